This is an optimization exercise on Yosys and OpenROAD, whose aim is small area, a short achievable clock period and few clock cycles, not a production implementation. RTL that was checked went through simulation tests only; none was proved equivalent to the original. Order is by start time. A run may have started before the one above it ended, and the first run may already hold edits. The series may have gaps, and a smaller design here may also do less where the tests do not look. No functional check of the RTL was part of runs 6, 8 and 9.

<file path="design/flow/design.v">
module dvb_voice (
    input  wire        clk,
    input  wire        rst,
    input  wire        cfg_we,
    input  wire [6:0]  cfg_addr,
    input  wire [7:0]  cfg_data,
    input  wire        cmd_valid,
    output wire        cmd_ready,
    input  wire [1:0]  cmd_op,
    input  wire [6:0]  cmd_note,
    input  wire [6:0]  cmd_vel,
    input  wire [15:0] cmd_count,
    output wire        out_valid,
    input  wire        out_ready,
    output wire [15:0] out_sample,
    output wire        active
);
    localparam [1:0] OP_NOTE_ON  = 2'd0;
    localparam [1:0] OP_NOTE_OFF = 2'd1;
    localparam [1:0] OP_RENDER   = 2'd2;
    localparam [2:0] ENV_OFF     = 3'd0;
    localparam [2:0] ENV_ATTACK  = 3'd1;
    localparam [2:0] ENV_DECAY   = 3'd2;
    localparam [2:0] ENV_SUSTAIN = 3'd3;
    localparam [2:0] ENV_RELEASE = 3'd4;
    localparam [2:0] ST_IDLE   = 3'd0;
    localparam [2:0] ST_FRAME  = 3'd1;
    localparam [2:0] ST_TICK   = 3'd2;
    localparam [2:0] ST_RECOMP = 3'd3;
    localparam [2:0] ST_OUT    = 3'd4;
    reg [1:0]  initial_wave;
    reg [7:0]  seq_speed;
    reg [4:0]  seq_length;
    reg [7:0]  attack_length;
    reg [6:0]  attack_level;
    reg [7:0]  decay_length;
    reg [6:0]  decay_level;
    reg [7:0]  sustain_length;
    reg [6:0]  sustain_level;
    reg [7:0]  release_length;
    reg [7:0]  vib_delay;
    reg [7:0]  vib_speed;
    reg [7:0]  vib_depth;
    reg [4:0]  arp_length;
    reg [31:0]  seq_waves;      
    reg [127:0] arp_offsets;    
    reg [15:0] sample_rate;
    function [1:0] clamp_wave(input [7:0] v);
        clamp_wave = (v > 8'd3) ? 2'd3 : v[1:0];
    endfunction
    function [6:0] clamp_level(input [7:0] v);
        clamp_level = (v > 8'd64) ? 7'd64 : v[6:0];
    endfunction
    function [4:0] clamp_len16(input [7:0] v);
        clamp_len16 = (v > 8'd16) ? 5'd16 : v[4:0];
    endfunction
    always @(posedge clk) begin
        if (rst) begin
            initial_wave   <= 2'd0;
            seq_speed      <= 8'd0;
            seq_length     <= 5'd0;
            attack_length  <= 8'd0;
            attack_level   <= 7'd0;
            decay_length   <= 8'd0;
            decay_level    <= 7'd0;
            sustain_length <= 8'd0;
            sustain_level  <= 7'd0;
            release_length <= 8'd0;
            vib_delay      <= 8'd0;
            vib_speed      <= 8'd0;
            vib_depth      <= 8'd0;
            arp_length     <= 5'd0;
            sample_rate    <= 16'd50;
            seq_waves      <= 32'd0;
            arp_offsets    <= 128'd0;
        end else if (cfg_we) begin
            case (cfg_addr)
                7'd1:  initial_wave   <= clamp_wave(cfg_data);
                7'd2:  seq_speed      <= cfg_data;
                7'd3:  seq_length     <= clamp_len16(cfg_data);
                7'd4:  attack_length  <= cfg_data;
                7'd5:  attack_level   <= clamp_level(cfg_data);
                7'd6:  decay_length   <= cfg_data;
                7'd7:  decay_level    <= clamp_level(cfg_data);
                7'd8:  sustain_length <= cfg_data;
                7'd9:  sustain_level  <= clamp_level(cfg_data);
                7'd10: release_length <= cfg_data;
                7'd11: vib_delay      <= cfg_data;
                7'd12: vib_speed      <= cfg_data;
                7'd13: vib_depth      <= cfg_data;
                7'd14: arp_length     <= clamp_len16(cfg_data);
                7'd96: sample_rate[7:0]  <= cfg_data;
                7'd97: sample_rate[15:8] <= cfg_data;
                default: begin
                    if (cfg_addr >= 7'd16 && cfg_addr < 7'd64 && ((cfg_addr - 7'd16) % 7'd3) == 7'd0)
                        seq_waves[2 * ((cfg_addr - 7'd16) / 7'd3) +: 2] <= clamp_wave(cfg_data);
                    if (cfg_addr >= 7'd64 && cfg_addr < 7'd80)
                        arp_offsets[8 * cfg_addr[3:0] +: 8] <= cfg_data;
                end
            endcase
        end
    end
    wire [6:0] decay_level_eff = (decay_level > attack_level) ? attack_level : decay_level;
    wire [15:0] rate_eff = (sample_rate < 16'd50) ? 16'd50 : sample_rate;
    wire [22:0] attack_step  = (attack_length == 8'd0) ? 23'd0 :
                               ({attack_level, 16'd0} / {15'd0, attack_length});
    wire [22:0] decay_step   = (decay_length == 8'd0) ? 23'd0 :
                               ({attack_level - decay_level_eff, 16'd0} / {15'd0, decay_length});
    wire [22:0] release_step = (release_length == 8'd0) ? 23'd0 :
                               ({sustain_level, 16'd0} / {15'd0, release_length});
    reg [2:0]  state;
    reg [15:0] frames_left;
    reg [15:0] tick_acc;
    reg [6:0]  base_note;
    reg [6:0]  velocity;
    reg [21:0] phase;           
    reg [21:0] phase_inc;
    reg [1:0]  active_wave;
    reg [3:0]  seq_step;
    reg [7:0]  seq_counter;
    reg [3:0]  arp_index;
    reg [5:0]  vib_phase;       
    reg [7:0]  vib_delay_left;
    reg [2:0]  env_state;
    reg [7:0]  env_ticks;
    reg [22:0] env_volume;      
    reg        recomp_to_idle;
    assign active = (env_state != ENV_OFF);
    wire [6:0]  len_active  = (active_wave == 2'd0) ? 7'd16 : (active_wave == 2'd3) ? 7'd64 : 7'd32;
    wire [21:0] mask_active = (active_wave == 2'd0) ? 22'h0fffff : (active_wave == 2'd3) ? 22'h3fffff : 22'h1fffff;
    reg signed [8:0] wave_rd;
    always @(*) begin
        wave_rd = 9'sd0;
        case (active_wave)
            2'd0: wave_rd = $signed({1'b0, phase[19:16], 4'd0}) - 9'sd128;
            2'd1: wave_rd = phase[20] ? -9'sd64 : 9'sd64;
            2'd2: case (phase[20:16])
                5'd0: wave_rd = -9'sd128;
                5'd1: wave_rd = -9'sd112;
                5'd2: wave_rd = -9'sd96;
                5'd3: wave_rd = -9'sd80;
                5'd4: wave_rd = -9'sd64;
                5'd5: wave_rd = -9'sd48;
                5'd6: wave_rd = -9'sd32;
                5'd7: wave_rd = -9'sd16;
                5'd8: wave_rd = 9'sd0;
                5'd9: wave_rd = 9'sd16;
                5'd10: wave_rd = 9'sd32;
                5'd11: wave_rd = 9'sd48;
                5'd12: wave_rd = 9'sd64;
                5'd13: wave_rd = 9'sd80;
                5'd14: wave_rd = 9'sd96;
                5'd15: wave_rd = 9'sd112;
                5'd16: wave_rd = 9'sd128;
                5'd17: wave_rd = 9'sd112;
                5'd18: wave_rd = 9'sd96;
                5'd19: wave_rd = 9'sd80;
                5'd20: wave_rd = 9'sd64;
                5'd21: wave_rd = 9'sd48;
                5'd22: wave_rd = 9'sd32;
                5'd23: wave_rd = 9'sd16;
                5'd24: wave_rd = 9'sd0;
                5'd25: wave_rd = -9'sd16;
                5'd26: wave_rd = -9'sd32;
                5'd27: wave_rd = -9'sd48;
                5'd28: wave_rd = -9'sd64;
                5'd29: wave_rd = -9'sd80;
                5'd30: wave_rd = -9'sd96;
                5'd31: wave_rd = -9'sd112;
                default: wave_rd = 9'sd0;
            endcase
            default: case (phase[21:16])
                6'd0: wave_rd = 9'sd0;
                6'd1: wave_rd = 9'sd12;
                6'd2: wave_rd = 9'sd25;
                6'd3: wave_rd = 9'sd37;
                6'd4: wave_rd = 9'sd49;
                6'd5: wave_rd = 9'sd60;
                6'd6: wave_rd = 9'sd71;
                6'd7: wave_rd = 9'sd81;
                6'd8: wave_rd = 9'sd90;
                6'd9: wave_rd = 9'sd98;
                6'd10: wave_rd = 9'sd106;
                6'd11: wave_rd = 9'sd112;
                6'd12: wave_rd = 9'sd117;
                6'd13: wave_rd = 9'sd122;
                6'd14: wave_rd = 9'sd125;
                6'd15: wave_rd = 9'sd126;
                6'd16: wave_rd = 9'sd127;
                6'd17: wave_rd = 9'sd126;
                6'd18: wave_rd = 9'sd125;
                6'd19: wave_rd = 9'sd122;
                6'd20: wave_rd = 9'sd117;
                6'd21: wave_rd = 9'sd112;
                6'd22: wave_rd = 9'sd106;
                6'd23: wave_rd = 9'sd98;
                6'd24: wave_rd = 9'sd90;
                6'd25: wave_rd = 9'sd81;
                6'd26: wave_rd = 9'sd71;
                6'd27: wave_rd = 9'sd60;
                6'd28: wave_rd = 9'sd49;
                6'd29: wave_rd = 9'sd37;
                6'd30: wave_rd = 9'sd25;
                6'd31: wave_rd = 9'sd12;
                6'd32: wave_rd = 9'sd0;
                6'd33: wave_rd = -9'sd12;
                6'd34: wave_rd = -9'sd25;
                6'd35: wave_rd = -9'sd37;
                6'd36: wave_rd = -9'sd49;
                6'd37: wave_rd = -9'sd60;
                6'd38: wave_rd = -9'sd71;
                6'd39: wave_rd = -9'sd81;
                6'd40: wave_rd = -9'sd90;
                6'd41: wave_rd = -9'sd98;
                6'd42: wave_rd = -9'sd106;
                6'd43: wave_rd = -9'sd112;
                6'd44: wave_rd = -9'sd117;
                6'd45: wave_rd = -9'sd122;
                6'd46: wave_rd = -9'sd125;
                6'd47: wave_rd = -9'sd126;
                6'd48: wave_rd = -9'sd127;
                6'd49: wave_rd = -9'sd126;
                6'd50: wave_rd = -9'sd125;
                6'd51: wave_rd = -9'sd122;
                6'd52: wave_rd = -9'sd117;
                6'd53: wave_rd = -9'sd112;
                6'd54: wave_rd = -9'sd106;
                6'd55: wave_rd = -9'sd98;
                6'd56: wave_rd = -9'sd90;
                6'd57: wave_rd = -9'sd81;
                6'd58: wave_rd = -9'sd71;
                6'd59: wave_rd = -9'sd60;
                6'd60: wave_rd = -9'sd49;
                6'd61: wave_rd = -9'sd37;
                6'd62: wave_rd = -9'sd25;
                6'd63: wave_rd = -9'sd12;
                default: wave_rd = 9'sd0;
            endcase
        endcase
    end
    reg signed [15:0] vib_sin_rd;
    always @(*) begin
        case (vib_phase)
            6'd0: vib_sin_rd = 16'sd0;
            6'd1: vib_sin_rd = 16'sd1606;
            6'd2: vib_sin_rd = 16'sd3196;
            6'd3: vib_sin_rd = 16'sd4756;
            6'd4: vib_sin_rd = 16'sd6270;
            6'd5: vib_sin_rd = 16'sd7723;
            6'd6: vib_sin_rd = 16'sd9102;
            6'd7: vib_sin_rd = 16'sd10394;
            6'd8: vib_sin_rd = 16'sd11585;
            6'd9: vib_sin_rd = 16'sd12665;
            6'd10: vib_sin_rd = 16'sd13623;
            6'd11: vib_sin_rd = 16'sd14449;
            6'd12: vib_sin_rd = 16'sd15137;
            6'd13: vib_sin_rd = 16'sd15679;
            6'd14: vib_sin_rd = 16'sd16069;
            6'd15: vib_sin_rd = 16'sd16305;
            6'd16: vib_sin_rd = 16'sd16384;
            6'd17: vib_sin_rd = 16'sd16305;
            6'd18: vib_sin_rd = 16'sd16069;
            6'd19: vib_sin_rd = 16'sd15679;
            6'd20: vib_sin_rd = 16'sd15137;
            6'd21: vib_sin_rd = 16'sd14449;
            6'd22: vib_sin_rd = 16'sd13623;
            6'd23: vib_sin_rd = 16'sd12665;
            6'd24: vib_sin_rd = 16'sd11585;
            6'd25: vib_sin_rd = 16'sd10394;
            6'd26: vib_sin_rd = 16'sd9102;
            6'd27: vib_sin_rd = 16'sd7723;
            6'd28: vib_sin_rd = 16'sd6270;
            6'd29: vib_sin_rd = 16'sd4756;
            6'd30: vib_sin_rd = 16'sd3196;
            6'd31: vib_sin_rd = 16'sd1606;
            6'd32: vib_sin_rd = 16'sd0;
            6'd33: vib_sin_rd = -16'sd1606;
            6'd34: vib_sin_rd = -16'sd3196;
            6'd35: vib_sin_rd = -16'sd4756;
            6'd36: vib_sin_rd = -16'sd6270;
            6'd37: vib_sin_rd = -16'sd7723;
            6'd38: vib_sin_rd = -16'sd9102;
            6'd39: vib_sin_rd = -16'sd10394;
            6'd40: vib_sin_rd = -16'sd11585;
            6'd41: vib_sin_rd = -16'sd12665;
            6'd42: vib_sin_rd = -16'sd13623;
            6'd43: vib_sin_rd = -16'sd14449;
            6'd44: vib_sin_rd = -16'sd15137;
            6'd45: vib_sin_rd = -16'sd15679;
            6'd46: vib_sin_rd = -16'sd16069;
            6'd47: vib_sin_rd = -16'sd16305;
            6'd48: vib_sin_rd = -16'sd16384;
            6'd49: vib_sin_rd = -16'sd16305;
            6'd50: vib_sin_rd = -16'sd16069;
            6'd51: vib_sin_rd = -16'sd15679;
            6'd52: vib_sin_rd = -16'sd15137;
            6'd53: vib_sin_rd = -16'sd14449;
            6'd54: vib_sin_rd = -16'sd13623;
            6'd55: vib_sin_rd = -16'sd12665;
            6'd56: vib_sin_rd = -16'sd11585;
            6'd57: vib_sin_rd = -16'sd10394;
            6'd58: vib_sin_rd = -16'sd9102;
            6'd59: vib_sin_rd = -16'sd7723;
            6'd60: vib_sin_rd = -16'sd6270;
            6'd61: vib_sin_rd = -16'sd4756;
            6'd62: vib_sin_rd = -16'sd3196;
            6'd63: vib_sin_rd = -16'sd1606;
            default: vib_sin_rd = 16'sd0;
        endcase
    end
    wire [3:0] semi_sel;
    reg [16:0] semi_rd;
    always @(*) begin
        case (semi_sel)
            4'd0: semi_rd = 17'd65536;
            4'd1: semi_rd = 17'd69433;
            4'd2: semi_rd = 17'd73562;
            4'd3: semi_rd = 17'd77936;
            4'd4: semi_rd = 17'd82570;
            4'd5: semi_rd = 17'd87480;
            4'd6: semi_rd = 17'd92682;
            4'd7: semi_rd = 17'd98193;
            4'd8: semi_rd = 17'd104032;
            4'd9: semi_rd = 17'd110218;
            4'd10: semi_rd = 17'd116772;
            4'd11: semi_rd = 17'd123715;
            default: semi_rd = 17'd65536;
        endcase
    end
    wire [7:0]         arp_entry  = arp_offsets[8 * arp_index +: 8];
    wire signed [9:0]  arp_offset = (arp_length != 5'd0) ? $signed({{2{arp_entry[7]}}, arp_entry}) : 10'sd0;
    wire signed [9:0]  note_eff   = $signed({3'b000, base_note}) + arp_offset;
    wire signed [24:0] vib_prod   = vib_sin_rd * $signed({1'b0, vib_depth});
    wire signed [24:0] vib_q8     = vib_prod >>> 6;                  
    wire signed [24:0] pitch_raw  = ($signed({{15{note_eff[9]}}, note_eff}) - 25'sd9) * 25'sd256 + vib_q8;
    wire signed [24:0] pitch_cl   = (pitch_raw < -25'sd12288) ? -25'sd12288 :
                                    (pitch_raw >  25'sd36863) ?  25'sd36863 : pitch_raw;
    wire [15:0]        pitch_u    = pitch_cl[15:0] + 16'd12288;       
    wire [15:0]        pitch_oct  = pitch_u / 16'd3072;
    wire [15:0]        pitch_mod  = pitch_u % 16'd3072;
    wire [3:0]         octave     = pitch_oct[3:0];
    wire [11:0]        pitch_rem  = pitch_mod[11:0];
    wire [3:0]         semitone   = pitch_rem[11:8];
    assign semi_sel = semitone;
    wire [7:0]         pitch_frac = pitch_rem[7:0];
    wire [19:0]        fine_prod  = {12'd0, pitch_frac} * 20'd3897;
    wire [16:0]        fine_ratio = 17'd65536 + {5'd0, fine_prod[19:8]};
    wire [33:0]        ratio_prod = semi_rd * fine_ratio;
    wire [16:0]        ratio      = ratio_prod[32:16];
    wire [44:0]        inc_num    = ({28'd0, ratio} * 45'd55 * len_active) << octave;
    wire [21:0]        inc_den    = {rate_eff, 6'd0};
    wire [44:0]        inc_quot   = inc_num / {23'd0, inc_den};
    wire signed [8:0]  wave_now  = wave_rd;
    wire signed [40:0] scaled    = wave_now * $signed({1'b0, env_volume}) * $signed({1'b0, velocity});
    wire signed [40:0] scaled_q  = scaled / 41'sd4161536;            
    assign out_sample = (state == ST_OUT && active) ? scaled_q[15:0] : 16'd0;
    assign out_valid  = (state == ST_OUT);
    assign cmd_ready  = (state == ST_IDLE);
    reg [2:0]  env_state_n;
    reg [7:0]  env_ticks_n;
    reg [22:0] env_volume_n;
    reg [8:0]  ticks_inc;
    reg [23:0] vol_add;
    reg signed [24:0] vol_sub;
    always @(*) begin
        env_state_n  = env_state;
        env_ticks_n  = env_ticks;
        env_volume_n = env_volume;
        ticks_inc    = {1'b0, env_ticks} + 9'd1;
        vol_add      = {1'b0, env_volume} + {1'b0, attack_step};
        vol_sub      = 25'sd0;
        case (env_state)
            ENV_ATTACK: begin
                env_ticks_n  = ticks_inc[7:0];
                env_volume_n = vol_add[22:0];
                if (vol_add >= {1'b0, attack_level, 16'd0} || ticks_inc >= {1'b0, attack_length}) begin
                    env_volume_n = {attack_level, 16'd0};
                    env_ticks_n  = 8'd0;
                    if (decay_length == 8'd0) begin
                        env_state_n  = ENV_SUSTAIN;
                        env_volume_n = {sustain_level, 16'd0};
                    end else begin
                        env_state_n  = ENV_DECAY;
                    end
                end
            end
            ENV_DECAY: begin
                env_ticks_n  = ticks_inc[7:0];
                vol_sub      = $signed({2'b00, env_volume}) - $signed({2'b00, decay_step});
                env_volume_n = vol_sub[22:0];
                if (vol_sub <= $signed({2'b00, decay_level_eff, 16'd0}) || ticks_inc >= {1'b0, decay_length}) begin
                    env_ticks_n  = 8'd0;
                    env_state_n  = ENV_SUSTAIN;
                    env_volume_n = {sustain_level, 16'd0};
                end
            end
            ENV_SUSTAIN: begin
                env_volume_n = {sustain_level, 16'd0};
                if (sustain_length != 8'd0) begin
                    env_ticks_n = ticks_inc[7:0];
                    if (ticks_inc >= {1'b0, sustain_length}) begin
                        env_ticks_n = 8'd0;
                        if (release_length == 8'd0) begin
                            env_state_n  = ENV_OFF;
                            env_volume_n = 23'd0;
                        end else begin
                            env_state_n  = ENV_RELEASE;
                        end
                    end
                end
            end
            ENV_RELEASE: begin
                env_ticks_n  = ticks_inc[7:0];
                vol_sub      = $signed({2'b00, env_volume}) - $signed({2'b00, release_step});
                env_volume_n = vol_sub[22:0];
                if (vol_sub <= 25'sd0 || ticks_inc >= {1'b0, release_length}) begin
                    env_state_n  = ENV_OFF;
                    env_volume_n = 23'd0;
                end
            end
            default: ;
        endcase
        if (env_state_n != ENV_OFF && env_volume_n > {7'd64, 16'd0})
            env_volume_n = {7'd64, 16'd0};
    end
    wire [16:0] tick_sum  = {1'b0, tick_acc} + 17'd50;
    wire        tick_due  = (tick_sum >= {1'b0, rate_eff});
    wire [16:0] tick_next = tick_due ? (tick_sum - {1'b0, rate_eff}) : tick_sum;
    wire [1:0]  seq_new_wave = seq_waves[2 * seq_step +: 2];
    wire [21:0] mask_seq    = (seq_new_wave == 2'd0) ? 22'h0fffff : (seq_new_wave == 2'd3) ? 22'h3fffff : 22'h1fffff;
    wire [4:0]  seq_step_inc = {1'b0, seq_step} + 5'd1;
    always @(posedge clk) begin
        if (rst) begin
            state          <= ST_IDLE;
            frames_left    <= 16'd0;
            tick_acc       <= 16'd0;
            base_note      <= 7'd0;
            velocity       <= 7'd0;
            phase          <= 22'd0;
            phase_inc      <= 22'd0;
            active_wave    <= 2'd0;
            seq_step       <= 4'd0;
            seq_counter    <= 8'd0;
            arp_index      <= 4'd0;
            vib_phase      <= 6'd0;
            vib_delay_left <= 8'd0;
            env_state      <= ENV_OFF;
            env_ticks      <= 8'd0;
            env_volume     <= 23'd0;
            recomp_to_idle <= 1'b0;
        end else begin
            case (state)
                ST_IDLE: begin
                    if (cmd_valid) begin
                        case (cmd_op)
                            OP_NOTE_ON: begin
                                base_note      <= cmd_note;
                                velocity       <= cmd_vel;
                                phase          <= 22'd0;
                                seq_step       <= 4'd0;
                                seq_counter    <= 8'd0;
                                active_wave    <= initial_wave;
                                arp_index      <= 4'd0;
                                vib_phase      <= 6'd0;
                                vib_delay_left <= vib_delay;
                                env_ticks      <= 8'd0;
                                if (attack_length != 8'd0) begin
                                    env_state  <= ENV_ATTACK;
                                    env_volume <= 23'd0;
                                end else if (decay_length != 8'd0) begin
                                    env_state  <= ENV_DECAY;
                                    env_volume <= {attack_level, 16'd0};
                                end else begin
                                    env_state  <= ENV_SUSTAIN;
                                    env_volume <= {sustain_level, 16'd0};
                                end
                                recomp_to_idle <= 1'b1;
                                state          <= ST_RECOMP;
                            end
                            OP_NOTE_OFF: begin
                                if (env_state == ENV_ATTACK || env_state == ENV_DECAY ||
                                    env_state == ENV_SUSTAIN) begin
                                    env_ticks <= 8'd0;
                                    if (release_length == 8'd0) begin
                                        env_state  <= ENV_OFF;
                                        env_volume <= 23'd0;
                                    end else begin
                                        env_state  <= ENV_RELEASE;
                                    end
                                end
                            end
                            OP_RENDER: begin
                                if (cmd_count != 16'd0) begin
                                    frames_left <= cmd_count;
                                    state       <= ST_FRAME;
                                end
                            end
                            default: ;
                        endcase
                    end
                end
                ST_FRAME: begin
                    if (!active) begin
                        state <= ST_OUT;
                    end else begin
                        tick_acc <= tick_next[15:0];
                        state    <= tick_due ? ST_TICK : ST_OUT;
                    end
                end
                ST_TICK: begin
                    env_state  <= env_state_n;
                    env_ticks  <= env_ticks_n;
                    env_volume <= env_volume_n;
                    if (env_state_n == ENV_OFF) begin
                        state <= ST_OUT;
                    end else begin
                        if (vib_delay_left != 8'd0)
                            vib_delay_left <= vib_delay_left - 8'd1;
                        else
                            vib_phase <= vib_phase + vib_speed[5:0];
                        if (arp_length != 5'd0)
                            arp_index <= (({1'b0, arp_index} + 5'd1) >= arp_length) ? 4'd0 : (arp_index + 4'd1);
                        if (seq_length != 5'd0 && seq_speed != 8'd0) begin
                            if (({1'b0, seq_counter} + 9'd1) >= {1'b0, seq_speed}) begin
                                seq_counter <= 8'd0;
                                active_wave <= seq_new_wave;
                                seq_step    <= (seq_step_inc >= seq_length) ? 4'd0 : seq_step_inc[3:0];
                                phase       <= phase & mask_seq;
                            end else begin
                                seq_counter <= seq_counter + 8'd1;
                            end
                        end
                        recomp_to_idle <= 1'b0;
                        state          <= ST_RECOMP;
                    end
                end
                ST_RECOMP: begin
                    phase_inc <= inc_quot[21:0];
                    state     <= recomp_to_idle ? ST_IDLE : ST_OUT;
                end
                ST_OUT: begin
                    if (out_ready) begin
                        if (active)
                            phase <= (phase + phase_inc) & mask_active;
                        frames_left <= frames_left - 16'd1;
                        state       <= (frames_left == 16'd1) ? ST_IDLE : ST_FRAME;
                    end
                end
                default: state <= ST_IDLE;
            endcase
        end
    end
endmodule
</file>
<file path="design/flow/run.sh">
#!/bin/bash
# synth_recipe.tcl (not shown) runs the flow's synth.tcl, then flattens the netlist and writes it again
# the make line also repeats each setting of config.mk as NAME=value (left out here)
make -C /OpenROAD-flow-scripts/flow DESIGN_CONFIG=/design/flow/config.mk WORK_HOME=/design/flow/orfs CLKGATE_MAP_FILE= SYNTH_SCRIPT=/design/flow/synth_recipe.tcl finish
</file>
<file path="design/flow/config.mk">
export PLATFORM = sky130hd
export DESIGN_NAME = dvb_voice
export DESIGN_NICKNAME = dvb_voice
export VERILOG_FILES = /design/flow/design.v
export SDC_FILE = /design/flow/constraint.sdc
export NUM_CORES = 4
export LEC_CHECK = 0
export ABC_CLOCK_PERIOD_IN_PS = 100000
export CAP_MARGIN = 20
export CORE_MARGIN = 2
export CORE_UTILIZATION = 40
export PLACE_DENSITY = 0.6
export SLEW_MARGIN = 20
</file>
<file path="design/flow/constraint.sdc">
create_clock -name core_clock -period 180.0 [get_ports {clk}]
set_input_delay 36.0000 -clock core_clock [delete_from_list [all_inputs] [get_ports {clk}]]
set_output_delay 36.0000 -clock core_clock [all_outputs]
set_load 0.01 [all_outputs]
</file>
==> flow_summary.toml, run 1 <==
[outcome]
status = "finished clean"

[yosys]
synth_area_leader_cell = "ha_1"
ys_ff_latch = 460
synth_top_cell_area_share_pct = 16.7
async_flop_share_pct = 0
syn_area_um2 = 126000
ys_seq_area_share_pct = 7.31
synth_commonest_cells = "1,705 x nor2_1, 1,687 x ha_1, 1,538 x nand2_1"
post-synth-top-count-cell = "nor2_1"
synth_top_flop_cell = "dfxtp_1"
synthTopCellsByArea = "ha_1 17%, fa_1 11%, dfxtp_1 7.3%, nor2_1 5.1%, nand2_1 4.6%"
synth-warning-count = 1
synth_cell_types = 147
synth_area_per_cell_um2 = 7.43
synth_edf_count = 0
netlist_instances = 17000

[route]
drc = 0
dr.pass1.iters = 6
avgViaCountPerCell = 5.76
ant_nets = 0
wirelength_um = 388000
vias = 121000
wl_per_cell_um = 18.5
dr.first_iter.drc_count = 8854

[critical_path]
critPathLaunchType = "flip-flop"
worstSetupEndpoint = "phase_inc[0]$_SDFFE_PP0P_"
reg2reg_from = "vib_depth[2]$_SDFFE_PP0P_"
crit_buf_inv = 36
r2r_slack_ps = 17120
cp_max_fo = 38
critPathTopFamily = "compound AO/OA/AOI/OAI gates"
critPathKind = "reg2reg"
crit_start = "vib_depth[2]$_SDFFE_PP0P_"
cp-end-kind = "flip-flop"
crit_arrival_ps = 163580
critPathSlowestCell = "a211oi_1"
worstPathRequired_ps = 180700
r2r_end = "phase_inc[0]$_SDFFE_PP0P_"
crit_cells = 723
crit_path_frequent_cell = "o21a_1"
reg2reg_depth = 723
critical_path.max_stage_delay_ps = 810

[cts]
clk_pin_slew_ps = 100
clk_latency_ps = 840
clock_sinks = 460
root_buffer = "clkbuf_16"
cts_setup_buffers = 0
clockBufferDepth = 3
holdBufCountCts = 0
htreeDepth = 2
cts_buffers = 60
ctsResizeCount = 0
cts_tree = "done"

[floorplanning]
initial_core_util_pct = 40.1
die-area_um2 = 320000
coreArea_um2 = 314000
dieHeight_um = 565
rows = 206
chipWidth_um = 565
ioPinCount = 71

[timing]
fmax_ghz = 0.00614
finalSetupViolations = 0
finalSetupTns_ps = 0
hold_violations = 0
min_period_over_period_pct = 90.5
rsz0062_at_grt = "false"
clock_skew_ps = 155
finalCriticalPeriod_ps = 162880
relSlewSlack_pct = 23.1
slew_viol_final = 0
tightest_slew_ps = 1140

[placement]
globalplace.congestion = 0.943
hpwlAfterDp_um = 306000
io_buffers = 70

[finish]
area_growth_pct = 5.91
fillers = 32600
drive_above_1_share_pct = 5.96
fin_nets = 19100

[worst_hold_path]
holdPathStages = 2
hp-start = "vib_delay[4]$_SDFFE_PP0P_"
holdPathEnd = "vib_delay[4]$_SDFFE_PP0P_"
worstHoldPathType = "reg2reg"

[global_route]
antenna_found_initial = 3
grt_pass1_vias = 113000
grt_max_degree = 94
gr-total-overflow = 0
grt_pass1_wl_um = 621000
grt_usage_pct = 23.6

[job]
cap_violations = 0
-- placed cells by master, fill, tap and decap left out, types with 357 or more instances in the layout --
cell and count:
a21o_1 411, a21oi_1 1056, and2_1 430, dfxtp_1 459, fa_1 670, ha_1 1684, inv_1 1283, nand2_1 1534
nand3_1 357, nor2_1 1692, nor3_1 766, o21a_1 664, o21ai_0 740, xnor2_1 547
-- flip-flops by register name (all words and copies together) (netlist names), 22 cells and up, named ones only --
name	count
phase	22
arp_offsets	128
env_volume	23
phase_inc	22
seq_waves	32
-- metal layers --
metal  up-vias  share of wire (%)  wire [um]  track usage [%]
met5         -             0.0034         13                0
met4         2                3.6      14000             7.43
met3       504                4.8      18700             2.22
met2      2922                 45     175000             39.1
met1     57000                 46     180000             32.1
li1      60200                  -          -                -
-- logic make-up (layout without fill, tap and decap cells) --
kind of cell	count (synthesis)	count (layout)	share of synthesized area [%]
mux	532	532	4.96
xor+xnor	871	871	6.06
other cells	1	7	0.00297
fa+ha+maj	2365	2365	27.4
compound gates	4507	4507	23.9
buf+inv	1923	1705	5.89
simple gates	6305	6305	24.5
flops	460	460	7.31
-- metrics by stage --
step	instance area, um2	utilization [%]	hold WS [ps]	setup WS (ps)	instances
finish	133000	42.5	455	17120	20900
detailed placement	131000	41.8	447	19830	20800
global placement	131000	41.8	444	23410	20800
global route	133000	42.5	484	3410	20900
CTS	133000	42.5	456	19290	20900
floorplan	126000	-	436	29000	17000
-- cell type report --
type	instances	area [um2]	share of cell area (%)
sequential	460	9210	6.90
multi-input combinational	14600	110000	82.2
tap	4160	5200	3.90
timing repair buffer	291	2320	1.74
clock buffer	81	1720	1.29
inverter	1302	4890	3.66
clock inverter	31	389	0.291
antenna	4	10.0	0.00750
Testbench counts, summed over its fixed seeds: cycles 1,258,416.
Power of run 1 is not shown: the default activity estimate is doubtful for this run.
==> run 2: changes to the inputs <==
==> design/flow/design.v (replaced) <==
module dvb_voice (
    input  wire        clk,
    input  wire        rst,
    input  wire        cfg_we,
    input  wire [6:0]  cfg_addr,
    input  wire [7:0]  cfg_data,
    input  wire        cmd_valid,
    output wire        cmd_ready,
    input  wire [1:0]  cmd_op,
    input  wire [6:0]  cmd_note,
    input  wire [6:0]  cmd_vel,
    input  wire [15:0] cmd_count,
    output wire        out_valid,
    input  wire        out_ready,
    output wire [15:0] out_sample,
    output wire        active
);
    localparam [2:0] ENV_OFF     = 3'b000;
    localparam [2:0] ENV_ATTACK  = 3'b100;
    localparam [2:0] ENV_DECAY   = 3'b101;
    localparam [2:0] ENV_SUSTAIN = 3'b110;
    localparam [2:0] ENV_RELEASE = 3'b111;
    localparam [1:0] C_IDLE   = 2'd0;
    localparam [1:0] C_CMD    = 2'd1;
    localparam [1:0] C_NOTEON = 2'd2;
    localparam [1:0] C_RENDER = 2'd3;
    localparam [3:0] U_START = 4'd0;
    localparam [3:0] U_VIB   = 4'd1;
    localparam [3:0] U_U     = 4'd2;
    localparam [3:0] U_F     = 4'd3;
    localparam [3:0] U_FMOV  = 4'd4;
    localparam [3:0] U_FINE  = 4'd5;
    localparam [3:0] U_RMOV  = 4'd6;
    localparam [3:0] U_X     = 4'd7;
    localparam [3:0] U_DSET  = 4'd8;
    localparam [3:0] U_DIV   = 4'd9;
    localparam [3:0] U_SSET  = 4'd10;
    localparam [3:0] U_SDIV  = 4'd11;
    localparam [3:0] U_KSET  = 4'd12;
    localparam [3:0] U_KMUL  = 4'd13;
    localparam [3:0] U_DONE  = 4'd14;
    reg [1:0]   initial_wave;
    reg [7:0]   seq_speed;
    reg [4:0]   seq_length;
    reg [7:0]   attack_length;
    reg [6:0]   attack_level;
    reg [7:0]   decay_length;
    reg [6:0]   decay_level;
    reg [7:0]   sustain_length;
    reg [6:0]   sustain_level;
    reg [7:0]   release_length;
    reg [7:0]   vib_delay;
    reg [5:0]   vib_speed;       
    reg [7:0]   vib_depth;
    reg [4:0]   arp_length;
    reg [31:0]  seq_waves;       
    reg [127:0] arp_offsets;     
    reg [15:0]  sample_rate;
    wire [1:0] cfg_wave  = (cfg_data > 8'd3)  ? 2'd3  : cfg_data[1:0];
    wire [6:0] cfg_level = (cfg_data > 8'd64) ? 7'd64 : cfg_data[6:0];
    wire [4:0] cfg_len16 = (cfg_data > 8'd16) ? 5'd16 : cfg_data[4:0];
    integer k;
    always @(posedge clk) begin
        if (rst) begin
            initial_wave   <= 2'd0;
            seq_speed      <= 8'd0;
            seq_length     <= 5'd0;
            attack_length  <= 8'd0;
            attack_level   <= 7'd0;
            decay_length   <= 8'd0;
            decay_level    <= 7'd0;
            sustain_length <= 8'd0;
            sustain_level  <= 7'd0;
            release_length <= 8'd0;
            vib_delay      <= 8'd0;
            vib_speed      <= 6'd0;
            vib_depth      <= 8'd0;
            arp_length     <= 5'd0;
            sample_rate    <= 16'd50;
            seq_waves      <= 32'd0;
            arp_offsets    <= 128'd0;
        end else if (cfg_we) begin
            case (cfg_addr)
                7'd1:  initial_wave   <= cfg_wave;
                7'd2:  seq_speed      <= cfg_data;
                7'd3:  seq_length     <= cfg_len16;
                7'd4:  attack_length  <= cfg_data;
                7'd5:  attack_level   <= cfg_level;
                7'd6:  decay_length   <= cfg_data;
                7'd7:  decay_level    <= cfg_level;
                7'd8:  sustain_length <= cfg_data;
                7'd9:  sustain_level  <= cfg_level;
                7'd10: release_length <= cfg_data;
                7'd11: vib_delay      <= cfg_data;
                7'd12: vib_speed      <= cfg_data[5:0];
                7'd13: vib_depth      <= cfg_data;
                7'd14: arp_length     <= cfg_len16;
                7'd96: sample_rate[7:0]  <= cfg_data;
                7'd97: sample_rate[15:8] <= cfg_data;
                default: ;
            endcase
            for (k = 0; k < 16; k = k + 1)
                if (cfg_addr == 7'd16 + 7'd3 * k[6:0])
                    seq_waves[2 * k +: 2] <= cfg_wave;
            if (cfg_addr[6:4] == 3'b100)
                arp_offsets[8 * cfg_addr[3:0] +: 8] <= cfg_data;
        end
    end
    wire [6:0]  decay_level_eff = (decay_level > attack_level) ? attack_level : decay_level;
    wire [15:0] rate_eff        = (sample_rate < 16'd50) ? 16'd50 : sample_rate;
    reg [15:0] tick_acc;
    reg [6:0]  base_note;
    reg [6:0]  velocity;
    reg [21:0] phase;
    reg [21:0] phase_inc;
    reg [1:0]  active_wave;
    reg [3:0]  seq_step;
    reg [7:0]  seq_counter;
    reg [3:0]  arp_index;
    reg [5:0]  vib_phase;
    reg [7:0]  vib_delay_left;
    reg [2:0]  env_state;
    reg [7:0]  env_ticks;
    reg [22:0] env_volume;
    reg [28:0] vol_vel;         
    assign active = env_state[2];
    reg [3:0]  ust;
    reg [5:0]  cnt;
    reg        eng_next;        
    reg [32:0] acc;
    reg [15:0] rem;
    reg [22:0] qr;
    reg [21:0] pin;             
    wire       vdl_nz  = (vib_delay_left != 8'd0);
    wire [7:0] vdl_n   = vdl_nz ? vib_delay_left - 8'd1 : vib_delay_left;
    wire [5:0] vp_n    = vdl_nz ? vib_phase : vib_phase + vib_speed;
    wire [4:0] ai_inc  = {1'b0, arp_index} + 5'd1;
    wire [3:0] ai_n    = (arp_length == 5'd0) ? arp_index : ((ai_inc >= arp_length) ? 4'd0 : ai_inc[3:0]);
    wire       seq_on  = (seq_length != 5'd0) && (seq_speed != 8'd0);
    wire [8:0] sc_inc  = {1'b0, seq_counter} + 9'd1;
    wire       seq_adv = seq_on && (sc_inc >= {1'b0, seq_speed});
    wire [4:0] ss_inc  = {1'b0, seq_step} + 5'd1;
    wire [1:0] seq_w   = seq_waves[2 * seq_step +: 2];
    wire [1:0] aw_n    = seq_adv ? seq_w : active_wave;
    wire [3:0] ss_n    = seq_adv ? ((ss_inc >= seq_length) ? 4'd0 : ss_inc[3:0]) : seq_step;
    wire [7:0] sc_n    = seq_adv ? 8'd0 : (seq_on ? sc_inc[7:0] : seq_counter);
    function [21:0] wave_mask(input [1:0] w);
        wave_mask = (w == 2'd0) ? 22'h0fffff : (w == 2'd3) ? 22'h3fffff : 22'h1fffff;
    endfunction
    wire [8:0]  n_ticks = {1'b0, env_ticks} + 9'd1;
    wire        env_sub = (env_state != ENV_ATTACK);
    wire [24:0] v_step  = {2'b00, env_volume} + (env_sub ? ~{2'b00, qr} : {2'b00, qr}) + {24'd0, env_sub};
    reg  [2:0]  st_n;
    reg  [7:0]  tk_n;
    reg  [22:0] vol_n;
    reg         cond;
    always @(*) begin
        st_n  = env_state;
        tk_n  = env_ticks;
        vol_n = env_volume;
        cond  = 1'b0;
        case (env_state)
            ENV_ATTACK: begin
                cond = (v_step[23:16] >= {1'b0, attack_level}) || (n_ticks >= {1'b0, attack_length});
                if (cond) begin
                    tk_n = 8'd0;
                    if (decay_length == 8'd0) begin
                        st_n  = ENV_SUSTAIN;
                        vol_n = {sustain_level, 16'd0};
                    end else begin
                        st_n  = ENV_DECAY;
                        vol_n = {attack_level, 16'd0};
                    end
                end else begin
                    tk_n  = n_ticks[7:0];
                    vol_n = v_step[22:0];
                end
            end
            ENV_DECAY: begin
                cond = ($signed(v_step) <= $signed({2'b00, decay_level_eff, 16'd0})) || (n_ticks >= {1'b0, decay_length});
                if (cond) begin
                    tk_n  = 8'd0;
                    st_n  = ENV_SUSTAIN;
                    vol_n = {sustain_level, 16'd0};
                end else begin
                    tk_n  = n_ticks[7:0];
                    vol_n = v_step[22:0];
                end
            end
            ENV_SUSTAIN: begin
                vol_n = {sustain_level, 16'd0};
                if (sustain_length != 8'd0) begin
                    tk_n = n_ticks[7:0];
                    if (n_ticks >= {1'b0, sustain_length}) begin
                        tk_n = 8'd0;
                        if (release_length == 8'd0) begin
                            st_n  = ENV_OFF;
                            vol_n = 23'd0;
                        end else begin
                            st_n  = ENV_RELEASE;
                        end
                    end
                end
            end
            ENV_RELEASE: begin
                tk_n = n_ticks[7:0];
                if ($signed(v_step) <= 25'sd0 || n_ticks >= {1'b0, release_length}) begin
                    st_n  = ENV_OFF;
                    vol_n = 23'd0;
                end else begin
                    vol_n = v_step[22:0];
                end
            end
            default: ;
        endcase
    end
    wire [5:0] e_vp = eng_next ? vp_n : vib_phase;
    wire [3:0] e_ai = eng_next ? ai_n : arp_index;
    wire [1:0] e_aw = eng_next ? aw_n : active_wave;
    wire [4:0] sin_i = e_vp[4] ? (5'd16 - {1'b0, e_vp[3:0]}) : {1'b0, e_vp[3:0]};
    reg [14:0] sin_mag;
    always @(*) begin
        case (sin_i)
            5'd0:  sin_mag = 15'd0;
            5'd1:  sin_mag = 15'd1606;
            5'd2:  sin_mag = 15'd3196;
            5'd3:  sin_mag = 15'd4756;
            5'd4:  sin_mag = 15'd6270;
            5'd5:  sin_mag = 15'd7723;
            5'd6:  sin_mag = 15'd9102;
            5'd7:  sin_mag = 15'd10394;
            5'd8:  sin_mag = 15'd11585;
            5'd9:  sin_mag = 15'd12665;
            5'd10: sin_mag = 15'd13623;
            5'd11: sin_mag = 15'd14449;
            5'd12: sin_mag = 15'd15137;
            5'd13: sin_mag = 15'd15679;
            5'd14: sin_mag = 15'd16069;
            5'd15: sin_mag = 15'd16305;
            default: sin_mag = 15'd16384;
        endcase
    end
    wire sin_neg = e_vp[5];
    wire [5:0]  u_hi  = rem[15:10];
    reg  [3:0]  u_oct;
    reg  [1:0]  u_m3;
    always @(*) begin
        u_oct = u_hi / 6'd3;
        u_m3  = u_hi % 6'd3;
    end
    wire [3:0] u_semi = {u_m3, rem[9:8]};
    reg [16:0] semi_rd;
    always @(*) begin
        case (u_semi)
            4'd0:  semi_rd = 17'd65536;
            4'd1:  semi_rd = 17'd69433;
            4'd2:  semi_rd = 17'd73562;
            4'd3:  semi_rd = 17'd77936;
            4'd4:  semi_rd = 17'd82570;
            4'd5:  semi_rd = 17'd87480;
            4'd6:  semi_rd = 17'd92682;
            4'd7:  semi_rd = 17'd98193;
            4'd8:  semi_rd = 17'd104032;
            4'd9:  semi_rd = 17'd110218;
            4'd10: semi_rd = 17'd116772;
            4'd11: semi_rd = 17'd123715;
            default: semi_rd = 17'd65536;
        endcase
    end
    wire [7:0]  arp_entry = arp_offsets[8 * e_ai +: 8];
    wire [10:0] note_a    = {4'd0, base_note} + 11'd39 +
                            ((arp_length != 5'd0) ? {{3{arp_entry[7]}}, arp_entry} : 11'd0);
    wire [5:0] div_n = 6'd17 + {2'd0, u_oct} + ((e_aw == 2'd0) ? 6'd4 : (e_aw == 2'd3) ? 6'd6 : 6'd5);
    reg [6:0] st_lvl;
    reg [7:0] st_len;
    always @(*) begin
        case (env_state)
            ENV_ATTACK: begin st_lvl = attack_level;                   st_len = attack_length;  end
            ENV_DECAY:  begin st_lvl = attack_level - decay_level_eff; st_len = decay_length;   end
            default:    begin st_lvl = sustain_level;                  st_len = release_length; end
        endcase
    end
    localparam [5:0] C55 = 6'd55;
    reg        mbit;
    always @(*) begin
        case (ust)
            U_VIB:   mbit = vib_depth[cnt[2:0]];
            U_F:     mbit = rem[cnt[2:0]];
            U_FINE:  mbit = qr[16];
            U_X:     mbit = C55[cnt[2:0]];
            U_KMUL:  mbit = velocity[cnt[2:0]];
            default: mbit = 1'b0;
        endcase
    end
    reg [32:0] mval;
    reg        mneg;
    always @(*) begin
        mneg = 1'b0;
        case (ust)
            U_START: mval = {{16{note_a[10]}}, note_a, 6'd0};
            U_VIB:   begin mval = {18'd0, sin_mag}; mneg = sin_neg; end
            U_F:     mval = 33'd3897;
            U_FINE:  mval = {16'd0, semi_rd};
            U_X:     mval = {16'd0, qr[16:0]};
            U_SSET:  mval = {26'd0, st_lvl};
            U_KMUL:  mval = {10'd0, eng_next ? vol_n : env_volume};
            default: mval = 33'd0;
        endcase
    end
    wire acc_clr = (ust == U_START) || (ust == U_U) || (ust == U_FMOV) || (ust == U_RMOV) ||
                   (ust == U_SSET) || (ust == U_KSET);
    wire acc_add = (ust == U_START) || (ust == U_SSET) || mbit;
    wire [32:0] acc_a   = acc_clr ? 33'd0 : {acc[31:0], 1'b0};
    wire [32:0] acc_b   = acc_add ? (mneg ? ~mval : mval) : 33'd0;
    wire [32:0] acc_sum = acc_a + acc_b + {32'd0, acc_add & mneg};
    wire [26:0] u_raw = acc[32:6];
    wire [15:0] u_cl  = u_raw[26] ? 16'd0 : (u_raw > 27'd49151) ? 16'd49151 : u_raw[15:0];
    wire        div_bit = (ust == U_SDIV) ? acc[6] : acc[22];
    wire [16:0] div_r2  = {rem, div_bit};
    wire [15:0] div_d   = (ust == U_SDIV) ? {8'd0, st_len} : rate_eff;
    wire [17:0] div_df  = {1'b0, div_r2} - {2'b00, div_d};
    wire        div_q   = ~div_df[17];
    wire [15:0] div_rn  = div_q ? div_df[15:0] : div_r2[15:0];
    wire eng_ready = (ust == U_DONE) && eng_next;
    wire [4:0] wi32 = phase[20:16];
    reg  [7:0] w_mag;
    reg        w_neg;
    reg  [4:0] sq;
    always @(*) begin
        w_mag = 8'd0;
        w_neg = 1'b0;
        sq    = phase[20] ? (5'd0 - phase[20:16]) : phase[20:16];
        case (active_wave)
            2'd0: begin    
                w_neg = ~phase[19];
                w_mag = phase[19] ? {1'b0, phase[18:16], 4'd0} : (8'd128 - {1'b0, phase[18:16], 4'd0});
            end
            2'd1: begin    
                w_neg = phase[20];
                w_mag = 8'd64;
            end
            2'd2: begin    
                if (!phase[20]) begin
                    w_neg = ~phase[19];
                    w_mag = phase[19] ? {1'b0, phase[18:16], 4'd0} : (8'd128 - {1'b0, phase[18:16], 4'd0});
                end else begin
                    w_neg = phase[19];
                    w_mag = phase[19] ? {1'b0, phase[18:16], 4'd0} : (8'd128 - {1'b0, phase[18:16], 4'd0});
                end
            end
            default: begin    
                w_neg = phase[21];
                case (sq)
                    5'd0:  w_mag = 8'd0;
                    5'd1:  w_mag = 8'd12;
                    5'd2:  w_mag = 8'd25;
                    5'd3:  w_mag = 8'd37;
                    5'd4:  w_mag = 8'd49;
                    5'd5:  w_mag = 8'd60;
                    5'd6:  w_mag = 8'd71;
                    5'd7:  w_mag = 8'd81;
                    5'd8:  w_mag = 8'd90;
                    5'd9:  w_mag = 8'd98;
                    5'd10: w_mag = 8'd106;
                    5'd11: w_mag = 8'd112;
                    5'd12: w_mag = 8'd117;
                    5'd13: w_mag = 8'd122;
                    5'd14: w_mag = 8'd125;
                    5'd15: w_mag = 8'd126;
                    default: w_mag = 8'd127;
                endcase
            end
        endcase
    end
    wire [36:0] s_prod = w_mag * vol_vel;
    wire [20:0] s_x    = s_prod[35:15];
    wire [21:0] s_y    = {1'b0, s_x} + 22'd1;
    wire [29:0] s_t    = {1'b0, s_y, 7'd0} + {8'd0, s_y} + {15'd0, s_y[21:7]};
    wire [15:0] s_q    = {1'b0, s_t[28:14]};
    wire [15:0] sample = w_neg ? (16'd0 - s_q) : s_q;
    wire [16:0] tick_sum = {1'b0, tick_acc} + 17'd50;
    wire [17:0] tick_dif = {1'b0, tick_sum} - {2'b00, rate_eff};
    wire        tick_due = ~tick_dif[17];
    reg [1:0]  ctl;
    reg        cmd_ready_q;
    reg        out_valid_q;
    reg [15:0] out_sample_q;
    reg [15:0] frames_left;
    reg [1:0]  op_q;
    reg        ticked;
    assign cmd_ready  = cmd_ready_q;
    assign out_valid  = out_valid_q;
    assign out_sample = out_sample_q;
    wire take     = cmd_valid & cmd_ready_q;
    wire out_free = ~out_valid_q | out_ready;
    wire do_tick  = (ctl == C_RENDER) && out_free && (frames_left != 16'd0) &&
                    !ticked && active && tick_due && eng_ready;
    always @(posedge clk) begin
        if (rst) begin
            ctl            <= C_IDLE;
            cmd_ready_q    <= 1'b1;
            out_valid_q    <= 1'b0;
            out_sample_q   <= 16'd0;
            frames_left    <= 16'd0;
            op_q           <= 2'd0;
            ticked         <= 1'b0;
            tick_acc       <= 16'd0;
            base_note      <= 7'd0;
            velocity       <= 7'd0;
            phase          <= 22'd0;
            phase_inc      <= 22'd0;
            active_wave    <= 2'd0;
            seq_step       <= 4'd0;
            seq_counter    <= 8'd0;
            arp_index      <= 4'd0;
            vib_phase      <= 6'd0;
            vib_delay_left <= 8'd0;
            env_state      <= ENV_OFF;
            env_ticks      <= 8'd0;
            env_volume     <= 23'd0;
            vol_vel        <= 29'd0;
        end else begin
            case (ctl)
                C_IDLE: begin
                    frames_left <= cmd_count;
                    op_q        <= cmd_op;
                    if (take) begin
                        cmd_ready_q <= 1'b0;
                        ctl         <= C_CMD;
                        if (cmd_op == 2'd0) begin
                            base_note <= cmd_note;
                            velocity  <= cmd_vel;
                        end
                    end
                end
                C_CMD: begin
                    case (op_q)
                        2'd0: begin
                            phase          <= 22'd0;
                            seq_step       <= 4'd0;
                            seq_counter    <= 8'd0;
                            active_wave    <= initial_wave;
                            arp_index      <= 4'd0;
                            vib_phase      <= 6'd0;
                            vib_delay_left <= vib_delay;
                            env_ticks      <= 8'd0;
                            if (attack_length != 8'd0) begin
                                env_state  <= ENV_ATTACK;
                                env_volume <= 23'd0;
                            end else if (decay_length != 8'd0) begin
                                env_state  <= ENV_DECAY;
                                env_volume <= {attack_level, 16'd0};
                            end else begin
                                env_state  <= ENV_SUSTAIN;
                                env_volume <= {sustain_level, 16'd0};
                            end
                            ctl <= C_NOTEON;
                        end
                        2'd1: begin
                            if (env_state == ENV_ATTACK || env_state == ENV_DECAY ||
                                env_state == ENV_SUSTAIN) begin
                                env_ticks <= 8'd0;
                                if (release_length == 8'd0) begin
                                    env_state  <= ENV_OFF;
                                    env_volume <= 23'd0;
                                end else begin
                                    env_state  <= ENV_RELEASE;
                                end
                            end
                            ctl         <= C_IDLE;
                            cmd_ready_q <= 1'b1;
                        end
                        2'd2: begin
                            if (frames_left == 16'd0) begin
                                ctl         <= C_IDLE;
                                cmd_ready_q <= 1'b1;
                            end else begin
                                ctl <= C_RENDER;
                            end
                        end
                        default: begin
                            ctl         <= C_IDLE;
                            cmd_ready_q <= 1'b1;
                        end
                    endcase
                end
                C_NOTEON: begin
                    if (ust == U_DONE && !eng_next) begin
                        phase_inc   <= pin;
                        vol_vel     <= acc[28:0];
                        ctl         <= C_IDLE;
                        cmd_ready_q <= 1'b1;
                    end
                end
                default: begin    
                    if (out_free) begin
                        if (frames_left == 16'd0) begin
                            out_valid_q <= 1'b0;
                            ctl         <= C_IDLE;
                            cmd_ready_q <= 1'b1;
                        end else if (!ticked && active && tick_due) begin
                            out_valid_q <= 1'b0;
                            if (eng_ready) begin
                                ticked     <= 1'b1;
                                tick_acc   <= tick_dif[15:0];
                                env_state  <= st_n;
                                env_ticks  <= tk_n;
                                env_volume <= vol_n;
                                if (st_n[2]) begin
                                    vib_delay_left <= vdl_n;
                                    vib_phase      <= vp_n;
                                    arp_index      <= ai_n;
                                    seq_counter    <= sc_n;
                                    seq_step       <= ss_n;
                                    active_wave    <= aw_n;
                                    phase          <= phase & wave_mask(aw_n);
                                    phase_inc      <= pin;
                                    vol_vel        <= acc[28:0];
                                end
                            end
                        end else begin
                            ticked      <= 1'b0;
                            out_valid_q <= 1'b1;
                            frames_left <= frames_left - 16'd1;
                            if (active) begin
                                out_sample_q <= sample;
                                phase        <= (phase + phase_inc) & wave_mask(active_wave);
                                if (!ticked)
                                    tick_acc <= tick_sum[15:0];
                            end else begin
                                out_sample_q <= 16'd0;
                            end
                        end
                    end
                end
            endcase
        end
    end
    always @(posedge clk) begin
        if (rst) begin
            ust      <= U_DONE;
            eng_next <= 1'b0;
            cnt      <= 6'd0;
            acc      <= 33'd0;
            rem      <= 16'd0;
            qr       <= 23'd0;
            pin      <= 22'd0;
        end else begin
            acc <= acc_sum;
            case (ust)
                U_START: begin cnt <= 6'd7; ust <= U_VIB; end
                U_VIB: begin
                    cnt <= cnt - 6'd1;
                    if (cnt == 6'd0) ust <= U_U;
                end
                U_U: begin rem <= u_cl; cnt <= 6'd7; ust <= U_F; end
                U_F: begin
                    cnt <= cnt - 6'd1;
                    if (cnt == 6'd0) ust <= U_FMOV;
                end
                U_FMOV: begin qr <= {6'd0, 5'b10000, acc[19:8]}; cnt <= 6'd16; ust <= U_FINE; end
                U_FINE: begin
                    qr  <= {qr[21:0], 1'b0};
                    cnt <= cnt - 6'd1;
                    if (cnt == 6'd0) ust <= U_RMOV;
                end
                U_RMOV: begin qr <= {6'd0, acc[32:16]}; cnt <= 6'd5; ust <= U_X; end
                U_X: begin
                    cnt <= cnt - 6'd1;
                    if (cnt == 6'd0) ust <= U_DSET;
                end
                U_DSET: begin
                    cnt <= div_n - 6'd1;
                    rem <= 16'd0;
                    pin <= 22'd0;
                    acc <= acc;
                    ust <= U_DIV;
                end
                U_DIV: begin
                    rem <= div_rn;
                    pin <= {pin[20:0], div_q};
                    cnt <= cnt - 6'd1;
                    if (cnt == 6'd0) ust <= eng_next ? U_SSET : U_KSET;
                end
                U_SSET: begin rem <= 16'd0; cnt <= 6'd22; ust <= U_SDIV; end
                U_SDIV: begin
                    rem <= div_rn;
                    qr  <= {qr[21:0], div_q};
                    cnt <= cnt - 6'd1;
                    if (cnt == 6'd0) ust <= U_KSET;
                end
                U_KSET: begin cnt <= 6'd6; ust <= U_KMUL; end
                U_KMUL: begin
                    cnt <= cnt - 6'd1;
                    if (cnt == 6'd0) ust <= U_DONE;
                end
                default: begin
                    acc <= acc;
                    if (!eng_next && ctl == C_NOTEON) begin
                        eng_next <= 1'b1;
                        ust      <= U_START;
                    end
                end
            endcase
            if (cfg_we || do_tick) begin
                eng_next <= 1'b1;
                ust      <= U_START;
            end else if (ctl == C_CMD && op_q == 2'd0) begin
                eng_next <= 1'b0;
                ust      <= U_START;
            end else if (ctl == C_CMD && op_q == 2'd1 && eng_next &&
                         (ust == U_SSET || ust == U_SDIV || ust == U_KSET || ust == U_KMUL || ust == U_DONE)) begin
                ust <= U_SSET;
            end
        end
    end
endmodule
==> run 2 against run 1 <==
Compared with the run above:
- final cell count decreased by 65%
- critical path type is now in2reg
- final area decreased by 62%
- critical endpoint is now phase[21]$_SDFFE_PP0P_
- critical path depth decreased by 714
- synthesized area decreased by 63%
- sequential cell count increased by 124
- worst setup slack improved by 120000 ps
- sequential share of layout area increased by 16 points
- non-clock buffer count decreased by 143
- die area decreased by 63%
- still clean
- via count decreased by 65%
- core utilization increased by 1.8 points
==> flow_summary.toml, run 2 <==
[outcome]
status = "finished clean"

[worst_hold_path]
holdPathStages = 2
worstHoldPathType = "reg2reg"
hp-start = "out_sample_q[5]$_SDFFE_PP0P_"
holdPathEnd = "out_sample_q[5]$_SDFFE_PP0P_"

[yosys]
synth-warning-count = 1
post-synth-top-count-cell = "nor2_1"
synth_area_leader_cell = "dfxtp_1"
netlist_instances = 5900
syn_area_um2 = 46400
synth_top_flop_cell = "dfxtp_1"
ys_ff_latch = 584
synthTopCellsByArea = "dfxtp_1 25%, ha_1 9.0%, fa_1 7.6%, nor2_1 5.3%, nand2_1 5.2%"
synth_top_cell_area_share_pct = 25.2
synth_area_per_cell_um2 = 7.87
synth_commonest_cells = "660 x nor2_1, 641 x nand2_1, 584 x dfxtp_1"
async_flop_share_pct = 0
synth_edf_count = 0
ys_seq_area_share_pct = 25.2
synth_cell_types = 101

[route]
avgViaCountPerCell = 5.79
wl_per_cell_um = 19.8
wirelength_um = 146000
wl_met3_um = 8690
ant_nets = 0
vias = 42600
met2_length_um = 65400
dr.pass1.iters = 5
drc = 0
top_layer_used = "met5"
wl_met1_um = 65700
dr.first_iter.drc_count = 3746

[floorplanning]
dieHeight_um = 345
die-area_um2 = 119000
chipWidth_um = 345
initial_core_util_pct = 40.5
rows = 124
ioPinCount = 71
coreArea_um2 = 115000

[critical_path]
worstPathRequired_ps = 180490
reg2reg_from = "phase[16]$_SDFFE_PP0P_"
critical_path.max_stage_delay_ps = 800
reg2reg_depth = 44
r2r_slack_ps = 166110
r2r_end = "out_sample_q[12]$_SDFFE_PP0P_"
cp_max_fo = 23
critPathKind = "in2reg"
crit_arrival_ps = 39480
path_cells = "clkdlybuf4s50_1, nor2b_1, nor2_1, o21ai_1, nor3_2, nor2_2, o41ai_1, o21ai_0, a31oi_1"
cp-end-kind = "flip-flop"
critPathSlowestCell = "nor2_2"
crit_start = "out_ready"
critPathLaunchType = "input port"

[global_route]
antenna_found_initial = 3
gr-total-overflow = 0
grt_pass1_vias = 40400
grt_pass1_wl_um = 230000
grt_usage_pct = 24.1
grt_max_degree = 166

[finish]
fin_util_pct = 44.3
drive_above_1_share_pct = 5.17
fin_nets = 6350
fillers = 11400
area_growth_pct = 9.44
largest_register_ffs = 128
most-common-layout-cells = "655 x nor2_1, 641 x nand2_1, 584 x dfxtp_1, 432 x a21oi_1, 340 x inv_1"
seqCellArea_um2 = 11700
largestRegisters = "arp_offsets: 128 flops, acc: 33 flops, seq_waves: 32 flops"
multi_input_comb_area_um2 = 32200
largest-register = "arp_offsets"
final_common_cell = "nor2_1"

[timing]
finalCriticalPeriod_ps = 38990
finalSetupTns_ps = 0
clock_skew_ps = 62.8
slew_viol_final = 0
fmax_ghz = 0.0256
relSlewSlack_pct = 23.4
min_period_over_period_pct = 21.7
finalSetupViolations = 0
rsz0062_at_grt = "false"
tightest_slew_ps = 1140
hold_violations = 0

[placement]
hpwlAfterDp_um = 108000
io_buffers = 70
globalplace.congestion = 1.00

[cts]
clock_sinks = 584
htreeDepth = 3
cts_setup_buffers = 0
cts_buffers = 69
clk_pin_slew_ps = 60
ctsResizeCount = 0
clk_latency_ps = 670
root_buffer = "clkbuf_16"
clockBufferDepth = 3
cts_tree = "done"
holdBufCountCts = 0

[job]
cap_violations = 0
-- run 2: changes by cell type in the layout (fill, tap and decap cells not counted), sizes merged, moves of 308 or more --
| cell | change |
|---|---|
| a21oi | -633 |
| ha | -1354 |
| xnor2 | -396 |
| nand2 | -898 |
| nor2 | -1048 |
| a21o | -308 |
| fa | -493 |
| o21ai | -539 |
| nor3 | -671 |
| inv | -947 |
| o21a | -634 |
-- run 2: through the flow --
| step | cells | instance area [um2] | hold WS [ps] | setup WS [ps] |
|---|---|---|---|---|
| 2_1_floorplan | 5900 | 46400 | 432 | 141700 |
| 3_3_place_gp | 7227 | 48400 | 440 | 140490 |
| 3_5_place_dp | 7228 | 48400 | 446 | 140510 |
| 4_1_cts | 7355 | 50800 | 455 | 141200 |
| 5_1_grt | 7356 | 50800 | 472 | 140860 |
| 6_report | 7357 | 50800 | 454 | 141010 |
-- run 2: layer usage --
metal / vias up / GRT usage [%]
met5: - / 0
met4: 6 / 9.63
met3: 287 / 3.49
met2: 1271 / 38.9
met1: 20500 / 32.4
li1: 20500 / -
-- run 2: worst max path at each step --
stage / slack, ps / cells after the start / to
final: 141010 / 9 / phase[21]$_SDFFE_PP0P_
after global routing: 140860 / 9 / phase[21]$_SDFFE_PP0P_
after CTS: 141200 / 9 / phase[21]$_SDFFE_PP0P_
after global placement: 140490 / 9 / phase[21]$_SDFFE_PP0P_
after detailed placement: 140510 / 9 / phase[21]$_SDFFE_PP0P_
after floorplan: 141700 / 13 / arp_offsets[100]$_SDFFE_PP0P_
-- run 2: worst max-delay path, delay by kind of cell --
| kind | cells | cell delay [ps] |
|---|---|---|
| simple gates | 4 | 1690 |
| compound gates | 4 | 1360 |
| buf+inv | 1 | 420 |
-- run 2: final cells by class --
class / instances / share of cell area (%)
multi-input combinational: 4642 / 63.4
sequential: 584 / 23.0
inverter: 343 / 2.53
tap: 1512 / 3.72
antenna: 1 / 0.00493
clock buffer: 96 / 3.97
timing repair buffer: 148 / 2.57
clock inverter: 31 / 0.729
-- run 2: cell families after synthesis --
logic type,after synthesis,share of synthesized area (%)
AOI/OAI and AO/OA,1491,21.1
DFF,584,25.2
and+or+nand+nor,2218,22.5
muxes,210,4.84
adders and majority gates,510,16.6
buffers and inverters,674,5.69
xor gates and xnor gates,213,4.08
Testbench counts for the RTL of run 2, summed over its fixed seeds: cycles 655,357.
Power of run 2 is not shown: the default activity estimate is doubtful for this run.
==> run 3: changes to the inputs <==
==> design/flow/design.v (replaced) <==
module dvb_rca #(parameter W = 8) (
    input  wire [W-1:0] a,
    input  wire [W-1:0] b,
    input  wire         ci,
    output wire [W-1:0] s,
    output wire         co
);
    wire [W:0] c;
    assign c[0] = ci;
    genvar i;
    generate
        for (i = 0; i < W; i = i + 1) begin : g_bit
            assign s[i]   = a[i] ^ b[i] ^ c[i];
            assign c[i+1] = (a[i] & b[i]) | (c[i] & (a[i] ^ b[i]));
        end
    endgenerate
    assign co = c[W];
endmodule
module dvb_voice (
    input  wire        clk,
    input  wire        rst,
    input  wire        cfg_we,
    input  wire [6:0]  cfg_addr,
    input  wire [7:0]  cfg_data,
    input  wire        cmd_valid,
    output wire        cmd_ready,
    input  wire [1:0]  cmd_op,
    input  wire [6:0]  cmd_note,
    input  wire [6:0]  cmd_vel,
    input  wire [15:0] cmd_count,
    output wire        out_valid,
    input  wire        out_ready,
    output wire [15:0] out_sample,
    output wire        active
);
    localparam [2:0] ENV_OFF     = 3'b000;
    localparam [2:0] ENV_ATTACK  = 3'b100;
    localparam [2:0] ENV_DECAY   = 3'b101;
    localparam [2:0] ENV_SUSTAIN = 3'b110;
    localparam [2:0] ENV_RELEASE = 3'b111;
    localparam [1:0] C_IDLE   = 2'd0;
    localparam [1:0] C_CMD    = 2'd1;
    localparam [1:0] C_NOTEON = 2'd2;
    localparam [1:0] C_RENDER = 2'd3;
    localparam [3:0] U_START = 4'd0;
    localparam [3:0] U_VIB   = 4'd1;
    localparam [3:0] U_U     = 4'd2;
    localparam [3:0] U_F     = 4'd3;
    localparam [3:0] U_FMOV  = 4'd4;
    localparam [3:0] U_FINE  = 4'd5;
    localparam [3:0] U_RMOV  = 4'd6;
    localparam [3:0] U_X     = 4'd7;
    localparam [3:0] U_DSET  = 4'd8;
    localparam [3:0] U_DIV   = 4'd9;
    localparam [3:0] U_SSET  = 4'd10;
    localparam [3:0] U_SDIV  = 4'd11;
    localparam [3:0] U_KSET  = 4'd12;
    localparam [3:0] U_KMUL  = 4'd13;
    localparam [3:0] U_DONE  = 4'd14;
    reg [1:0]   initial_wave;
    reg [7:0]   seq_speed;
    reg [4:0]   seq_length;
    reg [7:0]   attack_length;
    reg [6:0]   attack_level;
    reg [7:0]   decay_length;
    reg [6:0]   decay_level;
    reg [7:0]   sustain_length;
    reg [6:0]   sustain_level;
    reg [7:0]   release_length;
    reg [7:0]   vib_delay;
    reg [5:0]   vib_speed;       
    reg [7:0]   vib_depth;
    reg [4:0]   arp_length;
    reg [31:0]  seq_waves;       
    reg [127:0] arp_offsets;     
    reg [15:0]  sample_rate;
    wire [1:0] cfg_wave  = (cfg_data[7:2] != 6'd0) ? 2'd3 : cfg_data[1:0];
    wire [6:0] cfg_level = (cfg_data[7] || (cfg_data[6] && cfg_data[5:0] != 6'd0)) ? 7'd64 : cfg_data[6:0];
    wire [4:0] cfg_len16 = ((cfg_data[7:5] != 3'd0) || (cfg_data[4] && cfg_data[3:0] != 4'd0)) ? 5'd16 : cfg_data[4:0];
    integer k;
    always @(posedge clk) begin
        if (rst) begin
            initial_wave   <= 2'd0;
            seq_speed      <= 8'd0;
            seq_length     <= 5'd0;
            attack_length  <= 8'd0;
            attack_level   <= 7'd0;
            decay_length   <= 8'd0;
            decay_level    <= 7'd0;
            sustain_length <= 8'd0;
            sustain_level  <= 7'd0;
            release_length <= 8'd0;
            vib_delay      <= 8'd0;
            vib_speed      <= 6'd0;
            vib_depth      <= 8'd0;
            arp_length     <= 5'd0;
            sample_rate    <= 16'd50;
            seq_waves      <= 32'd0;
            arp_offsets    <= 128'd0;
        end else if (cfg_we) begin
            case (cfg_addr)
                7'd1:  initial_wave   <= cfg_wave;
                7'd2:  seq_speed      <= cfg_data;
                7'd3:  seq_length     <= cfg_len16;
                7'd4:  attack_length  <= cfg_data;
                7'd5:  attack_level   <= cfg_level;
                7'd6:  decay_length   <= cfg_data;
                7'd7:  decay_level    <= cfg_level;
                7'd8:  sustain_length <= cfg_data;
                7'd9:  sustain_level  <= cfg_level;
                7'd10: release_length <= cfg_data;
                7'd11: vib_delay      <= cfg_data;
                7'd12: vib_speed      <= cfg_data[5:0];
                7'd13: vib_depth      <= cfg_data;
                7'd14: arp_length     <= cfg_len16;
                7'd96: sample_rate[7:0]  <= cfg_data;
                7'd97: sample_rate[15:8] <= cfg_data;
                default: ;
            endcase
            for (k = 0; k < 16; k = k + 1)
                if (cfg_addr == 7'd16 + 7'd3 * k[6:0])
                    seq_waves[2 * k +: 2] <= cfg_wave;
            if (cfg_addr[6:4] == 3'b100)
                arp_offsets[8 * cfg_addr[3:0] +: 8] <= cfg_data;
        end
    end
    wire       dl_gt;        
    wire [6:0] dl_dummy;
    wire       dl_ge_n;      
    dvb_rca #(7) u_dlcmp (.a(attack_level), .b(~decay_level), .ci(1'b1), .s(dl_dummy), .co(dl_ge_n));
    assign dl_gt = ~dl_ge_n;
    wire [6:0] decay_level_eff = dl_gt ? attack_level : decay_level;
    wire       sr_lt50  = (sample_rate[15:6] == 10'd0) &&
                          !(sample_rate[5] && sample_rate[4] && (sample_rate[3] || sample_rate[2] || sample_rate[1]));
    wire [15:0] rate_eff = sr_lt50 ? 16'd50 : sample_rate;
    reg [15:0] tick_acc;
    reg [6:0]  base_note;
    reg [6:0]  velocity;
    reg [21:0] phase;
    reg [21:0] phase_inc;
    reg [1:0]  active_wave;
    reg [3:0]  seq_step;
    reg [7:0]  seq_counter;
    reg [3:0]  arp_index;
    reg [5:0]  vib_phase;
    reg [7:0]  vib_delay_left;
    reg [2:0]  env_state;
    reg        active_q;        
    reg [7:0]  env_ticks;
    reg [22:0] env_volume;
    reg [28:0] vol_vel;         
    assign active = active_q;
    reg [3:0]  ust;
    reg [5:0]  cnt;
    reg        eng_next;        
    reg [32:0] acc;
    reg [15:0] rem;
    reg [22:0] qr;
    reg [21:0] pin;             
    wire       vdl_nz  = (vib_delay_left != 8'd0);
    wire [7:0] vdl_dec;
    wire       vdl_co;
    dvb_rca #(8) u_vdl (.a(vib_delay_left), .b(8'hff), .ci(1'b0), .s(vdl_dec), .co(vdl_co));
    wire [7:0] vdl_n   = vdl_nz ? vdl_dec : vib_delay_left;
    wire [5:0] vp_add;
    wire       vp_co;
    dvb_rca #(6) u_vp (.a(vib_phase), .b(vib_speed), .ci(1'b0), .s(vp_add), .co(vp_co));
    wire [5:0] vp_n    = vdl_nz ? vib_phase : vp_add;
    wire [4:0] ai_inc  = {1'b0, arp_index} + 5'd1;
    wire [4:0] ai_cmp_s;
    wire       ai_ge;           
    dvb_rca #(5) u_aic (.a(ai_inc), .b(~arp_length), .ci(1'b1), .s(ai_cmp_s), .co(ai_ge));
    wire [3:0] ai_n    = (arp_length == 5'd0) ? arp_index : (ai_ge ? 4'd0 : ai_inc[3:0]);
    wire       seq_on  = (seq_length != 5'd0) && (seq_speed != 8'd0);
    wire [7:0] sc_inc;
    wire       sc_co;
    dvb_rca #(8) u_sci (.a(seq_counter), .b(8'd0), .ci(1'b1), .s(sc_inc), .co(sc_co));
    wire [7:0] sc_cmp_s;
    wire       sc_cmp_co;       
    dvb_rca #(8) u_scc (.a(sc_inc), .b(~seq_speed), .ci(1'b1), .s(sc_cmp_s), .co(sc_cmp_co));
    wire       sc_ge   = sc_co | sc_cmp_co;
    wire       seq_adv = seq_on && sc_ge;
    wire [4:0] ss_inc  = {1'b0, seq_step} + 5'd1;
    wire [4:0] ss_cmp_s;
    wire       ss_ge;
    dvb_rca #(5) u_ssc (.a(ss_inc), .b(~seq_length), .ci(1'b1), .s(ss_cmp_s), .co(ss_ge));
    wire [1:0] seq_w   = seq_waves[2 * seq_step +: 2];
    wire [1:0] aw_n    = seq_adv ? seq_w : active_wave;
    wire [3:0] ss_n    = seq_adv ? (ss_ge ? 4'd0 : ss_inc[3:0]) : seq_step;
    wire [7:0] sc_n    = seq_adv ? 8'd0 : (seq_on ? sc_inc : seq_counter);
    function [21:0] wave_mask(input [1:0] w);
        wave_mask = (w == 2'd0) ? 22'h0fffff : (w == 2'd3) ? 22'h3fffff : 22'h1fffff;
    endfunction
    wire [7:0]  tk_inc;
    wire        tk_co;
    dvb_rca #(8) u_tki (.a(env_ticks), .b(8'd0), .ci(1'b1), .s(tk_inc), .co(tk_co));
    reg  [7:0]  len_sel;
    always @(*) begin
        case (env_state[1:0])
            2'b00:   len_sel = attack_length;
            2'b01:   len_sel = decay_length;
            2'b10:   len_sel = sustain_length;
            default: len_sel = release_length;
        endcase
    end
    wire [7:0]  tk_cmp_s;
    wire        tk_cmp_co;
    dvb_rca #(8) u_tkc (.a(tk_inc), .b(~len_sel), .ci(1'b1), .s(tk_cmp_s), .co(tk_cmp_co));
    wire        n_ge    = tk_co | tk_cmp_co;           
    wire        env_sub = (env_state[1:0] != 2'b00);
    wire [24:0] v_step;
    wire        v_co;
    dvb_rca #(25) u_vst (.a({2'b00, env_volume}), .b(env_sub ? ~{2'b00, qr} : {2'b00, qr}),
                         .ci(env_sub), .s(v_step), .co(v_co));
    wire [7:0]  va_s;
    wire        va_ge;
    dvb_rca #(8) u_vac (.a(v_step[23:16]), .b(~{1'b0, attack_level}), .ci(1'b1), .s(va_s), .co(va_ge));
    wire [7:0]  vd_s;
    wire        vd_ge;
    dvb_rca #(8) u_vdc (.a(v_step[23:16]), .b(~{1'b0, decay_level_eff}), .ci(v_step[15:0] != 16'd0), .s(vd_s), .co(vd_ge));
    wire        v_neg   = v_step[24];
    wire        vd_le   = v_neg | ~vd_ge;
    wire        vr_le   = v_neg | (v_step[23:0] == 24'd0);
    reg  [2:0]  st_n;
    reg  [7:0]  tk_n;
    reg  [22:0] vol_n;
    always @(*) begin
        st_n  = env_state;
        tk_n  = env_ticks;
        vol_n = env_volume;
        case (env_state)
            ENV_ATTACK: begin
                if (va_ge || n_ge) begin
                    tk_n = 8'd0;
                    if (decay_length == 8'd0) begin
                        st_n  = ENV_SUSTAIN;
                        vol_n = {sustain_level, 16'd0};
                    end else begin
                        st_n  = ENV_DECAY;
                        vol_n = {attack_level, 16'd0};
                    end
                end else begin
                    tk_n  = tk_inc;
                    vol_n = v_step[22:0];
                end
            end
            ENV_DECAY: begin
                if (vd_le || n_ge) begin
                    tk_n  = 8'd0;
                    st_n  = ENV_SUSTAIN;
                    vol_n = {sustain_level, 16'd0};
                end else begin
                    tk_n  = tk_inc;
                    vol_n = v_step[22:0];
                end
            end
            ENV_SUSTAIN: begin
                vol_n = {sustain_level, 16'd0};
                if (sustain_length != 8'd0) begin
                    tk_n = tk_inc;
                    if (n_ge) begin
                        tk_n = 8'd0;
                        if (release_length == 8'd0) begin
                            st_n  = ENV_OFF;
                            vol_n = 23'd0;
                        end else begin
                            st_n  = ENV_RELEASE;
                        end
                    end
                end
            end
            ENV_RELEASE: begin
                tk_n = tk_inc;
                if (vr_le || n_ge) begin
                    st_n  = ENV_OFF;
                    vol_n = 23'd0;
                end else begin
                    vol_n = v_step[22:0];
                end
            end
            default: ;
        endcase
    end
    wire [5:0] e_vp = eng_next ? vp_n : vib_phase;
    wire [3:0] e_ai = eng_next ? ai_n : arp_index;
    wire [1:0] e_aw = eng_next ? aw_n : active_wave;
    wire [3:0] sin_j = e_vp[3:0];
    reg [14:0] sin_mag;
    always @(*) begin
        case ({e_vp[4], sin_j})
            5'd0:  sin_mag = 15'd0;
            5'd1:  sin_mag = 15'd1606;
            5'd2:  sin_mag = 15'd3196;
            5'd3:  sin_mag = 15'd4756;
            5'd4:  sin_mag = 15'd6270;
            5'd5:  sin_mag = 15'd7723;
            5'd6:  sin_mag = 15'd9102;
            5'd7:  sin_mag = 15'd10394;
            5'd8:  sin_mag = 15'd11585;
            5'd9:  sin_mag = 15'd12665;
            5'd10: sin_mag = 15'd13623;
            5'd11: sin_mag = 15'd14449;
            5'd12: sin_mag = 15'd15137;
            5'd13: sin_mag = 15'd15679;
            5'd14: sin_mag = 15'd16069;
            5'd15: sin_mag = 15'd16305;
            5'd16: sin_mag = 15'd16384;
            5'd17: sin_mag = 15'd16305;
            5'd18: sin_mag = 15'd16069;
            5'd19: sin_mag = 15'd15679;
            5'd20: sin_mag = 15'd15137;
            5'd21: sin_mag = 15'd14449;
            5'd22: sin_mag = 15'd13623;
            5'd23: sin_mag = 15'd12665;
            5'd24: sin_mag = 15'd11585;
            5'd25: sin_mag = 15'd10394;
            5'd26: sin_mag = 15'd9102;
            5'd27: sin_mag = 15'd7723;
            5'd28: sin_mag = 15'd6270;
            5'd29: sin_mag = 15'd4756;
            5'd30: sin_mag = 15'd3196;
            default: sin_mag = 15'd1606;
        endcase
    end
    wire sin_neg  = e_vp[5];
    wire vib_zero = (vib_depth == 8'd0) || (e_vp[4:0] == 5'd0);
    reg  [3:0]  u_oct;
    reg  [1:0]  u_m3;
    always @(*) begin
        case (rem[15:10])
            6'd0:  begin u_oct = 4'd0;  u_m3 = 2'd0; end
            6'd1:  begin u_oct = 4'd0;  u_m3 = 2'd1; end
            6'd2:  begin u_oct = 4'd0;  u_m3 = 2'd2; end
            6'd3:  begin u_oct = 4'd1;  u_m3 = 2'd0; end
            6'd4:  begin u_oct = 4'd1;  u_m3 = 2'd1; end
            6'd5:  begin u_oct = 4'd1;  u_m3 = 2'd2; end
            6'd6:  begin u_oct = 4'd2;  u_m3 = 2'd0; end
            6'd7:  begin u_oct = 4'd2;  u_m3 = 2'd1; end
            6'd8:  begin u_oct = 4'd2;  u_m3 = 2'd2; end
            6'd9:  begin u_oct = 4'd3;  u_m3 = 2'd0; end
            6'd10: begin u_oct = 4'd3;  u_m3 = 2'd1; end
            6'd11: begin u_oct = 4'd3;  u_m3 = 2'd2; end
            6'd12: begin u_oct = 4'd4;  u_m3 = 2'd0; end
            6'd13: begin u_oct = 4'd4;  u_m3 = 2'd1; end
            6'd14: begin u_oct = 4'd4;  u_m3 = 2'd2; end
            6'd15: begin u_oct = 4'd5;  u_m3 = 2'd0; end
            6'd16: begin u_oct = 4'd5;  u_m3 = 2'd1; end
            6'd17: begin u_oct = 4'd5;  u_m3 = 2'd2; end
            6'd18: begin u_oct = 4'd6;  u_m3 = 2'd0; end
            6'd19: begin u_oct = 4'd6;  u_m3 = 2'd1; end
            6'd20: begin u_oct = 4'd6;  u_m3 = 2'd2; end
            6'd21: begin u_oct = 4'd7;  u_m3 = 2'd0; end
            6'd22: begin u_oct = 4'd7;  u_m3 = 2'd1; end
            6'd23: begin u_oct = 4'd7;  u_m3 = 2'd2; end
            6'd24: begin u_oct = 4'd8;  u_m3 = 2'd0; end
            6'd25: begin u_oct = 4'd8;  u_m3 = 2'd1; end
            6'd26: begin u_oct = 4'd8;  u_m3 = 2'd2; end
            6'd27: begin u_oct = 4'd9;  u_m3 = 2'd0; end
            6'd28: begin u_oct = 4'd9;  u_m3 = 2'd1; end
            6'd29: begin u_oct = 4'd9;  u_m3 = 2'd2; end
            6'd30: begin u_oct = 4'd10; u_m3 = 2'd0; end
            6'd31: begin u_oct = 4'd10; u_m3 = 2'd1; end
            6'd32: begin u_oct = 4'd10; u_m3 = 2'd2; end
            6'd33: begin u_oct = 4'd11; u_m3 = 2'd0; end
            6'd34: begin u_oct = 4'd11; u_m3 = 2'd1; end
            6'd35: begin u_oct = 4'd11; u_m3 = 2'd2; end
            6'd36: begin u_oct = 4'd12; u_m3 = 2'd0; end
            6'd37: begin u_oct = 4'd12; u_m3 = 2'd1; end
            6'd38: begin u_oct = 4'd12; u_m3 = 2'd2; end
            6'd39: begin u_oct = 4'd13; u_m3 = 2'd0; end
            6'd40: begin u_oct = 4'd13; u_m3 = 2'd1; end
            6'd41: begin u_oct = 4'd13; u_m3 = 2'd2; end
            6'd42: begin u_oct = 4'd14; u_m3 = 2'd0; end
            6'd43: begin u_oct = 4'd14; u_m3 = 2'd1; end
            6'd44: begin u_oct = 4'd14; u_m3 = 2'd2; end
            6'd45: begin u_oct = 4'd15; u_m3 = 2'd0; end
            6'd46: begin u_oct = 4'd15; u_m3 = 2'd1; end
            default: begin u_oct = 4'd15; u_m3 = 2'd2; end
        endcase
    end
    wire [3:0] u_semi = {u_m3, rem[9:8]};
    reg [16:0] semi_rd;
    always @(*) begin
        case (u_semi)
            4'd0:  semi_rd = 17'd65536;
            4'd1:  semi_rd = 17'd69433;
            4'd2:  semi_rd = 17'd73562;
            4'd3:  semi_rd = 17'd77936;
            4'd4:  semi_rd = 17'd82570;
            4'd5:  semi_rd = 17'd87480;
            4'd6:  semi_rd = 17'd92682;
            4'd7:  semi_rd = 17'd98193;
            4'd8:  semi_rd = 17'd104032;
            4'd9:  semi_rd = 17'd110218;
            4'd10: semi_rd = 17'd116772;
            4'd11: semi_rd = 17'd123715;
            default: semi_rd = 17'd65536;
        endcase
    end
    wire [7:0]  arp_entry = arp_offsets[8 * e_ai +: 8];
    wire [7:0]  arp_eff   = (arp_length != 5'd0) ? arp_entry : 8'd0;
    wire [7:0]  note_b;
    wire        note_bc;
    dvb_rca #(7) u_nb (.a(base_note), .b(7'd39), .ci(1'b0), .s(note_b[6:0]), .co(note_bc));
    assign note_b[7] = note_bc;
    wire [10:0] note_a;
    wire        note_co;
    dvb_rca #(11) u_note (.a({3'd0, note_b}), .b({{3{arp_eff[7]}}, arp_eff}), .ci(1'b0),
                          .s(note_a), .co(note_co));
    wire [5:0] div_n0 = (e_aw == 2'd0) ? 6'd20 : (e_aw == 2'd3) ? 6'd22 : 6'd21;    
    wire [5:0] div_n;
    wire       div_n_co;
    dvb_rca #(6) u_divn (.a(div_n0), .b({2'd0, u_oct}), .ci(1'b0), .s(div_n), .co(div_n_co));
    wire [6:0] dec_diff;
    wire       dec_co;
    dvb_rca #(7) u_ddf (.a(attack_level), .b(~decay_level_eff), .ci(1'b1), .s(dec_diff), .co(dec_co));
    reg [6:0] st_lvl;
    reg [7:0] st_len;
    always @(*) begin
        case (env_state[1:0])
            2'b00:   begin st_lvl = attack_level;  st_len = attack_length;  end
            2'b01:   begin st_lvl = dec_diff;      st_len = decay_length;   end
            default: begin st_lvl = sustain_level; st_len = release_length; end
        endcase
    end
    localparam [5:0] C55 = 6'd55;
    reg        mbit;
    always @(*) begin
        case (ust)
            U_VIB:   mbit = vib_depth[cnt[2:0]];
            U_F:     mbit = rem[cnt[2:0]];
            U_FINE:  mbit = qr[16];
            U_X:     mbit = C55[cnt[2:0]];
            U_KMUL:  mbit = velocity[cnt[2:0]];
            default: mbit = 1'b0;
        endcase
    end
    reg [32:0] mval;
    reg        mneg;
    always @(*) begin
        mneg = 1'b0;
        case (ust)
            U_START: mval = vib_zero ? {{8{note_a[10]}}, note_a, 14'd0} : {{16{note_a[10]}}, note_a, 6'd0};
            U_VIB:   begin mval = {18'd0, sin_mag}; mneg = sin_neg; end
            U_F:     mval = 33'd3897;
            U_FINE:  mval = {16'd0, semi_rd};
            U_X:     mval = {16'd0, qr[16:0]};
            U_SSET:  mval = {26'd0, st_lvl};
            U_KMUL:  mval = {10'd0, eng_next ? vol_n : env_volume};
            default: mval = 33'd0;
        endcase
    end
    wire acc_clr = (ust == U_START) || (ust == U_U) || (ust == U_FMOV) || (ust == U_RMOV) ||
                   (ust == U_SSET) || (ust == U_KSET);
    wire acc_add = (ust == U_START) || (ust == U_SSET) || mbit;
    wire [32:0] acc_a = acc_clr ? 33'd0 : {acc[31:0], 1'b0};
    wire [32:0] acc_b = acc_add ? (mneg ? ~mval : mval) : 33'd0;
    wire [32:0] acc_sum;
    wire        acc_co;
    dvb_rca #(33) u_acc (.a(acc_a), .b(acc_b), .ci(acc_add & mneg), .s(acc_sum), .co(acc_co));
    wire [26:0] u_raw  = acc[32:6];
    wire        u_over = (u_raw[25:16] != 10'd0) || (u_raw[15] && u_raw[14]);
    wire [15:0] u_cl   = u_raw[26] ? 16'd0 : u_over ? 16'd49151 : u_raw[15:0];
    wire        div_bit = (ust == U_SDIV) ? acc[6] : acc[22];
    wire [16:0] div_r2  = {rem, div_bit};
    wire [15:0] div_d   = (ust == U_SDIV) ? {8'd0, st_len} : rate_eff;
    wire [16:0] div_df;
    wire        div_q;
    dvb_rca #(17) u_div (.a(div_r2), .b(~{1'b0, div_d}), .ci(1'b1), .s(div_df), .co(div_q));
    wire [15:0] div_rn  = div_q ? div_df[15:0] : div_r2[15:0];
    wire [5:0] cnt_dec;
    wire       cnt_co;
    dvb_rca #(6) u_cnt (.a(cnt), .b(6'h3f), .ci(1'b0), .s(cnt_dec), .co(cnt_co));
    wire       cnt_z = (cnt == 6'd0);
    wire eng_ready = (ust == U_DONE) && eng_next;
    reg  [7:0] w_mag;
    reg        w_neg;
    wire [7:0] w_lin = phase[19] ? {1'b0, phase[18:16], 4'd0} : {~|phase[18:16], phase[18:16] == 3'd0 ? 3'd0 : (3'd0 - phase[18:16]), 4'd0};
    always @(*) begin
        w_mag = 8'd0;
        w_neg = 1'b0;
        case (active_wave)
            2'd0: begin    
                w_neg = ~phase[19];
                w_mag = w_lin;
            end
            2'd1: begin    
                w_neg = phase[20];
                w_mag = 8'd64;
            end
            2'd2: begin    
                w_neg = phase[20] ^ ~phase[19];
                w_mag = w_lin;
            end
            default: begin    
                w_neg = phase[21];
                case (phase[20:16])
                    5'd0:  w_mag = 8'd0;
                    5'd1:  w_mag = 8'd12;
                    5'd2:  w_mag = 8'd25;
                    5'd3:  w_mag = 8'd37;
                    5'd4:  w_mag = 8'd49;
                    5'd5:  w_mag = 8'd60;
                    5'd6:  w_mag = 8'd71;
                    5'd7:  w_mag = 8'd81;
                    5'd8:  w_mag = 8'd90;
                    5'd9:  w_mag = 8'd98;
                    5'd10: w_mag = 8'd106;
                    5'd11: w_mag = 8'd112;
                    5'd12: w_mag = 8'd117;
                    5'd13: w_mag = 8'd122;
                    5'd14: w_mag = 8'd125;
                    5'd15: w_mag = 8'd126;
                    5'd16: w_mag = 8'd127;
                    5'd17: w_mag = 8'd126;
                    5'd18: w_mag = 8'd125;
                    5'd19: w_mag = 8'd122;
                    5'd20: w_mag = 8'd117;
                    5'd21: w_mag = 8'd112;
                    5'd22: w_mag = 8'd106;
                    5'd23: w_mag = 8'd98;
                    5'd24: w_mag = 8'd90;
                    5'd25: w_mag = 8'd81;
                    5'd26: w_mag = 8'd71;
                    5'd27: w_mag = 8'd60;
                    5'd28: w_mag = 8'd49;
                    5'd29: w_mag = 8'd37;
                    5'd30: w_mag = 8'd25;
                    default: w_mag = 8'd12;
                endcase
            end
        endcase
    end
    wire [28:0] pp [0:6];
    wire [35:0] prow [0:6];
    genvar gi;
    generate
        for (gi = 0; gi < 7; gi = gi + 1) begin : g_pp
            assign pp[gi] = w_mag[gi] ? vol_vel : 29'd0;
        end
        assign prow[0] = {7'd0, pp[0]};
        for (gi = 1; gi < 7; gi = gi + 1) begin : g_row
            wire [28:0] rs;
            wire        rc;
            dvb_rca #(29) u_row (.a(prow[gi-1][28+gi:gi]), .b(pp[gi]), .ci(1'b0), .s(rs), .co(rc));
            if (gi < 6) begin : g_mid
                assign prow[gi] = {{(6-gi){1'b0}}, rc, rs, prow[gi-1][gi-1:0]};
            end else begin : g_last
                assign prow[gi] = {rc, rs, prow[gi-1][gi-1:0]};
            end
        end
    endgenerate
    wire [20:0] s_x = w_mag[7] ? vol_vel[28:8] : prow[6][35:15];
    wire [13:0] s_a = s_x[20:7];
    wire [13:0] s_c;
    wire        s_cc;
    dvb_rca #(14) u_dc (.a(s_a), .b({7'd0, s_x[6:0]}), .ci(1'b0), .s(s_c), .co(s_cc));
    wire [7:0]  s_a2 = {s_cc, s_c[13:7]};
    wire [7:0]  s_s;
    wire        s_sc;
    dvb_rca #(8) u_ds (.a(s_a2), .b({1'b0, s_c[6:0]}), .ci(1'b0), .s(s_s), .co(s_sc));
    wire        s_e2 = (s_s[7:1] == 7'h7f);
    wire        s_e1 = s_s[7] | (s_s[6:0] == 7'h7f);
    wire [7:0]  s_t;
    wire        s_tc;
    dvb_rca #(8) u_dt (.a(s_a2), .b({6'd0, s_e2, s_e1 & ~s_e2}), .ci(1'b0), .s(s_t), .co(s_tc));
    wire [13:0] s_q0;
    wire        s_qc;
    dvb_rca #(14) u_dq (.a(s_a), .b({6'd0, s_t}), .ci(1'b0), .s(s_q0), .co(s_qc));
    wire [15:0] s_q = {1'b0, s_qc, s_q0};
    wire [15:0] sample;
    wire        smp_co;
    dvb_rca #(16) u_neg (.a(s_q ^ {16{w_neg}}), .b(16'd0), .ci(w_neg), .s(sample), .co(smp_co));
    wire [21:0] ph_sum;
    wire        ph_co;
    dvb_rca #(22) u_ph (.a(phase), .b(phase_inc), .ci(1'b0), .s(ph_sum), .co(ph_co));
    wire [15:0] tick_sum;
    wire        tick_c;
    dvb_rca #(16) u_ts (.a(tick_acc), .b(16'd50), .ci(1'b0), .s(tick_sum), .co(tick_c));
    wire [15:0] tick_dif;
    wire        tick_dc;
    dvb_rca #(16) u_td (.a(tick_sum), .b(~rate_eff), .ci(1'b1), .s(tick_dif), .co(tick_dc));
    wire        tick_due = tick_c | tick_dc;
    wire [15:0] fl_dec;
    wire        fl_co;
    dvb_rca #(16) u_fl (.a(frames_left), .b(16'hffff), .ci(1'b0), .s(fl_dec), .co(fl_co));
    reg [1:0]  ctl;
    reg        cmd_ready_q;
    reg        out_valid_q;     
    reg        ov;              
    reg [15:0] out_sample_q;
    reg [15:0] frames_left;
    reg [1:0]  op_q;
    reg        ticked;
    assign cmd_ready  = cmd_ready_q;
    assign out_valid  = out_valid_q;
    assign out_sample = out_sample_q;
    wire idle     = (ctl == C_IDLE);
    wire out_free = ~ov | out_ready;
    wire fl_zero  = (frames_left == 16'd0);
    wire need_tick = !ticked && env_state[2] && tick_due;
    wire do_tick  = (ctl == C_RENDER) && out_free && !fl_zero && need_tick && eng_ready;
    always @(posedge clk) begin
        if (rst) begin
            ctl         <= C_IDLE;
            cmd_ready_q <= 1'b1;
            out_valid_q <= 1'b0;
            ov          <= 1'b0;
            ticked      <= 1'b0;
            tick_acc    <= 16'd0;
            env_state   <= ENV_OFF;
            active_q    <= 1'b0;
        end else begin
            case (ctl)
                C_IDLE: begin
                    if (cmd_valid) begin
                        cmd_ready_q <= 1'b0;
                        ctl         <= (cmd_op == 2'd2) ? C_RENDER : C_CMD;
                    end
                end
                C_CMD: begin
                    case (op_q)
                        2'd0: begin
                            if (attack_length != 8'd0) begin
                                env_state <= ENV_ATTACK;
                            end else if (decay_length != 8'd0) begin
                                env_state <= ENV_DECAY;
                            end else begin
                                env_state <= ENV_SUSTAIN;
                            end
                            active_q <= 1'b1;
                            ctl      <= C_NOTEON;
                        end
                        2'd1: begin
                            if (env_state[2] && env_state[1:0] != 2'b11) begin
                                if (release_length == 8'd0) begin
                                    env_state <= ENV_OFF;
                                    active_q  <= 1'b0;
                                end else begin
                                    env_state <= ENV_RELEASE;
                                end
                            end
                            ctl         <= C_IDLE;
                            cmd_ready_q <= 1'b1;
                        end
                        default: begin
                            ctl         <= C_IDLE;
                            cmd_ready_q <= 1'b1;
                        end
                    endcase
                end
                C_NOTEON: begin
                    if (ust == U_DONE && !eng_next) begin
                        ctl         <= C_IDLE;
                        cmd_ready_q <= 1'b1;
                    end
                end
                default: begin    
                    if (out_free) begin
                        if (fl_zero) begin
                            out_valid_q <= 1'b0;
                            ov          <= 1'b0;
                            ctl         <= C_IDLE;
                            cmd_ready_q <= 1'b1;
                        end else if (need_tick) begin
                            out_valid_q <= 1'b0;
                            ov          <= 1'b0;
                            if (eng_ready) begin
                                ticked    <= 1'b1;
                                tick_acc  <= tick_dif;
                                env_state <= st_n;
                                active_q  <= st_n[2];
                            end
                        end else begin
                            ticked      <= 1'b0;
                            out_valid_q <= 1'b1;
                            ov          <= 1'b1;
                            if (env_state[2] && !ticked)
                                tick_acc <= tick_sum;
                        end
                    end
                end
            endcase
        end
    end
    always @(posedge clk) begin
        case (ctl)
            C_IDLE: begin
                frames_left <= cmd_count;
                op_q        <= cmd_op;
                if (cmd_valid && cmd_op == 2'd0) begin
                    base_note <= cmd_note;
                    velocity  <= cmd_vel;
                end
            end
            C_CMD: begin
                if (op_q == 2'd0) begin
                    phase          <= 22'd0;
                    seq_step       <= 4'd0;
                    seq_counter    <= 8'd0;
                    active_wave    <= initial_wave;
                    arp_index      <= 4'd0;
                    vib_phase      <= 6'd0;
                    vib_delay_left <= vib_delay;
                    env_ticks      <= 8'd0;
                    if (attack_length != 8'd0)
                        env_volume <= 23'd0;
                    else if (decay_length != 8'd0)
                        env_volume <= {attack_level, 16'd0};
                    else
                        env_volume <= {sustain_level, 16'd0};
                end else if (op_q == 2'd1) begin
                    if (env_state[2] && env_state[1:0] != 2'b11) begin
                        env_ticks <= 8'd0;
                        if (release_length == 8'd0)
                            env_volume <= 23'd0;
                    end
                end
            end
            C_NOTEON: begin
                if (ust == U_DONE && !eng_next) begin
                    phase_inc <= pin;
                    vol_vel   <= acc[28:0];
                end
            end
            default: begin    
                if (out_free && !fl_zero) begin
                    if (need_tick) begin
                        if (eng_ready) begin
                            env_ticks  <= tk_n;
                            env_volume <= vol_n;
                            if (st_n[2]) begin
                                vib_delay_left <= vdl_n;
                                vib_phase      <= vp_n;
                                arp_index      <= ai_n;
                                seq_counter    <= sc_n;
                                seq_step       <= ss_n;
                                active_wave    <= aw_n;
                                phase          <= phase & wave_mask(aw_n);
                                phase_inc      <= pin;
                                vol_vel        <= acc[28:0];
                            end
                        end
                    end else begin
                        frames_left <= fl_dec;
                        if (env_state[2]) begin
                            out_sample_q <= sample;
                            phase        <= ph_sum & wave_mask(active_wave);
                        end else begin
                            out_sample_q <= 16'd0;
                        end
                    end
                end
            end
        endcase
    end
    always @(posedge clk) begin
        if (rst) begin
            ust      <= U_DONE;
            eng_next <= 1'b0;
        end else begin
            case (ust)
                U_START: ust <= vib_zero ? U_U : U_VIB;
                U_VIB:   if (cnt_z) ust <= U_U;
                U_U:     ust <= (u_cl[7:0] == 8'd0) ? U_RMOV : U_F;
                U_F:     if (cnt_z) ust <= U_FMOV;
                U_FMOV:  ust <= (acc[19:8] == 12'd0) ? U_RMOV : U_FINE;
                U_FINE:  if (cnt_z) ust <= U_RMOV;
                U_RMOV:  ust <= U_X;
                U_X:     if (cnt_z) ust <= U_DSET;
                U_DSET:  ust <= U_DIV;
                U_DIV:   if (cnt_z) ust <= eng_next ? U_SSET : U_KSET;
                U_SSET:  ust <= U_SDIV;
                U_SDIV:  if (cnt_z) ust <= U_KSET;
                U_KSET:  ust <= U_KMUL;
                U_KMUL:  if (cnt_z) ust <= U_DONE;
                default: begin
                    if (!eng_next && ctl == C_NOTEON) begin
                        eng_next <= 1'b1;
                        ust      <= U_START;
                    end
                end
            endcase
            if (cfg_we || do_tick) begin
                eng_next <= 1'b1;
                ust      <= U_START;
            end else if (ctl == C_CMD && op_q == 2'd0) begin
                eng_next <= 1'b0;
                ust      <= U_START;
            end else if (ctl == C_CMD && op_q == 2'd1 && eng_next &&
                         (ust == U_SSET || ust == U_SDIV || ust == U_KSET || ust == U_KMUL || ust == U_DONE)) begin
                ust <= U_SSET;
            end
        end
    end
    always @(posedge clk) begin
        case (ust)
            U_START, U_U, U_FMOV, U_RMOV, U_SSET, U_KSET, U_VIB, U_F, U_FINE, U_X, U_KMUL, U_DIV, U_SDIV:
                acc <= acc_sum;
            default: ;
        endcase
        case (ust)
            U_START: cnt <= 6'd7;
            U_U:     begin rem <= u_cl; cnt <= 6'd7; end
            U_FMOV:  begin qr <= {6'd0, 5'b10000, acc[19:8]}; cnt <= 6'd16; end
            U_FINE:  begin qr <= {qr[21:0], 1'b0}; cnt <= cnt_dec; end
            U_RMOV:  begin qr <= {6'd0, (acc[32:16] == 17'd0) ? semi_rd : acc[32:16]}; cnt <= 6'd5; end
            U_DSET:  begin cnt <= div_n; rem <= 16'd0; pin <= 22'd0; end
            U_DIV:   begin rem <= div_rn; pin <= {pin[20:0], div_q}; cnt <= cnt_dec; end
            U_SSET:  begin rem <= 16'd0; cnt <= 6'd22; end
            U_SDIV:  begin rem <= div_rn; qr <= {qr[21:0], div_q}; cnt <= cnt_dec; end
            U_KSET:  cnt <= 6'd6;
            U_VIB, U_F, U_X, U_KMUL: cnt <= cnt_dec;
            default: ;
        endcase
    end
endmodule
--- a/design/flow/config.mk
+++ b/design/flow/config.mk
@@ -7,2 +7,3 @@
 export LEC_CHECK = 0
+export ABC_AREA = 1
 export ABC_CLOCK_PERIOD_IN_PS = 100000
==> run 3 against run 2 <==
Compared with the run above:
- final cell count decreased by 14%
- non-clock buffer count shrank 14
- die area shrank 12%
- synthesized area decreased by 13%
- critical path depth increased by 3
- sequential cell count is 14 higher
- worst setup slack worse by 67 ps
- synthesized cell count shrank 17%
- largest cell class unchanged
==> flow_summary.toml, run 3 <==
[finish]
drive_above_1_share_pct = 4.71
final_common_cell = "nand2_1"
antennaDiodeCount = 0
fillers = 10000
most-common-layout-cells = "1,002 x nand2_1, 614 x inv_1, 540 x nor2_1, 371 x o21ai_0, 370 x a21oi_1"
area_growth_pct = 11.0
largest_register_ffs = 128
multi_input_comb_area_um2 = 22600
stdcell_count = 6322
seqCellArea_um2 = 14800
fin_nets = 5458
largest-register = "arp_offsets"
largestRegisters = "arp_offsets: 128 flops, acc: 33 flops, seq_waves: 32 flops"

[placement]
hpwlAfterDp_um = 93400
io_buffers = 70
globalplace.congestion = 0.959
dp.cells = 6192

[yosys]
ys_ff_latch = 598
synthTopCellsByArea = "edfxtp_1 21%, dfxtp_1 15%, fa_1 15%, nand2_1 9.3%, ha_1 6.1%"
synth_top_cell_area_share_pct = 21.0
synth_cell_types = 69
synth-warning-count = 1
syn_area_um2 = 40600
synth_top_flop_cell = "dfxtp_1"
async_flop_share_pct = 0
synth_area_leader_cell = "edfxtp_1"
synth_edf_count = 284
ys_seq_area_share_pct = 36.5
synth_area_per_cell_um2 = 8.26
synth_commonest_cells = "1,002 x nand2_1, 616 x inv_1, 545 x nor2_1"
post-synth-top-count-cell = "nand2_1"
netlist_instances = 4912

[timing]
clock_skew_ps = 39.0
tightest_slew_ps = 1060
rsz0062_at_grt = "false"
finalSetupTns_ps = 0
finalSetupViolations = 0
min_period_over_period_pct = 21.7
relSlewSlack_pct = 29.2
slew_viol_final = 0
hold_violations = 0
fmax_ghz = 0.0256
finalCriticalPeriod_ps = 39060

[critical_path]
cp_max_fo = 30
cp-end-kind = "flip-flop"
critPathLaunchType = "input port"
crit_arrival_ps = 39580
critPathKind = "in2reg"
worstPathRequired_ps = 180520

[route]
avgViaCountPerCell = 5.37
drc = 0
vias = 33900
dr.pass1.iters = 6
ant_nets = 0
wirelength_um = 123000
dr.first_iter.drc_count = 3000
wl_per_cell_um = 19.5

[floorplanning]
initial_core_util_pct = 40.5
die-area_um2 = 104000
coreArea_um2 = 100000
dieHeight_um = 323
chipWidth_um = 323
ioPinCount = 71
rows = 116

[outcome]
status = "finished clean"

[cts]
clk_pin_slew_ps = 60
htreeDepth = 3
root_buffer = "clkbuf_16"
cts_buffers = 71
clock_sinks = 598
clockBufferDepth = 3
cts_tree = "done"
holdBufCountCts = 0
clk_latency_ps = 640
ctsResizeCount = 0
cts_setup_buffers = 0

[global_route]
grt_pass1_vias = 32900
gr-total-overflow = 0
grt_max_degree = 93
grt_usage_pct = 23.8
antenna_found_initial = 0
grt_pass1_wl_um = 192000

[job]
cap_violations = 0

[worst_hold_path]
worstHoldPathType = "reg2reg"
[run 3: layer usage]
metal  routed length [um]  up-vias  track usage, %
met2                56800     1103            38.7
met3                 7420      265            2.91
met4                 5770        0            10.4
met1                53300    16300            32.1
met5                    0        -               0
li1                     -    16200               -
[run 3: area by class of cell]
type | count | share of cell area (%)
Clock inverter | 27 | 0.605
Inverter | 641 | 5.34
Timing Repair Buffer | 134 | 2.63
Tap cell | 1357 | 3.77
Multi-Input combinational cell | 3463 | 50.2
Sequential cell | 598 | 32.9
Clock buffer | 102 | 4.59
[run 3: worst paths after layout]
check	from	endpoint	slack, ps	depth (start not counted)
worst min register to register	pin[21]$_SDFFCE_PN0P_	phase_inc[21]$_DFFE_PP_	450	0
worst max-delay path	cfg_addr[0]	arp_offsets[33]$_SDFFE_PP0P_	140940	12
worst max register to register	env_state[1]$_SDFFE_PP0P_	acc[32]$_DFFE_PP_	153770	76
worst min-delay path	pin[21]$_SDFFCE_PN0P_	phase_inc[21]$_DFFE_PP_	450	0
[run 3: logic make-up (layout without fill, tap and decap cells)]
logic type	after synthesis	count (layout)	share of synthesized area, %
AO/OA/AOI/OAI	1036	1036	14.7
adder cells (fa/ha/maj)	497	497	20.9
AND/OR/NAND/NOR	1871	1871	18.7
flip-flops	598	598	36.5
multiplexers	8	8	0.197
XOR/XNOR	51	51	1.10
buffers and inverters	851	904	7.93
[run 3: critical path: stages]
cell and delay (ps):
clkdlybuf4s50_1 800, inv_1 130, ha_1 250, inv_1 150, nor2_1 80, nor2_1 140, inv_1 390, nor4_1 480
nand2_1 170, nor2_1 690, nor2_1 90, a211oi_1 200
[run 3: stage by stage]
| stage | hold slack, ps | utilization [%] | worst slack [ps] | instance area [um2] |
|---|---|---|---|---|
| 2_1_floorplan | 400 | - | 141600 | 40600 |
| 3_3_place_gp | 412 | 42.6 | 140450 | 42700 |
| 3_5_place_dp | 425 | 42.6 | 140410 | 42700 |
| 4_1_cts | 439 | 44.9 | 141050 | 45000 |
| 5_1_grt | 458 | 44.9 | 140560 | 45100 |
| 6_report | 446 | 44.9 | 140940 | 45100 |
Testbench counts for the RTL of run 3, summed over its fixed seeds: cycles 645,731.
Power of run 3 is not shown: the default activity estimate is doubtful for this run.
==> run 4: changes to the inputs <==
--- a/design/flow/design.v
+++ b/design/flow/design.v
@@ -76,50 +76,48 @@
     reg [15:0]  sample_rate;
-    wire [1:0] cfg_wave  = (cfg_data[7:2] != 6'd0) ? 2'd3 : cfg_data[1:0];
-    wire [6:0] cfg_level = (cfg_data[7] || (cfg_data[6] && cfg_data[5:0] != 6'd0)) ? 7'd64 : cfg_data[6:0];
-    wire [4:0] cfg_len16 = ((cfg_data[7:5] != 3'd0) || (cfg_data[4] && cfg_data[3:0] != 4'd0)) ? 5'd16 : cfg_data[4:0];
+    reg        cfg_we_q;
+    reg [6:0]  cfg_addr_q;
+    reg [7:0]  cfg_data_q;
+    reg        rst_q;
+    always @(posedge clk) begin
+        cfg_we_q   <= cfg_we;
+        cfg_addr_q <= cfg_addr;
+        cfg_data_q <= cfg_data;
+        rst_q      <= rst;
+    end
+    wire [1:0] cfg_wave  = (cfg_data_q[7:2] != 6'd0) ? 2'd3 : cfg_data_q[1:0];
+    wire [6:0] cfg_level = (cfg_data_q[7] || (cfg_data_q[6] && cfg_data_q[5:0] != 6'd0)) ? 7'd64 : cfg_data_q[6:0];
+    wire [4:0] cfg_len16 = ((cfg_data_q[7:5] != 3'd0) || (cfg_data_q[4] && cfg_data_q[3:0] != 4'd0)) ? 5'd16 : cfg_data_q[4:0];
+    wire [7:0] wd      = cfg_data_q & {8{~rst_q}};
+    wire [1:0] wd_wave = cfg_wave   & {2{~rst_q}};
+    wire [6:0] wd_lvl  = cfg_level  & {7{~rst_q}};
+    wire [4:0] wd_l16  = cfg_len16  & {5{~rst_q}};
+    wire [7:0] wd_srl  = rst_q ? 8'd50 : cfg_data_q;
+    function sel(input [6:0] a, input [6:0] v);
+        sel = rst_q | (cfg_we_q & (a == v));
+    endfunction
+    localparam [111:0] SEQ_ADDR = {7'd61, 7'd58, 7'd55, 7'd52, 7'd49, 7'd46, 7'd43, 7'd40,
+                                   7'd37, 7'd34, 7'd31, 7'd28, 7'd25, 7'd22, 7'd19, 7'd16};
     integer k;
     always @(posedge clk) begin
-        if (rst) begin
-            initial_wave   <= 2'd0;
-            seq_speed      <= 8'd0;
-            seq_length     <= 5'd0;
-            attack_length  <= 8'd0;
-            attack_level   <= 7'd0;
-            decay_length   <= 8'd0;
-            decay_level    <= 7'd0;
-            sustain_length <= 8'd0;
-            sustain_level  <= 7'd0;
-            release_length <= 8'd0;
-            vib_delay      <= 8'd0;
-            vib_speed      <= 6'd0;
-            vib_depth      <= 8'd0;
-            arp_length     <= 5'd0;
-            sample_rate    <= 16'd50;
-            seq_waves      <= 32'd0;
-            arp_offsets    <= 128'd0;
-        end else if (cfg_we) begin
-            case (cfg_addr)
-                7'd1:  initial_wave   <= cfg_wave;
-                7'd2:  seq_speed      <= cfg_data;
-                7'd3:  seq_length     <= cfg_len16;
-                7'd4:  attack_length  <= cfg_data;
-                7'd5:  attack_level   <= cfg_level;
-                7'd6:  decay_length   <= cfg_data;
-                7'd7:  decay_level    <= cfg_level;
-                7'd8:  sustain_length <= cfg_data;
-                7'd9:  sustain_level  <= cfg_level;
-                7'd10: release_length <= cfg_data;
-                7'd11: vib_delay      <= cfg_data;
-                7'd12: vib_speed      <= cfg_data[5:0];
-                7'd13: vib_depth      <= cfg_data;
-                7'd14: arp_length     <= cfg_len16;
-                7'd96: sample_rate[7:0]  <= cfg_data;
-                7'd97: sample_rate[15:8] <= cfg_data;
-                default: ;
-            endcase
-            for (k = 0; k < 16; k = k + 1)
-                if (cfg_addr == 7'd16 + 7'd3 * k[6:0])
-                    seq_waves[2 * k +: 2] <= cfg_wave;
-            if (cfg_addr[6:4] == 3'b100)
-                arp_offsets[8 * cfg_addr[3:0] +: 8] <= cfg_data;
+        if (sel(cfg_addr_q, 7'd1))  initial_wave   <= wd_wave;
+        if (sel(cfg_addr_q, 7'd2))  seq_speed      <= wd;
+        if (sel(cfg_addr_q, 7'd3))  seq_length     <= wd_l16;
+        if (sel(cfg_addr_q, 7'd4))  attack_length  <= wd;
+        if (sel(cfg_addr_q, 7'd5))  attack_level   <= wd_lvl;
+        if (sel(cfg_addr_q, 7'd6))  decay_length   <= wd;
+        if (sel(cfg_addr_q, 7'd7))  decay_level    <= wd_lvl;
+        if (sel(cfg_addr_q, 7'd8))  sustain_length <= wd;
+        if (sel(cfg_addr_q, 7'd9))  sustain_level  <= wd_lvl;
+        if (sel(cfg_addr_q, 7'd10)) release_length <= wd;
+        if (sel(cfg_addr_q, 7'd11)) vib_delay      <= wd;
+        if (sel(cfg_addr_q, 7'd12)) vib_speed      <= wd[5:0];
+        if (sel(cfg_addr_q, 7'd13)) vib_depth      <= wd;
+        if (sel(cfg_addr_q, 7'd14)) arp_length     <= wd_l16;
+        if (sel(cfg_addr_q, 7'd96)) sample_rate[7:0]  <= wd_srl;
+        if (sel(cfg_addr_q, 7'd97)) sample_rate[15:8] <= wd;
+        for (k = 0; k < 16; k = k + 1) begin
+            if (sel(cfg_addr_q, SEQ_ADDR[7 * k +: 7]))
+                seq_waves[2 * k +: 2] <= wd_wave;
+            if (sel(cfg_addr_q, 7'd64 + k[6:0]))
+                arp_offsets[8 * k +: 8] <= wd;
         end
@@ -591,3 +589,5 @@
     reg [15:0] out_sample_q;
-    reg [15:0] frames_left;
+    reg        sv;              
+    reg [15:0] skid;
+    reg [15:0] frames_left;     
     reg [1:0]  op_q;
@@ -597,9 +597,23 @@
     assign out_sample = out_sample_q;
-    wire idle     = (ctl == C_IDLE);
-    wire out_free = ~ov | out_ready;
-    wire fl_zero  = (frames_left == 16'd0);
-    wire need_tick = !ticked && env_state[2] && tick_due;
-    wire do_tick  = (ctl == C_RENDER) && out_free && !fl_zero && need_tick && eng_ready;
+    wire fl_zero    = (frames_left == 16'd0);
+    wire need_tick  = !ticked && env_state[2] && tick_due;
+    wire prod_slot  = (ctl == C_RENDER) && !sv && !fl_zero;
+    wire prod_frame = prod_slot && !need_tick;
+    wire do_tick    = prod_slot && need_tick && eng_ready;
+    wire [15:0] new_sample = env_state[2] ? sample : 16'd0;
+    wire o_free     = ~ov | out_ready;
     always @(posedge clk) begin
         if (rst) begin
+            active_q <= 1'b0;
+        end else if (ctl == C_CMD) begin
+            if (op_q == 2'd0)
+                active_q <= 1'b1;
+            else if (op_q == 2'd1 && env_state[1:0] != 2'b11 && release_length == 8'd0)
+                active_q <= 1'b0;
+        end else if (do_tick) begin
+            active_q <= st_n[2];
+        end
+    end
+    always @(posedge clk) begin
+        if (rst_q) begin
             ctl         <= C_IDLE;
@@ -608,2 +622,3 @@
             ov          <= 1'b0;
+            sv          <= 1'b0;
             ticked      <= 1'b0;
@@ -611,3 +626,2 @@
             env_state   <= ENV_OFF;
-            active_q    <= 1'b0;
         end else begin
@@ -630,4 +644,3 @@
                             end
-                            active_q <= 1'b1;
-                            ctl      <= C_NOTEON;
+                            ctl <= C_NOTEON;
                         end
@@ -635,8 +648,6 @@
                             if (env_state[2] && env_state[1:0] != 2'b11) begin
-                                if (release_length == 8'd0) begin
+                                if (release_length == 8'd0)
                                     env_state <= ENV_OFF;
-                                    active_q  <= 1'b0;
-                                end else begin
+                                else
                                     env_state <= ENV_RELEASE;
-                                end
                             end
@@ -658,24 +669,22 @@
                 default: begin    
-                    if (out_free) begin
-                        if (fl_zero) begin
-                            out_valid_q <= 1'b0;
-                            ov          <= 1'b0;
+                    if (do_tick) begin
+                        ticked    <= 1'b1;
+                        tick_acc  <= tick_dif;
+                        env_state <= st_n;
+                    end
+                    if (prod_frame) begin
+                        ticked <= 1'b0;
+                        if (env_state[2] && !ticked)
+                            tick_acc <= tick_sum;
+                    end
+                    if (o_free) begin
+                        ov          <= sv | prod_frame;
+                        out_valid_q <= sv | prod_frame;
+                        sv          <= 1'b0;
+                        if (fl_zero && !sv) begin
                             ctl         <= C_IDLE;
                             cmd_ready_q <= 1'b1;
-                        end else if (need_tick) begin
-                            out_valid_q <= 1'b0;
-                            ov          <= 1'b0;
-                            if (eng_ready) begin
-                                ticked    <= 1'b1;
-                                tick_acc  <= tick_dif;
-                                env_state <= st_n;
-                                active_q  <= st_n[2];
-                            end
-                        end else begin
-                            ticked      <= 1'b0;
-                            out_valid_q <= 1'b1;
-                            ov          <= 1'b1;
-                            if (env_state[2] && !ticked)
-                                tick_acc <= tick_sum;
                         end
+                    end else if (prod_frame) begin
+                        sv <= 1'b1;
                     end
@@ -686,2 +695,8 @@
     always @(posedge clk) begin
+        if (ctl == C_RENDER) begin
+            if (o_free && (sv || prod_frame))
+                out_sample_q <= sv ? skid : new_sample;
+            if (!o_free && prod_frame)
+                skid <= new_sample;
+        end
         case (ctl)
@@ -726,29 +741,22 @@
             default: begin    
-                if (out_free && !fl_zero) begin
-                    if (need_tick) begin
-                        if (eng_ready) begin
-                            env_ticks  <= tk_n;
-                            env_volume <= vol_n;
-                            if (st_n[2]) begin
-                                vib_delay_left <= vdl_n;
-                                vib_phase      <= vp_n;
-                                arp_index      <= ai_n;
-                                seq_counter    <= sc_n;
-                                seq_step       <= ss_n;
-                                active_wave    <= aw_n;
-                                phase          <= phase & wave_mask(aw_n);
-                                phase_inc      <= pin;
-                                vol_vel        <= acc[28:0];
-                            end
-                        end
-                    end else begin
-                        frames_left <= fl_dec;
-                        if (env_state[2]) begin
-                            out_sample_q <= sample;
-                            phase        <= ph_sum & wave_mask(active_wave);
-                        end else begin
-                            out_sample_q <= 16'd0;
-                        end
+                if (do_tick) begin
+                    env_ticks  <= tk_n;
+                    env_volume <= vol_n;
+                    if (st_n[2]) begin
+                        vib_delay_left <= vdl_n;
+                        vib_phase      <= vp_n;
+                        arp_index      <= ai_n;
+                        seq_counter    <= sc_n;
+                        seq_step       <= ss_n;
+                        active_wave    <= aw_n;
+                        phase          <= phase & wave_mask(aw_n);
+                        phase_inc      <= pin;
+                        vol_vel        <= acc[28:0];
                     end
                 end
+                if (prod_frame) begin
+                    frames_left <= fl_dec;
+                    if (env_state[2])
+                        phase <= ph_sum & wave_mask(active_wave);
+                end
             end
@@ -757,3 +765,3 @@
     always @(posedge clk) begin
-        if (rst) begin
+        if (rst_q) begin
             ust      <= U_DONE;
@@ -783,3 +791,3 @@
             endcase
-            if (cfg_we || do_tick) begin
+            if (cfg_we_q || do_tick) begin
                 eng_next <= 1'b1;
==> run 4 against run 3 <==
Compared with the run above:
- still clean on timing, DRC and antenna
- non-clock buffer count rose by 6
- register-to-register slack lost 1700 ps
- global-route usage down 2.6 points
- die area is 0.87% higher
- synthesized area rose by 0.88%
- sequential cell count up 34
==> flow_summary.toml, run 4 <==
[outcome]
status = "finished clean"

[yosys]
post-synth-top-count-cell = "nand2_1"
synth_area_per_cell_um2 = 9.57
synth-warning-count = 1
synth_cell_types = 67
ys_ff_latch = 632
synthTopCellsByArea = "edfxtp_1 42%, fa_1 15%, nand2_1 7.3%, ha_1 5.8%, inv_1 5.4%"
syn_area_um2 = 40900
ys_seq_area_share_pct = 44.9
synth.area.mux_share_pct = 0
synth_commonest_cells = "795 x nand2_1, 585 x inv_1, 571 x edfxtp_1"
synth_comb_area_leader = "adder cells"
synth_top_flop_cell = "edfxtp_1"
synthXorXnorAreaFrac_pct = 1.09
synthSimpleGateAreaFrac_pct = 16.1
synthAdderAreaFrac_pct = 20.5
synth_area_leader_cell = "edfxtp_1"
async_flop_share_pct = 0
synth-compound-area-share_pct = 10.2
synth_top_cell_area_share_pct = 41.9
synth_edf_count = 571
netlist_instances = 4277

[placement]
globalplace.congestion = 0.998
hpwlAfterDp_um = 82400
io_buffers = 70

[critical_path]
critPathLaunchType = "flip-flop"
crit_buf_inv = 1
cp-end-kind = "output port"
cp_max_fo = 4
critPathSlowestCell = "clkdlybuf4s50_1"
critPathTopFamily = "buffers and inverters"
worstPathRequired_ps = 144000
critPathKind = "reg2out"
path_cells = "clkdlybuf4s50_1"
critical_path.max_stage_delay_ps = 560
crit_arrival_ps = 1550

[route]
dr.first_iter.drc_count = 2810
wl_per_cell_um = 19.0
wirelength_um = 110000
dr.pass1.iters = 5
drc = 0
avgViaCountPerCell = 5.21
ant_nets = 0
vias = 30100

[cts]
cts_setup_buffers = 0
cts_tree = "done"
clk_pin_slew_ps = 60
htreeDepth = 3
clockBufferDepth = 3
clk_latency_ps = 630
root_buffer = "clkbuf_16"
clock_sinks = 632
holdBufCountCts = 0
cts_buffers = 73
ctsResizeCount = 0

[global_route]
antenna_found_initial = 2
grt_usage_pct = 21.3
gr-total-overflow = 0
grt_pass1_vias = 29300
grt_max_degree = 66
grt_pass1_wl_um = 172000

[floorplanning]
initial_core_util_pct = 40.3
dieHeight_um = 324
rows = 117
ioPinCount = 71
coreArea_um2 = 102000
chipWidth_um = 324
die-area_um2 = 105000

[finish]
largestRegisters = "arp_offsets: 128 flops, acc: 33 flops, seq_waves: 32 flops"
seqCellArea_um2 = 18400
fin_nets = 4880
area_growth_pct = 11.9
drive_above_1_share_pct = 6.07
multi_input_comb_area_um2 = 19700
most-common-layout-cells = "794 x nand2_1, 584 x inv_1, 571 x edfxtp_1, 477 x nor2_1, 300 x fa_1"
fillers = 9844
largest-register = "arp_offsets"
largest_register_ffs = 128
antennaDiodeCount = 0
final_common_cell = "nand2_1"

[timing]
relSlewSlack_pct = 28.3
min_period_over_period_pct = 20.9
slew_viol_final = 0
clock_skew_ps = 22.3
hold_violations = 0
rsz0062_at_grt = "false"
finalSetupViolations = 0
fmax_ghz = 0.0266
finalCriticalPeriod_ps = 37550
tightest_slew_ps = 1070
finalSetupTns_ps = 0

[job]
cap_violations = 0

[worst_hold_path]
worstHoldPathType = "reg2reg"
run 4: cell types whose count changed after synthesis, moves of 31 or more:
| cell | change |
|---|---|
| edfxtp_1 | +287 |
| dfxtp_1 | -253 |
| nand2_1 | -207 |
| a21oi_1 | -201 |
| clkbuf_1 | -69 |
| o21ai_0 | -62 |
| nor2_1 | -56 |
| inv_1 | -31 |
run 4: cell families (layout without fill, tap and decap cells):
family                   count (synthesis)  in the layout
AND/OR/NAND/NOR                       1603           1603
flip-flops                             632            632
XOR/XNOR                                51             51
adder cells (fa/ha/maj)                491            491
AO/OA/AOI/OAI                          726            726
buffers and inverters                  774            893
run 4: path summary, 6_finish.rpt:
check | start | endpoint | slack [ps] | cells past startpoint
worst min-delay path | pin[21]$_SDFFCE_PN0P_ | phase_inc[21]$_DFFE_PP_ | 420 | 0
worst min register to register | pin[21]$_SDFFCE_PN0P_ | phase_inc[21]$_DFFE_PP_ | 420 | 0
worst max register to register | active_wave[0]$_DFFE_PP_ | out_sample_q[15]$_DFFE_PP_ | 152110 | 78
worst max-delay path | ov$_SDFFE_PP0P_ | out_valid | 142450 | 1
run 4: area by class of cell:
cell class / instances / share of cell area, %
multi-input cells: 2871 / 43.1
clock inverters: 43 / 0.989
well taps: 1368 / 3.74
flip-flops and latches: 632 / 40.1
clock buffers: 91 / 4.34
inverters: 619 / 5.07
repair buffers: 140 / 2.69
run 4: through the flow:
step	worst slack [ps]	hold slack [ps]	area (um2)	instances	util, %
finish	142450	421	45800	5764	45.1
global route	142400	428	45800	5764	45.1
CTS	142410	423	45800	5764	45.1
detailed placement	142060	409	43400	5630	42.7
global placement	142070	405	43300	5629	42.7
floorplan	142530	400	40900	4277	-
run 4: per-layer routing:
layer / track usage [%] / part of all wire, % / vias up
met5: 0 / 0 / -
met3: 2.90 / 6.0 / 190
met4: 7.46 / 3.6 / 0
li1: - / - / 14400
met2: 35.1 / 47 / 912
met1: 28.8 / 43 / 14600
Testbench counts for the RTL of run 4, summed over its fixed seeds: cycles 645,731.
Power of run 4 is not shown: the default activity estimate is doubtful for this run.
==> run 5: changes to the inputs <==
--- a/design/flow/design.v
+++ b/design/flow/design.v
@@ -52,3 +52,3 @@
     localparam [3:0] U_X     = 4'd7;
-    localparam [3:0] U_DSET  = 4'd8;
+    localparam [3:0] U_XMOV  = 4'd8;
     localparam [3:0] U_DIV   = 4'd9;
@@ -59,2 +59,3 @@
     localparam [3:0] U_DONE  = 4'd14;
+    localparam [3:0] U_PMOV  = 4'd15;
     reg [1:0]   initial_wave;
@@ -154,3 +155,2 @@
     reg [32:0] acc;
-    reg [15:0] rem;
     reg [22:0] qr;
@@ -323,3 +323,2 @@
     wire sin_neg  = e_vp[5];
-    wire vib_zero = (vib_depth == 8'd0) || (e_vp[4:0] == 5'd0);
     reg  [3:0]  u_oct;
@@ -327,3 +326,3 @@
     always @(*) begin
-        case (rem[15:10])
+        case (pin[15:10])
             6'd0:  begin u_oct = 4'd0;  u_m3 = 2'd0; end
@@ -378,3 +377,3 @@
     end
-    wire [3:0] u_semi = {u_m3, rem[9:8]};
+    wire [3:0] u_semi = {u_m3, pin[9:8]};
     reg [16:0] semi_rd;
@@ -411,2 +410,9 @@
     dvb_rca #(6) u_divn (.a(div_n0), .b({2'd0, u_oct}), .ci(1'b0), .s(div_n), .co(div_n_co));
+    wire [5:0] div_kp;
+    wire       div_kp_co;
+    dvb_rca #(6) u_divk (.a(div_n), .b(6'd42), .ci(1'b0), .s(div_kp), .co(div_kp_co));    
+    wire [5:0] kp_cmp_s;
+    wire       kp_ge;           
+    dvb_rca #(6) u_kpc (.a(cnt), .b(~div_kp), .ci(1'b1), .s(kp_cmp_s), .co(kp_ge));
+    wire       num_live = div_kp[5] | (div_kp == 6'd0) | kp_ge;
     wire [6:0] dec_diff;
@@ -428,3 +434,3 @@
             U_VIB:   mbit = vib_depth[cnt[2:0]];
-            U_F:     mbit = rem[cnt[2:0]];
+            U_F:     mbit = pin[cnt[2:0]];
             U_FINE:  mbit = qr[16];
@@ -440,3 +446,3 @@
         case (ust)
-            U_START: mval = vib_zero ? {{8{note_a[10]}}, note_a, 14'd0} : {{16{note_a[10]}}, note_a, 6'd0};
+            U_START: mval = {{16{note_a[10]}}, note_a, 6'd0};
             U_VIB:   begin mval = {18'd0, sin_mag}; mneg = sin_neg; end
@@ -445,3 +451,4 @@
             U_X:     mval = {16'd0, qr[16:0]};
-            U_SSET:  mval = {26'd0, st_lvl};
+            U_DIV:   begin mval = {17'd0, rate_eff}; mneg = ~acc[32]; end
+            U_SDIV:  begin mval = {25'd0, st_len}; mneg = ~acc[32]; end
             U_KMUL:  mval = {10'd0, eng_next ? vol_n : env_volume};
@@ -450,6 +457,8 @@
     end
+    wire div_st  = (ust == U_DIV) || (ust == U_SDIV);
+    wire div_fd  = qr[22] & ((ust == U_SDIV) | num_live);
     wire acc_clr = (ust == U_START) || (ust == U_U) || (ust == U_FMOV) || (ust == U_RMOV) ||
-                   (ust == U_SSET) || (ust == U_KSET);
-    wire acc_add = (ust == U_START) || (ust == U_SSET) || mbit;
-    wire [32:0] acc_a = acc_clr ? 33'd0 : {acc[31:0], 1'b0};
+                   (ust == U_XMOV) || (ust == U_SSET) || (ust == U_KSET);
+    wire acc_add = (ust == U_START) || div_st || mbit;
+    wire [32:0] acc_a = acc_clr ? 33'd0 : {acc[31:0], div_st & div_fd};
     wire [32:0] acc_b = acc_add ? (mneg ? ~mval : mval) : 33'd0;
@@ -461,9 +470,2 @@
     wire [15:0] u_cl   = u_raw[26] ? 16'd0 : u_over ? 16'd49151 : u_raw[15:0];
-    wire        div_bit = (ust == U_SDIV) ? acc[6] : acc[22];
-    wire [16:0] div_r2  = {rem, div_bit};
-    wire [15:0] div_d   = (ust == U_SDIV) ? {8'd0, st_len} : rate_eff;
-    wire [16:0] div_df;
-    wire        div_q;
-    dvb_rca #(17) u_div (.a(div_r2), .b(~{1'b0, div_d}), .ci(1'b1), .s(div_df), .co(div_q));
-    wire [15:0] div_rn  = div_q ? div_df[15:0] : div_r2[15:0];
     wire [5:0] cnt_dec;
@@ -531,2 +533,4 @@
     end
+    wire [7:0] wm = w_mag & {8{env_state[2]}};
+    wire       wn = w_neg & env_state[2];
     wire [28:0] pp [0:6];
@@ -536,3 +540,3 @@
         for (gi = 0; gi < 7; gi = gi + 1) begin : g_pp
-            assign pp[gi] = w_mag[gi] ? vol_vel : 29'd0;
+            assign pp[gi] = wm[gi] ? vol_vel : 29'd0;
         end
@@ -550,3 +554,3 @@
     endgenerate
-    wire [20:0] s_x = w_mag[7] ? vol_vel[28:8] : prow[6][35:15];
+    wire [20:0] s_x = wm[7] ? vol_vel[28:8] : prow[6][35:15];
     wire [13:0] s_a = s_x[20:7];
@@ -570,3 +574,3 @@
     wire        smp_co;
-    dvb_rca #(16) u_neg (.a(s_q ^ {16{w_neg}}), .b(16'd0), .ci(w_neg), .s(sample), .co(smp_co));
+    dvb_rca #(16) u_neg (.a(s_q ^ {16{wn}}), .b(16'd0), .ci(wn), .s(sample), .co(smp_co));
     wire [21:0] ph_sum;
@@ -602,3 +606,3 @@
     wire do_tick    = prod_slot && need_tick && eng_ready;
-    wire [15:0] new_sample = env_state[2] ? sample : 16'd0;
+    wire [15:0] new_sample = sample;
     wire o_free     = ~ov | out_ready;
@@ -770,3 +774,3 @@
             case (ust)
-                U_START: ust <= vib_zero ? U_U : U_VIB;
+                U_START: ust <= U_VIB;
                 U_VIB:   if (cnt_z) ust <= U_U;
@@ -777,10 +781,11 @@
                 U_RMOV:  ust <= U_X;
-                U_X:     if (cnt_z) ust <= U_DSET;
-                U_DSET:  ust <= U_DIV;
-                U_DIV:   if (cnt_z) ust <= eng_next ? U_SSET : U_KSET;
+                U_X:     if (cnt_z) ust <= U_XMOV;
+                U_XMOV:  ust <= U_DIV;
+                U_DIV:   if (cnt_z) ust <= U_PMOV;
+                U_PMOV:  ust <= eng_next ? U_SSET : U_KSET;
                 U_SSET:  ust <= U_SDIV;
                 U_SDIV:  if (cnt_z) ust <= U_KSET;
-                U_KSET:  ust <= U_KMUL;
+                U_KSET:  ust <= (!eng_next && env_state[1:0] == 2'b00) ? U_DONE : U_KMUL;
                 U_KMUL:  if (cnt_z) ust <= U_DONE;
-                default: begin
+                U_DONE: begin
                     if (!eng_next && ctl == C_NOTEON) begin
@@ -805,3 +810,3 @@
         case (ust)
-            U_START, U_U, U_FMOV, U_RMOV, U_SSET, U_KSET, U_VIB, U_F, U_FINE, U_X, U_KMUL, U_DIV, U_SDIV:
+            U_START, U_U, U_FMOV, U_RMOV, U_XMOV, U_SSET, U_KSET, U_VIB, U_F, U_FINE, U_X, U_KMUL, U_DIV, U_SDIV:
                 acc <= acc_sum;
@@ -811,3 +816,3 @@
             U_START: cnt <= 6'd7;
-            U_U:     begin rem <= u_cl; cnt <= 6'd7; end
+            U_U:     begin pin <= {6'd0, u_cl}; cnt <= 6'd7; end
             U_FMOV:  begin qr <= {6'd0, 5'b10000, acc[19:8]}; cnt <= 6'd16; end
@@ -815,6 +820,7 @@
             U_RMOV:  begin qr <= {6'd0, (acc[32:16] == 17'd0) ? semi_rd : acc[32:16]}; cnt <= 6'd5; end
-            U_DSET:  begin cnt <= div_n; rem <= 16'd0; pin <= 22'd0; end
-            U_DIV:   begin rem <= div_rn; pin <= {pin[20:0], div_q}; cnt <= cnt_dec; end
-            U_SSET:  begin rem <= 16'd0; cnt <= 6'd22; end
-            U_SDIV:  begin rem <= div_rn; qr <= {qr[21:0], div_q}; cnt <= cnt_dec; end
+            U_XMOV:  begin qr <= acc[22:0]; cnt <= div_n; end
+            U_DIV:   begin qr <= {qr[21:0], ~acc_sum[32]}; cnt <= cnt_dec; end
+            U_PMOV:  pin <= {qr[21] & (div_n != 6'd20), qr[20:0]};
+            U_SSET:  begin qr <= {st_lvl, 16'd0}; cnt <= 6'd22; end
+            U_SDIV:  begin qr <= {qr[21:0], ~acc_sum[32]}; cnt <= cnt_dec; end
             U_KSET:  cnt <= 6'd6;
==> run 5 against run 4 <==
Compared with the run above:
- register-to-register slack got worse by 380 ps
- synthesized cell count decreased by 2.6%
- global-route usage increased by 1.4 points
- die area decreased by 2.1%
- worst hold slack got worse by 5.8 ps
- final cell count decreased by 3.1%
- non-clock buffer count increased by 8
- critical endpoint unchanged
- wire length increased by 5.6%
- clock skew increased by 25 ps
==> flow_summary.toml, run 5 <==
[cts]
root_buffer = "clkbuf_16"
clk_latency_ps = 650
ctsResizeCount = 0
clockBufferDepth = 3
clk_pin_slew_ps = 50
cts_setup_buffers = 0
cts_tree = "done"
htreeDepth = 3
holdBufCountCts = 0
cts_buffers = 71
clock_sinks = 616

[yosys]
ys_ff_latch = 616
post-synth-top-count-cell = "nand2_1"
synth_area_leader_cell = "edfxtp_1"
ys_seq_area_share_pct = 44.6
netlist_instances = 4164
synth_area_per_cell_um2 = 9.63
synth-warning-count = 1
async_flop_share_pct = 0
synth_top_cell_area_share_pct = 41.6
synth_commonest_cells = "777 x nand2_1, 555 x edfxtp_1, 554 x inv_1"
synth_top_flop_cell = "edfxtp_1"
synth_edf_count = 555
synthTopCellsByArea = "edfxtp_1 42%, fa_1 14%, nand2_1 7.3%, ha_1 6.1%, inv_1 5.2%"
synth_cell_types = 64
syn_area_um2 = 40100

[finish]
drive_above_1_share_pct = 6.16
final_common_cell = "nand2_1"
fin_nets = 4767
area_growth_pct = 11.6
antennaDiodeCount = 0
largest-register = "arp_offsets"
largest_register_ffs = 128
most-common-layout-cells = "777 x nand2_1, 555 x edfxtp_1, 552 x inv_1, 479 x nor2_1"
fin_util_pct = 44.9
largestRegisters = "arp_offsets: 128 flops, acc: 33 flops, seq_waves: 32 flops"

[floorplanning]
rows = 116
chipWidth_um = 321
dieHeight_um = 321
initial_core_util_pct = 40.2
die-area_um2 = 103000
ioPinCount = 71
coreArea_um2 = 99700

[critical_path]
critPathLaunchType = "flip-flop"
critPathSlowestCell = "clkdlybuf4s50_1"
critPathTopFamily = "buffers and inverters"
worstPathRequired_ps = 144000
cp_max_fo = 3
critPathKind = "reg2out"
cp-end-kind = "output port"
crit_arrival_ps = 1560
path_cells = "clkdlybuf4s50_1"
critical_path.max_stage_delay_ps = 580
crit_buf_inv = 1

[placement]
hpwlAfterDp_um = 87500
io_buffers = 70
globalplace.congestion = 0.969
dp_slack_ps = 142160

[route]
dr.first_iter.drc_count = 3055
vias = 30100
wirelength_um = 116000
ant_nets = 0
wl_per_cell_um = 20.8
avgViaCountPerCell = 5.40
dr.pass1.iters = 6
drc = 0

[global_route]
antenna_found_initial = 3
grt_pass1_vias = 29500
grt_pass1_wl_um = 178000
gr-total-overflow = 0
grt_max_degree = 66
grt_usage_pct = 22.7

[timing]
slew_viol_final = 0
relSlewSlack_pct = 22.8
rsz0062_at_grt = "false"
fmax_ghz = 0.0266
hold_violations = 0
finalSetupViolations = 0
finalSetupTns_ps = 0
finalCriticalPeriod_ps = 37560
min_period_over_period_pct = 20.9
clock_skew_ps = 47.1
tightest_slew_ps = 1150
setup_ws_ps = 142440

[worst_hold_path]
worstHoldPathType = "reg2reg"

[outcome]
status = "finished clean"

[job]
cap_violations = 0
[run 5: cell count changes after synthesis, sizes merged, moves of 7 or more]
cell | previous run | this run
fa | 300 | 286
o22ai | 34 | 26
a22oi | 6 | 16
inv | 609 | 562
o2111ai | 5 | 12
a221oi | 11 | 20
edfxtp | 571 | 555
nand3 | 209 | 184
nor4 | 26 | 19
a21oi | 169 | 161
o21ai | 352 | 323
nand2 | 801 | 794
[run 5: worst paths after layout]
| path | to | start | cells past startpoint | slack, ps |
|---|---|---|---|---|
| worst max-delay path | out_valid | ov$_SDFFE_PP0P_ | 1 | 142440 |
| worst min-delay path | phase_inc[18]$_DFFE_PP_ | pin[18]$_SDFFCE_PN0N_ | 0 | 420 |
| worst max register to register | out_sample_q[14]$_DFFE_PP_ | active_wave[0]$_DFFE_PP_ | 81 | 151730 |
| worst min register to register | phase_inc[18]$_DFFE_PP_ | pin[18]$_SDFFCE_PN0N_ | 0 | 420 |
[run 5: layout make-up]
| class | instances | area (um2) |
|---|---|---|
| fillers | 9488 | 55000 |
| multi-input cells | 2825 | 19500 |
| flip-flops and latches | 616 | 17900 |
| inverters | 570 | 2140 |
| clock buffers | 97 | 1980 |
| well taps | 1298 | 1620 |
| repair buffers | 148 | 1280 |
| clock inverters | 30 | 295 |
[run 5: routing by layer]
metal	up-vias	part of all wire (%)	GRT usage, %
met2	1071	47	37.2
li1	14100	-	-
met4	2	3.4	7.66
met3	202	7.1	3.65
met5	-	0.016	0
met1	14800	42	30.6
[run 5: cells by family (layout without fill, tap and decap cells)]
logic type | after synthesis | after routing | synth area share [%]
xor gates and xnor gates | 51 | 51 | 1.11
AOI/OAI and AO/OA | 726 | 726 | 10.8
DFF | 616 | 616 | 44.6
and+or+nand+nor | 1564 | 1564 | 16.1
buffers and inverters | 723 | 845 | 6.88
muxes | 1 | 1 | 0.0250
adders and majority gates | 483 | 483 | 20.4
[run 5: through the flow]
| step | cell area, um2 | hold WS (ps) | std cells |
|---|---|---|---|
| 2_1_floorplan | 40100 | 400 | 4164 |
| 5_1_grt | 44700 | 412 | 5584 |
| 4_1_cts | 44700 | 416 | 5582 |
| 3_5_place_dp | 42400 | 409 | 5455 |
| 6_report | 44700 | 415 | 5584 |
| 3_3_place_gp | 42400 | 404 | 5455 |
Testbench counts for the RTL of run 5, summed over its fixed seeds: cycles 646,383.
Power of run 5 is not shown: the default activity estimate is doubtful for this run.
==> run 6: changes to the inputs <==
--- a/design/flow/design.v
+++ b/design/flow/design.v
@@ -535,4 +535,4 @@
     wire       wn = w_neg & env_state[2];
-    wire [28:0] pp [0:6];
-    wire [35:0] prow [0:6];
+    wire [28:0] ppn [0:6];
+    wire [35:0] prn [0:6];
     genvar gi;
@@ -540,5 +540,5 @@
         for (gi = 0; gi < 7; gi = gi + 1) begin : g_pp
-            assign pp[gi] = wm[gi] ? vol_vel : 29'd0;
+            assign ppn[gi] = ~({29{wm[gi]}} & vol_vel);
         end
-        assign prow[0] = {7'd0, pp[0]};
+        assign prn[0] = {7'h7f, ppn[0]};
         for (gi = 1; gi < 7; gi = gi + 1) begin : g_row
@@ -546,7 +546,7 @@
             wire        rc;
-            dvb_rca #(29) u_row (.a(prow[gi-1][28+gi:gi]), .b(pp[gi]), .ci(1'b0), .s(rs), .co(rc));
+            dvb_rca #(29) u_row (.a(prn[gi-1][28+gi:gi]), .b(ppn[gi]), .ci(1'b1), .s(rs), .co(rc));
             if (gi < 6) begin : g_mid
-                assign prow[gi] = {{(6-gi){1'b0}}, rc, rs, prow[gi-1][gi-1:0]};
+                assign prn[gi] = {{(6-gi){1'b1}}, rc, rs, prn[gi-1][gi-1:0]};
             end else begin : g_last
-                assign prow[gi] = {rc, rs, prow[gi-1][gi-1:0]};
+                assign prn[gi] = {rc, rs, prn[gi-1][gi-1:0]};
             end
@@ -554,3 +554,3 @@
     endgenerate
-    wire [20:0] s_x = wm[7] ? vol_vel[28:8] : prow[6][35:15];
+    wire [20:0] s_x = wm[7] ? vol_vel[28:8] : ~prn[6][35:15];
     wire [13:0] s_a = s_x[20:7];
@@ -593,4 +593,2 @@
     reg [15:0] out_sample_q;
-    reg        sv;              
-    reg [15:0] skid;
     reg [15:0] frames_left;     
@@ -603,7 +601,7 @@
     wire need_tick  = !ticked && env_state[2] && tick_due;
-    wire prod_slot  = (ctl == C_RENDER) && !sv && !fl_zero;
+    wire prod_slot  = (ctl == C_RENDER) && !fl_zero;
     wire prod_frame = prod_slot && !need_tick;
     wire do_tick    = prod_slot && need_tick && eng_ready;
-    wire [15:0] new_sample = sample;
     wire o_free     = ~ov | out_ready;
+    wire prod       = prod_frame & o_free;
     always @(posedge clk) begin
@@ -626,3 +624,2 @@
             ov          <= 1'b0;
-            sv          <= 1'b0;
             ticked      <= 1'b0;
@@ -678,3 +675,3 @@
                     end
-                    if (prod_frame) begin
+                    if (prod) begin
                         ticked <= 1'b0;
@@ -684,6 +681,5 @@
                     if (o_free) begin
-                        ov          <= sv | prod_frame;
-                        out_valid_q <= sv | prod_frame;
-                        sv          <= 1'b0;
-                        if (fl_zero && !sv) begin
+                        ov          <= prod_frame;
+                        out_valid_q <= prod_frame;
+                        if (fl_zero) begin
                             ctl         <= C_IDLE;
@@ -691,4 +687,2 @@
                         end
-                    end else if (prod_frame) begin
-                        sv <= 1'b1;
                     end
@@ -699,8 +693,4 @@
     always @(posedge clk) begin
-        if (ctl == C_RENDER) begin
-            if (o_free && (sv || prod_frame))
-                out_sample_q <= sv ? skid : new_sample;
-            if (!o_free && prod_frame)
-                skid <= new_sample;
-        end
+        if (prod)
+            out_sample_q <= sample;
         case (ctl)
@@ -760,3 +750,3 @@
                 end
-                if (prod_frame) begin
+                if (prod) begin
                     frames_left <= fl_dec;
--- a/design/flow/config.mk
+++ b/design/flow/config.mk
@@ -12,2 +12,3 @@
 export CORE_UTILIZATION = 40
+export CTS_BUF_LIST = sky130_fd_sc_hd__clkbuf_4
 export PLACE_DENSITY = 0.6
==> run 6 against run 5 <==
Compared with the run above:
- still clean on timing, DRC and antenna
- non-clock buffer count fell by 11
- global-route usage shrank 0.064 points
- worst setup slack lost 1400 ps
- via count up 0.43%
- critical path depth increased by 15
- sequential cell count is 17 lower
- final cell count is 1.4% higher
- fmax decreased by 3.6%
- clock skew rose by 48 ps
- first-iteration DRC count down 2.5%
- worst hold slack better by 5.2 ps
- critical path type is now in2reg
- largest cell class unchanged
- highest routed layer unchanged
==> flow_summary.toml, run 6 <==
[route]
wl_per_cell_um = 20.2
ant_nets = 0
wirelength_um = 114000
top_layer_used = "met5"
wl_met3_um = 8510
met2_length_um = 51900
wl_met1_um = 49200
dr.first_iter.drc_count = 2978
dr.pass1.iters = 6
avgViaCountPerCell = 5.35
vias = 30300
drc = 0

[critical_path]
critPathLaunchType = "input port"
crit_cells = 16
worstPathRequired_ps = 181010
crit_path_frequent_cell = "nand2_1"
r2r_end = "qr[0]$_DFFE_PP_"
crit_buf_inv = 4
critPathTopFamily = "simple AND/OR/NAND/NOR gates"
reg2reg_depth = 75
r2r_slack_ps = 151730
critPathKind = "in2reg"
cp_max_fo = 26
reg2reg_from = "env_state[1]$_SDFFE_PP0P_"
path_cells = "clkdlybuf4s50_1, inv_1, nand2_1, and3_1, nand2_1, nor2_2, nand2_1, o211ai_1, inv_1, o21ai_0, inv_1, ha_1, or2_2, a22oi_1, nand3_1, nand2_1"
crit_start = "out_ready"
crit_arrival_ps = 39980
cp-end-kind = "flip-flop"
critPathSlowestCell = "nor2_2"
critical_path.max_stage_delay_ps = 790

[finish]
multi_input_comb_area_um2 = 19400
fin_nets = 4783
largest-register = "arp_offsets"
largest_register_ffs = 128
area_growth_pct = 11.3
seqCellArea_um2 = 17400
drive_above_1_share_pct = 9.75
final_common_cell = "nand2_1"
most-common-layout-cells = "711 x nand2_1, 550 x inv_1, 539 x edfxtp_1, 495 x nor2_1, 286 x fa_1"
stdcell_count = 5661
fillers = 9445
fin_util_pct = 44.8
largestRegisters = "arp_offsets: 128 flops, acc: 33 flops, seq_waves: 32 flops"

[floorplanning]
rows = 115
initial_core_util_pct = 40.2
ioPinCount = 71
die-area_um2 = 101000
chipWidth_um = 318
dieHeight_um = 318
coreArea_um2 = 98100

[global_route]
grt_pass1_vias = 29200
grt_pass1_wl_um = 175000
grt_usage_pct = 22.6
antenna_found_initial = 3
gr-total-overflow = 0
grt_max_degree = 66

[yosys]
synth.area.mux_share_pct = 0.203
synth_commonest_cells = "711 x nand2_1, 552 x inv_1, 539 x edfxtp_1"
synth_top_cell_area_share_pct = 41.0
synthTopCellsByArea = "edfxtp_1 41%, fa_1 15%, nand2_1 6.8%, ha_1 6.3%, inv_1 5.2%"
synth_comb_area_leader = "adder cells"
synth-warning-count = 1
syn_area_um2 = 39500
synthSimpleGateAreaFrac_pct = 16.0
synth-compound-area-share_pct = 10.8
synth_area_per_cell_um2 = 9.65
synth_edf_count = 539
synth_cell_types = 60
netlist_instances = 4091
async_flop_share_pct = 0
ys_ff_latch = 599
synthXorXnorAreaFrac_pct = 1.13
synth_top_flop_cell = "edfxtp_1"
synth_area_leader_cell = "edfxtp_1"
synthAdderAreaFrac_pct = 20.8
post-synth-top-count-cell = "nand2_1"
ys_seq_area_share_pct = 44.0

[cts]
clk_pin_slew_ps = 60
cts_tree = "done"
holdBufCountCts = 0
clock_sinks = 599
cts_setup_buffers = 0
htreeDepth = 4
cts_buffers = 164
ctsResizeCount = 0
clockBufferDepth = 3
root_buffer = "clkbuf_4"
clk_latency_ps = 1100

[job]
cap_violations = 0

[timing]
fmax_ghz = 0.0257
tightest_slew_ps = 1140
slew_viol_final = 0
rsz0062_at_grt = "false"
clock_skew_ps = 95.5
relSlewSlack_pct = 23.3
finalSetupViolations = 0
hold_violations = 0
min_period_over_period_pct = 21.7
finalSetupTns_ps = 0
setup_ws_ps = 141020
finalCriticalPeriod_ps = 38980

[outcome]
status = "finished clean"

[placement]
io_buffers = 70
globalplace.congestion = 0.992
hpwlAfterDp_um = 84600
dp_slack_ps = 139890
dp.cells = 5367

[worst_hold_path]
worstHoldPathType = "reg2reg"
[run 6: cell type report]
class,instances,area share (%)
Tap cell,1287,3.66
Timing Repair Buffer,137,2.74
Clock buffer,236,4.03
Inverter,583,4.98
Antenna cell,4,0.0228
Clock inverter,53,0.860
Sequential cell,599,39.6
Multi-Input combinational cell,2762,44.1
[run 6: how the worst min path moves through the flow]
stage	startpoint	endpoint	slack, ps	cells past startpoint
after global placement	pin[19]$_SDFFCE_PN0N_	phase_inc[19]$_DFFE_PP_	400	0
after detailed placement	pin[17]$_SDFFCE_PN0N_	phase_inc[17]$_DFFE_PP_	410	0
after floorplan	pin[16]$_SDFFCE_PN0N_	phase_inc[16]$_DFFE_PP_	400	0
final	pin[17]$_SDFFCE_PN0N_	phase_inc[17]$_DFFE_PP_	420	0
after global routing	pin[16]$_SDFFCE_PN0N_	phase_inc[16]$_DFFE_PP_	410	0
after CTS	pin[16]$_SDFFCE_PN0N_	phase_inc[16]$_DFFE_PP_	420	0
[run 6: per-stage QoR]
step / cell area [um2] / hold WS [ps]
floorplan: 39500 / 400
global placement: 41800 / 401
detailed placement: 41800 / 408
CTS: 43900 / 421
global route: 44000 / 407
finish: 44000 / 420
[run 6: cells by family after synthesis]
logic type	count (synthesis)
compound gates	707
xor+xnor	51
fa+ha+maj	484
buf+inv	730
flops	599
mux	8
simple gates	1512
[run 6: per-layer routing]
metal  GRT usage (%)  vias to the layer above
li1                -                    14200
met1            30.7                    14600
met2            35.4                     1214
met3            4.06                      250
met4            10.1                        2
met5               0                        -
Power of run 6 is not shown: the default activity estimate is doubtful for this run.
==> run 7: changes to the inputs <==
--- a/design/flow/design.v
+++ b/design/flow/design.v
@@ -593,2 +593,4 @@
     reg [15:0] out_sample_q;
+    reg        sv;              
+    reg [15:0] skid;
     reg [15:0] frames_left;     
@@ -601,7 +603,7 @@
     wire need_tick  = !ticked && env_state[2] && tick_due;
-    wire prod_slot  = (ctl == C_RENDER) && !fl_zero;
+    wire prod_slot  = (ctl == C_RENDER) && !sv && !fl_zero;
     wire prod_frame = prod_slot && !need_tick;
     wire do_tick    = prod_slot && need_tick && eng_ready;
+    wire [15:0] new_sample = sample;
     wire o_free     = ~ov | out_ready;
-    wire prod       = prod_frame & o_free;
     always @(posedge clk) begin
@@ -619,3 +621,3 @@
     always @(posedge clk) begin
-        if (rst_q) begin
+        if (rst) begin
             ctl         <= C_IDLE;
@@ -624,2 +626,3 @@
             ov          <= 1'b0;
+            sv          <= 1'b0;
             ticked      <= 1'b0;
@@ -675,3 +678,3 @@
                     end
-                    if (prod) begin
+                    if (prod_frame) begin
                         ticked <= 1'b0;
@@ -681,5 +684,6 @@
                     if (o_free) begin
-                        ov          <= prod_frame;
-                        out_valid_q <= prod_frame;
-                        if (fl_zero) begin
+                        ov          <= sv | prod_frame;
+                        out_valid_q <= sv | prod_frame;
+                        sv          <= 1'b0;
+                        if (fl_zero && !sv) begin
                             ctl         <= C_IDLE;
@@ -687,2 +691,4 @@
                         end
+                    end else if (prod_frame) begin
+                        sv <= 1'b1;
                     end
@@ -693,4 +699,8 @@
     always @(posedge clk) begin
-        if (prod)
-            out_sample_q <= sample;
+        if (ctl == C_RENDER) begin
+            if (o_free && (sv || prod_frame))
+                out_sample_q <= sv ? skid : new_sample;
+            if (!o_free && prod_frame)
+                skid <= new_sample;
+        end
         case (ctl)
@@ -750,3 +760,3 @@
                 end
-                if (prod) begin
+                if (prod_frame) begin
                     frames_left <= fl_dec;
@@ -759,3 +769,3 @@
     always @(posedge clk) begin
-        if (rst_q) begin
+        if (rst) begin
             ust      <= U_DONE;
--- a/design/flow/config.mk
+++ b/design/flow/config.mk
@@ -12,3 +12,3 @@
 export CORE_UTILIZATION = 40
-export CTS_BUF_LIST = sky130_fd_sc_hd__clkbuf_4
+export CTS_BUF_LIST = sky130_fd_sc_hd__clkbuf_8
 export PLACE_DENSITY = 0.6
==> run 7 against run 6 <==
Compared with the run above:
- still clean on timing, DRC and antenna
- synthesized area is 1.3% higher
- final cell count decreased by 1.3%
- synthesized cell count rose by 0.37%
- non-clock buffer count up 10
- register-to-register slack better by 430 ps
- fmax is 3.1% higher
- count of clock-buffer cells in the layout down 126
- critical path depth fell by 15
- sequential cell count up 17
- die area grew 1.3%
- largest cell class unchanged
==> flow_summary.toml, run 7 <==
[timing]
clock_skew_ps = 46.9
finalCriticalPeriod_ps = 37810
min_period_over_period_pct = 21.0
relSlewSlack_pct = 24.0
tightest_slew_ps = 1130
fmax_ghz = 0.0264
finalSetupViolations = 0
fin_hold_ws_ps = 418
finalSetupTns_ps = 0
rsz0062_at_grt = "false"
hold_violations = 0
slew_viol_final = 0

[worst_hold_path]
worstHoldPathType = "reg2reg"

[yosys]
netlist_instances = 4106
async_flop_share_pct = 0
post-synth-top-count-cell = "nand2_1"
synth_top_cell_area_share_pct = 41.7
synth_area_leader_cell = "edfxtp_1"
synthTopCellsByArea = "edfxtp_1 42%, fa_1 14%, nand2_1 6.3%, ha_1 6.2%, inv_1 5.3%"
synth-warning-count = 1
synth_top_flop_cell = "edfxtp_1"
synth_cell_types = 64
syn_area_um2 = 40000
synth_edf_count = 555
ys_ff_latch = 616
synth_area_per_cell_um2 = 9.74
synth_commonest_cells = "669 x nand2_1, 564 x inv_1, 555 x edfxtp_1"
ys_seq_area_share_pct = 44.7

[critical_path]
reg2reg_from = "env_state[1]$_SDFFE_PP0P_"
worstSetupEndpoint = "out_valid"
r2r_end = "qr[0]$_DFFE_PP_"
critPathTopFamily = "buffers and inverters"
critPathLaunchType = "flip-flop"
crit_start = "ov$_SDFFE_PP0P_"
cp-end-kind = "output port"
crit_buf_inv = 1
cp_max_fo = 4
critPathSlowestCell = "clkdlybuf4s50_1"
critPathKind = "reg2out"
crit_arrival_ps = 1810
critical_path.max_stage_delay_ps = 660
worstPathRequired_ps = 144000
path_cells = "clkdlybuf4s50_1"
r2r_slack_ps = 152160
reg2reg_depth = 73
crit_cells = 1

[route]
wl_per_cell_um = 20.4
avgViaCountPerCell = 5.37
wirelength_um = 114000
ant_nets = 0
drc = 0
dr.pass1.iters = 6
dr.first_iter.drc_count = 3002
vias = 30000

[finish]
drive_above_1_share_pct = 6.40
final_common_cell = "nand2_1"
stdcell_count = 5587
largest-register = "arp_offsets"
largest_register_ffs = 128
final_area_um2 = 44500
fin_nets = 4747
largestRegisters = "arp_offsets: 128 flops, acc: 33 flops, seq_waves: 32 flops"
most-common-layout-cells = "669 x nand2_1, 606 x inv_1, 555 x edfxtp_1, 486 x nor2_1, 313 x o21ai_0"
area_growth_pct = 11.3

[floorplanning]
coreArea_um2 = 98700
chipWidth_um = 320
rows = 115
dieHeight_um = 320
ioPinCount = 71
die-area_um2 = 103000
initial_core_util_pct = 40.5

[cts]
root_buffer = "clkbuf_8"
ctsResizeCount = 0
clk_pin_slew_ps = 60
clock_sinks = 616
cts_buffers = 106
htreeDepth = 3
clockBufferDepth = 3
cts_setup_buffers = 0
cts_tree = "done"
clk_latency_ps = 790
holdBufCountCts = 0

[job]
cap_violations = 0

[placement]
hpwlAfterDp_um = 85500
placed_area_um2 = 42400
globalplace.congestion = 1.00
io_buffers = 70
dp.cells = 5390

[global_route]
gr-total-overflow = 0
grt_usage_pct = 22.3
grt_pass1_vias = 29300
grt_pass1_wl_um = 175000
grt_max_degree = 62
antenna_found_initial = 5

[outcome]
status = "finished clean"
run 7: metal layers:
layer	GRT usage [%]	vias to the layer above	wire length (um)
met2	36.3	1151	52900
li1	-	14000	-
met4	10.6	4	5790
met3	3.94	280	7990
met1	28.9	14500	47200
met5	0	-	26
run 7: worst min path at each step:
stage	from	to	cells after the start	slack, ps
6_report	pin[18]$_SDFFCE_PN0N_	phase_inc[18]$_DFFE_PP_	0	420
2_1_floorplan	pin[16]$_SDFFCE_PN0N_	phase_inc[16]$_DFFE_PP_	0	400
4_1_cts	pin[18]$_SDFFCE_PN0N_	phase_inc[18]$_DFFE_PP_	0	420
3_5_place_dp	pin[17]$_SDFFCE_PN0N_	phase_inc[17]$_DFFE_PP_	0	400
3_3_place_gp	pin[19]$_SDFFCE_PN0N_	phase_inc[19]$_DFFE_PP_	0	400
5_1_grt	pin[19]$_SDFFCE_PN0N_	phase_inc[19]$_DFFE_PP_	0	420
run 7: logic make-up (layout without fill, tap and decap cells):
| family | after synthesis | in the layout | synth area share [%] |
|---|---|---|---|
| xor gates and xnor gates | 51 | 51 | 1.14 |
| AOI/OAI and AO/OA | 767 | 767 | 11.2 |
| other | 0 | 4 | 0 |
| DFF | 616 | 616 | 44.7 |
| and+or+nand+nor | 1414 | 1414 | 14.5 |
| adders and majority gates | 483 | 483 | 20.5 |
| buffers and inverters | 734 | 924 | 6.99 |
| muxes | 41 | 41 | 1.03 |
run 7: final cells by class:
type | instances | area, um2
timing repair buffer | 147 | 1280
inverter | 585 | 2200
clock inverter | 82 | 621
antenna | 4 | 10.0
fill | 9497 | 54200
clock buffer | 110 | 1510
sequential | 616 | 17900
tap | 1287 | 1610
multi-input combinational | 2756 | 19400
run 7: through the flow:
stage                     setup slack [ps]  utilization (%)
after floorplan                     142530                -
after global placement              141750             42.9
after detailed placement            141780             42.9
after CTS                           142090             45.1
after global routing                142090             45.1
final                               142190             45.1
Testbench counts for the RTL of run 7, summed over its fixed seeds: cycles 646,383.
Power of run 7 is not shown: the default activity estimate is doubtful for this run.
==> run 8: changes to the inputs <==
--- a/design/flow/design.v
+++ b/design/flow/design.v
@@ -593,4 +593,2 @@
     reg [15:0] out_sample_q;
-    reg        sv;              
-    reg [15:0] skid;
     reg [15:0] frames_left;     
@@ -603,7 +601,7 @@
     wire need_tick  = !ticked && env_state[2] && tick_due;
-    wire prod_slot  = (ctl == C_RENDER) && !sv && !fl_zero;
+    wire prod_slot  = (ctl == C_RENDER) && !fl_zero;
     wire prod_frame = prod_slot && !need_tick;
     wire do_tick    = prod_slot && need_tick && eng_ready;
-    wire [15:0] new_sample = sample;
     wire o_free     = ~ov | out_ready;
+    wire prod       = prod_frame & o_free;
     always @(posedge clk) begin
@@ -626,5 +624,3 @@
             ov          <= 1'b0;
-            sv          <= 1'b0;
             ticked      <= 1'b0;
-            tick_acc    <= 16'd0;
             env_state   <= ENV_OFF;
@@ -675,15 +671,10 @@
                         ticked    <= 1'b1;
-                        tick_acc  <= tick_dif;
                         env_state <= st_n;
                     end
-                    if (prod_frame) begin
+                    if (prod)
                         ticked <= 1'b0;
-                        if (env_state[2] && !ticked)
-                            tick_acc <= tick_sum;
-                    end
                     if (o_free) begin
-                        ov          <= sv | prod_frame;
-                        out_valid_q <= sv | prod_frame;
-                        sv          <= 1'b0;
-                        if (fl_zero && !sv) begin
+                        ov          <= prod_frame;
+                        out_valid_q <= prod_frame;
+                        if (fl_zero) begin
                             ctl         <= C_IDLE;
@@ -691,4 +682,2 @@
                         end
-                    end else if (prod_frame) begin
-                        sv <= 1'b1;
                     end
@@ -698,9 +687,10 @@
     end
+    wire        ta_en  = rst | do_tick | (prod & env_state[2] & !ticked);
+    wire [15:0] ta_val = (do_tick ? tick_dif : tick_sum) & {16{~rst}};
+    always @(posedge clk)
+        if (ta_en)
+            tick_acc <= ta_val;
     always @(posedge clk) begin
-        if (ctl == C_RENDER) begin
-            if (o_free && (sv || prod_frame))
-                out_sample_q <= sv ? skid : new_sample;
-            if (!o_free && prod_frame)
-                skid <= new_sample;
-        end
+        if (prod)
+            out_sample_q <= sample;
         case (ctl)
@@ -760,3 +750,3 @@
                 end
-                if (prod_frame) begin
+                if (prod) begin
                     frames_left <= fl_dec;
==> run 8 against run 7 <==
Compared with the run above:
- final cell count decreased by 0.66%
- worst setup slack got worse by 1100 ps
- wire length down 0.36%
- worst hold slack got worse by 4.4 ps
- synthesized cell count shrank 0.85%
- fmax decreased by 2.9%
- non-clock buffer count is 6 lower
==> flow_summary.toml, run 8 <==
[yosys]
ys_seq_area_share_pct = 44.5
synth_area_leader_cell = "edfxtp_1"
synth_comb_area_leader = "adder cells"
synthTopCellsByArea = "edfxtp_1 42%, fa_1 15%, ha_1 6.3%, nand2_1 6.2%, inv_1 5.8%"
synth.area.mux_share_pct = 0.993
synthSimpleGateAreaFrac_pct = 14.5
synth-warning-count = 1
synth_top_cell_area_share_pct = 42.3
synthXorXnorAreaFrac_pct = 1.13
synth_commonest_cells = "656 x nand2_1, 610 x inv_1, 555 x edfxtp_1"
synth_area_per_cell_um2 = 9.69
async_flop_share_pct = 0
ys_ff_latch = 599
netlist_instances = 4071
synth_top_flop_cell = "edfxtp_1"
synth_cell_types = 55
synth_edf_count = 555
synth-compound-area-share_pct = 10.6
post-synth-top-count-cell = "nand2_1"
syn_area_um2 = 39400
synthAdderAreaFrac_pct = 20.8

[cts]
holdBufCountCts = 0
cts_setup_buffers = 0
root_buffer = "clkbuf_8"
htreeDepth = 3
ctsResizeCount = 0
clk_latency_ps = 780
cts_tree = "done"
cts_buffers = 105
clock_sinks = 599
clk_pin_slew_ps = 60
clockBufferDepth = 3

[finish]
largest_register_ffs = 128
area_growth_pct = 11.6
fin_util_pct = 44.8
fin_nets = 4705
largestRegisters = "arp_offsets: 128 flops, acc: 33 flops, seq_waves: 32 flops"
final_common_cell = "nand2_1"
most-common-layout-cells = "655 x nand2_1, 630 x inv_1, 555 x edfxtp_1, 505 x nor2_1, 306 x o21ai_0"
fillers = 9453
largest-register = "arp_offsets"
drive_above_1_share_pct = 6.76

[timing]
hold_violations = 0
slew_viol_final = 0
rsz0062_at_grt = "false"
tightest_slew_ps = 1120
finalSetupViolations = 0
relSlewSlack_pct = 25.6
fmax_ghz = 0.0257
finalSetupTns_ps = 0
clock_skew_ps = 48.7
min_period_over_period_pct = 21.6
finalCriticalPeriod_ps = 38950

[outcome]
status = "finished clean"

[route]
wl_per_cell_um = 20.5
drc = 0
dr.pass1.iters = 6
vias = 29300
avgViaCountPerCell = 5.29
ant_nets = 0
wirelength_um = 114000
dr.first_iter.drc_count = 2849

[global_route]
grt_usage_pct = 22.5
grt_max_degree = 72
grt_pass1_vias = 29100
antenna_found_initial = 4
gr-total-overflow = 0
grt_pass1_wl_um = 174000

[floorplanning]
chipWidth_um = 318
initial_core_util_pct = 40.2
ioPinCount = 71
rows = 115
dieHeight_um = 318
coreArea_um2 = 98100
die-area_um2 = 101000

[job]
cap_violations = 0

[worst_hold_path]
worstHoldPathType = "reg2reg"

[critical_path]
critPathLaunchType = "input port"
crit_arrival_ps = 39640
critPathKind = "in2reg"
crit_buf_inv = 6
cp_max_fo = 26
cp-end-kind = "flip-flop"
critical_path.max_stage_delay_ps = 730
worstPathRequired_ps = 180690
path_cells = "clkdlybuf4s50_1, inv_1, nand2_1, inv_1, nor3_1, nand2_1, nor2_1, buf_4, nand2_1, o211ai_1, inv_1, o21ai_0, inv_1, ha_1, or2_2, o21ai_1, nand3_1, nand2_1"
r2r_slack_ps = 151970
critPathSlowestCell = "o21ai_0"
critPathTopFamily = "buffers and inverters"

[placement]
io_buffers = 70
globalplace.congestion = 0.975
hpwlAfterDp_um = 86400
## run 8: changes by cell type after synthesis, sizes merged, moves of 9 or more
cell    previous run  this run
nor2             503       525
dfxtp             61        44
inv              570       615
nand3            141       125
a21oi            194       158
a211oi            14        23
## run 8: cell families after synthesis
| family | after synthesis |
|---|---|
| multiplexers | 39 |
| adder cells (fa/ha/maj) | 484 |
| XOR/XNOR | 51 |
| AND/OR/NAND/NOR | 1405 |
| AO/OA/AOI/OAI | 720 |
| flip-flops | 599 |
| buffers and inverters | 773 |
## run 8: per-stage QoR
step	std cells	setup WS (ps)	hold slack (ps)	area, um2
detailed placement	5348	140200	407	41800
global placement	5347	140160	403	41800
CTS	5547	141010	396	44000
finish	5550	141050	414	44000
global route	5549	140720	416	44000
floorplan	4071	141500	400	39400
## run 8: layout make-up
cell class                      count  area [um2]  share of cell area (%)
Tap cell                         1287        1610                    3.66
Inverter                          623        2340                    5.31
Sequential cell                   599       17500                    39.9
Timing Repair Buffer              141        1240                    2.81
Antenna cell                        2        5.00                  0.0114
Clock inverter                     90         716                    1.63
Clock buffer                      109        1500                    3.41
Multi-Input combinational cell   2699       19100                    43.3
## run 8: routing by layer
| layer | global-route usage [%] | vias to the layer above | wire, um |
|---|---|---|---|
| li1 | - | 13800 | - |
| met1 | 30.0 | 14300 | 48600 |
| met2 | 36.9 | 989 | 53100 |
| met3 | 3.53 | 226 | 7260 |
| met4 | 8.66 | 2 | 4550 |
| met5 | 0 | - | 13 |
## run 8: path summary, 6_finish.rpt
| path | cells after the start | to | start |
|---|---|---|---|
| setup reg to reg | 77 | qr[0]$_DFFE_PP_ | env_state[1]$_SDFFE_PP0P_ |
| hold reg to reg | 0 | phase_inc[17]$_DFFE_PP_ | pin[17]$_SDFFCE_PN0N_ |
| hold / removal | 0 | phase_inc[17]$_DFFE_PP_ | pin[17]$_SDFFCE_PN0N_ |
| setup / recovery | 18 | flip-flop | out_ready |
Power of run 8 is not shown: the default activity estimate is doubtful for this run.
==> run 9: changes to the inputs <==
--- a/design/flow/design.v
+++ b/design/flow/design.v
@@ -692,2 +692,8 @@
             tick_acc <= ta_val;
+    wire        ph_clr = (ctl == C_CMD) && (op_q == 2'd0);
+    wire        ph_en  = ph_clr | (do_tick & st_n[2]) | (prod & env_state[2]);
+    wire [21:0] ph_d   = (do_tick ? (phase & wave_mask(aw_n)) : (ph_sum & wave_mask(active_wave))) & {22{~ph_clr}};
+    always @(posedge clk)
+        if (ph_en)
+            phase <= ph_d;
     always @(posedge clk) begin
@@ -706,3 +712,2 @@
                 if (op_q == 2'd0) begin
-                    phase          <= 22'd0;
                     seq_step       <= 4'd0;
@@ -745,3 +750,2 @@
                         active_wave    <= aw_n;
-                        phase          <= phase & wave_mask(aw_n);
                         phase_inc      <= pin;
@@ -752,4 +756,2 @@
                     frames_left <= fl_dec;
-                    if (env_state[2])
-                        phase <= ph_sum & wave_mask(active_wave);
                 end
==> run 9 against run 8 <==
Compared with the run above:
- clock skew rose by 21 ps
- critical path depth did not move
- core utilization rose by 0.30 points
==> flow_summary.toml, run 9 <==
[outcome]
status = "finished clean"

[global_route]
grt_pass1_wl_um = 172000
grt_pass1_vias = 28400
grt_max_degree = 60
grt_usage_pct = 22.5
gr-total-overflow = 0
antenna_found_initial = 5

[timing]
hold_violations = 0
fmax_ghz = 0.0258
finalCriticalPeriod_ps = 38770
fin_hold_ws_ps = 422
slew_viol_final = 0
finalSetupTns_ps = 0
finalSetupViolations = 0
min_period_over_period_pct = 21.5
clock_skew_ps = 69.8
relSlewSlack_pct = 20.5
tightest_slew_ps = 1190
rsz0062_at_grt = "false"

[critical_path]
reg2reg_from = "env_state[0]$_SDFFE_PP0P_"
path_cells = "clkdlybuf4s50_1, inv_1, nand2_1, inv_1, nor3_1, nand2_1, o21ai_0, inv_1, nand2_4, nand2_1, nand2_1, inv_1, ha_1, or2_2, nand3_1, nand3_1, nand3_1, nand2_1"
critical_path.max_stage_delay_ps = 460
worstPathRequired_ps = 180610
critPathKind = "in2reg"
critPathLaunchType = "input port"
crit_buf_inv = 5
cp_max_fo = 33
r2r_slack_ps = 152340
crit_arrival_ps = 39380
r2r_end = "qr[0]$_DFFE_PP_"
crit_path_frequent_cell = "nand2_1"
crit_cells = 18
cp-end-kind = "flip-flop"
critPathTopFamily = "simple AND/OR/NAND/NOR gates"
critPathSlowestCell = "clkdlybuf4s50_1"
reg2reg_depth = 76

[finish]
fillers = 9226
largest_register_ffs = 128
final_common_cell = "inv_1"
fin_nets = 4645
final_area_um2 = 43800
drive_above_1_share_pct = 6.34
most-common-layout-cells = "635 x inv_1, 584 x nand2_1, 555 x edfxtp_1, 502 x nor2_1, 300 x o21ai_0"
largestRegisters = "arp_offsets: 128 flops, acc: 33 flops, seq_waves: 32 flops"
area_growth_pct = 11.5
largest-register = "arp_offsets"

[cts]
cts_buffers = 105
clk_latency_ps = 760
holdBufCountCts = 0
clockBufferDepth = 3
htreeDepth = 3
cts_setup_buffers = 0
clk_pin_slew_ps = 60
clock_sinks = 599
cts_tree = "done"
ctsResizeCount = 0
root_buffer = "clkbuf_8"

[floorplanning]
dieHeight_um = 317
chipWidth_um = 317
die-area_um2 = 101000
rows = 114
ioPinCount = 71
initial_core_util_pct = 40.5
coreArea_um2 = 97000

[placement]
hpwlAfterDp_um = 85100
placed_area_um2 = 41600
io_buffers = 70
globalplace.congestion = 0.956

[yosys]
synth-warning-count = 1
synthTopCellsByArea = "edfxtp_1 42%, fa_1 15%, ha_1 6.3%, inv_1 5.8%, nand2_1 5.6%"
synth_area_per_cell_um2 = 9.78
ys_seq_area_share_pct = 44.7
synth_edf_count = 555
synth_area_leader_cell = "edfxtp_1"
netlist_instances = 4018
synth_commonest_cells = "606 x inv_1, 584 x nand2_1, 555 x edfxtp_1"
synth_top_cell_area_share_pct = 42.4
async_flop_share_pct = 0
post-synth-top-count-cell = "inv_1"
ys_ff_latch = 599
syn_area_um2 = 39300
synth_top_flop_cell = "edfxtp_1"
synth_cell_types = 56

[route]
wl_per_cell_um = 20.5
vias = 29100
dr.pass1.iters = 6
dr.first_iter.drc_count = 2778
wirelength_um = 112000
avgViaCountPerCell = 5.32
drc = 0
ant_nets = 0

[worst_hold_path]
hp-start = "pin[17]$_SDFFCE_PN0N_"
holdPathStages = 0
holdPathEnd = "phase_inc[17]$_DFFE_PP_"
worstHoldPathType = "reg2reg"

[job]
cap_violations = 0
run 9: cell types whose count changed in the layout (fill, tap and decap cells not counted), sizes merged, moves of 10 or more:
cell | previous run | this run
nand2 | 672 | 590
nand3 | 125 | 156
clkinv | 58 | 41
o21ai | 341 | 327
o221ai | 10 | 22
a21oi | 158 | 168
xor2 | 40 | 30
run 9: logic make-up after synthesis:
kind of cell,synth area share [%]
xor gates and xnor gates,1.11
and+or+nand+nor,14.0
AOI/OAI and AO/OA,10.8
DFF,44.7
adders and majority gates,20.9
muxes,1.10
buffers and inverters,7.51
run 9: worst max path at each step:
stage                       endpoint      start
6_report                   flip-flop  out_ready
5_1_grt                    flip-flop  out_ready
4_1_cts                    flip-flop  out_ready
3_5_place_dp               flip-flop  out_ready
3_3_place_gp               flip-flop  out_ready
2_1_floorplan  tick_acc[0]$_DFFE_PP_  out_ready
run 9: metal layers:
layer,GRT usage (%),up-vias,wire (um)
met2,36.5,1063,51900
met4,9.38,0,4880
met3,3.02,226,7570
met1,30.4,14100,47600
li1,-,13700,-
met5,0,-,0
run 9: area by class of cell:
cell class	count	area [um2]	area share [%]
Antenna cell	2	5.00	0.0114
Clock buffer	113	1560	3.55
Clock inverter	81	632	1.44
Inverter	616	2310	5.28
Multi-Input combinational cell	2647	18900	43.2
Sequential cell	599	17500	40.1
Tap cell	1276	1600	3.65
Timing Repair Buffer	141	1240	2.83
run 9: metrics by stage:
stage / setup slack [ps] / instances / utilization, %
finish: 141230 / 5475 / 45.1
global route: 140950 / 5475 / 45.1
global placement: 140500 / 5278 / 42.9
detailed placement: 140520 / 5278 / 42.9
floorplan: 141170 / 4018 / -
CTS: 141310 / 5472 / 45.1
run 9: worst reg2reg max path, delay by kind of cell (launching register included):
family                     cells  cell delay [ps]
adders and majority gates     55            23510
DFF                            1              460
xor gates and xnor gates       2              490
buffers and inverters          7              990
AOI/OAI and AO/OA              4              660
and+or+nand+nor                8             1300
Power of run 9 is not shown: the default activity estimate is doubtful for this run.
==> run 10: changes to the inputs <==
--- a/design/flow/design.v
+++ b/design/flow/design.v
@@ -593,2 +593,4 @@
     reg [15:0] out_sample_q;
+    reg        sv;              
+    reg [15:0] skid;
     reg [15:0] frames_left;     
@@ -601,3 +603,3 @@
     wire need_tick  = !ticked && env_state[2] && tick_due;
-    wire prod_slot  = (ctl == C_RENDER) && !fl_zero;
+    wire prod_slot  = (ctl == C_RENDER) && !sv && !fl_zero;
     wire prod_frame = prod_slot && !need_tick;
@@ -605,3 +607,3 @@
     wire o_free     = ~ov | out_ready;
-    wire prod       = prod_frame & o_free;
+    wire prod       = prod_frame;
     always @(posedge clk) begin
@@ -624,4 +626,3 @@
             ov          <= 1'b0;
-            ticked      <= 1'b0;
-            env_state   <= ENV_OFF;
+            sv          <= 1'b0;
         end else begin
@@ -637,9 +638,2 @@
                         2'd0: begin
-                            if (attack_length != 8'd0) begin
-                                env_state <= ENV_ATTACK;
-                            end else if (decay_length != 8'd0) begin
-                                env_state <= ENV_DECAY;
-                            end else begin
-                                env_state <= ENV_SUSTAIN;
-                            end
                             ctl <= C_NOTEON;
@@ -647,8 +641,2 @@
                         2'd1: begin
-                            if (env_state[2] && env_state[1:0] != 2'b11) begin
-                                if (release_length == 8'd0)
-                                    env_state <= ENV_OFF;
-                                else
-                                    env_state <= ENV_RELEASE;
-                            end
                             ctl         <= C_IDLE;
@@ -669,12 +657,7 @@
                 default: begin    
-                    if (do_tick) begin
-                        ticked    <= 1'b1;
-                        env_state <= st_n;
-                    end
-                    if (prod)
-                        ticked <= 1'b0;
                     if (o_free) begin
-                        ov          <= prod_frame;
-                        out_valid_q <= prod_frame;
-                        if (fl_zero) begin
+                        ov          <= sv | prod_frame;
+                        out_valid_q <= sv | prod_frame;
+                        sv          <= 1'b0;
+                        if (fl_zero && !sv) begin
                             ctl         <= C_IDLE;
@@ -682,2 +665,4 @@
                         end
+                    end else if (prod_frame) begin
+                        sv <= 1'b1;
                     end
@@ -687,4 +672,31 @@
     end
-    wire        ta_en  = rst | do_tick | (prod & env_state[2] & !ticked);
-    wire [15:0] ta_val = (do_tick ? tick_dif : tick_sum) & {16{~rst}};
+    always @(posedge clk) begin
+        if (rst_q) begin
+            ticked    <= 1'b0;
+            env_state <= ENV_OFF;
+        end else if (ctl == C_CMD) begin
+            if (op_q == 2'd0) begin
+                if (attack_length != 8'd0)
+                    env_state <= ENV_ATTACK;
+                else if (decay_length != 8'd0)
+                    env_state <= ENV_DECAY;
+                else
+                    env_state <= ENV_SUSTAIN;
+            end else if (op_q == 2'd1) begin
+                if (env_state[2] && env_state[1:0] != 2'b11) begin
+                    if (release_length == 8'd0)
+                        env_state <= ENV_OFF;
+                    else
+                        env_state <= ENV_RELEASE;
+                end
+            end
+        end else if (do_tick) begin
+            ticked    <= 1'b1;
+            env_state <= st_n;
+        end else if (prod) begin
+            ticked <= 1'b0;
+        end
+    end
+    wire        ta_en  = rst_q | do_tick | (prod & env_state[2] & !ticked);
+    wire [15:0] ta_val = (do_tick ? tick_dif : tick_sum) & {16{~rst_q}};
     always @(posedge clk)
@@ -699,4 +711,8 @@
     always @(posedge clk) begin
-        if (prod)
-            out_sample_q <= sample;
+        if (ctl == C_RENDER) begin
+            if (o_free && (sv || prod_frame))
+                out_sample_q <= sv ? skid : sample;
+            if (!o_free && prod_frame)
+                skid <= sample;
+        end
         case (ctl)
@@ -761,3 +777,3 @@
     always @(posedge clk) begin
-        if (rst) begin
+        if (rst_q) begin
             ust      <= U_DONE;
--- a/design/flow/config.mk
+++ b/design/flow/config.mk
@@ -12,3 +12,2 @@
 export CORE_UTILIZATION = 40
-export CTS_BUF_LIST = sky130_fd_sc_hd__clkbuf_8
 export PLACE_DENSITY = 0.6
==> run 10 against run 9 <==
Compared with the run above:
- final area is 2.4% higher
- largest cell class unchanged
- global-route usage about the same
- core utilization rose by 0.28 points
- worst hold slack got worse by 3.2 ps
- final cell count grew 1.2%
- critical path type is now reg2out
==> flow_summary.toml, run 10 <==
[yosys]
synth_cell_types = 59
synthTopCellsByArea = "edfxtp_1 43%, fa_1 14%, nand2_1 7.4%, ha_1 6.1%, inv_1 5.3%"
synth_commonest_cells = "788 x nand2_1, 571 x edfxtp_1, 562 x inv_1"
async_flop_share_pct = 0
synth_area_per_cell_um2 = 9.67
synth_top_flop_cell = "edfxtp_1"
ys_ff_latch = 616
netlist_instances = 4133
post-synth-top-count-cell = "nand2_1"
synth_top_cell_area_share_pct = 42.9
syn_area_um2 = 40000
synth_area_leader_cell = "edfxtp_1"
ys_seq_area_share_pct = 45.1
synth-warning-count = 1
synth_edf_count = 571

[timing]
finalSetupTns_ps = 0
clock_skew_ps = 48.7
hold_violations = 0
min_period_over_period_pct = 20.9
fmax_ghz = 0.0266
rsz0062_at_grt = "false"
finalCriticalPeriod_ps = 37580
finalSetupViolations = 0
tightest_slew_ps = 1180
relSlewSlack_pct = 20.4
slew_viol_final = 0

[route]
drc = 0
dr.pass1.iters = 6
ant_nets = 0
avgViaCountPerCell = 5.39
wirelength_um = 115000
wl_per_cell_um = 20.7
vias = 29800
dr.first_iter.drc_count = 3280

[floorplanning]
initial_core_util_pct = 40.5
chipWidth_um = 320
dieHeight_um = 320
die-area_um2 = 102000
coreArea_um2 = 98700
rows = 115
ioPinCount = 71

[critical_path]
critPathLaunchType = "flip-flop"
crit_buf_inv = 1
crit_arrival_ps = 1580
path_cells = "clkdlybuf4s50_1"
cp-end-kind = "output port"
critPathTopFamily = "buffers and inverters"
worstPathRequired_ps = 144000
critPathKind = "reg2out"
critPathSlowestCell = "clkdlybuf4s50_1"
cp_max_fo = 3
critical_path.max_stage_delay_ps = 560

[cts]
ctsResizeCount = 0
clockBufferDepth = 3
clock_sinks = 616
cts_setup_buffers = 0
htreeDepth = 3
cts_tree = "done"
holdBufCountCts = 0
clk_pin_slew_ps = 60
cts_buffers = 73
clk_latency_ps = 670
root_buffer = "clkbuf_16"

[finish]
largestRegisters = "arp_offsets: 128 flops, acc: 33 flops, seq_waves: 32 flops"
fillers = 9423
final_common_cell = "nand2_1"
largest-register = "arp_offsets"
fin_util_pct = 45.4
fin_nets = 4726
largest_register_ffs = 128
most-common-layout-cells = "788 x nand2_1, 571 x edfxtp_1, 561 x inv_1, 478 x nor2_1, 286 x fa_1"
drive_above_1_share_pct = 5.67
multi_input_comb_area_um2 = 19200
seqCellArea_um2 = 18000
antennaDiodeCount = 0
area_growth_pct = 12.2

[global_route]
grt_pass1_wl_um = 176000
gr-total-overflow = 0
antenna_found_initial = 1
grt_max_degree = 62
grt_usage_pct = 22.5
grt_pass1_vias = 29100

[worst_hold_path]
worstHoldPathType = "reg2reg"

[placement]
hpwlAfterDp_um = 86300
io_buffers = 70
globalplace.congestion = 0.987

[job]
cap_violations = 0

[outcome]
status = "finished clean"
run 10: cell count changes in the layout (fill, tap and decap cells not counted), moves of 7 or more:
cell       delta
a211oi_1     -17
a21oi_1       -9
a32o_1        +9
clkbuf_1      +9
clkbuf_16    +75
clkbuf_8    -111
edfxtp_1     +16
inv_1        -74
mux2i_1      -39
nand2_1     +204
nand3_1      +21
nor2_1       -24
o21ai_0      -43
o221ai_1      +7
run 10: worst paths after layout:
kind / startpoint / endpoint / slack [ps] / cells past startpoint
max: ov$_SDFFE_PP0P_ / out_valid / 142420 / 1
min: pin[18]$_SDFFCE_PN0N_ / phase_inc[18]$_DFFE_PP_ / 420 / 0
max reg2reg: active_wave[0]$_DFFE_PP_ / out_sample_q[14]$_DFFE_PP_ / 151820 / 80
min reg2reg: pin[18]$_SDFFCE_PN0N_ / phase_inc[18]$_DFFE_PP_ / 420 / 0
run 10: area by class of cell:
type                            count  area share [%]
Multi-Input combinational cell   2778            42.9
Sequential cell                   616            40.3
Inverter                          576            4.82
Clock buffer                       85            4.29
Tap cell                         1287            3.59
Timing Repair Buffer              147            2.87
Clock inverter                     49            1.29
run 10: cell families (layout without fill, tap and decap cells):
family | Yosys count | after routing | share of synthesized area, %
AOI/OAI and AO/OA | 676 | 676 | 10.2
buffers and inverters | 739 | 857 | 7.02
adders and majority gates | 482 | 482 | 20.5
xor gates and xnor gates | 50 | 50 | 1.10
DFF | 616 | 616 | 45.1
muxes | 4 | 4 | 0.100
and+or+nand+nor | 1566 | 1566 | 16.0
run 10: worst register-to-register path: cells and delay by family, from the launching register on:
family	cells	cell delay (ps)
flip-flops	1	640
buffers and inverters	9	910
AO/OA/AOI/OAI	4	520
adder cells (fa/ha/maj)	57	23560
AND/OR/NAND/NOR	7	1710
XOR/XNOR	3	560
run 10: through the flow:
step | setup WS (ps) | area [um2] | cells | hold WS [ps]
6_report | 142420 | 44800 | 5538 | 418
3_3_place_gp | 142220 | 42300 | 5403 | 403
3_5_place_dp | 142190 | 42300 | 5403 | 405
2_1_floorplan | 142790 | 40000 | 4133 | 400
4_1_cts | 142370 | 44800 | 5537 | 420
5_1_grt | 142360 | 44800 | 5538 | 423
run 10: metal layers:
| metal | wire, um | vias to the layer above | GRT usage, % |
|---|---|---|---|
| li1 | - | 14000 | - |
| met1 | 48700 | 14500 | 30.5 |
| met2 | 53900 | 1138 | 36.8 |
| met3 | 8210 | 194 | 3.30 |
| met4 | 4120 | 2 | 7.98 |
| met5 | 13 | - | 0 |
Testbench counts for the RTL of run 10, summed over its fixed seeds: cycles 646,383.
Power of run 10 is not shown: the default activity estimate is doubtful for this run.
==> run 11: changes to the inputs <==
--- a/design/flow/config.mk
+++ b/design/flow/config.mk
@@ -11,4 +11,4 @@
 export CORE_MARGIN = 2
-export CORE_UTILIZATION = 40
-export PLACE_DENSITY = 0.6
+export CORE_UTILIZATION = 55
+export PLACE_DENSITY = 0.7
 export SLEW_MARGIN = 20
==> run 11 against run 10 <==
Compared with the run above:
- non-clock buffer count fell by 5
- critical path depth unchanged
- register-to-register slack worse by 220 ps
- wire length shrank 2.9%
- core utilization rose by 16 points
- synthesized area unchanged
- sequential cell count did not move
- critical path type unchanged
==> flow_summary.toml, run 11 <==
[route]
wl_per_cell_um = 21.5
met2_length_um = 52300
wl_met3_um = 9220
top_layer_used = "met4"
avgViaCountPerCell = 5.86
wirelength_um = 112000
dr.first_iter.drc_count = 3327
drc = 0
dr.pass1.iters = 6
ant_nets = 0
vias = 30400
wl_met1_um = 42900

[timing]
rsz0062_at_grt = "false"
finalCriticalPeriod_ps = 37520
finalSetupViolations = 0
clock_skew_ps = 29.1
finalSetupTns_ps = 0
hold_violations = 0
tightest_slew_ps = 1120
min_period_over_period_pct = 20.8
relSlewSlack_pct = 23.3
fmax_ghz = 0.0267
slew_viol_final = 0
setup_ws_ps = 142480

[finish]
area_growth_pct = 10.7
drive_above_1_share_pct = 5.40
fin_nets = 4717
multi_input_comb_area_um2 = 19200
fin_util_pct = 61.7
largest_register_ffs = 128
seqCellArea_um2 = 18000
most-common-layout-cells = "788 x nand2_1, 571 x edfxtp_1, 562 x inv_1, 478 x nor2_1, 286 x fa_1"
fillers = 5922
largestRegisters = "arp_offsets: 128 flops, acc: 33 flops, seq_waves: 32 flops"
final_common_cell = "nand2_1"
largest-register = "arp_offsets"

[critical_path]
critPathTopFamily = "buffers and inverters"
critPathSlowestCell = "clkdlybuf4s50_1"
critPathLaunchType = "flip-flop"
crit_arrival_ps = 1520
cp_max_fo = 3
path_cells = "clkdlybuf4s50_1"
worstPathRequired_ps = 144000
critical_path.max_stage_delay_ps = 560
r2r_slack_ps = 151600
cp-end-kind = "output port"
crit_buf_inv = 1
critPathKind = "reg2out"

[yosys]
synthTopCellsByArea = "edfxtp_1 43%, fa_1 14%, nand2_1 7.4%, ha_1 6.1%, inv_1 5.3%"
netlist_instances = 4133
synth_area_leader_cell = "edfxtp_1"
synth_edf_count = 571
ys_seq_area_share_pct = 45.1
synth_commonest_cells = "788 x nand2_1, 571 x edfxtp_1, 562 x inv_1"
post-synth-top-count-cell = "nand2_1"
syn_area_um2 = 40000
synth_top_cell_area_share_pct = 42.9
synth_cell_types = 59
ys_ff_latch = 616
synth_area_per_cell_um2 = 9.67
async_flop_share_pct = 0
synth_top_flop_cell = "edfxtp_1"
synth-warning-count = 1

[cts]
root_buffer = "clkbuf_16"
clk_latency_ps = 630
cts_tree = "done"
cts_buffers = 69
ctsResizeCount = 0
cts_setup_buffers = 0
clockBufferDepth = 3
clk_pin_slew_ps = 60
clock_sinks = 616
holdBufCountCts = 0
htreeDepth = 3

[global_route]
antenna_found_initial = 1
grt_pass1_vias = 29500
grt_usage_pct = 30.2
gr-total-overflow = 0
grt_pass1_wl_um = 172000
grt_max_degree = 60

[outcome]
status = "finished clean"

[floorplanning]
die-area_um2 = 74900
dieHeight_um = 274
ioPinCount = 71
chipWidth_um = 274
coreArea_um2 = 71700
initial_core_util_pct = 55.7
rows = 98

[job]
cap_violations = 0

[placement]
dp_slack_ps = 142270
io_buffers = 70
hpwlAfterDp_um = 82900
globalplace.congestion = 1.01

[worst_hold_path]
worstHoldPathType = "reg2reg"
[run 11: cell types whose count changed in the layout (fill, tap and decap cells not counted), sizes merged]
cell      before  now
clkinvlp       3    0
clkbuf        86   87
clkinv        42   33
bufinv         9   10
diode          0    1
buf           76   72
[run 11: metal layers]
layer / up-vias / global-route usage [%]
met5: - / 0
met4: 0 / 16.8
met3: 303 / 5.11
met2: 1455 / 49.0
met1: 14700 / 38.8
li1: 14000 / -
[run 11: cell families after synthesis]
group | after synthesis | share of synthesized area [%]
mux | 4 | 0.100
flops | 616 | 45.1
compound gates | 676 | 10.2
fa+ha+maj | 482 | 20.5
xor+xnor | 50 | 1.10
buf+inv | 739 | 7.02
simple gates | 1566 | 16.0
[run 11: area by class of cell]
type | instances | share of cell area (%)
Timing Repair Buffer | 142 | 2.81
Clock buffer | 87 | 4.20
Inverter | 576 | 4.89
Clock inverter | 38 | 1.19
Tap cell | 950 | 2.69
Sequential cell | 616 | 40.8
Antenna cell | 1 | 0.00566
Multi-Input combinational cell | 2778 | 43.4
[run 11: worst paths after layout]
check             cells past startpoint                    endpoint                 startpoint
hold / removal                        0     phase_inc[18]$_DFFE_PP_      pin[18]$_SDFFCE_PN0N_
setup reg to reg                     82  out_sample_q[14]$_DFFE_PP_  env_state[2]$_SDFFE_PP0P_
hold reg to reg                       0     phase_inc[18]$_DFFE_PP_      pin[18]$_SDFFCE_PN0N_
setup / recovery                      1                   out_valid            ov$_SDFFE_PP0P_
[run 11: metrics by stage]
stage               std cells  area, um2  hold WS [ps]
finish                   5188      44200           418
CTS                      5187      44200           418
global route             5187      44200           426
detailed placement       5062      41800           405
floorplan                4133      40000           400
global placement         5062      41800           402
Power of run 11 is not shown: the default activity estimate is doubtful for this run.
==> run 12: changes to the inputs <==
--- a/design/flow/design.v
+++ b/design/flow/design.v
@@ -285,113 +285,12 @@
     wire [3:0] sin_j = e_vp[3:0];
-    reg [14:0] sin_mag;
-    always @(*) begin
-        case ({e_vp[4], sin_j})
-            5'd0:  sin_mag = 15'd0;
-            5'd1:  sin_mag = 15'd1606;
-            5'd2:  sin_mag = 15'd3196;
-            5'd3:  sin_mag = 15'd4756;
-            5'd4:  sin_mag = 15'd6270;
-            5'd5:  sin_mag = 15'd7723;
-            5'd6:  sin_mag = 15'd9102;
-            5'd7:  sin_mag = 15'd10394;
-            5'd8:  sin_mag = 15'd11585;
-            5'd9:  sin_mag = 15'd12665;
-            5'd10: sin_mag = 15'd13623;
-            5'd11: sin_mag = 15'd14449;
-            5'd12: sin_mag = 15'd15137;
-            5'd13: sin_mag = 15'd15679;
-            5'd14: sin_mag = 15'd16069;
-            5'd15: sin_mag = 15'd16305;
-            5'd16: sin_mag = 15'd16384;
-            5'd17: sin_mag = 15'd16305;
-            5'd18: sin_mag = 15'd16069;
-            5'd19: sin_mag = 15'd15679;
-            5'd20: sin_mag = 15'd15137;
-            5'd21: sin_mag = 15'd14449;
-            5'd22: sin_mag = 15'd13623;
-            5'd23: sin_mag = 15'd12665;
-            5'd24: sin_mag = 15'd11585;
-            5'd25: sin_mag = 15'd10394;
-            5'd26: sin_mag = 15'd9102;
-            5'd27: sin_mag = 15'd7723;
-            5'd28: sin_mag = 15'd6270;
-            5'd29: sin_mag = 15'd4756;
-            5'd30: sin_mag = 15'd3196;
-            default: sin_mag = 15'd1606;
-        endcase
-    end
+    localparam [479:0] SIN_TAB = {15'd1606, 15'd3196, 15'd4756, 15'd6270, 15'd7723, 15'd9102, 15'd10394, 15'd11585, 15'd12665, 15'd13623, 15'd14449, 15'd15137, 15'd15679, 15'd16069, 15'd16305, 15'd16384, 15'd16305, 15'd16069, 15'd15679, 15'd15137, 15'd14449, 15'd13623, 15'd12665, 15'd11585, 15'd10394, 15'd9102, 15'd7723, 15'd6270, 15'd4756, 15'd3196, 15'd1606, 15'd0};
+    wire [14:0] sin_mag = SIN_TAB[15 * e_vp[4:0] +: 15];
     wire sin_neg  = e_vp[5];
-    reg  [3:0]  u_oct;
-    reg  [1:0]  u_m3;
-    always @(*) begin
-        case (pin[15:10])
-            6'd0:  begin u_oct = 4'd0;  u_m3 = 2'd0; end
-            6'd1:  begin u_oct = 4'd0;  u_m3 = 2'd1; end
-            6'd2:  begin u_oct = 4'd0;  u_m3 = 2'd2; end
-            6'd3:  begin u_oct = 4'd1;  u_m3 = 2'd0; end
-            6'd4:  begin u_oct = 4'd1;  u_m3 = 2'd1; end
-            6'd5:  begin u_oct = 4'd1;  u_m3 = 2'd2; end
-            6'd6:  begin u_oct = 4'd2;  u_m3 = 2'd0; end
-            6'd7:  begin u_oct = 4'd2;  u_m3 = 2'd1; end
-            6'd8:  begin u_oct = 4'd2;  u_m3 = 2'd2; end
-            6'd9:  begin u_oct = 4'd3;  u_m3 = 2'd0; end
-            6'd10: begin u_oct = 4'd3;  u_m3 = 2'd1; end
-            6'd11: begin u_oct = 4'd3;  u_m3 = 2'd2; end
-            6'd12: begin u_oct = 4'd4;  u_m3 = 2'd0; end
-            6'd13: begin u_oct = 4'd4;  u_m3 = 2'd1; end
-            6'd14: begin u_oct = 4'd4;  u_m3 = 2'd2; end
-            6'd15: begin u_oct = 4'd5;  u_m3 = 2'd0; end
-            6'd16: begin u_oct = 4'd5;  u_m3 = 2'd1; end
-            6'd17: begin u_oct = 4'd5;  u_m3 = 2'd2; end
-            6'd18: begin u_oct = 4'd6;  u_m3 = 2'd0; end
-            6'd19: begin u_oct = 4'd6;  u_m3 = 2'd1; end
-            6'd20: begin u_oct = 4'd6;  u_m3 = 2'd2; end
-            6'd21: begin u_oct = 4'd7;  u_m3 = 2'd0; end
-            6'd22: begin u_oct = 4'd7;  u_m3 = 2'd1; end
-            6'd23: begin u_oct = 4'd7;  u_m3 = 2'd2; end
-            6'd24: begin u_oct = 4'd8;  u_m3 = 2'd0; end
-            6'd25: begin u_oct = 4'd8;  u_m3 = 2'd1; end
-            6'd26: begin u_oct = 4'd8;  u_m3 = 2'd2; end
-            6'd27: begin u_oct = 4'd9;  u_m3 = 2'd0; end
-            6'd28: begin u_oct = 4'd9;  u_m3 = 2'd1; end
-            6'd29: begin u_oct = 4'd9;  u_m3 = 2'd2; end
-            6'd30: begin u_oct = 4'd10; u_m3 = 2'd0; end
-            6'd31: begin u_oct = 4'd10; u_m3 = 2'd1; end
-            6'd32: begin u_oct = 4'd10; u_m3 = 2'd2; end
-            6'd33: begin u_oct = 4'd11; u_m3 = 2'd0; end
-            6'd34: begin u_oct = 4'd11; u_m3 = 2'd1; end
-            6'd35: begin u_oct = 4'd11; u_m3 = 2'd2; end
-            6'd36: begin u_oct = 4'd12; u_m3 = 2'd0; end
-            6'd37: begin u_oct = 4'd12; u_m3 = 2'd1; end
-            6'd38: begin u_oct = 4'd12; u_m3 = 2'd2; end
-            6'd39: begin u_oct = 4'd13; u_m3 = 2'd0; end
-            6'd40: begin u_oct = 4'd13; u_m3 = 2'd1; end
-            6'd41: begin u_oct = 4'd13; u_m3 = 2'd2; end
-            6'd42: begin u_oct = 4'd14; u_m3 = 2'd0; end
-            6'd43: begin u_oct = 4'd14; u_m3 = 2'd1; end
-            6'd44: begin u_oct = 4'd14; u_m3 = 2'd2; end
-            6'd45: begin u_oct = 4'd15; u_m3 = 2'd0; end
-            6'd46: begin u_oct = 4'd15; u_m3 = 2'd1; end
-            default: begin u_oct = 4'd15; u_m3 = 2'd2; end
-        endcase
-    end
+    localparam [383:0] OCT_TAB = {6'd47, 6'd47, 6'd47, 6'd47, 6'd47, 6'd47, 6'd47, 6'd47, 6'd47, 6'd47, 6'd47, 6'd47, 6'd47, 6'd47, 6'd47, 6'd47, 6'd47, 6'd31, 6'd15, 6'd46, 6'd30, 6'd14, 6'd45, 6'd29, 6'd13, 6'd44, 6'd28, 6'd12, 6'd43, 6'd27, 6'd11, 6'd42, 6'd26, 6'd10, 6'd41, 6'd25, 6'd9, 6'd40, 6'd24, 6'd8, 6'd39, 6'd23, 6'd7, 6'd38, 6'd22, 6'd6, 6'd37, 6'd21, 6'd5, 6'd36, 6'd20, 6'd4, 6'd35, 6'd19, 6'd3, 6'd34, 6'd18, 6'd2, 6'd33, 6'd17, 6'd1, 6'd32, 6'd16, 6'd0};
+    wire [5:0]  u_om  = OCT_TAB[6 * pin[15:10] +: 6];
+    wire [3:0]  u_oct = u_om[3:0];
+    wire [1:0]  u_m3  = u_om[5:4];
     wire [3:0] u_semi = {u_m3, pin[9:8]};
-    reg [16:0] semi_rd;
-    always @(*) begin
-        case (u_semi)
-            4'd0:  semi_rd = 17'd65536;
-            4'd1:  semi_rd = 17'd69433;
-            4'd2:  semi_rd = 17'd73562;
-            4'd3:  semi_rd = 17'd77936;
-            4'd4:  semi_rd = 17'd82570;
-            4'd5:  semi_rd = 17'd87480;
-            4'd6:  semi_rd = 17'd92682;
-            4'd7:  semi_rd = 17'd98193;
-            4'd8:  semi_rd = 17'd104032;
-            4'd9:  semi_rd = 17'd110218;
-            4'd10: semi_rd = 17'd116772;
-            4'd11: semi_rd = 17'd123715;
-            default: semi_rd = 17'd65536;
-        endcase
-    end
+    localparam [271:0] SEMI_TAB = {17'd65536, 17'd65536, 17'd65536, 17'd65536, 17'd123715, 17'd116772, 17'd110218, 17'd104032, 17'd98193, 17'd92682, 17'd87480, 17'd82570, 17'd77936, 17'd73562, 17'd69433, 17'd65536};
+    wire [16:0] semi_rd = SEMI_TAB[17 * u_semi +: 17];
     wire [7:0]  arp_entry = arp_offsets[8 * e_ai +: 8];
@@ -475,2 +374,3 @@
     wire eng_ready = (ust == U_DONE) && eng_next;
+    localparam [255:0] WSIN_TAB = {8'd12, 8'd25, 8'd37, 8'd49, 8'd60, 8'd71, 8'd81, 8'd90, 8'd98, 8'd106, 8'd112, 8'd117, 8'd122, 8'd125, 8'd126, 8'd127, 8'd126, 8'd125, 8'd122, 8'd117, 8'd112, 8'd106, 8'd98, 8'd90, 8'd81, 8'd71, 8'd60, 8'd49, 8'd37, 8'd25, 8'd12, 8'd0};
     reg  [7:0] w_mag;
@@ -496,36 +396,3 @@
                 w_neg = phase[21];
-                case (phase[20:16])
-                    5'd0:  w_mag = 8'd0;
-                    5'd1:  w_mag = 8'd12;
-                    5'd2:  w_mag = 8'd25;
-                    5'd3:  w_mag = 8'd37;
-                    5'd4:  w_mag = 8'd49;
-                    5'd5:  w_mag = 8'd60;
-                    5'd6:  w_mag = 8'd71;
-                    5'd7:  w_mag = 8'd81;
-                    5'd8:  w_mag = 8'd90;
-                    5'd9:  w_mag = 8'd98;
-                    5'd10: w_mag = 8'd106;
-                    5'd11: w_mag = 8'd112;
-                    5'd12: w_mag = 8'd117;
-                    5'd13: w_mag = 8'd122;
-                    5'd14: w_mag = 8'd125;
-                    5'd15: w_mag = 8'd126;
-                    5'd16: w_mag = 8'd127;
-                    5'd17: w_mag = 8'd126;
-                    5'd18: w_mag = 8'd125;
-                    5'd19: w_mag = 8'd122;
-                    5'd20: w_mag = 8'd117;
-                    5'd21: w_mag = 8'd112;
-                    5'd22: w_mag = 8'd106;
-                    5'd23: w_mag = 8'd98;
-                    5'd24: w_mag = 8'd90;
-                    5'd25: w_mag = 8'd81;
-                    5'd26: w_mag = 8'd71;
-                    5'd27: w_mag = 8'd60;
-                    5'd28: w_mag = 8'd49;
-                    5'd29: w_mag = 8'd37;
-                    5'd30: w_mag = 8'd25;
-                    default: w_mag = 8'd12;
-                endcase
+                w_mag = WSIN_TAB[8 * phase[20:16] +: 8];
             end
==> run 12 against run 11 <==
Compared with the run above:
- still clean
- critical path depth unchanged
- first-iteration DRC count decreased by 4.1%
- register-to-register slack got worse by 220 ps
- synthesized cell count shrank 0.87%
- final area shrank 1.3%
- non-clock buffer count decreased by 6
- count of clock-buffer cells in the layout is 4 lower
- wire length is 4.1% lower
- die area shrank 0.94%
- critical path type unchanged
- critical endpoint unchanged
==> flow_summary.toml, run 12 <==
[job]
cap_violations = 0

[timing]
fmax_ghz = 0.0267
rsz0062_at_grt = "false"
tightest_slew_ps = 1230
hold_violations = 0
min_period_over_period_pct = 20.8
relSlewSlack_pct = 17.2
finalSetupTns_ps = 0
clock_skew_ps = 34.4
finalSetupViolations = 0
slew_viol_final = 0
finalCriticalPeriod_ps = 37490

[route]
wirelength_um = 107000
wl_per_cell_um = 20.7
ant_nets = 0
drc = 0
dr.pass1.iters = 9
vias = 29900
dr.first_iter.drc_count = 3189
avgViaCountPerCell = 5.80

[yosys]
synthSimpleGateAreaFrac_pct = 16.1
synthAdderAreaFrac_pct = 20.6
synth.area.mux_share_pct = 0.0506
post-synth-top-count-cell = "nand2_1"
ys_ff_latch = 603
synth_commonest_cells = "780 x nand2_1, 571 x edfxtp_1, 566 x inv_1"
netlist_instances = 4097
synth_area_leader_cell = "edfxtp_1"
synthXorXnorAreaFrac_pct = 1.13
synth-warning-count = 1
synth_top_flop_cell = "edfxtp_1"
synth-compound-area-share_pct = 10.1
synth_edf_count = 571
syn_area_um2 = 39600
synth_top_cell_area_share_pct = 43.3
synthTopCellsByArea = "edfxtp_1 43%, fa_1 14%, nand2_1 7.4%, ha_1 6.1%, inv_1 5.4%"
synth_cell_types = 64
synth_comb_area_leader = "adder cells"
async_flop_share_pct = 0
ys_seq_area_share_pct = 44.9
synth_area_per_cell_um2 = 9.66

[finish]
seqCellArea_um2 = 17800
drive_above_1_share_pct = 5.33
largestRegisters = "arp_offsets: 128 flops, acc: 33 flops, seq_waves: 32 flops"
most-common-layout-cells = "780 x nand2_1, 571 x edfxtp_1, 566 x inv_1, 506 x nor2_1, 286 x fa_1"
fillers = 5961
largest_register_ffs = 128
area_growth_pct = 10.3
final_common_cell = "nand2_1"
antennaDiodeCount = 0
fin_nets = 4684
largest-register = "arp_offsets"
multi_input_comb_area_um2 = 19100

[floorplanning]
dieHeight_um = 272
chipWidth_um = 272
rows = 98
coreArea_um2 = 71400
die-area_um2 = 74200
ioPinCount = 71
initial_core_util_pct = 55.5

[critical_path]
worstPathRequired_ps = 144000
critical_path.max_stage_delay_ps = 540
critPathTopFamily = "buffers and inverters"
critPathLaunchType = "flip-flop"
cp_max_fo = 3
crit_arrival_ps = 1490
critPathSlowestCell = "clkdlybuf4s50_1"
path_cells = "clkdlybuf4s50_1"
critPathKind = "reg2out"
crit_buf_inv = 1
cp-end-kind = "output port"

[global_route]
gr-total-overflow = 0
grt_pass1_vias = 28800
grt_usage_pct = 29.0
grt_pass1_wl_um = 165000
grt_max_degree = 66
antenna_found_initial = 3

[cts]
clk_pin_slew_ps = 60
cts_buffers = 68
cts_tree = "done"
cts_setup_buffers = 0
ctsResizeCount = 0
root_buffer = "clkbuf_16"
holdBufCountCts = 0
clock_sinks = 603
clockBufferDepth = 3
htreeDepth = 3
clk_latency_ps = 630

[placement]
hpwlAfterDp_um = 79800
globalplace.congestion = 0.975
io_buffers = 70

[worst_hold_path]
worstHoldPathType = "reg2reg"

[outcome]
status = "finished clean"
[run 12: cells by family (layout without fill, tap and decap cells)]
| family | count (synthesis) | in the layout |
|---|---|---|
| muxes | 2 | 2 |
| AOI/OAI and AO/OA | 661 | 661 |
| adders and majority gates | 479 | 479 |
| DFF | 603 | 603 |
| xor gates and xnor gates | 51 | 51 |
| buffers and inverters | 735 | 843 |
| and+or+nand+nor | 1566 | 1566 |
[run 12: final cells by class]
class / count / share of cell area, %
Sequential cell: 603 / 40.7
Inverter: 585 / 5.03
Clock buffer: 83 / 4.07
Multi-Input combinational cell: 2759 / 43.7
Clock inverter: 39 / 0.980
Timing Repair Buffer: 136 / 2.74
Tap cell: 950 / 2.72
[run 12: worst paths after layout]
path	from	slack, ps	depth (start not counted)	end
worst max register to register	env_state[1]$_SDFFE_PP0P_	151380	76	qr[0]$_DFFE_PP_
worst max-delay path	ov$_SDFFE_PP0P_	142510	1	out_valid
worst min register to register	pin[17]$_SDFFCE_PN0P_	420	0	phase_inc[17]$_DFFE_PP_
worst min-delay path	pin[17]$_SDFFCE_PN0P_	420	0	phase_inc[17]$_DFFE_PP_
[run 12: metal layers]
layer	wire length [um]	global-route usage, %	part of all wire [%]
met4	5930	13.9	5.5
met3	7990	3.26	7.5
met5	0	0	0
met1	41800	37.9	39
met2	51200	48.7	48
[run 12: through the flow]
| stage | hold WS (ps) | std cells | cell area (um2) | utilization [%] | worst slack, ps |
|---|---|---|---|---|---|
| detailed placement | 405 | 5033 | 41500 | 58.1 | 142160 |
| global placement | 404 | 5033 | 41500 | 58.1 | 142200 |
| global route | 428 | 5155 | 43700 | 61.2 | 142460 |
| finish | 417 | 5155 | 43700 | 61.2 | 142510 |
| floorplan | 400 | 4097 | 39600 | - | 142790 |
| CTS | 417 | 5155 | 43700 | 61.2 | 142480 |
[run 12: worst reg2reg max path, delay by kind of cell (launching register included)]
family | cells | cell delay (ps)
compound gates | 4 | 630
xor+xnor | 2 | 420
simple gates | 9 | 1910
buf+inv | 6 | 530
fa+ha+maj | 55 | 24350
flops | 1 | 560
Testbench counts for the RTL of run 12, summed over its fixed seeds: cycles 646,383.
Power of run 12 is not shown: the default activity estimate is doubtful for this run.
==> run 13: changes to the inputs <==
==> design/flow/flow/run.sh (new file) <==
#!/bin/bash
# The standard layout (standard.sh, all steps), with one change: the
# port buffers that the flow puts on every input and output are buf_2 cells
# instead of the flow's default pick, a slow delay buffer.
set -e
export BUFFER_PORTS_ARGS="-buffer_cell sky130_fd_sc_hd__buf_2"
echo "export BUFFER_PORTS_ARGS = -buffer_cell sky130_fd_sc_hd__buf_2" >> config.mk
bash standard.sh > standard.log 2>&1
==> design/flow/standard.sh (new file) <==
#!/bin/bash
# synth_recipe.tcl (not shown) runs the flow's synth.tcl, then flattens the netlist and writes it again
# the make line also repeats each setting of config.mk as NAME=value (left out here)
make -C /OpenROAD-flow-scripts/flow DESIGN_CONFIG=/design/flow/config.mk WORK_HOME=/design/flow/orfs CLKGATE_MAP_FILE= SYNTH_SCRIPT=/design/flow/synth_recipe.tcl "${@:-finish}"
--- a/design/flow/config.mk
+++ b/design/flow/config.mk
@@ -14 +14,2 @@
 export SLEW_MARGIN = 20
+export BUFFER_PORTS_ARGS = -buffer_cell sky130_fd_sc_hd__buf_2
removed: design/flow/run.sh
==> run 13 against run 12 <==
Compared with the run above:
- still clean on timing, DRC and antenna
- final cell count is essentially flat
- via count about the same
- critical path depth unchanged
- synthesized area stayed put
- core utilization shrank 0.45 points
- register-to-register slack got worse by 200 ps
- global-route usage rose by 0.065 points
- worst hold slack better by 1.7 ps
- first-iteration DRC count decreased by 11%
- fmax increased by 0.99%
- critical path type unchanged
==> flow_summary.toml, run 13 <==
[worst_hold_path]
holdPathEnd = "phase_inc[19]$_DFFE_PP_"
hp-start = "pin[19]$_SDFFCE_PN0P_"
holdPathStages = 0
worstHoldPathType = "reg2reg"

[critical_path]
worstPathRequired_ps = 144000
reg2reg_depth = 76
critPathTopFamily = "flip-flops"
r2r_end = "qr[0]$_DFFE_PP_"
critPathKind = "reg2out"
r2r_slack_ps = 151180
critical_path.max_stage_delay_ps = 360
path_cells = "buf_2"
cp_max_fo = 1
critPathLaunchType = "flip-flop"
critPathSlowestCell = "edfxtp_1"
crit_buf_inv = 1
crit_arrival_ps = 1120
cp-end-kind = "output port"
reg2reg_from = "env_state[1]$_SDFFE_PP0P_"

[timing]
rsz0062_at_grt = "false"
relSlewSlack_pct = 23.5
fmax_ghz = 0.0269
min_period_over_period_pct = 20.6
clock_skew_ps = 43.9
slew_viol_final = 0
finalSetupViolations = 0
finalSetupTns_ps = 0
tightest_slew_ps = 1140
finalCriticalPeriod_ps = 37120
hold_violations = 0

[job]
cap_violations = 0

[placement]
globalplace.congestion = 0.986
io_buffers = 70
hpwlAfterDp_um = 79700

[yosys]
synth_edf_count = 571
syn_area_um2 = 39600
ys_seq_area_share_pct = 44.9
synth_area_per_cell_um2 = 9.66
async_flop_share_pct = 0
post-synth-top-count-cell = "nand2_1"
ys_ff_latch = 603
synth_area_leader_cell = "edfxtp_1"
synth_top_flop_cell = "edfxtp_1"
synth_cell_types = 64
synthTopCellsByArea = "edfxtp_1 43%, fa_1 14%, nand2_1 7.4%, ha_1 6.1%, inv_1 5.4%"
netlist_instances = 4097
synth_top_cell_area_share_pct = 43.3
synth_commonest_cells = "780 x nand2_1, 571 x edfxtp_1, 566 x inv_1"
synth-warning-count = 1

[global_route]
antenna_found_initial = 1
grt_usage_pct = 29.1
gr-total-overflow = 0
grt_max_degree = 65
grt_pass1_vias = 28900
grt_pass1_wl_um = 165000

[route]
drc = 0
dr.first_iter.drc_count = 2836
ant_nets = 0
wirelength_um = 107000
wl_per_cell_um = 20.7
dr.pass1.iters = 5
vias = 29900
avgViaCountPerCell = 5.80

[cts]
htreeDepth = 3
cts_tree = "done"
ctsResizeCount = 0
clock_sinks = 603
cts_buffers = 69
holdBufCountCts = 0
cts_setup_buffers = 0
clk_latency_ps = 630
clk_pin_slew_ps = 60
root_buffer = "clkbuf_16"
clockBufferDepth = 3

[finish]
fin_nets = 4686
largest_register_ffs = 128
largestRegisters = "arp_offsets: 128 flops, acc: 33 flops, seq_waves: 32 flops"
area_growth_pct = 9.49
drive_above_1_share_pct = 7.23
antennaDiodeCount = 0
final_common_cell = "nand2_1"
largest-register = "arp_offsets"
most-common-layout-cells = "780 x nand2_1, 571 x edfxtp_1, 566 x inv_1, 505 x nor2_1, 286 x fa_1"
fin_util_pct = 60.7

[floorplanning]
dieHeight_um = 272
coreArea_um2 = 71400
rows = 98
chipWidth_um = 272
die-area_um2 = 74200
ioPinCount = 71
initial_core_util_pct = 55.5

[outcome]
status = "finished clean"
run 13: cell counts after synthesis:
Identical to the previous run, type by type.
run 13: kinds of logic after synthesis:
family / after synthesis / synth area share (%)
AO/OA/AOI/OAI: 661 / 10.1
AND/OR/NAND/NOR: 1566 / 16.1
XOR/XNOR: 51 / 1.13
buffers and inverters: 735 / 7.06
adder cells (fa/ha/maj): 479 / 20.6
flip-flops: 603 / 44.9
multiplexers: 2 / 0.0506
run 13: per-layer routing:
metal  GRT usage, %  part of all wire [%]  vias to the layer above
li1               -                     -                    13800
met1           37.9                    40                    14400
met2           48.4                    48                     1368
met3           3.80                   7.7                      297
met4           14.1                   5.1                        0
met5              0                     0                        -
run 13: worst max-delay path by stage:
| stage | startpoint | endpoint | slack (ps) | depth (start not counted) |
|---|---|---|---|---|
| after CTS | out_sample_q[6]$_DFFE_PP_ | out_sample[6] | 142850 | 1 |
| after global placement | out_ready | skid[7]$_DFFE_PP_ | 142410 | 4 |
| after global routing | out_sample_q[14]$_DFFE_PP_ | out_sample[14] | 142850 | 1 |
| after detailed placement | out_ready | cmd_ready_q$_SDFFE_PP1P_ | 142450 | 10 |
| final | out_sample_q[6]$_DFFE_PP_ | out_sample[6] | 142880 | 1 |
| after floorplan | out_ready | skid[0]$_DFFE_PP_ | 142790 | 3 |
run 13: through the flow:
| stage | setup slack (ps) | hold slack [ps] | instances | area, um2 |
|---|---|---|---|---|
| 6_report | 142880 | 418 | 5154 | 43400 |
| 5_1_grt | 142850 | 438 | 5154 | 43400 |
| 4_1_cts | 142850 | 420 | 5154 | 43300 |
| 3_5_place_dp | 142450 | 406 | 5034 | 41100 |
| 3_3_place_gp | 142410 | 402 | 5034 | 41100 |
| 2_1_floorplan | 142790 | 400 | 4097 | 39600 |
run 13: area by class of cell:
class	instances	area (um2)
clock buffers	80	1770
clock inverters	40	469
fillers	6089	28000
inverters	585	2200
multi-input cells	2759	19100
flip-flops and latches	603	17800
well taps	950	1190
repair buffers	137	853
Power of run 13 is not shown: the default activity estimate is doubtful for this run.
==> run 14: changes to the inputs <==
--- a/design/flow/design.v
+++ b/design/flow/design.v
@@ -77,12 +77,7 @@
     reg [15:0]  sample_rate;
-    reg        cfg_we_q;
-    reg [6:0]  cfg_addr_q;
-    reg [7:0]  cfg_data_q;
     reg        rst_q;
-    always @(posedge clk) begin
-        cfg_we_q   <= cfg_we;
-        cfg_addr_q <= cfg_addr;
-        cfg_data_q <= cfg_data;
-        rst_q      <= rst;
-    end
+    always @(posedge clk) rst_q <= rst;
+    wire       cfg_we_q   = cfg_we;
+    wire [6:0] cfg_addr_q = cfg_addr;
+    wire [7:0] cfg_data_q = cfg_data;
     wire [1:0] cfg_wave  = (cfg_data_q[7:2] != 6'd0) ? 2'd3 : cfg_data_q[1:0];
@@ -90,9 +85,9 @@
     wire [4:0] cfg_len16 = ((cfg_data_q[7:5] != 3'd0) || (cfg_data_q[4] && cfg_data_q[3:0] != 4'd0)) ? 5'd16 : cfg_data_q[4:0];
-    wire [7:0] wd      = cfg_data_q & {8{~rst_q}};
-    wire [1:0] wd_wave = cfg_wave   & {2{~rst_q}};
-    wire [6:0] wd_lvl  = cfg_level  & {7{~rst_q}};
-    wire [4:0] wd_l16  = cfg_len16  & {5{~rst_q}};
-    wire [7:0] wd_srl  = rst_q ? 8'd50 : cfg_data_q;
+    wire [7:0] wd      = cfg_data_q & {8{~rst}};
+    wire [1:0] wd_wave = cfg_wave   & {2{~rst}};
+    wire [6:0] wd_lvl  = cfg_level  & {7{~rst}};
+    wire [4:0] wd_l16  = cfg_len16  & {5{~rst}};
+    wire [7:0] wd_srl  = rst ? 8'd50 : cfg_data_q;
     function sel(input [6:0] a, input [6:0] v);
-        sel = rst_q | (cfg_we_q & (a == v));
+        sel = rst | (cfg_we_q & (a == v));
     endfunction
==> run 14 against run 13 <==
Compared with the run above:
- core utilization shrank 0.32 points
- wire length grew 5.4%
- worst setup slack lost 730 ps
- sequential share of layout area shrank 0.38 points
- register-to-register slack gained 290 ps
- first-iteration DRC count grew 32%
- final area shrank 0.87%
- non-clock buffer count shrank 12
- critical path type is now in2reg
- critical endpoint is now arp_offsets[33]$_DFFE_PP_
- largest cell class unchanged
- highest routed layer is now met5
==> flow_summary.toml, run 14 <==
[timing]
fmax_ghz = 0.0264
finalCriticalPeriod_ps = 37850
min_period_over_period_pct = 21.0
rsz0062_at_grt = "false"
clock_skew_ps = 58.9
hold_violations = 0
tightest_slew_ps = 1140
relSlewSlack_pct = 24.1
slew_viol_final = 0
setup_ws_ps = 142150
finalSetupTns_ps = 0
finalSetupViolations = 0

[finish]
largestRegisters = "arp_offsets: 128 flops, acc: 33 flops, seq_waves: 32 flops"
drive_above_1_share_pct = 6.94
largest-register = "arp_offsets"
fin_util_pct = 60.4
area_growth_pct = 9.20
most-common-layout-cells = "781 x nand2_1, 571 x edfxtp_1, 558 x inv_1, 500 x nor2_1, 286 x fa_1"
largest_register_ffs = 128
fillers = 5961
final_common_cell = "nand2_1"
fin_nets = 4662

[route]
dr.first_iter.drc_count = 3740
ant_nets = 0
avgViaCountPerCell = 5.88
wl_met1_um = 46500
wl_per_cell_um = 21.9
drc = 0
met2_length_um = 49500
dr.pass1.iters = 6
wirelength_um = 113000
top_layer_used = "met5"
wl_met3_um = 11600
vias = 30200

[yosys]
synth_commonest_cells = "781 x nand2_1, 571 x edfxtp_1, 558 x inv_1"
synth_area_leader_cell = "edfxtp_1"
ys_ff_latch = 587
synthTopCellsByArea = "edfxtp_1 44%, fa_1 15%, nand2_1 7.4%, ha_1 6.1%, inv_1 5.3%"
syn_area_um2 = 39400
ys_seq_area_share_pct = 44.4
synth_top_flop_cell = "edfxtp_1"
synth_area_per_cell_um2 = 9.63
post-synth-top-count-cell = "nand2_1"
synth_edf_count = 571
netlist_instances = 4087
synth-warning-count = 1
async_flop_share_pct = 0
synth_cell_types = 72
synth_top_cell_area_share_pct = 43.6

[critical_path]
path_cells = "buf_2, clkinv_1, buf_4, o21ai_0, clkbuf_2"
crit_arrival_ps = 38190
critPathLaunchType = "input port"
worstPathRequired_ps = 180340
cp-end-kind = "flip-flop"
critical_path.max_stage_delay_ps = 630
critPathKind = "in2reg"
cp_max_fo = 52
critPathSlowestCell = "buf_2"

[floorplanning]
chipWidth_um = 271
coreArea_um2 = 71100
initial_core_util_pct = 55.3
die-area_um2 = 73700
dieHeight_um = 271
rows = 98
ioPinCount = 71

[job]
cap_violations = 0

[cts]
holdBufCountCts = 0
cts_tree = "done"
cts_buffers = 66
ctsResizeCount = 0
cts_setup_buffers = 0
root_buffer = "clkbuf_16"
htreeDepth = 3
clk_pin_slew_ps = 60
clk_latency_ps = 640
clockBufferDepth = 3
clock_sinks = 587

[global_route]
grt_pass1_wl_um = 170000
grt_pass1_vias = 28700
grt_max_degree = 66
gr-total-overflow = 0
antenna_found_initial = 2
grt_usage_pct = 30.6

[placement]
globalplace.congestion = 1.01
dp_slack_ps = 141570
hpwlAfterDp_um = 85200
io_buffers = 70

[outcome]
status = "finished clean"

[worst_hold_path]
worstHoldPathType = "reg2reg"
## run 14: changes by cell type after synthesis, moves of 4 or more
cell	previous run	this run
a21oi_1	156	160
nor3_1	31	36
nand4_1	27	35
o22ai_1	46	34
nand3_2	4	9
clkbuf_1	128	124
nand3_1	152	164
dfxtp_1	32	16
nor2_1	517	510
o211ai_1	35	44
a211oi_1	13	9
inv_1	566	558
a31oi_1	18	11
## run 14: area by class of cell
type	count	area, um2	share of cell area [%]
timing repair buffer	125	758	1.76
multi-input combinational	2773	19200	44.7
clock inverter	37	482	1.12
inverter	578	2170	5.05
tap	950	1190	2.77
clock buffer	80	1700	3.97
sequential	587	17500	40.6
antenna	1	2.50	0.00582
## run 14: worst max-delay path, delay by kind of cell
kind            cells  cell delay [ps]
buf+inv             4             1800
compound gates      1              350
## run 14: worst paths after layout
check / startpoint / to / slack [ps] / depth (start not counted)
worst max-delay path: rst / arp_offsets[33]$_DFFE_PP_ / 142150 / 5
worst min-delay path: pin[20]$_SDFFCE_PN0P_ / phase_inc[20]$_DFFE_PP_ / 380 / 0
worst max register to register: env_state[1]$_SDFFE_PP0P_ / qr[0]$_DFFE_PP_ / 151470 / 81
worst min register to register: pin[20]$_SDFFCE_PN0P_ / phase_inc[20]$_DFFE_PP_ / 380 / 0
## run 14: kinds of logic (layout without fill, tap and decap cells)
family                     count (synthesis)  after routing  synth area share (%)
muxes                                      3              3                0.0763
xor gates and xnor gates                  50             50                  1.11
and+or+nand+nor                         1594           1594                  16.8
buffers and inverters                    727            820                  7.06
AOI/OAI and AO/OA                        647            647                  9.92
DFF                                      587            587                  44.4
other                                      0              1                     0
adders and majority gates                479            479                  20.7
## run 14: stage by stage
| step | instances | cell area (um2) | hold WS (ps) |
|---|---|---|---|
| finish | 5131 | 43000 | 383 |
| global route | 5130 | 43000 | 396 |
| CTS | 5128 | 43000 | 384 |
| detailed placement | 5011 | 40800 | 405 |
| global placement | 5011 | 40800 | 404 |
| floorplan | 4087 | 39400 | 400 |
## run 14: metal layers
metal  global-route usage [%]  vias up
met1                     43.8    14500
li1                         -    13800
met3                     5.33      282
met4                     12.1        2
met2                     46.8     1581
met5                        0        -
Testbench counts for the RTL of run 14, summed over its fixed seeds: cycles 646,383.
Power of run 14 is not shown: the default activity estimate is doubtful for this run.
==> run 15: changes to the inputs <==
--- a/design/flow/design.v
+++ b/design/flow/design.v
@@ -77,7 +77,12 @@
     reg [15:0]  sample_rate;
+    reg        cfg_we_q;
+    reg [6:0]  cfg_addr_q;
+    reg [7:0]  cfg_data_q;
     reg        rst_q;
-    always @(posedge clk) rst_q <= rst;
-    wire       cfg_we_q   = cfg_we;
-    wire [6:0] cfg_addr_q = cfg_addr;
-    wire [7:0] cfg_data_q = cfg_data;
+    always @(posedge clk) begin
+        cfg_we_q   <= cfg_we;
+        cfg_addr_q <= cfg_addr;
+        cfg_data_q <= cfg_data;
+        rst_q      <= rst;
+    end
     wire [1:0] cfg_wave  = (cfg_data_q[7:2] != 6'd0) ? 2'd3 : cfg_data_q[1:0];
@@ -85,9 +90,9 @@
     wire [4:0] cfg_len16 = ((cfg_data_q[7:5] != 3'd0) || (cfg_data_q[4] && cfg_data_q[3:0] != 4'd0)) ? 5'd16 : cfg_data_q[4:0];
-    wire [7:0] wd      = cfg_data_q & {8{~rst}};
-    wire [1:0] wd_wave = cfg_wave   & {2{~rst}};
-    wire [6:0] wd_lvl  = cfg_level  & {7{~rst}};
-    wire [4:0] wd_l16  = cfg_len16  & {5{~rst}};
-    wire [7:0] wd_srl  = rst ? 8'd50 : cfg_data_q;
+    wire [7:0] wd      = cfg_data_q & {8{~rst_q}};
+    wire [1:0] wd_wave = cfg_wave   & {2{~rst_q}};
+    wire [6:0] wd_lvl  = cfg_level  & {7{~rst_q}};
+    wire [4:0] wd_l16  = cfg_len16  & {5{~rst_q}};
+    wire [7:0] wd_srl  = rst_q ? 8'd50 : cfg_data_q;
     function sel(input [6:0] a, input [6:0] v);
-        sel = rst | (cfg_we_q & (a == v));
+        sel = rst_q | (cfg_we_q & (a == v));
     endfunction
--- a/design/flow/config.mk
+++ b/design/flow/config.mk
@@ -11,4 +11,4 @@
 export CORE_MARGIN = 2
-export CORE_UTILIZATION = 55
-export PLACE_DENSITY = 0.7
+export CORE_UTILIZATION = 62
+export PLACE_DENSITY = 0.75
 export SLEW_MARGIN = 20
==> run 15 against run 14 <==
Compared with the run above:
- still clean on timing, DRC and antenna
- core utilization is 8.2 points higher
- synthesized cell count is 0.24% higher
- wire length is 2.4% lower
- clock skew decreased by 28 ps
- sequential cell count rose by 16
- non-clock buffer count is 11 higher
- synthesized area up 0.61%
- register-to-register slack improved by 340 ps
- first-iteration DRC count is 11% lower
- via count decreased by 0.51%
- critical path type is now reg2out
==> flow_summary.toml, run 15 <==
[yosys]
synth_edf_count = 571
ys_ff_latch = 603
synth_top_cell_area_share_pct = 43.3
synth_area_leader_cell = "edfxtp_1"
synth_commonest_cells = "780 x nand2_1, 571 x edfxtp_1, 566 x inv_1"
synthTopCellsByArea = "edfxtp_1 43%, fa_1 14%, nand2_1 7.4%, ha_1 6.1%, inv_1 5.4%"
async_flop_share_pct = 0
synth-warning-count = 1
netlist_instances = 4097
synth_cell_types = 64
post-synth-top-count-cell = "nand2_1"
synth_top_flop_cell = "edfxtp_1"
ys_seq_area_share_pct = 44.9
syn_area_um2 = 39600
synth_area_per_cell_um2 = 9.66

[outcome]
status = "finished clean"

[critical_path]
path_cells = "buf_2"
critPathLaunchType = "flip-flop"
critical_path.max_stage_delay_ps = 370
worstSetupEndpoint = "out_sample[11]"
critPathSlowestCell = "edfxtp_1"
crit_cells = 1
reg2reg_depth = 81
critPathTopFamily = "flip-flops"
worstPathRequired_ps = 144000
r2r_slack_ps = 151810
reg2reg_from = "phase[19]$_DFFE_PP_"
cp_max_fo = 1
cp-end-kind = "output port"
r2r_end = "out_sample_q[14]$_DFFE_PP_"
critPathKind = "reg2out"
crit_start = "out_sample_q[11]$_DFFE_PP_"
crit_arrival_ps = 1130
crit_buf_inv = 1

[route]
drc = 0
avgViaCountPerCell = 5.94
wl_per_cell_um = 21.7
dr.pass1.iters = 8
wirelength_um = 110000
dr.first_iter.drc_count = 3326
vias = 30000
ant_nets = 0

[finish]
most-common-layout-cells = "779 x nand2_1, 571 x edfxtp_1, 565 x inv_1, 506 x nor2_1, 286 x fa_1"
fin_util_pct = 68.7
multi_input_comb_area_um2 = 19100
fin_nets = 4682
largest-register = "arp_offsets"
final_common_cell = "nand2_1"
drive_above_1_share_pct = 7.23
largest_register_ffs = 128
largestRegisters = "arp_offsets: 128 flops, acc: 33 flops, seq_waves: 32 flops"
fillers = 4924
area_growth_pct = 9.41
seqCellArea_um2 = 17800

[cts]
cts_tree = "done"
holdBufCountCts = 0
htreeDepth = 3
cts_setup_buffers = 0
cts_buffers = 66
ctsResizeCount = 0
clockBufferDepth = 3
clk_pin_slew_ps = 60
clock_sinks = 603
root_buffer = "clkbuf_16"
clk_latency_ps = 640

[timing]
finalSetupViolations = 0
finalSetupTns_ps = 0
fmax_ghz = 0.0269
finalCriticalPeriod_ps = 37130
setup_ws_ps = 142870
tightest_slew_ps = 1170
clock_skew_ps = 31.0
slew_viol_final = 0
rsz0062_at_grt = "false"
hold_violations = 0
relSlewSlack_pct = 21.7
min_period_over_period_pct = 20.6

[placement]
hpwlAfterDp_um = 82100
dp_slack_ps = 142550
io_buffers = 70
globalplace.congestion = 1.08

[floorplanning]
rows = 92
dieHeight_um = 257
chipWidth_um = 257
coreArea_um2 = 63100
die-area_um2 = 65900
initial_core_util_pct = 62.8
ioPinCount = 71

[job]
cap_violations = 0

[global_route]
antenna_found_initial = 1
grt_usage_pct = 33.8
gr-total-overflow = 0
grt_pass1_vias = 29200
grt_pass1_wl_um = 169000
grt_max_degree = 66

[worst_hold_path]
worstHoldPathType = "reg2reg"
[run 15: changes by cell type after synthesis, sizes merged, moves of 6 or more]
cell,change
nand4,-9
o211ai,-9
dfxtp,+16
o22ai,+12
nand3,-17
a31oi,+7
inv,+6
[run 15: layout make-up]
type	instances	share of cell area (%)
multi-input combinational	2759	44.1
sequential	603	41.1
inverter	585	5.07
clock buffer	81	4.09
tap	846	2.44
timing repair buffer	136	1.96
clock inverter	39	1.29
antenna	1	0.00578
[run 15: worst min path at each step]
stage	from	end	cells after the start
2_1_floorplan	pin[16]$_SDFFCE_PN0P_	phase_inc[16]$_DFFE_PP_	0
3_3_place_gp	pin[21]$_SDFFCE_PN0P_	phase_inc[21]$_DFFE_PP_	0
3_5_place_dp	pin[20]$_SDFFCE_PN0P_	phase_inc[20]$_DFFE_PP_	0
4_1_cts	pin[19]$_SDFFCE_PN0P_	phase_inc[19]$_DFFE_PP_	0
5_1_grt	pin[20]$_SDFFCE_PN0P_	phase_inc[20]$_DFFE_PP_	0
6_report	pin[20]$_SDFFCE_PN0P_	phase_inc[20]$_DFFE_PP_	0
[run 15: cells by family (layout without fill, tap and decap cells)]
family,count (synthesis),after routing,share of synthesized area (%)
AO/OA/AOI/OAI,661,661,10.1
XOR/XNOR,51,51,1.13
adder cells (fa/ha/maj),479,479,20.6
buffers and inverters,735,841,7.06
flip-flops,603,603,44.9
multiplexers,2,2,0.0506
other,0,1,0
AND/OR/NAND/NOR,1566,1566,16.1
[run 15: per-stage QoR]
| step | cell area [um2] | instances | hold WS, ps |
|---|---|---|---|
| 2_1_floorplan | 39600 | 4097 | 400 |
| 3_5_place_dp | 41000 | 4929 | 411 |
| 5_1_grt | 43300 | 5049 | 425 |
| 3_3_place_gp | 41000 | 4928 | 402 |
| 6_report | 43300 | 5050 | 424 |
| 4_1_cts | 43300 | 5049 | 423 |
[run 15: routing by layer]
layer / up-vias / global-route usage [%] / wire, um
met5: - / 0 / 12
met4: 2 / 17.7 / 6390
met3: 337 / 5.37 / 9490
met2: 1520 / 56.6 / 52900
met1: 14300 / 42.7 / 41100
li1: 13800 / - / -
[run 15: worst register-to-register path: cells and delay by family, from the launching register on]
family	cells	cell delay (ps)
adders and majority gates	57	23570
AOI/OAI and AO/OA	7	1130
and+or+nand+nor	5	800
DFF	1	710
xor gates and xnor gates	3	500
buffers and inverters	9	1170
Testbench counts for the RTL of run 15, summed over its fixed seeds: cycles 646,383.
Power of run 15 is not shown: the default activity estimate is doubtful for this run.

## static timing again, ports no longer ideal
The results above use ideal ports. As a check the final layouts listed here were re-extracted and re-timed, cells and wires unchanged.
Step 1 sets driving cells, clkbuf_16 on the clock port and buf_2 on the other inputs (assumed; they add their load-dependent delay and slew).
Step 2 moves the port delays by t, midway between the first and last clock arrival at a register: inputs arrive t later, outputs are due t later. That takes back most of the time a late clock gives input paths.
Three values: no drivers, after step 1, after step 2; two values: the first two.
run	t (ns)	setup slack, ns	hold WS [ns]	worst slew at a driven data input, ns
run 1	0.846	17.119 / 17.119 / 17.119	0.455 / 0.455 / 0.455	0.12
run 2	0.706	141.007 / 141.040 / 140.334	0.454 / 0.454 / 0.454	0.10
run 3	0.682	140.940 / 140.973 / 140.291	0.446 / 0.446 / 0.446	0.05
run 4	0.682	142.446 / 142.382 / 142.399	0.421 / 0.421 / 0.421	0.05
run 5	0.697	142.442 / 142.370 / 142.146	0.415 / 0.415 / 0.415	0.08
run 6	1.119	141.024 / 141.054 / 139.934	0.420 / 0.420 / 0.420	0.05
run 7	0.832	142.187 / 142.122 / 141.626	0.418 / 0.418 / 0.418	0.09
run 8	0.811	141.046 / 141.083 / 140.271	0.414 / 0.414 / 0.414	0.04
run 9	0.793	141.229 / 141.250 / 140.457	0.422 / 0.422 / 0.422	0.04
run 10	0.706	142.417 / 142.355 / 142.187	0.418 / 0.418 / 0.418	0.04
run 11	0.683	142.483 / 142.417 / 142.245	0.418 / 0.418 / 0.418	0.04
run 12	0.674	142.508 / 142.445 / 142.155	0.417 / 0.417 / 0.417	0.05
run 13	0.674	142.877 / 142.814 / 142.481	0.418 / 0.418 / 0.418	0.04
run 14	0.680	142.146 / 142.122 / 141.442	0.383 / 0.383 / 0.383	0.08
run 15	0.690	142.868 / 142.802 / 142.583	0.424 / 0.424 / 0.424	0.04
After both steps setup and hold are still met in every run listed. For run 6, which loses most, drivers alone change the setup slack by +0.030 ns; drivers and shift together by -1.090 ns.
